Context: an optimization exercise on an open-source flow, tuned for small area. The choices shown serve that exercise and are no tape-out recipe.
RTL that was checked went through simulation tests only; none was proved equivalent to the original.
The runs stand in the order in which they began. Some may have run side by side, so a run need not build on the results above it, and the first need not be the original design.
Not every run is shown, and edits may drop behaviour that the tests do not exercise.
Function not checked in runs 1, 2, 4, 6 and 12: the RTL went through the layout flow alone.

$ cat flow/config.mk
export PLATFORM = sky130hd
export DESIGN_NAME = sector_reader
export DESIGN_NICKNAME = sector_reader
export VERILOG_FILES = /design/flow/design.v
export SDC_FILE = /design/flow/constraint.sdc
export NUM_CORES = 4
export LEC_CHECK = 0
export CAP_MARGIN = 20
export CORE_MARGIN = 2
export CORE_UTILIZATION = 30
export PLACE_DENSITY = 0.45
export SLEW_MARGIN = 20
$ cat flow/constraint.sdc
create_clock -name core_clock -period 8.0 [get_ports {clk}]
set_input_delay 1.6000 -clock core_clock [delete_from_list [all_inputs] [get_ports {clk}]]
set_output_delay 1.6000 -clock core_clock [all_outputs]
set_load 0.01 [all_outputs]
$ cat flow/design.v
module crc16_ccitt_table (
  input  wire [7:0]  idx,
  output reg  [15:0] val
);
  always @(*) begin
    case (idx)
      8'h00: val = 16'h0000;
      8'h01: val = 16'h1021;
      8'h02: val = 16'h2042;
      8'h03: val = 16'h3063;
      8'h04: val = 16'h4084;
      8'h05: val = 16'h50A5;
      8'h06: val = 16'h60C6;
      8'h07: val = 16'h70E7;
      8'h08: val = 16'h8108;
      8'h09: val = 16'h9129;
      8'h0A: val = 16'hA14A;
      8'h0B: val = 16'hB16B;
      8'h0C: val = 16'hC18C;
      8'h0D: val = 16'hD1AD;
      8'h0E: val = 16'hE1CE;
      8'h0F: val = 16'hF1EF;
      8'h10: val = 16'h1231;
      8'h11: val = 16'h0210;
      8'h12: val = 16'h3273;
      8'h13: val = 16'h2252;
      8'h14: val = 16'h52B5;
      8'h15: val = 16'h4294;
      8'h16: val = 16'h72F7;
      8'h17: val = 16'h62D6;
      8'h18: val = 16'h9339;
      8'h19: val = 16'h8318;
      8'h1A: val = 16'hB37B;
      8'h1B: val = 16'hA35A;
      8'h1C: val = 16'hD3BD;
      8'h1D: val = 16'hC39C;
      8'h1E: val = 16'hF3FF;
      8'h1F: val = 16'hE3DE;
      8'h20: val = 16'h2462;
      8'h21: val = 16'h3443;
      8'h22: val = 16'h0420;
      8'h23: val = 16'h1401;
      8'h24: val = 16'h64E6;
      8'h25: val = 16'h74C7;
      8'h26: val = 16'h44A4;
      8'h27: val = 16'h5485;
      8'h28: val = 16'hA56A;
      8'h29: val = 16'hB54B;
      8'h2A: val = 16'h8528;
      8'h2B: val = 16'h9509;
      8'h2C: val = 16'hE5EE;
      8'h2D: val = 16'hF5CF;
      8'h2E: val = 16'hC5AC;
      8'h2F: val = 16'hD58D;
      8'h30: val = 16'h3653;
      8'h31: val = 16'h2672;
      8'h32: val = 16'h1611;
      8'h33: val = 16'h0630;
      8'h34: val = 16'h76D7;
      8'h35: val = 16'h66F6;
      8'h36: val = 16'h5695;
      8'h37: val = 16'h46B4;
      8'h38: val = 16'hB75B;
      8'h39: val = 16'hA77A;
      8'h3A: val = 16'h9719;
      8'h3B: val = 16'h8738;
      8'h3C: val = 16'hF7DF;
      8'h3D: val = 16'hE7FE;
      8'h3E: val = 16'hD79D;
      8'h3F: val = 16'hC7BC;
      8'h40: val = 16'h48C4;
      8'h41: val = 16'h58E5;
      8'h42: val = 16'h6886;
      8'h43: val = 16'h78A7;
      8'h44: val = 16'h0840;
      8'h45: val = 16'h1861;
      8'h46: val = 16'h2802;
      8'h47: val = 16'h3823;
      8'h48: val = 16'hC9CC;
      8'h49: val = 16'hD9ED;
      8'h4A: val = 16'hE98E;
      8'h4B: val = 16'hF9AF;
      8'h4C: val = 16'h8948;
      8'h4D: val = 16'h9969;
      8'h4E: val = 16'hA90A;
      8'h4F: val = 16'hB92B;
      8'h50: val = 16'h5AF5;
      8'h51: val = 16'h4AD4;
      8'h52: val = 16'h7AB7;
      8'h53: val = 16'h6A96;
      8'h54: val = 16'h1A71;
      8'h55: val = 16'h0A50;
      8'h56: val = 16'h3A33;
      8'h57: val = 16'h2A12;
      8'h58: val = 16'hDBFD;
      8'h59: val = 16'hCBDC;
      8'h5A: val = 16'hFBBF;
      8'h5B: val = 16'hEB9E;
      8'h5C: val = 16'h9B79;
      8'h5D: val = 16'h8B58;
      8'h5E: val = 16'hBB3B;
      8'h5F: val = 16'hAB1A;
      8'h60: val = 16'h6CA6;
      8'h61: val = 16'h7C87;
      8'h62: val = 16'h4CE4;
      8'h63: val = 16'h5CC5;
      8'h64: val = 16'h2C22;
      8'h65: val = 16'h3C03;
      8'h66: val = 16'h0C60;
      8'h67: val = 16'h1C41;
      8'h68: val = 16'hEDAE;
      8'h69: val = 16'hFD8F;
      8'h6A: val = 16'hCDEC;
      8'h6B: val = 16'hDDCD;
      8'h6C: val = 16'hAD2A;
      8'h6D: val = 16'hBD0B;
      8'h6E: val = 16'h8D68;
      8'h6F: val = 16'h9D49;
      8'h70: val = 16'h7E97;
      8'h71: val = 16'h6EB6;
      8'h72: val = 16'h5ED5;
      8'h73: val = 16'h4EF4;
      8'h74: val = 16'h3E13;
      8'h75: val = 16'h2E32;
      8'h76: val = 16'h1E51;
      8'h77: val = 16'h0E70;
      8'h78: val = 16'hFF9F;
      8'h79: val = 16'hEFBE;
      8'h7A: val = 16'hDFDD;
      8'h7B: val = 16'hCFFC;
      8'h7C: val = 16'hBF1B;
      8'h7D: val = 16'hAF3A;
      8'h7E: val = 16'h9F59;
      8'h7F: val = 16'h8F78;
      8'h80: val = 16'h9188;
      8'h81: val = 16'h81A9;
      8'h82: val = 16'hB1CA;
      8'h83: val = 16'hA1EB;
      8'h84: val = 16'hD10C;
      8'h85: val = 16'hC12D;
      8'h86: val = 16'hF14E;
      8'h87: val = 16'hE16F;
      8'h88: val = 16'h1080;
      8'h89: val = 16'h00A1;
      8'h8A: val = 16'h30C2;
      8'h8B: val = 16'h20E3;
      8'h8C: val = 16'h5004;
      8'h8D: val = 16'h4025;
      8'h8E: val = 16'h7046;
      8'h8F: val = 16'h6067;
      8'h90: val = 16'h83B9;
      8'h91: val = 16'h9398;
      8'h92: val = 16'hA3FB;
      8'h93: val = 16'hB3DA;
      8'h94: val = 16'hC33D;
      8'h95: val = 16'hD31C;
      8'h96: val = 16'hE37F;
      8'h97: val = 16'hF35E;
      8'h98: val = 16'h02B1;
      8'h99: val = 16'h1290;
      8'h9A: val = 16'h22F3;
      8'h9B: val = 16'h32D2;
      8'h9C: val = 16'h4235;
      8'h9D: val = 16'h5214;
      8'h9E: val = 16'h6277;
      8'h9F: val = 16'h7256;
      8'hA0: val = 16'hB5EA;
      8'hA1: val = 16'hA5CB;
      8'hA2: val = 16'h95A8;
      8'hA3: val = 16'h8589;
      8'hA4: val = 16'hF56E;
      8'hA5: val = 16'hE54F;
      8'hA6: val = 16'hD52C;
      8'hA7: val = 16'hC50D;
      8'hA8: val = 16'h34E2;
      8'hA9: val = 16'h24C3;
      8'hAA: val = 16'h14A0;
      8'hAB: val = 16'h0481;
      8'hAC: val = 16'h7466;
      8'hAD: val = 16'h6447;
      8'hAE: val = 16'h5424;
      8'hAF: val = 16'h4405;
      8'hB0: val = 16'hA7DB;
      8'hB1: val = 16'hB7FA;
      8'hB2: val = 16'h8799;
      8'hB3: val = 16'h97B8;
      8'hB4: val = 16'hE75F;
      8'hB5: val = 16'hF77E;
      8'hB6: val = 16'hC71D;
      8'hB7: val = 16'hD73C;
      8'hB8: val = 16'h26D3;
      8'hB9: val = 16'h36F2;
      8'hBA: val = 16'h0691;
      8'hBB: val = 16'h16B0;
      8'hBC: val = 16'h6657;
      8'hBD: val = 16'h7676;
      8'hBE: val = 16'h4615;
      8'hBF: val = 16'h5634;
      8'hC0: val = 16'hD94C;
      8'hC1: val = 16'hC96D;
      8'hC2: val = 16'hF90E;
      8'hC3: val = 16'hE92F;
      8'hC4: val = 16'h99C8;
      8'hC5: val = 16'h89E9;
      8'hC6: val = 16'hB98A;
      8'hC7: val = 16'hA9AB;
      8'hC8: val = 16'h5844;
      8'hC9: val = 16'h4865;
      8'hCA: val = 16'h7806;
      8'hCB: val = 16'h6827;
      8'hCC: val = 16'h18C0;
      8'hCD: val = 16'h08E1;
      8'hCE: val = 16'h3882;
      8'hCF: val = 16'h28A3;
      8'hD0: val = 16'hCB7D;
      8'hD1: val = 16'hDB5C;
      8'hD2: val = 16'hEB3F;
      8'hD3: val = 16'hFB1E;
      8'hD4: val = 16'h8BF9;
      8'hD5: val = 16'h9BD8;
      8'hD6: val = 16'hABBB;
      8'hD7: val = 16'hBB9A;
      8'hD8: val = 16'h4A75;
      8'hD9: val = 16'h5A54;
      8'hDA: val = 16'h6A37;
      8'hDB: val = 16'h7A16;
      8'hDC: val = 16'h0AF1;
      8'hDD: val = 16'h1AD0;
      8'hDE: val = 16'h2AB3;
      8'hDF: val = 16'h3A92;
      8'hE0: val = 16'hFD2E;
      8'hE1: val = 16'hED0F;
      8'hE2: val = 16'hDD6C;
      8'hE3: val = 16'hCD4D;
      8'hE4: val = 16'hBDAA;
      8'hE5: val = 16'hAD8B;
      8'hE6: val = 16'h9DE8;
      8'hE7: val = 16'h8DC9;
      8'hE8: val = 16'h7C26;
      8'hE9: val = 16'h6C07;
      8'hEA: val = 16'h5C64;
      8'hEB: val = 16'h4C45;
      8'hEC: val = 16'h3CA2;
      8'hED: val = 16'h2C83;
      8'hEE: val = 16'h1CE0;
      8'hEF: val = 16'h0CC1;
      8'hF0: val = 16'hEF1F;
      8'hF1: val = 16'hFF3E;
      8'hF2: val = 16'hCF5D;
      8'hF3: val = 16'hDF7C;
      8'hF4: val = 16'hAF9B;
      8'hF5: val = 16'hBFBA;
      8'hF6: val = 16'h8FD9;
      8'hF7: val = 16'h9FF8;
      8'hF8: val = 16'h6E17;
      8'hF9: val = 16'h7E36;
      8'hFA: val = 16'h4E55;
      8'hFB: val = 16'h5E74;
      8'hFC: val = 16'h2E93;
      8'hFD: val = 16'h3EB2;
      8'hFE: val = 16'h0ED1;
      8'hFF: val = 16'h1EF0;
      default: val = 16'h0000;
    endcase
  end
endmodule
module sector_reader (
  input  wire        clk,
  input  wire        rst,
  input  wire        cmd_valid,
  input  wire [2:0]  cmd_op,
  input  wire [7:0]  cmd_c,
  input  wire [7:0]  cmd_h,
  input  wire [7:0]  cmd_r,
  input  wire [7:0]  cmd_n,
  input  wire        stop,
  input  wire        mfm,
  input  wire        skip,
  input  wire [7:0]  gap,
  input  wire [1:0]  scan_cond,
  input  wire [7:0]  scan_byte,
  input  wire        scan_over,
  input  wire        sink_ovr,
  input  wire        poll,
  input  wire        bit_in,
  input  wire        index,
  input  wire        phys_ok,
  output wire        busy,
  output reg         data_valid,
  output reg  [7:0]  data_byte,
  output reg         done,
  output reg  [3:0]  done_code,
  output reg         wrong_am,
  output wire [7:0]  id_c,
  output wire [7:0]  id_h,
  output wire [7:0]  id_r,
  output wire [7:0]  id_n,
  output wire [15:0] id_crc,
  output wire [7:0]  err_bits,
  output reg         cmp_match
);
  localparam [7:0] S_IDLE      = 8'h00;
  localparam [7:0] S_SNF       = 8'h01;
  localparam [7:0] S_RSID_FIND = 8'h11;
  localparam [7:0] S_RD_FIND   = 8'h21;
  localparam [7:0] S_RDD_FIND  = 8'h31;
  localparam [7:0] S_SCAN_FIND = 8'h41;
  localparam [7:0] S_VFY_FIND  = 8'h51;
  localparam [7:0] S_RT_SPIN   = 8'h80;
  localparam [7:0] S_RT_FIND   = 8'h81;
  localparam [3:0] F_IDLE = 4'h0;
  localparam [3:0] F_RSID = 4'h1;
  localparam [3:0] F_RD   = 4'h2;
  localparam [3:0] F_RDD  = 4'h3;
  localparam [3:0] F_SCAN = 4'h4;
  localparam [3:0] F_VFY  = 4'h5;
  localparam [3:0] F_RT   = 4'h8;
  localparam [2:0] P_SPIN  = 3'd0;
  localparam [2:0] P_FINDID = 3'd1;
  localparam [2:0] P_READID = 3'd2;
  localparam [2:0] P_FINDDATA = 3'd3;
  localparam [2:0] P_DATA  = 3'd4;
  localparam [3:0] SIG_FINISHREAD    = 4'd1;
  localparam [3:0] SIG_TRACKFINISH   = 4'd2;
  localparam [3:0] SIG_FINISHCOMPARE = 4'd3;
  localparam [3:0] SIG_SECTORID      = 4'd4;
  localparam [3:0] SIG_HEADERCRC     = 4'd6;
  localparam [3:0] SIG_DATACRC       = 4'd7;
  localparam [3:0] SIG_OVERRUN       = 4'd8;
  localparam [3:0] SIG_NOIDAM        = 4'd9;
  localparam [3:0] SIG_NODATAAM      = 4'd10;
  localparam [3:0] SIG_BADCYL        = 4'd11;
  localparam [3:0] SIG_WRONGCYL      = 4'd12;
  localparam [3:0] SIG_NOSECTOR      = 4'd13;
  localparam [7:0]  B_IDAM = 8'hFE;
  localparam [7:0]  B_DAM  = 8'hFB;
  localparam [7:0]  B_DDAM = 8'hF8;
  localparam [15:0] FM_IDAM  = 16'hF57E;
  localparam [15:0] FM_DAM   = 16'hF56F;
  localparam [15:0] FM_DDAM  = 16'hF56A;
  localparam [15:0] MFM_IDAM = 16'h5554;
  localparam [15:0] MFM_DAM  = 16'h5545;
  localparam [15:0] MFM_DDAM = 16'h554A;
  localparam [15:0] MFM_SYNC = 16'h4489;
  localparam EC_ID_CRC    = 0;
  localparam EC_DATA_CRC  = 1;
  localparam EC_BAD_CYL   = 3;
  localparam EC_WRONG_CYL = 4;
  reg [7:0]  state;
  reg [15:0] shreg;
  reg [15:0] crc_calc;
  reg [15:0] crc_read;
  reg [7:0]  req_c, req_h, req_r, req_n;
  reg [7:0]  last_c, last_h, last_r, last_n;
  reg [4:0]  bits_obtained;
  reg [15:0] bytes_obtained;
  reg [1:0]  sync_marks;        
  reg [1:0]  index_count;       
  reg        id_found;          
  reg [7:0]  error_condition;
  reg [15:0] satisfying;
  reg [7:0]  state_n;
  reg [15:0] shreg_n;
  reg [15:0] crc_calc_n;
  reg [15:0] crc_read_n;
  reg [7:0]  req_c_n, req_h_n, req_r_n, req_n_n;
  reg [7:0]  last_c_n, last_h_n, last_r_n, last_n_n;
  reg [4:0]  bits_obtained_n;
  reg [15:0] bytes_obtained_n;
  reg [1:0]  sync_marks_n;
  reg [1:0]  index_count_n;
  reg        id_found_n;
  reg [7:0]  error_condition_n;
  reg [15:0] satisfying_n;
  reg        data_valid_n;
  reg [7:0]  data_byte_n;
  reg        done_n;
  reg [3:0]  done_code_n;
  reg        wrong_am_n;
  reg        cmp_match_n;
  assign busy     = !(state == S_IDLE || state == S_SNF);
  assign id_c     = last_c;
  assign id_h     = last_h;
  assign id_r     = last_r;
  assign id_n     = last_n;
  assign id_crc   = crc_read;
  assign err_bits = error_condition;
  wire [3:0]  fam = state[7:4];
  wire [2:0]  sub = state[2:0];
  wire [15:0] window = {shreg[14:0], bit_in};
  wire [7:0]  dec_byte = {window[14], window[12], window[10], window[8],
                          window[6],  window[4],  window[2],  window[0]};
  wire [15:0] crc_tab_val;
  crc16_ccitt_table u_crc_tab (
    .idx (crc_calc[15:8] ^ dec_byte),
    .val (crc_tab_val)
  );
  wire [15:0] crc_next = {crc_calc[7:0], 8'h00} ^ crc_tab_val;
  function [15:0] crc_acc_const;
    input [7:0]  b;
    input [15:0] c;
    reg   [15:0] x;
    integer      i;
    begin
      x = c ^ {b, 8'h00};
      for (i = 0; i < 8; i = i + 1)
        x = x[15] ? ({x[14:0], 1'b0} ^ 16'h1021) : {x[14:0], 1'b0};
      crc_acc_const = x;
    end
  endfunction
  wire [16:0] sec_len  = 17'd128 << req_n[3:0];
  wire [16:0] k_cur    = {1'b0, bytes_obtained};
  wire [16:0] k_end    = sec_len + 17'd2 + {9'd0, gap};
  wire        want_deleted = (fam == F_RDD);
  reg scan_sat;
  always @(*) begin
    if (scan_byte == 8'hFF)
      scan_sat = 1'b1;
    else if (scan_cond == 2'd0)
      scan_sat = (dec_byte == scan_byte);
    else if (scan_cond == 2'd1)
      scan_sat = (dec_byte <= scan_byte);
    else
      scan_sat = (dec_byte >= scan_byte);
  end
  reg [4:0]  bits_t;
  reg        cmd_ok;
  reg        phys_bad, idx_hit;
  reg [2:0]  sub_n;
  always @(*) begin
    state_n           = state;
    shreg_n           = shreg;
    crc_calc_n        = crc_calc;
    crc_read_n        = crc_read;
    req_c_n           = req_c;
    req_h_n           = req_h;
    req_r_n           = req_r;
    req_n_n           = req_n;
    last_c_n          = last_c;
    last_h_n          = last_h;
    last_r_n          = last_r;
    last_n_n          = last_n;
    bits_obtained_n   = bits_obtained;
    bytes_obtained_n  = bytes_obtained;
    sync_marks_n      = sync_marks;
    index_count_n     = index_count;
    id_found_n        = id_found;
    error_condition_n = error_condition;
    satisfying_n      = satisfying;
    data_valid_n      = 1'b0;
    data_byte_n       = data_byte;
    done_n            = 1'b0;
    done_code_n       = done_code;
    wrong_am_n        = 1'b0;
    cmp_match_n       = cmp_match;
    bits_t            = bits_obtained + 5'd1;
    cmd_ok            = cmd_valid && !busy && (cmd_op != 3'd7) && (cmd_n <= 8'd8);
    phys_bad          = 1'b0;
    idx_hit           = 1'b0;
    sub_n             = 3'd0;
    if (stop) begin
      state_n = S_IDLE;
    end else if (cmd_ok) begin
      req_c_n           = cmd_c;
      req_h_n           = cmd_h;
      req_r_n           = (cmd_op == 3'd5 || cmd_op == 3'd6) ? 8'd0 : cmd_r;
      req_n_n           = cmd_n;
      bits_obtained_n   = 5'd0;
      bytes_obtained_n  = 16'd0;
      sync_marks_n      = 2'd0;
      index_count_n     = 2'd0;
      id_found_n        = 1'b0;
      error_condition_n = 8'd0;
      satisfying_n      = 16'd0;
      shreg_n           = 16'd0;
      crc_calc_n        = 16'd0;
      crc_read_n        = 16'd0;
      if (!phys_ok)
        state_n = S_SNF;
      else begin
        case (cmd_op)
          3'd0:    state_n = S_RD_FIND;
          3'd1:    state_n = S_RDD_FIND;
          3'd2:    state_n = S_VFY_FIND;
          3'd3:    state_n = S_SCAN_FIND;
          3'd4:    state_n = S_RSID_FIND;
          3'd5:    state_n = S_RT_SPIN;
          default: state_n = S_RT_FIND;
        endcase
      end
    end else if (poll) begin
      if (state != S_IDLE && state != S_SNF && sub != P_SPIN) begin
        shreg_n = window;
        if (sub == P_FINDID || sub == P_FINDDATA) begin
          if (!mfm) begin
            if (sub == P_FINDID) begin
              if (window == FM_IDAM) begin
                crc_calc_n = crc_acc_const(B_IDAM, 16'hFFFF);
                bits_obtained_n = 5'd0; bytes_obtained_n = 16'd0; sync_marks_n = 2'd0;
                state_n = state + 8'd1;
              end
            end else begin
              if (window == (want_deleted ? FM_DDAM : FM_DAM)) begin
                crc_calc_n = want_deleted ? crc_acc_const(B_DDAM, 16'hFFFF)
                                          : crc_acc_const(B_DAM, 16'hFFFF);
                bits_obtained_n = 5'd0; bytes_obtained_n = 16'd0; sync_marks_n = 2'd0;
                state_n = state + 8'd1;
              end else if (window == (want_deleted ? FM_DAM : FM_DDAM)) begin
                bits_obtained_n = 5'd0; bytes_obtained_n = 16'd0; sync_marks_n = 2'd0;
                if (skip) begin
                  state_n = state - 8'd2;
                end else begin
                  crc_calc_n = want_deleted ? crc_acc_const(B_DAM, 16'hFFFF)
                                            : crc_acc_const(B_DDAM, 16'hFFFF);
                  wrong_am_n = 1'b1;
                  state_n = state + 8'd1;
                end
              end
            end
          end else begin
            if (sync_marks == 2'd0) begin
              if (window == MFM_SYNC) begin
                sync_marks_n = 2'd1;
                bits_obtained_n = 5'd0;
              end
            end else if (window == MFM_SYNC && bits_t < 5'd16) begin
              sync_marks_n = 2'd1;
              bits_obtained_n = 5'd0;
            end else if (bits_t == 5'd16) begin
              bits_obtained_n = 5'd0;
              if (window == MFM_SYNC) begin
                if (sync_marks != 2'd3)
                  sync_marks_n = sync_marks + 2'd1;
              end else if (sync_marks == 2'd3 && sub == P_FINDID && window == MFM_IDAM) begin
                crc_calc_n = crc_acc_const(B_IDAM, 16'hCDB4);
                bits_obtained_n = 5'd0; bytes_obtained_n = 16'd0; sync_marks_n = 2'd0;
                state_n = state + 8'd1;
              end else if (sync_marks == 2'd3 && sub == P_FINDDATA &&
                           window == (want_deleted ? MFM_DDAM : MFM_DAM)) begin
                crc_calc_n = want_deleted ? crc_acc_const(B_DDAM, 16'hCDB4)
                                          : crc_acc_const(B_DAM, 16'hCDB4);
                bits_obtained_n = 5'd0; bytes_obtained_n = 16'd0; sync_marks_n = 2'd0;
                state_n = state + 8'd1;
              end else if (sync_marks == 2'd3 && sub == P_FINDDATA &&
                           window == (want_deleted ? MFM_DAM : MFM_DDAM)) begin
                bits_obtained_n = 5'd0; bytes_obtained_n = 16'd0; sync_marks_n = 2'd0;
                if (skip) begin
                  state_n = state - 8'd2;
                end else begin
                  crc_calc_n = want_deleted ? crc_acc_const(B_DAM, 16'hCDB4)
                                            : crc_acc_const(B_DDAM, 16'hCDB4);
                  wrong_am_n = 1'b1;
                  state_n = state + 8'd1;
                end
              end else begin
                bits_obtained_n = 5'd0; bytes_obtained_n = 16'd0; sync_marks_n = 2'd0;
              end
            end else begin
              bits_obtained_n = bits_t;
            end
          end
        end else if (sub == P_READID) begin
          bits_obtained_n = bits_t;
          if (bits_t == 5'd16) begin
            bits_obtained_n  = 5'd0;
            bytes_obtained_n = bytes_obtained + 16'd1;
            case (bytes_obtained[2:0])
              3'd0: begin last_c_n = dec_byte; crc_calc_n = crc_next; end
              3'd1: begin last_h_n = dec_byte; crc_calc_n = crc_next; end
              3'd2: begin last_r_n = dec_byte; crc_calc_n = crc_next; end
              3'd3: begin last_n_n = dec_byte; crc_calc_n = crc_next; end
              3'd4: crc_read_n[15:8] = dec_byte;
              default: crc_read_n[7:0] = dec_byte;
            endcase
            if (bytes_obtained == 16'd5) begin
              bits_obtained_n = 5'd0; bytes_obtained_n = 16'd0; sync_marks_n = 2'd0;
              if (crc_calc != crc_read_n) begin
                if (fam == F_RT) begin
                  error_condition_n[EC_ID_CRC] = 1'b1;
                  state_n = state + 8'd1;
                end else if (fam == F_RSID) begin
                  state_n = S_RSID_FIND;
                end else begin
                  done_n = 1'b1; done_code_n = SIG_HEADERCRC;
                  state_n = S_IDLE;
                end
              end else begin
                id_found_n = 1'b1;
                if (fam == F_RSID) begin
                  done_n = 1'b1; done_code_n = SIG_SECTORID;
                  state_n = S_IDLE;
                end else if (last_c == req_c && last_h == req_h && last_n == req_n &&
                             (fam == F_RT || last_r == req_r)) begin
                  state_n = state + 8'd1;
                end else begin
                  if (last_c != req_c) begin
                    if (last_c == 8'hFF) error_condition_n[EC_BAD_CYL]   = 1'b1;
                    else                 error_condition_n[EC_WRONG_CYL] = 1'b1;
                  end
                  state_n = state - 8'd1;
                end
              end
            end
          end
        end else begin
          bits_obtained_n = bits_t;
          if (bits_t == 5'd16) begin
            bits_obtained_n  = 5'd0;
            bytes_obtained_n = bytes_obtained + 16'd1;
            if (k_cur < sec_len) begin
              crc_calc_n = crc_next;
              if (fam == F_SCAN) begin
                if (scan_over) begin
                  done_n = 1'b1; done_code_n = SIG_OVERRUN;
                  state_n = S_IDLE;
                  bytes_obtained_n = bytes_obtained;
                end else if (scan_sat) begin
                  satisfying_n = satisfying + 16'd1;
                end
              end else if (fam != F_VFY) begin
                data_valid_n = 1'b1;
                data_byte_n  = dec_byte;
                if (sink_ovr) begin
                  done_n = 1'b1; done_code_n = SIG_OVERRUN;
                  state_n = S_IDLE;
                  bytes_obtained_n = bytes_obtained;
                end
              end
            end else if (k_cur == sec_len) begin
              crc_read_n[15:8] = dec_byte;
            end else if (k_cur == sec_len + 17'd1) begin
              crc_read_n[7:0] = dec_byte;
            end
            if (state_n != S_IDLE && k_cur + 17'd1 == k_end) begin
              bits_obtained_n = 5'd0; bytes_obtained_n = 16'd0; sync_marks_n = 2'd0;
              done_n = 1'b1;
              state_n = S_IDLE;
              if (fam == F_RT) begin
                if (crc_calc_n != crc_read_n)
                  error_condition_n[EC_DATA_CRC] = 1'b1;
                done_code_n = SIG_TRACKFINISH;
              end else if (crc_calc_n != crc_read_n) begin
                done_code_n = SIG_DATACRC;
              end else if (fam == F_SCAN) begin
                done_code_n = SIG_FINISHCOMPARE;
                cmp_match_n = ({1'b0, satisfying_n} == sec_len);
              end else begin
                done_code_n = SIG_FINISHREAD;
              end
            end
          end
        end
      end
      if (index && state_n != S_IDLE && index_count_n != 2'd2)
        index_count_n = index_count_n + 2'd1;
      if (state_n == S_RT_SPIN && index_count_n == 2'd2) begin
        index_count_n   = 2'd0;
        bits_obtained_n = 5'd0; bytes_obtained_n = 16'd0; sync_marks_n = 2'd0;
        shreg_n         = 16'd0;
        state_n         = S_RT_FIND;
      end
      sub_n = state_n[2:0];
      if (state_n != S_IDLE) begin
        if (state_n == S_SNF) begin
          if (index_count_n == 2'd2) begin
            done_n = 1'b1; done_code_n = SIG_NOIDAM;
            state_n = S_IDLE;
          end
        end else begin
          phys_bad = !phys_ok;
          idx_hit  = (index_count_n == 2'd2) && sub_n != P_SPIN && sub_n != P_DATA;
          if (phys_bad || idx_hit) begin
            done_n  = 1'b1;
            if (sub_n == P_SPIN)
              done_code_n = SIG_NOIDAM;
            else if (sub_n == P_FINDID || sub_n == P_READID) begin
              if (!id_found_n)
                done_code_n = SIG_NOIDAM;
              else if (error_condition_n[EC_WRONG_CYL])
                done_code_n = SIG_WRONGCYL;
              else if (error_condition_n[EC_BAD_CYL])
                done_code_n = SIG_BADCYL;
              else
                done_code_n = SIG_NOSECTOR;
            end else
              done_code_n = SIG_NODATAAM;
            state_n = S_IDLE;
          end
        end
      end
    end
  end
  always @(posedge clk) begin
    if (rst) begin
      state           <= S_IDLE;
      shreg           <= 16'd0;
      crc_calc        <= 16'd0;
      crc_read        <= 16'd0;
      req_c           <= 8'd0;
      req_h           <= 8'd0;
      req_r           <= 8'd0;
      req_n           <= 8'd0;
      last_c          <= 8'd0;
      last_h          <= 8'd0;
      last_r          <= 8'd0;
      last_n          <= 8'd0;
      bits_obtained   <= 5'd0;
      bytes_obtained  <= 16'd0;
      sync_marks      <= 2'd0;
      index_count     <= 2'd0;
      id_found        <= 1'b0;
      error_condition <= 8'd0;
      satisfying      <= 16'd0;
      data_valid      <= 1'b0;
      data_byte       <= 8'd0;
      done            <= 1'b0;
      done_code       <= 4'd0;
      wrong_am        <= 1'b0;
      cmp_match       <= 1'b0;
    end else begin
      state           <= state_n;
      shreg           <= shreg_n;
      crc_calc        <= crc_calc_n;
      crc_read        <= crc_read_n;
      req_c           <= req_c_n;
      req_h           <= req_h_n;
      req_r           <= req_r_n;
      req_n           <= req_n_n;
      last_c          <= last_c_n;
      last_h          <= last_h_n;
      last_r          <= last_r_n;
      last_n          <= last_n_n;
      bits_obtained   <= bits_obtained_n;
      bytes_obtained  <= bytes_obtained_n;
      sync_marks      <= sync_marks_n;
      index_count     <= index_count_n;
      id_found        <= id_found_n;
      error_condition <= error_condition_n;
      satisfying      <= satisfying_n;
      data_valid      <= data_valid_n;
      data_byte       <= data_byte_n;
      done            <= done_n;
      done_code       <= done_code_n;
      wrong_am        <= wrong_am_n;
      cmp_match       <= cmp_match_n;
    end
  end
endmodule
$ cat flow/run.sh
#!/bin/bash
# synth_recipe.tcl (not shown) runs the flow's synth.tcl, then flattens the netlist and writes it again
# the make line also repeats each setting of config.mk as NAME=value (left out here)
make -C /OpenROAD-flow-scripts/flow DESIGN_CONFIG=/design/flow/config.mk WORK_HOME=/design/flow/orfs CLKGATE_MAP_FILE= SYNTH_SCRIPT=/design/flow/synth_recipe.tcl finish
==> out/qor.csv, run 1 <==
stage,metric,value,unit
drt,Pre-Repair DR Iteration Count,5,
synth,sequential fraction of the synthesis area,25.6,%
floorplanning,DIE WIDTH,221,um
synth,post-synthesis cell type count,104,
synth,compound-cell area share of the yosys netlist,21.2,%
run_status,outcome,no timing/DRC/antenna violations,
worst_setup_path,"Req. time, crit path",8.39,ns
finish,Area Growth Syn to Fin,16.7,%
worst_setup_path,WP buf/inv,1,
worst_setup_path,crit end category,flip-flop,
synth,Post-synth EDFFs,0,
clocking,H-tree Lvls,4,
clocking,worst skew pair latency,0.51,ns
synth,Yosys Warn Count,2,
flow_run,Max-Cap Viols,0,
sta,worst-margin pin slew,1.12,ns
drt,routed len/inst,23.0,um
worst_setup_path,CP startpoint,gap[1],
clocking,clk sinks,181,
global_route,vias in the first global route,13781,
synth,Synth Cell Area,14200,um2
global_route,GRT Util Overall,23.5,%
drt,DRT iter0 DRCs,1463,
floorplanning,I/O pin count,138,
sta,Slew HR,24.3,%
floorplanning,Die Area,48900,um2
sta,final worst slack,1.56,ns
worst_hold_path,Hold WC Path Type,reg -> reg,
floorplanning,core area,46600,um2
synth,area fraction of the dominant cell type after synthesis,25.6,%
synth,"top cells by area, synth","dfxtp_1 26%, xnor2_1 5.8%, mux2i_1 5.6%, nor2_1 5.2%, nand2_1 4.7%",
clocking,clock buffer depth,2,
sta,RSZ-0062 raised after global routing,no,
worst_setup_path,delay of the slowest critical-path stage,0.73,ns
worst_setup_path,Top delay family on crit path,simple AND/OR/NAND/NOR gates,
place,# port buffers,133,
drt,DR DRC count,0,
sta,maximum clock rate,155,MHz
global_route,initial antenna violation count,0,
drt,Avg Vias per Cell,5.70,
clocking,CTS resizes,0,
worst_setup_path,worst-path fanout max,13,
synth,flip-flop and latch count after synthesis,181,
drt,vias,14493,
place,hpwl dp,44100,um
sta,Clock Skew,0.0138,ns
worst_setup_path,WP data arrival,6.83,ns
worst_setup_path,Register-to-Register Path Depth,16,
drt,Routed Wire Length,58500,um
sta,setup violators final,0,
worst_setup_path,startpoint type of the worst setup path,input pin,
clocking,CTS tree,built,
worst_setup_path,Critical Path Slowest Stage Cell,nand4b_1,
worst_setup_path,r2r endpoint,cmp_match$_SDFFE_PP0P_,
synth,cell taking the most area after synthesis,dfxtp_1,
clocking,Post CTS Setup Buffer Count,0,
synth,area share of xor/xnor cells in the synthesized design,8.76,%
finish,final core area utilization,35.5,%
floorplanning,Site Rows,79,
clocking,cts bufs inserted,17,
synth,ys flop type,dfxtp_1,
place,Post-Place Setup Slack,1.09,ns
global_route,remaining global-route overflow,0,
finish,fraction of layout cells with a size suffix above 1,6.67,%
drt,Final ANT Viol Nets,0,
clocking,Clock Tree Root,clkbuf_16,
sta,final hold vios,0,
worst_setup_path,critical path depth,16,
floorplanning,Initial Util,30.4,%
sta,setup TNS after final layout,0,ns
synth,Gate Count Post-Synth,1877,
clocking,hold_buf cts,0,
global_route,largest net degree at the start of global routing,85,
sta,period utilisation layout,80.5,%
sta,max-slew violation count,0,
synth,combinational family with the most area after synthesis,simple AND/OR/NAND/NOR gates,
worst_setup_path,"reg-to-reg slack, setup",1.68,ns
place,routability congestion estimate,0.972,
worst_setup_path,crit path to,bytes_obtained[3]$_SDFFE_PP0P_,
synth,adder-cell share of the synthesized area,3.62,%
synth,Mean Syn Cell Area,7.54,um2
floorplanning,Die Ht,221,um
synth,"FFs w/ async S/R, synth",0,%
synth,mux contribution to synthesized area,6.22,%
worst_setup_path,critical path class,in -> reg,
synth,fraction of the mapped netlist area in simple logic gates,29.1,%
worst_setup_path,reg2reg start,req_n[1]$_SDFFE_PP0P_,
finish,# diodes,0,
clocking,Clock transition at path regs,0.08,ns
worst_setup_path,critical-path cell list,clkdlybuf4s50_1 -> ha_1 -> ha_1 -> xor2_1 -> xnor2_1 -> xor2_1 -> a2111oi_0 -> nand4_2 -> nor3_2 -> o21ai_0 -> a221oi_2 -> and2_4 -> nand4b_1 -> nand4b_1 -> nor3_1 -> a211o_1,
global_route,first-pass GRT wire length,88100,um
sta,Final min period,6.44,ns
finish,NumNets Final,2028,
sta,hold slack,0.467,ns
-- synthesized netlist by cell type (all sizes together), types with 10 or more instances --
library cell and n:
o22ai 15, a31oi 21, or4 14, clkbuf 99, nor3 54, and2 22
nand2b 29, ha 41, nand4b 12, or2 11, a22o 16, xor2 46
inv 42, nand2 177, mux2i 79, and3 38, nor2 199, a211o 10
a211oi 17, nand3 83, nor4 26, a221oi 13, a22oi 19, nor2b 10
a21oi 132, a21o 16, nand4 48, or3 15, dfxtp 181, o21ai 92
xnor2 93, buf 44, o21a 12
-- sequential cells by signal (all words and copies together) (netlist names), 8 cells and up --
register	flops
shreg	15
last_r	8
req_h	8
req_n	8
state	8
req_c	8
satisfying	16
last_c	8
last_n	8
crc_calc	16
data_byte	8
last_h	8
crc_read	16
bytes_obtained	16
req_r	8
-- layout make-up --
class	count	area [um2]
timing repair buffer	166	1580
sequential	181	3620
fill	4936	30000
clock inverter	14	164
multi-input combinational	1513	9800
clock buffer	18	429
tap	607	759
inverter	43	161
-- worst register-to-register path: cells and delay by family, from the launching register on --
kind	cells	cell delay (ns)
AND/OR/NAND/NOR	10	4.00
flip-flops	1	0.64
AO/OA/AOI/OAI	4	1.19
buffers and inverters	1	0.12
adder cells (fa/ha/maj)	1	0.32
-- cells in the final DEF (no fill, tap or decap), types with 46 or more instances in the layout --
cell	netlist	routed
clkdlybuf4s50_1	0	132
a21oi_1	129	128
nor3_1	53	52
o21ai_0	84	84
xnor2_1	93	93
xor2_1	46	46
nand3_1	82	82
dfxtp_1	181	181
nand2_1	176	176
mux2i_1	79	79
nor2_1	197	195
-- cell families (layout without fill, tap and decap cells) --
| family | Yosys count | in the layout |
|---|---|---|
| adders and majority gates | 41 | 41 |
| AOI/OAI and AO/OA | 454 | 454 |
| and+or+nand+nor | 787 | 787 |
| muxes | 87 | 87 |
| DFF | 181 | 181 |
| buffers and inverters | 186 | 241 |
| other | 1 | 4 |
| xor gates and xnor gates | 140 | 140 |
-- per-layer routing --
layer | up-vias | part of all wire [%] | wire length (um) | global-route usage [%]
met5 | - | 0 | 0 | 0
met1 | 7010 | 46 | 26700 | 32.2
met3 | 78 | 6.8 | 3980 | 4.79
met2 | 499 | 45 | 26500 | 37.2
met4 | 0 | 2.3 | 1330 | 7.08
li1 | 6906 | - | - | -
-- worst min path at each step --
| stage | start | endpoint | slack [ns] | cells past startpoint |
|---|---|---|---|---|
| floorplan | req_c[0]$_SDFFE_PP0P_ | req_c[0]$_SDFFE_PP0P_ | 0.45 | 2 |
| global placement | req_c[0]$_SDFFE_PP0P_ | req_c[0]$_SDFFE_PP0P_ | 0.45 | 2 |
| detailed placement | req_c[4]$_SDFFE_PP0P_ | req_c[4]$_SDFFE_PP0P_ | 0.46 | 2 |
| CTS | req_h[2]$_SDFFE_PP0P_ | req_h[2]$_SDFFE_PP0P_ | 0.47 | 2 |
| global route | req_h[0]$_SDFFE_PP0P_ | req_h[0]$_SDFFE_PP0P_ | 0.49 | 2 |
| finish | req_h[2]$_SDFFE_PP0P_ | req_h[2]$_SDFFE_PP0P_ | 0.47 | 2 |
-- through the flow --
stage	std cells	area, um2
finish	2542	16500
global route	2542	16500
CTS	2542	16500
detailed placement	2510	15900
global placement	2510	15900
floorplan	1880	14200
Power of run 1 is not shown: the default activity estimate is doubtful for this run.
==> run 2, diff against run 1 <==
==> flow/design.v (replaced) <==
module crc16_ccitt_table (
  input  wire [15:0] crc,
  input  wire        d,
  input  wire        cmp,
  output wire [15:0] nxt,
  output wire        diff
);
  assign diff = crc[15] ^ d;
  wire   g    = diff & ~cmp;
  assign nxt  = {crc[14:12], crc[11] ^ g, crc[10:5], crc[4] ^ g, crc[3:0],
                 crc[15] ^ (d & ~cmp)};
endmodule
module sector_reader (
  input  wire        clk,
  input  wire        rst,
  input  wire        cmd_valid,
  input  wire [2:0]  cmd_op,
  input  wire [7:0]  cmd_c,
  input  wire [7:0]  cmd_h,
  input  wire [7:0]  cmd_r,
  input  wire [7:0]  cmd_n,
  input  wire        stop,
  input  wire        mfm,
  input  wire        skip,
  input  wire [7:0]  gap,
  input  wire [1:0]  scan_cond,
  input  wire [7:0]  scan_byte,
  input  wire        scan_over,
  input  wire        sink_ovr,
  input  wire        poll,
  input  wire        bit_in,
  input  wire        index,
  input  wire        phys_ok,
  output wire        busy,
  output reg         data_valid,
  output wire [7:0]  data_byte,
  output reg         done,
  output reg  [3:0]  done_code,
  output reg         wrong_am,
  output wire [7:0]  id_c,
  output wire [7:0]  id_h,
  output wire [7:0]  id_r,
  output wire [7:0]  id_n,
  output wire [15:0] id_crc,
  output wire [7:0]  err_bits,
  output wire        cmp_match
);
  localparam [2:0] PH_IDLE = 3'b000;
  localparam [2:0] PH_SNF  = 3'b001;
  localparam [2:0] PH_SPIN = 3'b010;
  localparam [2:0] PH_TAIL = 3'b011;    
  localparam [2:0] PH_FID  = 3'b100;
  localparam [2:0] PH_RID  = 3'b101;
  localparam [2:0] PH_FDA  = 3'b110;
  localparam [2:0] PH_DATA = 3'b111;    
  localparam [2:0] F_RD   = 3'd0;
  localparam [2:0] F_RDD  = 3'd1;
  localparam [2:0] F_VFY  = 3'd2;
  localparam [2:0] F_SCAN = 3'd3;
  localparam [2:0] F_RSID = 3'd4;
  localparam [2:0] F_RT   = 3'd5;
  localparam [3:0] SIG_FINISHREAD    = 4'd1;
  localparam [3:0] SIG_TRACKFINISH   = 4'd2;
  localparam [3:0] SIG_FINISHCOMPARE = 4'd3;
  localparam [3:0] SIG_SECTORID      = 4'd4;
  localparam [3:0] SIG_HEADERCRC     = 4'd6;
  localparam [3:0] SIG_DATACRC       = 4'd7;
  localparam [3:0] SIG_OVERRUN       = 4'd8;
  localparam [3:0] SIG_NOIDAM        = 4'd9;
  localparam [3:0] SIG_NODATAAM      = 4'd10;
  localparam [3:0] SIG_BADCYL        = 4'd11;
  localparam [3:0] SIG_WRONGCYL      = 4'd12;
  localparam [3:0] SIG_NOSECTOR      = 4'd13;
  localparam [15:0] C_FM_IDAM  = 16'hEF21;
  localparam [15:0] C_FM_DAM   = 16'hBF84;
  localparam [15:0] C_FM_DDAM  = 16'h8FE7;
  localparam [15:0] C_MFM_IDAM = 16'hB230;
  localparam [15:0] C_MFM_DAM  = 16'hE295;
  localparam [15:0] C_MFM_DDAM = 16'hD2F6;
  reg [2:0]  ph;
  reg [2:0]  fam;
  reg [15:0] sh;           
  reg [15:0] crc;
  reg [31:0] idr;          
  reg [18:0] cnt;          
  reg [1:0]  sync;         
  reg [1:0]  idx;          
  reg        idf;          
  reg        e0, e3, e4;   
  reg        bad;          
  reg        allsat;       
  reg        p3, p4, om;   
  reg [2:0]  ph_n;
  reg [2:0]  fam_n;
  reg [15:0] sh_n;
  reg [15:0] crc_n;
  reg [31:0] idr_n;
  reg [18:0] cnt_n;
  reg [1:0]  sync_n, idx_n;
  reg        idf_n, e0_n, e3_n, e4_n, bad_n, allsat_n, p3_n, p4_n, om_n;
  reg        dv_n, dn_n, wam_n;
  reg [3:0]  code_n;
  assign busy      = ph[2] | ph[1];
  assign data_byte = {sh[14], sh[12], sh[10], sh[8], sh[6], sh[4], sh[2], sh[0]};
  assign id_c      = idr[31:24];
  assign id_h      = idr[23:16];
  assign id_r      = idr[15:8];
  assign id_n      = idr[7:0];
  assign id_crc    = crc;
  assign err_bits  = {3'b000, e4, e3, 1'b0, bad, e0};
  assign cmp_match = allsat;
  wire [15:0] win = {sh[14:0], bit_in};
  wire [7:0]  dec = {sh[13], sh[11], sh[9], sh[7], sh[5], sh[3], sh[1], bit_in};
  wire [19:0] inc  = {1'b0, cnt} + 20'd1;
  wire [15:0] binc = inc[19:4];            
  wire        bnd  = &cnt[3:0];            
  wire fm_idam  = (win == 16'hF57E);
  wire fm_dam   = (win == 16'hF56F);
  wire fm_ddam  = (win == 16'hF56A);
  wire m_sync   = (win == 16'h4489);
  wire m_idam   = (win == 16'h5554);
  wire m_dam    = (win == 16'h5545);
  wire m_ddam   = (win == 16'h554A);
  wire w_idam = mfm ? m_idam : fm_idam;
  wire w_dam  = mfm ? m_dam  : fm_dam;
  wire w_ddam = mfm ? m_ddam : fm_ddam;
  wire is_rt   = (fam == F_RT);
  wire is_rsid = (fam == F_RSID);
  wire is_rdd  = (fam == F_RDD);
  wire is_scan = (fam == F_SCAN);
  wire is_vfy  = (fam == F_VFY);
  wire [15:0] crc_step;
  wire        crc_diff;
  wire        crc_cmp = (ph == PH_RID) ? cnt[6] : (ph == PH_TAIL);
  crc16_ccitt_table u_crc (
    .crc  (crc),
    .d    (bit_in),
    .cmp  (crc_cmp),
    .nxt  (crc_step),
    .diff (crc_diff)
  );
  wire scan_lt = (dec < scan_byte);
  wire scan_eq = (dec == scan_byte);
  reg  scan_sat;
  always @(*) begin
    if (&scan_byte)
      scan_sat = 1'b1;
    else if (scan_cond == 2'd0)
      scan_sat = scan_eq;
    else if (scan_cond == 2'd1)
      scan_sat = scan_lt | scan_eq;
    else
      scan_sat = ~scan_lt;
  end
  wire idb_mis = (dec != idr[31:24]);
  wire last_data = binc[idr[3:0] + 4'd7];
  wire tail_end  = (binc[8:0] == {1'b0, gap});
  reg        cmd_ok, hit_w, hit_o, grid3;
  reg [2:0]  ph2;
  always @(*) begin
    ph_n     = ph;
    fam_n    = fam;
    sh_n     = sh;
    crc_n    = crc;
    idr_n    = idr;
    cnt_n    = poll ? inc[18:0] : cnt;
    sync_n   = sync;
    idx_n    = idx;
    idf_n    = idf;
    e0_n     = e0;
    e3_n     = e3;
    e4_n     = e4;
    bad_n    = bad;
    allsat_n = allsat;
    p3_n     = p3;
    p4_n     = p4;
    om_n     = om;
    dv_n     = 1'b0;
    dn_n     = 1'b0;
    wam_n    = 1'b0;
    code_n   = SIG_NOIDAM;
    hit_w    = 1'b0;
    hit_o    = 1'b0;
    grid3    = 1'b0;
    ph2      = ph;
    cmd_ok = cmd_valid && !busy && (cmd_op != 3'd7) && (cmd_n[7:4] == 4'd0) &&
             (cmd_n[3:0] <= 4'd8);
    if (poll)
      sh_n = win;
    if (stop) begin
      ph_n = PH_IDLE;
    end else if (cmd_ok) begin
      idr_n  = {cmd_c, cmd_h, cmd_r, cmd_n};
      fam_n  = (cmd_op == 3'd6) ? F_RT : cmd_op;
      sync_n = 2'd0;
      idx_n  = 2'd0;
      idf_n  = 1'b0;
      e0_n   = 1'b0;
      e3_n   = 1'b0;
      e4_n   = 1'b0;
      sh_n   = 16'd0;
      if (!phys_ok)
        ph_n = PH_SNF;
      else if (cmd_op == 3'd5)
        ph_n = PH_SPIN;
      else
        ph_n = PH_FID;
    end else if (poll) begin
      case (ph)
        PH_FID, PH_FDA: begin
          if (!mfm) begin
            grid3 = 1'b1;
          end else begin
            if (m_sync) begin
              cnt_n  = 19'd0;
              sync_n = (bnd && sync != 2'd0) ? ((sync == 2'd3) ? 2'd3 : sync + 2'd1) : 2'd1;
            end else if (bnd && sync != 2'd0) begin
              sync_n = 2'd0;
              grid3  = (sync == 2'd3);
            end
          end
          if (ph == PH_FID)
            hit_w = grid3 & w_idam;
          else begin
            hit_w = grid3 & (is_rdd ? w_ddam : w_dam);
            hit_o = grid3 & (is_rdd ? w_dam  : w_ddam);
          end
          if (hit_w || (hit_o && !skip)) begin
            cnt_n    = 19'd0;
            bad_n    = 1'b0;
            allsat_n = 1'b1;
            wam_n    = hit_o;
            ph2      = (ph == PH_FID) ? PH_RID : PH_DATA;
            if (ph == PH_FID)
              crc_n = mfm ? C_MFM_IDAM : C_FM_IDAM;
            else if (is_rdd ^ hit_o)
              crc_n = mfm ? C_MFM_DDAM : C_FM_DDAM;
            else
              crc_n = mfm ? C_MFM_DAM : C_FM_DAM;
          end else if (hit_o) begin
            ph2 = PH_FID;
          end
        end
        PH_RID: begin
          if (cnt[0]) begin
            crc_n = crc_step;
            if (cnt[6]) bad_n = bad | crc_diff;
          end
          if (bnd && !cnt[6]) begin
            idr_n = {idr[23:0], is_rsid ? dec : idr[31:24]};
            if (cnt[5:4] == 2'd0) begin
              p3_n = idb_mis & (&dec);
              p4_n = idb_mis & ~(&dec);
              om_n = 1'b0;
            end else if (!(cnt[5:4] == 2'd2 && is_rt)) begin
              om_n = om | idb_mis;
            end
          end
          if (bnd && cnt[6] && cnt[4]) begin
            if (bad_n) begin
              if (is_rt) begin
                e0_n = 1'b1;
                ph2  = PH_FDA;
              end else if (is_rsid) begin
                ph2  = PH_FID;
              end else begin
                dn_n   = 1'b1;
                code_n = SIG_HEADERCRC;
                ph2    = PH_IDLE;
              end
            end else begin
              idf_n = 1'b1;
              if (is_rsid) begin
                dn_n   = 1'b1;
                code_n = SIG_SECTORID;
                ph2    = PH_IDLE;
              end else if (!p3 && !p4 && !om) begin
                ph2 = PH_FDA;
              end else begin
                e3_n = e3 | p3;
                e4_n = e4 | p4;
                ph2  = PH_FID;
              end
            end
          end
        end
        PH_DATA: begin
          if (cnt[0])
            crc_n = crc_step;
          if (bnd) begin
            if (is_scan) begin
              if (scan_over) begin
                dn_n   = 1'b1;
                code_n = SIG_OVERRUN;
                ph2    = PH_IDLE;
              end else if (!scan_sat)
                allsat_n = 1'b0;
            end else if (!is_vfy) begin
              dv_n = 1'b1;
              if (sink_ovr) begin
                dn_n   = 1'b1;
                code_n = SIG_OVERRUN;
                ph2    = PH_IDLE;
              end
            end
            if (last_data) begin
              cnt_n = {6'd0, 9'h1FE, 4'd0};
              if (ph2 != PH_IDLE)
                ph2 = PH_TAIL;
            end
          end
        end
        PH_TAIL: begin
          if (cnt[0] && cnt[12]) begin
            crc_n = crc_step;
            bad_n = bad | crc_diff;
          end
          if (bnd && tail_end) begin
            dn_n = 1'b1;
            ph2  = PH_IDLE;
            if (is_rt)
              code_n = SIG_TRACKFINISH;
            else if (bad_n)
              code_n = SIG_DATACRC;
            else if (is_scan)
              code_n = SIG_FINISHCOMPARE;
            else
              code_n = SIG_FINISHREAD;
          end
        end
        default: ;
      endcase
      if (index && idx != 2'd2)
        idx_n = idx + 2'd1;
      if (ph2 == PH_SPIN && idx_n == 2'd2) begin
        idx_n = 2'd0;
        sh_n  = 16'd0;
        ph2   = PH_FID;
      end
      ph_n = ph2;
      if (ph2 == PH_SNF) begin
        if (idx_n == 2'd2) begin
          dn_n   = 1'b1;
          code_n = SIG_NOIDAM;
          ph_n   = PH_IDLE;
        end
      end else if (ph2 != PH_IDLE) begin
        if (!phys_ok || (idx_n == 2'd2 && ph2[2] && ph2 != PH_DATA)) begin
          dn_n = 1'b1;
          ph_n = PH_IDLE;
          if (ph2 == PH_SPIN)
            code_n = SIG_NOIDAM;
          else if (ph2 == PH_FID || ph2 == PH_RID) begin
            if (!idf_n)
              code_n = SIG_NOIDAM;
            else if (e4_n)
              code_n = SIG_WRONGCYL;
            else if (e3_n)
              code_n = SIG_BADCYL;
            else
              code_n = SIG_NOSECTOR;
          end else
            code_n = SIG_NODATAAM;
        end
      end
    end
  end
  always @(posedge clk) begin
    if (rst) begin
      ph         <= PH_IDLE;
      data_valid <= 1'b0;
      done       <= 1'b0;
      wrong_am   <= 1'b0;
    end else begin
      ph         <= ph_n;
      data_valid <= dv_n;
      done       <= dn_n;
      wrong_am   <= wam_n;
    end
  end
  always @(posedge clk) begin
    fam       <= fam_n;
    sh        <= sh_n;
    crc       <= crc_n;
    idr       <= idr_n;
    cnt       <= cnt_n;
    sync      <= sync_n;
    idx       <= idx_n;
    idf       <= idf_n;
    e0        <= e0_n;
    e3        <= e3_n;
    e4        <= e4_n;
    bad       <= bad_n;
    allsat    <= allsat_n;
    p3        <= p3_n;
    p4        <= p4_n;
    om        <= om_n;
    done_code <= code_n;
  end
endmodule
==> run 2 against run 1 <==
Still clean. Worst hold slack improved by 0.079 ns. Critical path type unchanged. Critical endpoint is now done_code[2]$_SDFF_PP0_. Core utilization rose by 2.9 points. Die area fell by 51%. Clock skew fell by 0.0037 ns. Flip-flop and latch count fell by 73. Sequential share of layout area rose by 11 points. Fmax rose by 29%. Clock-buffer cell count fell by 9.
==> out/qor.csv, run 2 <==
stage,metric,value,unit
global_route,initial antenna violation count,1,
synth,flip-flop and latch count after synthesis,108,
clocking,hold_buf cts,0,
global_route,GRT Util Overall,19.2,%
floorplanning,Die Ht,154,um
drt,vias,6188,
run_status,outcome,no timing/DRC/antenna violations,
drt,DRT iter0 DRCs,348,
clocking,CTS tree,built,
finish,top flop regs,"idr x32, cnt x18, crc x16",
place,hpwl dp,17100,um
finish,Top reg by flops,idr,
clocking,clock buffer depth,2,
worst_setup_path,"Req. time, crit path",8.27,ns
worst_setup_path,WP buf/inv,3,
floorplanning,I/O pin count,138,
synth,Synth Cell Area,6780,um2
sta,final worst slack,3.00,ns
drt,DR DRC count,0,
floorplanning,Initial Util,30.2,%
worst_setup_path,critical-path cell list,clkdlybuf4s50_1 -> o31ai_1 -> nand4_1 -> a31oi_4 -> buf_4 -> inv_1 -> nand2_1 -> or3_1 -> or4b_1 -> o311ai_1,
finish,most frequent cells in the layout,"133 x clkdlybuf4s50_1, 130 x nand2_1, 80 x nor2_1, 65 x edfxtp_1, 43 x dfxtp_1",
sta,period utilisation layout,62.5,%
synth,"top cells by area, synth","edfxtp_1 29%, dfxtp_1 13%, nand2_1 7.2%, nor2_1 4.4%, xnor2_1 4.4%",
finish,max FFs per register,32,
clocking,H-tree Lvls,3,
finish,fillers,2268,
finish,Area Growth Syn to Fin,26.8,%
synth,top-count cell post-synth,nand2_1,
drt,routed len/inst,19.6,um
synth,Gate Count Post-Synth,765,
sta,setup TNS after final layout,0,ns
synth,sequential fraction of the synthesis area,41.5,%
drt,Avg Vias per Cell,5.33,
synth,Mean Syn Cell Area,8.86,um2
worst_setup_path,startpoint type of the worst setup path,input pin,
synth,Synth top cells by count,"130 x nand2_1, 80 x nor2_1, 65 x edfxtp_1",
floorplanning,core area,22400,um2
clocking,CTS resizes,0,
synth,"FFs w/ async S/R, synth",0,%
global_route,vias in the first global route,6238,
finish,fraction of layout cells with a size suffix above 1,5.94,%
drt,Routed Wire Length,22800,um
clocking,Clock Tree Root,clkbuf_16,
place,Post-Place Setup Slack,2.64,ns
sta,maximum clock rate,200,MHz
global_route,first-pass GRT wire length,35600,um
global_route,largest net degree at the start of global routing,51,
place,routability congestion estimate,0.889,
floorplanning,DIE WIDTH,154,um
worst_setup_path,WP data arrival,5.27,ns
sta,setup violators final,0,
synth,post-synthesis cell type count,87,
finish,NumNets Final,948,
sta,Clock Skew,0.0102,ns
drt,Final ANT Viol Nets,0,
clocking,clk sinks,108,
worst_setup_path,crit end category,flip-flop,
drt,Pre-Repair DR Iteration Count,5,
synth,Yosys Warn Count,1,
finish,"most common cell after layout, fill and taps aside",clkdlybuf4s50_1,
worst_setup_path,Critical Path Slowest Stage Cell,inv_1,
sta,Slew HR,31.2,%
clocking,cts bufs inserted,9,
synth,ys flop type,edfxtp_1,
place,# port buffers,133,
worst_hold_path,Hold WC Path Type,reg -> reg,
sta,final hold vios,0,
floorplanning,Die Area,23800,um2
synth,area fraction of the dominant cell type after synthesis,28.8,%
worst_setup_path,delay of the slowest critical-path stage,0.81,ns
clocking,worst skew pair latency,0.36,ns
synth,Post-synth EDFFs,65,
worst_setup_path,critical path class,in -> reg,
clocking,Clock transition at path regs,0.08,ns
flow_run,Max-Cap Viols,0,
sta,Final min period,5.00,ns
clocking,Post CTS Setup Buffer Count,0,
sta,max-slew violation count,0,
global_route,remaining global-route overflow,0,
worst_setup_path,Top delay family on crit path,simple AND/OR/NAND/NOR gates,
sta,worst-margin pin slew,1.03,ns
synth,cell taking the most area after synthesis,edfxtp_1,
sta,RSZ-0062 raised after global routing,no,
floorplanning,Site Rows,55,
worst_setup_path,worst-path fanout max,50,
-- run 2: cell count changes in the layout (fill, tap and decap cells not counted), moves of 30 or more --
cell,before,now
a21oi_1,128,31
and3_1,38,8
dfxtp_1,181,43
edfxtp_1,0,65
mux2i_1,79,21
nand2_1,176,130
nand3_1,82,16
nor2_1,195,80
nor3_1,52,16
o21ai_0,84,40
xnor2_1,93,34
-- run 2: cell families after synthesis --
group | Yosys count | synth area share (%)
flip-flops | 108 | 41.5
multiplexers | 22 | 3.27
adder cells (fa/ha/maj) | 13 | 2.40
XOR/XNOR | 53 | 6.85
other | 1 | 0.0553
AO/OA/AOI/OAI | 154 | 15.8
buffers and inverters | 77 | 5.19
AND/OR/NAND/NOR | 337 | 24.9
-- run 2: worst paths after layout --
path	startpoint	endpoint	slack, ns	cells after the start
worst max-delay path	cmd_n[2]	done_code[2]$_SDFF_PP0_	3.00	10
worst max register to register	ph[2]$_SDFFE_PP0N_	done_code[2]$_SDFF_PP0_	3.85	11
worst min-delay path	crc[0]$_DFFE_PP_	crc[1]$_DFFE_PP_	0.55	1
worst min register to register	crc[0]$_DFFE_PP_	crc[1]$_DFFE_PP_	0.55	1
-- run 2: worst reg2reg max path, delay by kind of cell, from the launching register on --
kind | cells | cell delay [ns]
simple gates | 6 | 1.97
buf+inv | 3 | 1.30
flops | 1 | 0.65
compound gates | 2 | 0.14
-- run 2: metal layers --
metal	global-route usage, %	share of wire, %
met2	30.5	45
met3	4.31	6.8
met4	7.72	3.0
met1	25.4	45
met5	0	0
-- run 2: cell type report --
| cell class | instances | area [um2] | area share, % |
|---|---|---|---|
| antenna | 1 | 2.50 | 0.0291 |
| clock buffer | 9 | 225 | 2.62 |
| clock inverter | 7 | 78.8 | 0.917 |
| inverter | 30 | 113 | 1.31 |
| multi-input combinational | 583 | 3640 | 42.3 |
| sequential | 108 | 2810 | 32.7 |
| tap | 285 | 357 | 4.15 |
| timing repair buffer | 138 | 1370 | 15.9 |
-- run 2: through the flow --
step | util, % | hold slack (ns) | cells | cell area, um2
2_1_floorplan | - | 0.513 | 768 | 6790
3_5_place_dp | 37.0 | 0.530 | 1144 | 8290
5_1_grt | 38.3 | 0.570 | 1160 | 8600
6_report | 38.3 | 0.546 | 1161 | 8600
3_3_place_gp | 37.0 | 0.529 | 1144 | 8290
4_1_cts | 38.3 | 0.549 | 1160 | 8600
Power of run 2 is not shown: the default activity estimate is doubtful for this run.
==> run 3, diff against run 2 <==
--- a/flow/design.v
+++ b/flow/design.v
@@ -153,8 +153,19 @@
       scan_sat = ~scan_lt;
   end
   wire idb_mis = (dec != idr[31:24]);
-  wire last_data = binc[idr[3:0] + 4'd7];
-  wire tail_end  = (binc[8:0] == {1'b0, gap});
+  wire last_data = inc[19];
+  wire [14:0] len_start;
+  genvar gi;
+  generate
+    for (gi = 0; gi < 15; gi = gi + 1) begin : g_len
+      if (gi < 7) begin : g_lo
+        assign len_start[gi] = 1'b0;
+      end else begin : g_hi
+        assign len_start[gi] = (idr[3:0] <= gi - 7);
+      end
+    end
+  endgenerate
+  wire tail_end  = cnt[12];
   reg        cmd_ok, hit_w, hit_o, grid3;
   reg [2:0]  ph2;
   always @(*) begin
@@ -226,7 +237,7 @@
             hit_o = grid3 & (is_rdd ? w_dam  : w_ddam);
           end
           if (hit_w || (hit_o && !skip)) begin
-            cnt_n    = 19'd0;
+            cnt_n    = (ph == PH_FID) ? 19'd0 : {len_start, 4'd0};
             bad_n    = 1'b0;
             allsat_n = 1'b1;
             wam_n    = hit_o;
@@ -304,17 +315,19 @@
               end
             end
             if (last_data) begin
-              cnt_n = {6'd0, 9'h1FE, 4'd0};
+              cnt_n = {6'd0, 1'b0, ~gap, 4'd0};
               if (ph2 != PH_IDLE)
                 ph2 = PH_TAIL;
             end
           end
         end
         PH_TAIL: begin
-          if (cnt[0] && cnt[12]) begin
+          if (cnt[0] && !sync[1]) begin
             crc_n = crc_step;
             bad_n = bad | crc_diff;
           end
+          if (bnd)
+            sync_n = {sync[1] | sync[0], ~(sync[1] | sync[0])};
           if (bnd && tail_end) begin
             dn_n = 1'b1;
             ph2  = PH_IDLE;
==> flow/flow/run.sh (new file) <==
#!/bin/bash
# Standard ORFS layout (standard.sh, standard synthesis unchanged) with
# two layout choices: the port buffers are the smallest buffer cell, and clock
# tree synthesis uses smaller clock buffers without dummy loads.
set -euo pipefail
cat >> config.mk <<'EOC'
export BUFFER_PORTS_ARGS = -buffer_cell sky130_fd_sc_hd__buf_1
export CTS_ARGS = -sink_clustering_enable -repair_clock_nets -dont_use_dummy_load -buf_list sky130_fd_sc_hd__clkbuf_8
EOC
bash standard.sh finish > standard.log 2>&1
==> flow/standard.sh (new file) <==
#!/bin/bash
# synth_recipe.tcl (not shown) runs the flow's synth.tcl, then flattens the netlist and writes it again
# the make line also repeats each setting of config.mk as NAME=value (left out here)
make -C /OpenROAD-flow-scripts/flow DESIGN_CONFIG=/design/flow/config.mk WORK_HOME=/design/flow/orfs CLKGATE_MAP_FILE= SYNTH_SCRIPT=/design/flow/synth_recipe.tcl "${@:-finish}"
--- a/flow/config.mk
+++ b/flow/config.mk
@@ -7,6 +7,8 @@
 export LEC_CHECK = 0
 export CAP_MARGIN = 20
 export CORE_MARGIN = 2
-export CORE_UTILIZATION = 30
-export PLACE_DENSITY = 0.45
+export CORE_UTILIZATION = 50
+export PLACE_DENSITY = 0.65
 export SLEW_MARGIN = 20
+export BUFFER_PORTS_ARGS = -buffer_cell sky130_fd_sc_hd__buf_1
+export CTS_ARGS = -sink_clustering_enable -repair_clock_nets -dont_use_dummy_load -buf_list sky130_fd_sc_hd__clkbuf_8
removed: flow/run.sh
==> run 3 against run 2 <==
Fmax grew 19%. Critical endpoint is now cnt[3]$_DFF_P_. Critical path depth shrank 1. Flip-flop and latch count is the same. Global-route usage grew 7.4 points. Still clean. Routed wire length shrank 22%.
==> out/qor.csv, run 3 <==
stage,metric,value,unit
sta,maximum clock rate,239,MHz
place,hpwl dp,13400,um
finish,NumNets Final,904,
synth,cell taking the most area after synthesis,edfxtp_1,
finish,top flop regs,"idr x32, cnt x18, crc x16",
finish,Layout Cells excl Fill,997,
finish,# diodes,0,
floorplanning,Die Area,13600,um2
clocking,Clock Tree Root,clkbuf_8,
drt,vias,5703,
sta,Slew HR,34.0,%
floorplanning,Die Ht,117,um
clocking,cts bufs inserted,9,
finish,fraction of layout cells with a size suffix above 1,5.21,%
worst_setup_path,critical-path cell list,buf_1 -> nand2_1 -> nor4_1 -> nand4_1 -> a311oi_2 -> nor2_1 -> o21ai_2 -> nand4_2 -> and2_1,
clocking,Post CTS Setup Buffer Count,0,
sta,Final min period,4.19,ns
drt,routed len/inst,17.7,um
finish,fillers,1221,
synth,flip-flop and latch count after synthesis,108,
sta,RSZ-0062 raised after global routing,no,
worst_setup_path,"reg-to-reg slack, setup",4.54,ns
synth,sequential fraction of the synthesis area,44.2,%
drt,DRT met1 WL,7570,um
place,# port buffers,133,
drt,met3 WL post-DR,1040,um
drt,Pre-Repair DR Iteration Count,5,
synth,Yosys Warn Count,1,
global_route,largest net degree at the start of global routing,38,
global_route,vias in the first global route,5416,
synth,area fraction of the dominant cell type after synthesis,30.7,%
synth,post-synthesis cell type count,82,
synth,Synth Cell Area,6360,um2
worst_setup_path,crit end category,flip-flop,
finish,max FFs per register,32,
drt,Routed Wire Length,17700,um
floorplanning,core area,12500,um2
worst_hold_path,hold_sp,crc[14]$_DFFE_PP_,
global_route,first-pass GRT wire length,27800,um
worst_setup_path,Register-to-Register Path Depth,10,
drt,DRT iter0 DRCs,530,
synth,Synth top cells by count,"145 x nand2_1, 71 x nor2_1, 65 x edfxtp_1",
sta,final hold vios,0,
synth,top-count cell post-synth,nand2_1,
synth,"top cells by area, synth","edfxtp_1 31%, dfxtp_1 14%, nand2_1 8.6%, nor2_1 4.2%, xnor2_1 3.6%",
clocking,H-tree Lvls,3,
drt,DR DRC count,0,
worst_hold_path,hold path cells,1,
drt,highest routed metal layer,met4,
floorplanning,I/O pin count,138,
worst_hold_path,Worst Hold End,crc[15]$_SDFFCE_PN1P_,
flow_run,Max-Cap Viols,0,
finish,Area Growth Syn to Fin,10.9,%
clocking,CTS tree,built,
sta,period utilisation layout,52.4,%
worst_setup_path,worst-path fanout max,18,
clocking,clock buffer depth,2,
synth,Mean Syn Cell Area,8.87,um2
clocking,worst skew pair latency,0.40,ns
place,cell total after placement,988,
sta,Clock Skew,0.0276,ns
synth,Post-synth EDFFs,65,
clocking,hold_buf cts,0,
worst_setup_path,r2r endpoint,cnt[3]$_DFF_P_,
floorplanning,Initial Util,50.8,%
sta,worst-margin pin slew,0.988,ns
place,routability congestion estimate,0.958,
worst_setup_path,WP data arrival,4.46,ns
worst_setup_path,reg2reg start,ph[2]$_SDFFE_PP0N_,
floorplanning,DIE WIDTH,117,um
synth,ys flop type,edfxtp_1,
worst_setup_path,startpoint type of the worst setup path,input pin,
drt,Final ANT Viol Nets,0,
synth,"FFs w/ async S/R, synth",0,%
global_route,remaining global-route overflow,0,
worst_setup_path,Critical Path Slowest Stage Cell,nor4_1,
worst_setup_path,critical path class,in -> reg,
synth,Gate Count Post-Synth,717,
clocking,Clock transition at path regs,0.07,ns
worst_setup_path,delay of the slowest critical-path stage,0.49,ns
sta,setup violators final,0,
global_route,GRT Util Overall,26.6,%
sta,max-slew violation count,0,
worst_setup_path,"Req. time, crit path",8.27,ns
worst_hold_path,Hold WC Path Type,reg -> reg,
clocking,clk sinks,108,
finish,"most common cell after layout, fill and taps aside",nand2_1,
finish,final core area utilization,56.3,%
run_status,outcome,no timing/DRC/antenna violations,
clocking,CTS resizes,0,
drt,met2 wire length,8780,um
sta,setup TNS after final layout,0,ns
floorplanning,Site Rows,41,
finish,most frequent cells in the layout,"145 x nand2_1, 133 x buf_1, 71 x nor2_1, 65 x edfxtp_1, 43 x dfxtp_1",
drt,Avg Vias per Cell,5.72,
global_route,initial antenna violation count,0,
finish,Top reg by flops,idr,
## run 3: cells by family (layout without fill, tap and decap cells)
group                      Yosys count  count (layout)  share of synthesized area (%)
and+or+nand+nor                    345             345                           26.3
AOI/OAI and AO/OA                  136             136                           15.2
DFF                                108             108                           44.2
buffers and inverters               64             169                           4.47
xor gates and xnor gates            32              32                           4.41
muxes                               19              19                           3.03
adders and majority gates           12              12                           2.36
other                                1               4                         0.0590
## run 3: area by class of cell
type | count | area [um2] | share of cell area [%]
tap | 172 | 215 | 3.05
clock buffer | 9 | 124 | 1.76
timing repair buffer | 137 | 529 | 7.51
multi-input combinational | 548 | 3280 | 46.6
inverter | 23 | 86.3 | 1.22
sequential | 108 | 2810 | 39.9
## run 3: metrics by stage
stage	hold slack [ns]	area [um2]	setup WS (ns)
CTS	0.559	7050	3.81
global placement	0.520	6930	3.52
detailed placement	0.531	6930	3.41
finish	0.551	7050	3.81
global route	0.563	7050	3.53
floorplan	0.528	6370	3.30
## run 3: critical path: cells and delay by family
family | cells | cell delay (ns)
simple gates | 6 | 1.79
buf+inv | 1 | 0.47
compound gates | 2 | 0.59
## run 3: how the worst max path moves through the flow
stage | startpoint | endpoint | slack (ns) | depth (start not counted)
after detailed placement | bit_in | sh[0]$_DFF_P_ | 3.41 | 10
final | bit_in | cnt[3]$_DFF_P_ | 3.81 | 9
after CTS | bit_in | sh[0]$_DFF_P_ | 3.81 | 10
after global routing | bit_in | cnt[3]$_DFF_P_ | 3.53 | 9
after floorplan | cmd_n[0] | idr[0]$_DFFE_PP_ | 3.30 | 7
after global placement | mfm | cnt[3]$_DFF_P_ | 3.52 | 9
## run 3: routing by layer
metal	vias up	GRT usage, %
met4	0	8.08
li1	2770	-
met3	26	5.56
met2	205	46.0
met1	2702	33.6
met5	-	0
Power of run 3 is not shown: the default activity estimate is doubtful for this run.
==> run 4, diff against run 3 <==
--- a/flow/design.v
+++ b/flow/design.v
@@ -82,22 +82,21 @@
   reg [15:0] sh;           
   reg [15:0] crc;
   reg [31:0] idr;          
-  reg [18:0] cnt;          
+  reg [6:0]  cnt;          
   reg [1:0]  sync;         
   reg [1:0]  idx;          
   reg        idf;          
   reg        e0, e3, e4;   
   reg        bad;          
   reg        allsat;       
-  reg        p3, p4, om;   
   reg [2:0]  ph_n;
   reg [2:0]  fam_n;
   reg [15:0] sh_n;
   reg [15:0] crc_n;
   reg [31:0] idr_n;
-  reg [18:0] cnt_n;
+  reg [6:0]  cnt_n;
   reg [1:0]  sync_n, idx_n;
-  reg        idf_n, e0_n, e3_n, e4_n, bad_n, allsat_n, p3_n, p4_n, om_n;
+  reg        idf_n, e0_n, e3_n, e4_n, bad_n, allsat_n;
   reg        dv_n, dn_n, wam_n;
   reg [3:0]  code_n;
   assign busy      = ph[2] | ph[1];
@@ -111,8 +110,8 @@
   assign cmp_match = allsat;
   wire [15:0] win = {sh[14:0], bit_in};
   wire [7:0]  dec = {sh[13], sh[11], sh[9], sh[7], sh[5], sh[3], sh[1], bit_in};
-  wire [19:0] inc  = {1'b0, cnt} + 20'd1;
-  wire [15:0] binc = inc[19:4];            
+  wire [14:0] dcnt = idr[22:8];
+  wire [15:0] dinc = {1'b0, dcnt} + 16'd1;
   wire        bnd  = &cnt[3:0];            
   wire fm_idam  = (win == 16'hF57E);
   wire fm_dam   = (win == 16'hF56F);
@@ -153,7 +152,7 @@
       scan_sat = ~scan_lt;
   end
   wire idb_mis = (dec != idr[31:24]);
-  wire last_data = inc[19];
+  wire last_data = dinc[15];
   wire [14:0] len_start;
   genvar gi;
   generate
@@ -165,7 +164,7 @@
       end
     end
   endgenerate
-  wire tail_end  = cnt[12];
+  wire tail_end  = dcnt[8];
   reg        cmd_ok, hit_w, hit_o, grid3;
   reg [2:0]  ph2;
   always @(*) begin
@@ -174,7 +173,7 @@
     sh_n     = sh;
     crc_n    = crc;
     idr_n    = idr;
-    cnt_n    = poll ? inc[18:0] : cnt;
+    cnt_n    = poll ? cnt + 7'd1 : cnt;
     sync_n   = sync;
     idx_n    = idx;
     idf_n    = idf;
@@ -183,9 +182,6 @@
     e4_n     = e4;
     bad_n    = bad;
     allsat_n = allsat;
-    p3_n     = p3;
-    p4_n     = p4;
-    om_n     = om;
     dv_n     = 1'b0;
     dn_n     = 1'b0;
     wam_n    = 1'b0;
@@ -223,7 +219,7 @@
             grid3 = 1'b1;
           end else begin
             if (m_sync) begin
-              cnt_n  = 19'd0;
+              cnt_n  = 7'd0;
               sync_n = (bnd && sync != 2'd0) ? ((sync == 2'd3) ? 2'd3 : sync + 2'd1) : 2'd1;
             end else if (bnd && sync != 2'd0) begin
               sync_n = 2'd0;
@@ -237,7 +233,9 @@
             hit_o = grid3 & (is_rdd ? w_dam  : w_ddam);
           end
           if (hit_w || (hit_o && !skip)) begin
-            cnt_n    = (ph == PH_FID) ? 19'd0 : {len_start, 4'd0};
+            cnt_n    = 7'd0;
+            if (ph == PH_FDA)
+              idr_n[22:8] = len_start;
             bad_n    = 1'b0;
             allsat_n = 1'b1;
             wam_n    = hit_o;
@@ -260,14 +258,14 @@
           if (bnd && !cnt[6]) begin
             idr_n = {idr[23:0], is_rsid ? dec : idr[31:24]};
             if (cnt[5:4] == 2'd0) begin
-              p3_n = idb_mis & (&dec);
-              p4_n = idb_mis & ~(&dec);
-              om_n = 1'b0;
+              sync_n   = {idb_mis & ~(&dec), idb_mis & (&dec)};
+              allsat_n = 1'b1;
             end else if (!(cnt[5:4] == 2'd2 && is_rt)) begin
-              om_n = om | idb_mis;
+              allsat_n = allsat & ~idb_mis;
             end
           end
           if (bnd && cnt[6] && cnt[4]) begin
+            sync_n = 2'd0;
             if (bad_n) begin
               if (is_rt) begin
                 e0_n = 1'b1;
@@ -285,11 +283,11 @@
                 dn_n   = 1'b1;
                 code_n = SIG_SECTORID;
                 ph2    = PH_IDLE;
-              end else if (!p3 && !p4 && !om) begin
+              end else if (sync == 2'd0 && allsat) begin
                 ph2 = PH_FDA;
               end else begin
-                e3_n = e3 | p3;
-                e4_n = e4 | p4;
+                e3_n = e3 | sync[0];
+                e4_n = e4 | sync[1];
                 ph2  = PH_FID;
               end
             end
@@ -314,8 +312,9 @@
                 ph2    = PH_IDLE;
               end
             end
+            idr_n[22:8] = dinc[14:0];
             if (last_data) begin
-              cnt_n = {6'd0, 1'b0, ~gap, 4'd0};
+              idr_n[16:8] = {1'b0, ~gap};
               if (ph2 != PH_IDLE)
                 ph2 = PH_TAIL;
             end
@@ -328,6 +327,8 @@
           end
           if (bnd)
             sync_n = {sync[1] | sync[0], ~(sync[1] | sync[0])};
+          if (bnd)
+            idr_n[16:8] = dinc[8:0];
           if (bnd && tail_end) begin
             dn_n = 1'b1;
             ph2  = PH_IDLE;
@@ -405,9 +406,6 @@
     e4        <= e4_n;
     bad       <= bad_n;
     allsat    <= allsat_n;
-    p3        <= p3_n;
-    p4        <= p4_n;
-    om        <= om_n;
     done_code <= code_n;
   end
 endmodule
==> run 4 against run 3 <==
Die area fell by 5.0%. Worst hold slack got worse by 0.015 ns. Flip-flop and latch count is 15 lower. Routed wire length increased by 2.2%. Global-route usage grew 1.2 points. Core utilization down 0.26 points. Cell count shrank 6.1%. Non-clock buffer count rose by 5. Critical path depth shrank 2. Synthesized area fell by 5.2%. Clock-buffer cell count unchanged. Setup slack worse by 0.37 ns. Critical endpoint is now idr[11]$_DFFE_PP_.
==> out/qor.csv, run 4 <==
stage,metric,value,unit
run_status,outcome,no timing/DRC/antenna violations,
global_route,initial antenna violation count,0,
clocking,Clock transition at path regs,0.09,ns
worst_hold_path,hold path cells,2,
finish,Top reg by flops,idr,
synth,Synth Cell Area,6030,um2
clocking,hold_buf cts,0,
finish,most frequent cells in the layout,"132 x buf_1, 87 x nand2_1, 86 x nor2_1, 62 x edfxtp_1, 39 x a21oi_1",
global_route,largest net degree at the start of global routing,38,
worst_setup_path,WP data arrival,4.57,ns
finish,Final Instance Area,6680,um2
synth,Post-synth EDFFs,62,
floorplanning,Die Ht,114,um
place,# port buffers,133,
synth,area fraction of the dominant cell type after synthesis,30.9,%
floorplanning,Site Rows,40,
finish,# diodes,0,
synth,ys flop type,edfxtp_1,
worst_setup_path,critical path class,in -> reg,
synth,adder-cell share of the synthesized area,2.70,%
worst_setup_path,CP startpoint,mfm,
worst_setup_path,"Req. time, crit path",8.01,ns
floorplanning,Initial Util,50.6,%
finish,Layout Cells excl Fill,936,
worst_setup_path,worst-path fanout max,10,
synth,post-synthesis cell type count,76,
global_route,GRT Util Overall,27.8,%
clocking,clk sinks,93,
sta,RSZ-0062 raised after global routing,no,
clocking,CTS tree,built,
finish,max FFs per register,32,
place,Area after DPL,6560,um2
synth,Gate Count Post-Synth,685,
floorplanning,I/O pin count,138,
worst_hold_path,Worst Hold End,cnt[1]$_DFF_P_,
worst_hold_path,hold_sp,cnt[1]$_DFF_P_,
global_route,vias in the first global route,5281,
drt,vias,5716,
drt,Pre-Repair DR Iteration Count,6,
drt,Avg Vias per Cell,6.11,
worst_setup_path,startpoint type of the worst setup path,input pin,
global_route,remaining global-route overflow,0,
flow_run,Max-Cap Viols,0,
synth,Synth top cells by count,"87 x nand2_1, 86 x nor2_1, 62 x edfxtp_1",
clocking,H-tree Lvls,3,
synth,area share of xor/xnor cells in the synthesized design,5.35,%
worst_setup_path,Register-to-Register Path Depth,8,
drt,DR DRC count,0,
sta,setup violators final,0,
clocking,worst skew pair latency,0.37,ns
clocking,CTS resizes,0,
sta,max-slew violation count,0,
worst_hold_path,Hold WC Path Type,reg -> reg,
floorplanning,Die Area,13000,um2
synth,top-count cell post-synth,nand2_1,
clocking,Post CTS Setup Buffer Count,0,
synth,Yosys Warn Count,1,
sta,setup TNS after final layout,0,ns
synth,cell taking the most area after synthesis,edfxtp_1,
sta,Slew HR,33.2,%
synth,"FFs w/ async S/R, synth",0,%
sta,period utilisation layout,57.0,%
worst_setup_path,crit end category,flip-flop,
worst_setup_path,"reg-to-reg slack, setup",4.52,ns
finish,fraction of layout cells with a size suffix above 1,4.56,%
finish,top flop regs,"idr x32, crc x16, sh x15",
finish,Area Growth Syn to Fin,10.8,%
drt,Routed Wire Length,18100,um
sta,maximum clock rate,219,MHz
clocking,clock buffer depth,2,
synth,mux contribution to synthesized area,3.20,%
clocking,cts bufs inserted,9,
synth,fraction of the mapped netlist area in simple logic gates,24.4,%
worst_setup_path,r2r endpoint,idr[11]$_DFFE_PP_,
drt,routed len/inst,19.3,um
place,cell total after placement,927,
synth,Mean Syn Cell Area,8.80,um2
synth,sequential fraction of the synthesis area,41.2,%
synth,combinational family with the most area after synthesis,simple AND/OR/NAND/NOR gates,
finish,fillers,1150,
floorplanning,core area,11900,um2
floorplanning,DIE WIDTH,114,um
global_route,first-pass GRT wire length,28200,um
finish,NumNets Final,869,
synth,flip-flop and latch count after synthesis,93,
synth,compound-cell area share of the yosys netlist,18.1,%
sta,hold slack,0.536,ns
finish,"most common cell after layout, fill and taps aside",buf_1,
synth,"top cells by area, synth","edfxtp_1 31%, dfxtp_1 10%, nand2_1 5.4%, nor2_1 5.4%, xnor2_1 3.6%",
sta,Final min period,4.56,ns
drt,DRT iter0 DRCs,569,
clocking,Clock Tree Root,clkbuf_8,
sta,worst-margin pin slew,1.00,ns
sta,final hold vios,0,
place,hpwl dp,13700,um
sta,Clock Skew,0.0196,ns
drt,Final ANT Viol Nets,0,
place,routability congestion estimate,0.948,
[run 4: cells by family (layout without fill, tap and decap cells)]
logic type	Yosys count	count (layout)
xor+xnor	36	36
mux	19	19
compound gates	160	160
buf+inv	67	168
fa+ha+maj	13	13
other cells	1	4
simple gates	296	296
flops	93	93
[run 4: layer usage]
metal | routed length [um] | track usage (%) | vias to the layer above
met4 | 400 | 10.7 | 0
li1 | - | - | 2707
met1 | 8170 | 39.4 | 2713
met2 | 8140 | 43.2 | 266
met5 | 0 | 0 | -
met3 | 1360 | 3.99 | 30
[run 4: worst max-delay path by stage]
stage               slack (ns)  depth (start not counted)                 to
floorplan                 3.74                          7   crc[0]$_DFFE_PP_
global placement          3.26                          7  idr[11]$_DFFE_PP_
detailed placement        3.14                          7  idr[11]$_DFFE_PP_
CTS                       3.54                          7  idr[12]$_DFFE_PP_
global route              3.24                          7  idr[10]$_DFFE_PP_
finish                    3.44                          7  idr[11]$_DFFE_PP_
[run 4: critical path, cell delays in order]
cell and delay [ns]:
buf_1 0.37, or4b_1 0.51, a2111oi_0 0.61, o211ai_1 0.32, a211oi_1 0.37, nand2_1 0.14
a21oi_1 0.64
[run 4: metrics by stage]
| stage | setup WS, ns | util (%) |
|---|---|---|
| 5_1_grt | 3.24 | 56.1 |
| 3_5_place_dp | 3.14 | 55.0 |
| 2_1_floorplan | 3.74 | - |
| 4_1_cts | 3.54 | 56.1 |
| 3_3_place_gp | 3.26 | 55.0 |
| 6_report | 3.44 | 56.1 |
[run 4: layout make-up]
class / count / area (um2) / area share, %
Multi-Input combinational cell: 528 / 3260 / 48.8
Sequential cell: 93 / 2480 / 37.2
Timing Repair Buffer: 142 / 568 / 8.50
Tap cell: 147 / 184 / 2.75
Clock buffer: 9 / 124 / 1.85
Inverter: 17 / 63.8 / 0.955
Power of run 4 is not shown: the default activity estimate is doubtful for this run.
==> run 5, diff against run 4 <==
--- a/flow/design.v
+++ b/flow/design.v
@@ -71,6 +71,11 @@
   localparam [3:0] SIG_BADCYL        = 4'd11;
   localparam [3:0] SIG_WRONGCYL      = 4'd12;
   localparam [3:0] SIG_NOSECTOR      = 4'd13;
+  localparam [2:0] CL_ID    = 3'd0;    
+  localparam [2:0] CL_SRCH  = 3'd1;    
+  localparam [2:0] CL_OVR   = 3'd2;    
+  localparam [2:0] CL_NDA   = 3'd3;    
+  localparam [2:0] CL_FIELD = 3'd4;    
   localparam [15:0] C_FM_IDAM  = 16'hEF21;
   localparam [15:0] C_FM_DAM   = 16'hBF84;
   localparam [15:0] C_FM_DDAM  = 16'h8FE7;
@@ -98,7 +103,7 @@
   reg [1:0]  sync_n, idx_n;
   reg        idf_n, e0_n, e3_n, e4_n, bad_n, allsat_n;
   reg        dv_n, dn_n, wam_n;
-  reg [3:0]  code_n;
+  reg [2:0]  cls, cls_n;
   assign busy      = ph[2] | ph[1];
   assign data_byte = {sh[14], sh[12], sh[10], sh[8], sh[6], sh[4], sh[2], sh[0]};
   assign id_c      = idr[31:24];
@@ -128,6 +133,17 @@
   wire is_rdd  = (fam == F_RDD);
   wire is_scan = (fam == F_SCAN);
   wire is_vfy  = (fam == F_VFY);
+  always @(*) begin
+    case (cls)
+      CL_ID:    done_code = bad ? SIG_HEADERCRC : SIG_SECTORID;
+      CL_SRCH:  done_code = !idf ? SIG_NOIDAM : e4 ? SIG_WRONGCYL :
+                            e3 ? SIG_BADCYL : SIG_NOSECTOR;
+      CL_OVR:   done_code = SIG_OVERRUN;
+      CL_NDA:   done_code = SIG_NODATAAM;
+      default:  done_code = is_rt ? SIG_TRACKFINISH : bad ? SIG_DATACRC :
+                            is_scan ? SIG_FINISHCOMPARE : SIG_FINISHREAD;
+    endcase
+  end
   wire [15:0] crc_step;
   wire        crc_diff;
   wire        crc_cmp = (ph == PH_RID) ? cnt[6] : (ph == PH_TAIL);
@@ -185,7 +201,7 @@
     dv_n     = 1'b0;
     dn_n     = 1'b0;
     wam_n    = 1'b0;
-    code_n   = SIG_NOIDAM;
+    cls_n    = CL_SRCH;
     hit_w    = 1'b0;
     hit_o    = 1'b0;
     grid3    = 1'b0;
@@ -274,14 +290,14 @@
                 ph2  = PH_FID;
               end else begin
                 dn_n   = 1'b1;
-                code_n = SIG_HEADERCRC;
+                cls_n  = CL_ID;
                 ph2    = PH_IDLE;
               end
             end else begin
               idf_n = 1'b1;
               if (is_rsid) begin
                 dn_n   = 1'b1;
-                code_n = SIG_SECTORID;
+                cls_n  = CL_ID;
                 ph2    = PH_IDLE;
               end else if (sync == 2'd0 && allsat) begin
                 ph2 = PH_FDA;
@@ -300,7 +316,7 @@
             if (is_scan) begin
               if (scan_over) begin
                 dn_n   = 1'b1;
-                code_n = SIG_OVERRUN;
+                cls_n  = CL_OVR;
                 ph2    = PH_IDLE;
               end else if (!scan_sat)
                 allsat_n = 1'b0;
@@ -308,7 +324,7 @@
               dv_n = 1'b1;
               if (sink_ovr) begin
                 dn_n   = 1'b1;
-                code_n = SIG_OVERRUN;
+                cls_n  = CL_OVR;
                 ph2    = PH_IDLE;
               end
             end
@@ -332,14 +348,7 @@
           if (bnd && tail_end) begin
             dn_n = 1'b1;
             ph2  = PH_IDLE;
-            if (is_rt)
-              code_n = SIG_TRACKFINISH;
-            else if (bad_n)
-              code_n = SIG_DATACRC;
-            else if (is_scan)
-              code_n = SIG_FINISHCOMPARE;
-            else
-              code_n = SIG_FINISHREAD;
+            cls_n = CL_FIELD;
           end
         end
         default: ;
@@ -355,26 +364,14 @@
       if (ph2 == PH_SNF) begin
         if (idx_n == 2'd2) begin
           dn_n   = 1'b1;
-          code_n = SIG_NOIDAM;
           ph_n   = PH_IDLE;
         end
       end else if (ph2 != PH_IDLE) begin
         if (!phys_ok || (idx_n == 2'd2 && ph2[2] && ph2 != PH_DATA)) begin
           dn_n = 1'b1;
           ph_n = PH_IDLE;
-          if (ph2 == PH_SPIN)
-            code_n = SIG_NOIDAM;
-          else if (ph2 == PH_FID || ph2 == PH_RID) begin
-            if (!idf_n)
-              code_n = SIG_NOIDAM;
-            else if (e4_n)
-              code_n = SIG_WRONGCYL;
-            else if (e3_n)
-              code_n = SIG_BADCYL;
-            else
-              code_n = SIG_NOSECTOR;
-          end else
-            code_n = SIG_NODATAAM;
+          if (ph2 == PH_FDA || ph2 == PH_DATA || ph2 == PH_TAIL)
+            cls_n = CL_NDA;
         end
       end
     end
@@ -406,6 +403,6 @@
     e4        <= e4_n;
     bad       <= bad_n;
     allsat    <= allsat_n;
-    done_code <= code_n;
+    cls       <= cls_n;
   end
 endmodule
==> run 5 against run 4 <==
Still clean on timing, DRC and antenna. Register-to-register slack worse by 0.46 ns. Via count up 1.9%. Global-route usage up 1.7 points. Critical endpoint is now idr[8]$_DFFE_PP_. Non-clock buffer count down 2. Critical path type unchanged.
==> out/qor.csv, run 5 <==
stage,metric,value,unit
worst_setup_path,CP startpoint,mfm,
sta,max-slew violation count,0,
worst_setup_path,crit end category,flip-flop,
drt,DRT iter0 DRCs,758,
floorplanning,Site Rows,39,
run_status,outcome,no timing/DRC/antenna violations,
worst_setup_path,critical path class,in -> reg,
worst_setup_path,worst-path fanout max,9,
worst_setup_path,WP data arrival,4.42,ns
floorplanning,core area,11600,um2
place,routability congestion estimate,0.976,
synth,flip-flop and latch count after synthesis,92,
sta,maximum clock rate,226,MHz
sta,worst-margin pin slew,0.913,ns
drt,highest routed metal layer,met4,
place,# port buffers,133,
drt,Avg Vias per Cell,6.28,
synth,top-count cell post-synth,nand2_1,
drt,Final ANT Viol Nets,0,
sta,Final min period,4.42,ns
floorplanning,DIE WIDTH,113,um
worst_hold_path,hold_sp,cnt[1]$_DFF_P_,
clocking,CTS resizes,0,
floorplanning,Initial Util,51.8,%
clocking,Clock transition at path regs,0.08,ns
sta,period utilisation layout,55.3,%
sta,Clock Skew,0.0262,ns
synth,Mean Syn Cell Area,8.88,um2
synth,Synth top cells by count,"87 x nand2_1, 62 x edfxtp_1, 54 x nor2_1",
global_route,first-pass GRT wire length,29300,um
sta,RSZ-0062 raised after global routing,no,
finish,max FFs per register,32,
place,hpwl dp,14300,um
drt,DRT met1 WL,8520,um
synth,sequential fraction of the synthesis area,41.1,%
sta,Slew HR,39.1,%
drt,routed len/inst,20.4,um
worst_setup_path,reg2reg start,ph[2]$_SDFFE_PP0N_,
worst_setup_path,"Req. time, crit path",7.99,ns
flow_run,Max-Cap Viols,0,
drt,Routed Wire Length,18900,um
clocking,CTS tree,built,
finish,most frequent cells in the layout,"133 x buf_1, 87 x nand2_1, 62 x edfxtp_1, 54 x nor2_1, 41 x a21oi_1",
finish,Area Growth Syn to Fin,11.0,%
clocking,cts bufs inserted,9,
worst_hold_path,Hold WC Path Type,reg -> reg,
synth,ys flop type,edfxtp_1,
floorplanning,I/O pin count,138,
floorplanning,Die Ht,113,um
global_route,vias in the first global route,5408,
synth,"FFs w/ async S/R, synth",0,%
sta,setup violators final,0,
clocking,clock buffer depth,2,
synth,cell taking the most area after synthesis,edfxtp_1,
finish,fraction of layout cells with a size suffix above 1,5.36,%
clocking,H-tree Lvls,3,
finish,# diodes,0,
drt,Pre-Repair DR Iteration Count,9,
finish,NumNets Final,864,
clocking,worst skew pair latency,0.39,ns
sta,final hold vios,0,
synth,Yosys Warn Count,1,
clocking,clk sinks,92,
finish,Top reg by flops,idr,
synth,Post-synth EDFFs,62,
drt,DR DRC count,0,
drt,met2 wire length,8200,um
finish,top flop regs,"idr x32, crc x16, sh x15",
drt,vias,5826,
floorplanning,Die Area,12900,um2
global_route,largest net degree at the start of global routing,37,
clocking,Post CTS Setup Buffer Count,0,
synth,Synth Cell Area,5990,um2
global_route,GRT Util Overall,29.5,%
clocking,hold_buf cts,0,
finish,"most common cell after layout, fill and taps aside",buf_1,
drt,met3 WL post-DR,1690,um
clocking,Clock Tree Root,clkbuf_8,
synth,Gate Count Post-Synth,675,
synth,"top cells by area, synth","edfxtp_1 31%, dfxtp_1 10%, nand2_1 5.4%, a21oi_1 3.4%, nor2_1 3.4%",
synth,post-synthesis cell type count,70,
sta,setup TNS after final layout,0,ns
synth,area fraction of the dominant cell type after synthesis,31.1,%
global_route,remaining global-route overflow,0,
worst_setup_path,startpoint type of the worst setup path,input pin,
global_route,initial antenna violation count,0,
[run 5: cell count changes after synthesis, sizes merged, moves of 10 or more]
cell,previous run,this run
clkbuf,32,22
o21ai,27,39
nor2,86,54
mux2,2,15
and3,5,20
xnor2,25,9
[run 5: worst max-delay path, cell delays in order]
cell	delay [ns]
buf_1	0.31
nor3b_1	0.38
nor2_1	0.10
nor4_1	0.46
a21oi_1	0.12
o31ai_1	0.52
o21ai_0	0.16
a21oi_1	0.75
[run 5: cells by family after synthesis]
logic type | share of synthesized area (%)
buf+inv | 5.11
simple gates | 24.0
mux | 4.32
compound gates | 18.6
xor+xnor | 4.09
flops | 41.1
other cells | 0.0626
fa+ha+maj | 2.71
[run 5: layout make-up]
type | count | area (um2)
clock buffers | 9 | 124
fillers | 1081 | 4910
inverters | 26 | 97.6
multi-input cells | 517 | 3240
flip-flops and latches | 92 | 2460
well taps | 143 | 179
repair buffers | 140 | 552
[run 5: routing by layer]
metal	track usage [%]	vias up
li1	-	2719
met1	42.5	2742
met2	44.4	323
met3	5.63	42
met4	10.7	0
met5	0	-
[run 5: through the flow]
step	hold slack, ns	util, %	setup slack, ns	std cells	instance area [um2]
finish	0.481	57.5	3.58	927	6650
detailed placement	0.472	56.4	3.34	918	6530
CTS	0.485	57.5	3.71	927	6650
floorplan	0.457	-	3.94	678	6000
global placement	0.472	56.4	3.44	918	6530
global route	0.526	57.5	3.42	927	6650
[run 5: final timing paths]
path | slack (ns) | endpoint | cells after the start
min | 0.48 | cnt[1]$_DFF_P_ | 1
max reg2reg | 4.06 | idr[8]$_DFFE_PP_ | 7
max | 3.58 | idr[8]$_DFFE_PP_ | 8
min reg2reg | 0.48 | cnt[1]$_DFF_P_ | 1
Power of run 5 is not shown: the default activity estimate is doubtful for this run.
==> run 6, diff against run 5 <==
--- a/flow/design.v
+++ b/flow/design.v
@@ -146,7 +146,7 @@
   end
   wire [15:0] crc_step;
   wire        crc_diff;
-  wire        crc_cmp = (ph == PH_RID) ? cnt[6] : (ph == PH_TAIL);
+  wire        crc_cmp = ph[0] & (~ph[2] | (~ph[1] & cnt[6]));
   crc16_ccitt_table u_crc (
     .crc  (crc),
     .d    (bit_in),
@@ -210,6 +210,8 @@
              (cmd_n[3:0] <= 4'd8);
     if (poll)
       sh_n = win;
+    if (poll && cnt[0])
+      crc_n = crc_step;
     if (stop) begin
       ph_n = PH_IDLE;
     end else if (cmd_ok) begin
@@ -267,10 +269,8 @@
           end
         end
         PH_RID: begin
-          if (cnt[0]) begin
-            crc_n = crc_step;
-            if (cnt[6]) bad_n = bad | crc_diff;
-          end
+          if (cnt[0] && cnt[6])
+            bad_n = bad | crc_diff;
           if (bnd && !cnt[6]) begin
             idr_n = {idr[23:0], is_rsid ? dec : idr[31:24]};
             if (cnt[5:4] == 2'd0) begin
@@ -310,8 +310,6 @@
           end
         end
         PH_DATA: begin
-          if (cnt[0])
-            crc_n = crc_step;
           if (bnd) begin
             if (is_scan) begin
               if (scan_over) begin
@@ -337,10 +335,8 @@
           end
         end
         PH_TAIL: begin
-          if (cnt[0] && !sync[1]) begin
-            crc_n = crc_step;
+          if (cnt[0] && !sync[1])
             bad_n = bad | crc_diff;
-          end
           if (bnd)
             sync_n = {sync[1] | sync[0], ~(sync[1] | sync[0])};
           if (bnd)
==> run 6 against run 5 <==
Still clean. Synthesized area stayed put. Routed wire length is 7.1% lower. Register-to-register slack better by 0.22 ns. Die area stayed put. Setup slack worse by 0.45 ns. Sequential share of layout area is 2.2 points lower. Core utilization is 0.34 points lower. Clock-buffer cell count stayed put. Worst hold slack worse by 0.0033 ns. Via count is 1.4% lower. Synthesized cell count is 3.0% higher. Highest routed layer unchanged.
==> out/qor.csv, run 6 <==
stage,metric,value,unit
drt,routed len/inst,18.7,um
synth,Synth top cells by count,"93 x nor2_1, 61 x nand2_1, 57 x a21oi_1",
floorplanning,Site Rows,39,
synth,Synth Cell Area,5990,um2
clocking,hold_buf cts,0,
finish,max FFs per register,32,
sta,Slew HR,30.6,%
worst_setup_path,Critical Path Slowest Stage Cell,a21boi_0,
synth,cell taking the most area after synthesis,edfxtp_1,
worst_setup_path,delay of the slowest critical-path stage,0.70,ns
worst_setup_path,worst-path fanout max,10,
sta,max-slew violation count,0,
global_route,initial antenna violation count,0,
worst_hold_path,hold_sp,cnt[1]$_DFF_P_,
clocking,H-tree Lvls,3,
worst_setup_path,WP data arrival,4.88,ns
sta,worst-margin pin slew,1.04,ns
floorplanning,I/O pin count,138,
synth,Mean Syn Cell Area,8.62,um2
finish,Layout Cells excl Fill,939,
floorplanning,core area,11600,um2
finish,"most common cell after layout, fill and taps aside",buf_1,
global_route,remaining global-route overflow,0,
sta,maximum clock rate,205,MHz
global_route,GR met2 Demand/Resource,44.1,%
worst_setup_path,WP buf/inv,1,
worst_setup_path,Register-to-Register Path Depth,7,
sta,setup violators final,0,
sta,setup TNS after final layout,0,ns
global_route,routing usage on met1,36.4,%
drt,DRT iter0 DRCs,478,
place,# port buffers,133,
finish,fraction of layout cells with a size suffix above 1,4.15,%
sta,final hold vios,0,
synth,Yosys Warn Count,1,
drt,DR DRC count,0,
synth,sequential fraction of the synthesis area,38.4,%
floorplanning,Initial Util,51.8,%
worst_setup_path,critical path depth,8,
floorplanning,Die Area,12900,um2
finish,FF+latch area,2300,um2
place,routability congestion estimate,0.914,
finish,# diodes,0,
run_status,outcome,no timing/DRC/antenna violations,
worst_setup_path,CP startpoint,mfm,
synth,"top cells by area, synth","edfxtp_1 23%, dfxtp_1 15%, mux2i_1 6.5%, nor2_1 5.8%, a21oi_1 4.8%",
clocking,clock buffer depth,2,
worst_setup_path,critical-path cell list,buf_1 -> or3b_4 -> a2111o_1 -> or4_4 -> a21oi_1 -> a32oi_2 -> a221oi_1 -> a21boi_0,
worst_hold_path,hold path cells,2,
finish,top flop regs,"idr x32, crc x16, sh x15",
sta,Clock Skew,0.0383,ns
clocking,worst skew pair latency,0.40,ns
clocking,cts bufs inserted,9,
clocking,Post CTS Setup Buffer Count,0,
global_route,vias in the first global route,5310,
finish,most frequent cells in the layout,"133 x buf_1, 93 x nor2_1, 61 x nand2_1, 57 x a21oi_1",
floorplanning,Die Ht,113,um
place,hpwl dp,13100,um
drt,vias,5744,
worst_setup_path,crit end category,flip-flop,
worst_setup_path,startpoint type of the worst setup path,input pin,
place,cell total after placement,930,
sta,period utilisation layout,61.0,%
global_route,first-pass GRT wire length,27400,um
clocking,clk sinks,92,
synth,area fraction of the dominant cell type after synthesis,23.0,%
finish,Multi-input gate area,3370,um2
worst_setup_path,Top delay family on crit path,compound AO/OA/AOI/OAI gates,
drt,Final ANT Viol Nets,0,
synth,flip-flop and latch count after synthesis,92,
synth,ys flop type,edfxtp_1,
clocking,Clock Tree Root,clkbuf_8,
synth,"FFs w/ async S/R, synth",0,%
clocking,CTS resizes,0,
synth,top-count cell post-synth,nor2_1,
global_route,largest net degree at the start of global routing,38,
clocking,CTS tree,built,
finish,NumNets Final,877,
sta,RSZ-0062 raised after global routing,no,
worst_setup_path,reg2reg start,sh[12]$_DFF_P_,
worst_setup_path,critical path class,in -> reg,
worst_setup_path,"Req. time, crit path",8.00,ns
finish,Area Growth Syn to Fin,10.3,%
synth,post-synthesis cell type count,77,
floorplanning,DIE WIDTH,113,um
global_route,M3 GR Usage,4.57,%
clocking,Clock transition at path regs,0.07,ns
worst_hold_path,Hold WC Path Type,reg -> reg,
global_route,GRT Util Overall,27.1,%
global_route,busiest layer in global routing,met2,
finish,fillers,1113,
finish,Top reg by flops,idr,
drt,Avg Vias per Cell,6.12,
sta,Final min period,4.88,ns
drt,Routed Wire Length,17500,um
synth,Gate Count Post-Synth,695,
flow_run,Max-Cap Viols,0,
synth,Post-synth EDFFs,46,
drt,Pre-Repair DR Iteration Count,7,
-- run 6: cell families after synthesis --
logic type               count (synthesis)  share of synthesized area, %
AO/OA/AOI/OAI                          171                          19.4
XOR/XNOR                                31                          4.53
adder cells (fa/ha/maj)                 14                          2.92
buffers and inverters                   75                          5.66
flip-flops                              92                          38.4
multiplexers                            40                          6.70
other                                    1                        0.0626
AND/OR/NAND/NOR                        271                          22.3
-- run 6: worst register-to-register path, stage by stage (launching register included) --
cell and delay, ns:
dfxtp_1 0.38, or3b_4 0.43, a2111o_1 0.39, or4_4 0.59, a21oi_1 0.24, a32oi_2 0.16
a221oi_1 0.44, a21boi_0 0.70
-- run 6: through the flow --
stage	utilization (%)	setup WS (ns)	hold WS (ns)	instance area [um2]
2_1_floorplan	-	3.35	0.447	6000
3_3_place_gp	56.1	2.81	0.463	6480
3_5_place_dp	56.1	2.77	0.473	6480
4_1_cts	57.1	3.13	0.484	6610
5_1_grt	57.2	2.89	0.531	6610
6_report	57.2	3.12	0.478	6610
-- run 6: area by class of cell --
cell class / instances / area share, %
multi-input cells: 531 / 51.0
repair buffers: 138 / 8.12
well taps: 143 / 2.71
clock buffers: 9 / 1.87
inverters: 26 / 1.48
flip-flops and latches: 92 / 34.8
-- run 6: metal layers --
layer / part of all wire [%] / routed length (um) / vias to the layer above
met5: 0 / 0 / -
met4: 1.9 / 339 / 0
met3: 7.7 / 1350 / 30
met2: 47 / 8280 / 278
met1: 43 / 7560 / 2701
li1: - / - / 2735
-- run 6: final timing paths --
kind / end / slack, ns
worst max-delay path: idr[21]$_DFFE_PP_ / 3.12
worst min-delay path: cnt[1]$_DFF_P_ / 0.48
worst max register to register: idr[21]$_DFFE_PP_ / 4.28
worst min register to register: cnt[1]$_DFF_P_ / 0.48
Power of run 6 is not shown: the default activity estimate is doubtful for this run.
==> run 7, diff against run 6 <==
--- a/flow/design.v
+++ b/flow/design.v
@@ -146,7 +146,7 @@
   end
   wire [15:0] crc_step;
   wire        crc_diff;
-  wire        crc_cmp = ph[0] & (~ph[2] | (~ph[1] & cnt[6]));
+  wire        crc_cmp = (ph == PH_RID) ? cnt[6] : (ph == PH_TAIL);
   crc16_ccitt_table u_crc (
     .crc  (crc),
     .d    (bit_in),
@@ -210,8 +210,6 @@
              (cmd_n[3:0] <= 4'd8);
     if (poll)
       sh_n = win;
-    if (poll && cnt[0])
-      crc_n = crc_step;
     if (stop) begin
       ph_n = PH_IDLE;
     end else if (cmd_ok) begin
@@ -269,8 +267,10 @@
           end
         end
         PH_RID: begin
-          if (cnt[0] && cnt[6])
-            bad_n = bad | crc_diff;
+          if (cnt[0]) begin
+            crc_n = crc_step;
+            if (cnt[6]) bad_n = bad | crc_diff;
+          end
           if (bnd && !cnt[6]) begin
             idr_n = {idr[23:0], is_rsid ? dec : idr[31:24]};
             if (cnt[5:4] == 2'd0) begin
@@ -310,6 +310,8 @@
           end
         end
         PH_DATA: begin
+          if (cnt[0])
+            crc_n = crc_step;
           if (bnd) begin
             if (is_scan) begin
               if (scan_over) begin
@@ -335,8 +337,10 @@
           end
         end
         PH_TAIL: begin
-          if (cnt[0] && !sync[1])
+          if (cnt[0] && !sync[1]) begin
+            crc_n = crc_step;
             bad_n = bad | crc_diff;
+          end
           if (bnd)
             sync_n = {sync[1] | sync[0], ~(sync[1] | sync[0])};
           if (bnd)
==> flow/flow/run.sh (replaced) <==
#!/bin/bash
# Standard ORFS layout (standard.sh, standard synthesis unchanged) with
# these layout choices: the buffers that synthesis (ABC) inserted are removed
# at floorplan, the port buffers are the smallest buffer cell, and clock tree
# synthesis uses clkbuf_8 without dummy loads. The make output goes to
# standard.log; each ORFS step keeps its own log under orfs/logs.
set -euo pipefail
cat >> config.mk <<'EOC'
export REMOVE_ABC_BUFFERS = 1
export BUFFER_PORTS_ARGS = -buffer_cell sky130_fd_sc_hd__buf_1
export CTS_ARGS = -sink_clustering_enable -repair_clock_nets -dont_use_dummy_load -buf_list sky130_fd_sc_hd__clkbuf_8
EOC
bash standard.sh finish > standard.log 2>&1
--- a/flow/config.mk
+++ b/flow/config.mk
@@ -8,7 +8,9 @@
 export CAP_MARGIN = 20
 export CORE_MARGIN = 2
 export CORE_UTILIZATION = 50
+export GPL_TIMING_DRIVEN = 0
 export PLACE_DENSITY = 0.65
 export SLEW_MARGIN = 20
+export REMOVE_ABC_BUFFERS = 1
 export BUFFER_PORTS_ARGS = -buffer_cell sky130_fd_sc_hd__buf_1
 export CTS_ARGS = -sink_clustering_enable -repair_clock_nets -dont_use_dummy_load -buf_list sky130_fd_sc_hd__clkbuf_8
==> run 7 against run 6 <==
Die area is the same. Critical endpoint is now idr[14]$_DFFE_PP_. Cell area grew 0.93%. Clock skew shrank 0.0043 ns. Clock-buffer cell count is the same. Synthesized area is the same. Synthesized cell count shrank 2.9%. Via count grew 0.49%. Global-route usage grew 2.0 points. Setup slack gained 0.35 ns. Highest routed layer unchanged. Critical path type unchanged.
==> out/qor.csv, run 7 <==
stage,metric,value,unit
sta,period utilisation layout,56.6,%
sta,hold slack,0.496,ns
clocking,Clock transition at path regs,0.08,ns
synth,Synth top cells by count,"87 x nand2_1, 62 x edfxtp_1, 54 x nor2_1",
global_route,remaining global-route overflow,0,
synth,flip-flop and latch count after synthesis,92,
flow_run,Max-Cap Viols,0,
global_route,GRT Util Overall,29.1,%
worst_setup_path,crit end category,flip-flop,
sta,final hold vios,0,
clocking,Clock Tree Root,clkbuf_8,
worst_setup_path,critical path class,in -> reg,
synth,Gate Count Post-Synth,675,
floorplanning,core area,11600,um2
finish,most frequent cells in the layout,"132 x buf_1, 87 x nand2_1, 62 x edfxtp_1, 53 x nor2_1, 40 x a21oi_1",
sta,setup TNS after final layout,0,ns
drt,Final ANT Viol Nets,0,
floorplanning,Site Rows,39,
run_status,outcome,no timing/DRC/antenna violations,
finish,Area Growth Syn to Fin,11.3,%
synth,Mean Syn Cell Area,8.88,um2
global_route,vias in the first global route,5487,
synth,area fraction of the dominant cell type after synthesis,31.1,%
finish,# diodes,0,
worst_setup_path,most frequent CP cell,a21oi_1,
place,routability congestion estimate,0.954,
global_route,largest net degree at the start of global routing,37,
sta,RSZ-0062 raised after global routing,no,
synth,"FFs w/ async S/R, synth",0,%
sta,worst-margin pin slew,1.05,ns
clocking,clock buffer depth,2,
global_route,initial antenna violation count,0,
worst_setup_path,critical-path cell list,buf_1 -> nor3b_1 -> nor2_1 -> nor4_1 -> a21oi_1 -> o31ai_1 -> o21ai_0 -> a21oi_1,
finish,Multi-input gate area,3250,um2
worst_hold_path,hold path cells,1,
drt,routed len/inst,20.2,um
clocking,hold_buf cts,0,
worst_setup_path,WP data arrival,4.54,ns
synth,top-count cell post-synth,nand2_1,
floorplanning,Initial Util,51.8,%
floorplanning,DIE WIDTH,113,um
clocking,CTS resizes,0,
drt,vias,5772,
worst_setup_path,WP buf/inv,1,
sta,Clock Skew,0.0340,ns
synth,sequential fraction of the synthesis area,41.1,%
worst_setup_path,delay of the slowest critical-path stage,0.84,ns
finish,top flop regs,"idr x32, crc x16, sh x15",
worst_setup_path,worst-path fanout max,9,
finish,max FFs per register,32,
global_route,busiest layer in global routing,met2,
clocking,clk sinks,92,
synth,ys flop type,edfxtp_1,
drt,Pre-Repair DR Iteration Count,5,
sta,setup violators final,0,
worst_setup_path,Top delay family on crit path,compound AO/OA/AOI/OAI gates,
synth,"top cells by area, synth","edfxtp_1 31%, dfxtp_1 10%, nand2_1 5.4%, a21oi_1 3.4%, nor2_1 3.4%",
global_route,first-pass GRT wire length,29100,um
worst_setup_path,Register-to-Register Path Depth,7,
place,# port buffers,133,
finish,fraction of layout cells with a size suffix above 1,5.63,%
finish,"most common cell after layout, fill and taps aside",buf_1,
worst_setup_path,critical path depth,8,
finish,fillers,1112,
synth,post-synthesis cell type count,70,
synth,Synth Cell Area,5990,um2
clocking,worst skew pair latency,0.40,ns
finish,Top reg by flops,idr,
global_route,M3 GR Usage,6.22,%
clocking,CTS tree,built,
global_route,routing usage on met1,38.4,%
worst_setup_path,startpoint type of the worst setup path,input pin,
clocking,cts bufs inserted,9,
drt,Routed Wire Length,18700,um
drt,DR DRC count,0,
drt,Avg Vias per Cell,6.25,
clocking,H-tree Lvls,3,
floorplanning,I/O pin count,138,
floorplanning,Die Area,12900,um2
floorplanning,Die Ht,113,um
clocking,Post CTS Setup Buffer Count,0,
sta,maximum clock rate,221,MHz
synth,Post-synth EDFFs,62,
place,hpwl dp,13800,um
global_route,GR met2 Demand/Resource,46.7,%
synth,Yosys Warn Count,1,
finish,FF+latch area,2460,um2
finish,NumNets Final,861,
sta,Slew HR,30.1,%
drt,DRT iter0 DRCs,471,
worst_setup_path,"Req. time, crit path",8.01,ns
sta,Final min period,4.53,ns
synth,cell taking the most area after synthesis,edfxtp_1,
sta,max-slew violation count,0,
worst_setup_path,Critical Path Slowest Stage Cell,a21oi_1,
worst_hold_path,Hold WC Path Type,reg -> reg,
==> run 7: cell count changes after synthesis, sizes merged, moves of 14 or more <==
cell / change
mux2i: -30
a21oi: -17
and3: +15
dfxtp: -16
nor2: -39
edfxtp: +16
mux2: +14
nand2: +26
==> run 7: cell type report <==
class / instances / area share [%]
clock buffer: 9 / 1.86
inverter: 26 / 1.46
multi-input combinational: 517 / 48.7
sequential: 92 / 36.9
tap: 143 / 2.68
timing repair buffer: 137 / 8.42
==> run 7: worst reg2reg max path: stages, from the launching register on <==
cell	delay [ns]
dfxtp_1	0.84
and2b_1	0.44
nand2_1	0.24
nor4_1	0.52
a21oi_1	0.10
o31ai_1	0.51
o21ai_0	0.17
a21oi_1	0.84
==> run 7: path summary, 6_finish.rpt <==
check | endpoint | slack (ns) | start
setup reg to reg | idr[14]$_DFFE_PP_ | 3.99 | ph[2]$_SDFFE_PP0N_
setup / recovery | idr[14]$_DFFE_PP_ | 3.47 | mfm
hold / removal | cnt[1]$_DFF_P_ | 0.50 | cnt[1]$_DFF_P_
hold reg to reg | cnt[1]$_DFF_P_ | 0.50 | cnt[1]$_DFF_P_
==> run 7: through the flow <==
step / instance area (um2) / util [%] / setup slack [ns] / cells
global placement: 6470 / 56.0 / 1.73 / 911
floorplan: 5800 / - / 3.18 / 635
CTS: 6670 / 57.7 / 3.53 / 924
finish: 6670 / 57.7 / 3.47 / 924
global route: 6670 / 57.7 / 3.16 / 924
detailed placement: 6550 / 56.6 / 3.15 / 915
==> run 7: routing by layer <==
layer / vias up / part of all wire, %
li1: 2700 / -
met1: 2748 / 42
met5: - / 0
met3: 39 / 8.2
met4: 0 / 3.3
met2: 285 / 46
==> run 7: logic make-up after synthesis <==
logic type	count (synthesis)	synth area share [%]
XOR/XNOR	28	4.09
adder cells (fa/ha/maj)	13	2.71
multiplexers	24	4.32
other	1	0.0626
AND/OR/NAND/NOR	283	24.0
flip-flops	92	41.1
AO/OA/AOI/OAI	165	18.6
buffers and inverters	69	5.11
Power of run 7 is not shown: the default activity estimate is doubtful for this run.
==> run 8, diff against run 7 <==
--- a/flow/design.v
+++ b/flow/design.v
@@ -45,14 +45,14 @@
   output wire [7:0]  err_bits,
   output wire        cmp_match
 );
-  localparam [2:0] PH_IDLE = 3'b000;
-  localparam [2:0] PH_SNF  = 3'b001;
-  localparam [2:0] PH_SPIN = 3'b010;
-  localparam [2:0] PH_TAIL = 3'b011;    
-  localparam [2:0] PH_FID  = 3'b100;
-  localparam [2:0] PH_RID  = 3'b101;
-  localparam [2:0] PH_FDA  = 3'b110;
-  localparam [2:0] PH_DATA = 3'b111;    
+  localparam [2:0] PH_IDLE = 3'd0;
+  localparam [2:0] PH_SNF  = 3'd1;
+  localparam [2:0] PH_SPIN = 3'd2;
+  localparam [2:0] PH_TAIL = 3'd3;    
+  localparam [2:0] PH_FID  = 3'd4;
+  localparam [2:0] PH_RID  = 3'd5;
+  localparam [2:0] PH_FDA  = 3'd6;
+  localparam [2:0] PH_DATA = 3'd7;    
   localparam [2:0] F_RD   = 3'd0;
   localparam [2:0] F_RDD  = 3'd1;
   localparam [2:0] F_VFY  = 3'd2;
@@ -94,6 +94,7 @@
   reg        e0, e3, e4;   
   reg        bad;          
   reg        allsat;       
+  reg        cy;           
   reg [2:0]  ph_n;
   reg [2:0]  fam_n;
   reg [15:0] sh_n;
@@ -101,10 +102,10 @@
   reg [31:0] idr_n;
   reg [6:0]  cnt_n;
   reg [1:0]  sync_n, idx_n;
-  reg        idf_n, e0_n, e3_n, e4_n, bad_n, allsat_n;
+  reg        idf_n, e0_n, e3_n, e4_n, bad_n, allsat_n, cy_n;
   reg        dv_n, dn_n, wam_n;
   reg [2:0]  cls, cls_n;
-  assign busy      = ph[2] | ph[1];
+  assign busy      = (ph != PH_IDLE) && (ph != PH_SNF);
   assign data_byte = {sh[14], sh[12], sh[10], sh[8], sh[6], sh[4], sh[2], sh[0]};
   assign id_c      = idr[31:24];
   assign id_h      = idr[23:16];
@@ -115,8 +116,7 @@
   assign cmp_match = allsat;
   wire [15:0] win = {sh[14:0], bit_in};
   wire [7:0]  dec = {sh[13], sh[11], sh[9], sh[7], sh[5], sh[3], sh[1], bit_in};
-  wire [14:0] dcnt = idr[22:8];
-  wire [15:0] dinc = {1'b0, dcnt} + 16'd1;
+  wire        cin  = (cnt[3:0] == 4'd0) ? !(ph == PH_TAIL && sync == 2'd0) : cy;
   wire        bnd  = &cnt[3:0];            
   wire fm_idam  = (win == 16'hF57E);
   wire fm_dam   = (win == 16'hF56F);
@@ -146,7 +146,7 @@
   end
   wire [15:0] crc_step;
   wire        crc_diff;
-  wire        crc_cmp = (ph == PH_RID) ? cnt[6] : (ph == PH_TAIL);
+  wire        crc_cmp = (ph != PH_DATA) && !(ph == PH_RID && !cnt[6]);
   crc16_ccitt_table u_crc (
     .crc  (crc),
     .d    (bit_in),
@@ -168,7 +168,7 @@
       scan_sat = ~scan_lt;
   end
   wire idb_mis = (dec != idr[31:24]);
-  wire last_data = dinc[15];
+  wire last_data = cin & idr[8];      
   wire [14:0] len_start;
   genvar gi;
   generate
@@ -180,7 +180,7 @@
       end
     end
   endgenerate
-  wire tail_end  = dcnt[8];
+  wire tail_end  = idr[17];            
   reg        cmd_ok, hit_w, hit_o, grid3;
   reg [2:0]  ph2;
   always @(*) begin
@@ -198,6 +198,7 @@
     e4_n     = e4;
     bad_n    = bad;
     allsat_n = allsat;
+    cy_n     = cy;
     dv_n     = 1'b0;
     dn_n     = 1'b0;
     wam_n    = 1'b0;
@@ -210,11 +211,20 @@
              (cmd_n[3:0] <= 4'd8);
     if (poll)
       sh_n = win;
+    if (poll && cnt[0])
+      crc_n = crc_step;
     if (stop) begin
       ph_n = PH_IDLE;
     end else if (cmd_ok) begin
       idr_n  = {cmd_c, cmd_h, cmd_r, cmd_n};
-      fam_n  = (cmd_op == 3'd6) ? F_RT : cmd_op;
+      case (cmd_op)
+        3'd0:    fam_n = F_RD;
+        3'd1:    fam_n = F_RDD;
+        3'd2:    fam_n = F_VFY;
+        3'd3:    fam_n = F_SCAN;
+        3'd4:    fam_n = F_RSID;
+        default: fam_n = F_RT;
+      endcase
       sync_n = 2'd0;
       idx_n  = 2'd0;
       idf_n  = 1'b0;
@@ -251,7 +261,7 @@
           if (hit_w || (hit_o && !skip)) begin
             cnt_n    = 7'd0;
             if (ph == PH_FDA)
-              idr_n[22:8] = len_start;
+              idr_n[23:8] = {1'b1, len_start};
             bad_n    = 1'b0;
             allsat_n = 1'b1;
             wam_n    = hit_o;
@@ -267,10 +277,8 @@
           end
         end
         PH_RID: begin
-          if (cnt[0]) begin
-            crc_n = crc_step;
-            if (cnt[6]) bad_n = bad | crc_diff;
-          end
+          if (cnt[0] && cnt[6])
+            bad_n = bad | crc_diff;
           if (bnd && !cnt[6]) begin
             idr_n = {idr[23:0], is_rsid ? dec : idr[31:24]};
             if (cnt[5:4] == 2'd0) begin
@@ -310,8 +318,6 @@
           end
         end
         PH_DATA: begin
-          if (cnt[0])
-            crc_n = crc_step;
           if (bnd) begin
             if (is_scan) begin
               if (scan_over) begin
@@ -328,7 +334,6 @@
                 ph2    = PH_IDLE;
               end
             end
-            idr_n[22:8] = dinc[14:0];
             if (last_data) begin
               idr_n[16:8] = {1'b0, ~gap};
               if (ph2 != PH_IDLE)
@@ -337,14 +342,10 @@
           end
         end
         PH_TAIL: begin
-          if (cnt[0] && !sync[1]) begin
-            crc_n = crc_step;
+          if (cnt[0] && !sync[1])
             bad_n = bad | crc_diff;
-          end
           if (bnd)
             sync_n = {sync[1] | sync[0], ~(sync[1] | sync[0])};
-          if (bnd)
-            idr_n[16:8] = dinc[8:0];
           if (bnd && tail_end) begin
             dn_n = 1'b1;
             ph2  = PH_IDLE;
@@ -353,6 +354,11 @@
         end
         default: ;
       endcase
+      if (ph == PH_DATA || ph == PH_TAIL) begin
+        if (!(ph == PH_DATA && bnd && last_data))
+          idr_n[23:8] = {idr[8] ^ cin, idr[23:9]};
+        cy_n = cin & idr[8];
+      end
       if (index && idx != 2'd2)
         idx_n = idx + 2'd1;
       if (ph2 == PH_SPIN && idx_n == 2'd2) begin
@@ -367,7 +373,7 @@
           ph_n   = PH_IDLE;
         end
       end else if (ph2 != PH_IDLE) begin
-        if (!phys_ok || (idx_n == 2'd2 && ph2[2] && ph2 != PH_DATA)) begin
+        if (!phys_ok || (idx_n == 2'd2 && (ph2 == PH_FID || ph2 == PH_RID || ph2 == PH_FDA))) begin
           dn_n = 1'b1;
           ph_n = PH_IDLE;
           if (ph2 == PH_FDA || ph2 == PH_DATA || ph2 == PH_TAIL)
@@ -403,6 +409,7 @@
     e4        <= e4_n;
     bad       <= bad_n;
     allsat    <= allsat_n;
+    cy        <= cy_n;
     cls       <= cls_n;
   end
 endmodule
==> run 8 against run 7 <==
Worst hold slack improved by 0.016 ns. Still clean. Die area decreased by 2.5%. Critical endpoint is now crc[11]$_DFF_P_. Synthesized cell count decreased by 0.89%. Routed wire length decreased by 3.5%.
==> out/qor.csv, run 8 <==
stage,metric,value,unit
worst_hold_path,hold_sp,crc[9]$_DFF_P_,
floorplanning,core area,11400,um2
drt,Avg Vias per Cell,6.33,
finish,"most common cell after layout, fill and taps aside",buf_1,
clocking,Post CTS Setup Buffer Count,0,
finish,fillers,1098,
synth,sequential fraction of the synthesis area,39.9,%
drt,DR DRC count,0,
sta,maximum clock rate,230,MHz
synth,ys flop type,edfxtp_1,
finish,Top reg by flops,idr,
place,hpwl dp,13300,um
worst_setup_path,CP startpoint,mfm,
global_route,first-pass GRT wire length,28500,um
global_route,remaining global-route overflow,0,
sta,worst-margin pin slew,0.906,ns
floorplanning,DIE WIDTH,112,um
worst_hold_path,Hold WC Path Type,reg -> reg,
finish,Final Instance Area,6520,um2
clocking,CTS resizes,0,
drt,vias,5804,
synth,Synth Cell Area,5840,um2
synth,cell taking the most area after synthesis,edfxtp_1,
clocking,hold_buf cts,0,
synth,"top cells by area, synth","edfxtp_1 24%, dfxtp_1 16%, mux2i_1 5.7%, nand2_1 5.3%, a21oi_1 5.0%",
sta,period utilisation layout,54.3,%
sta,Clock Skew,0.0142,ns
worst_setup_path,crit end category,flip-flop,
global_route,vias in the first global route,5363,
global_route,initial antenna violation count,0,
synth,Mean Syn Cell Area,8.73,um2
worst_setup_path,worst-path fanout max,21,
sta,final worst slack,3.65,ns
sta,RSZ-0062 raised after global routing,no,
run_status,outcome,no timing/DRC/antenna violations,
sta,final hold vios,0,
floorplanning,Die Area,12600,um2
finish,# diodes,0,
finish,most frequent cells in the layout,"132 x buf_1, 83 x nand2_1, 70 x nor2_1, 57 x a21oi_1, 47 x edfxtp_1",
synth,Synth top cells by count,"83 x nand2_1, 72 x nor2_1, 58 x a21oi_1",
clocking,Clock transition at path regs,0.09,ns
worst_setup_path,reg2reg start,ph[2]$_SDFFE_PP0N_,
sta,hold slack,0.513,ns
worst_setup_path,Register-to-Register Path Depth,11,
synth,Post-synth EDFFs,47,
drt,routed len/inst,19.6,um
clocking,cts bufs inserted,9,
sta,Final min period,4.35,ns
global_route,largest net degree at the start of global routing,36,
synth,post-synthesis cell type count,74,
worst_setup_path,WP data arrival,4.59,ns
clocking,CTS tree,built,
drt,DRT iter0 DRCs,536,
flow_run,Max-Cap Viols,0,
floorplanning,Site Rows,39,
sta,setup violators final,0,
drt,Final ANT Viol Nets,0,
finish,max FFs per register,32,
floorplanning,Initial Util,51.1,%
sta,Slew HR,39.6,%
clocking,Clock Tree Root,clkbuf_8,
sta,setup TNS after final layout,0,ns
clocking,worst skew pair latency,0.38,ns
synth,top-count cell post-synth,nand2_1,
drt,Pre-Repair DR Iteration Count,5,
place,Area after DPL,6400,um2
clocking,clock buffer depth,2,
worst_setup_path,r2r endpoint,crc[11]$_DFF_P_,
finish,NumNets Final,856,
synth,Gate Count Post-Synth,669,
floorplanning,Die Ht,112,um
floorplanning,I/O pin count,138,
clocking,clk sinks,93,
synth,Yosys Warn Count,1,
global_route,GRT Util Overall,28.7,%
finish,Area Growth Syn to Fin,11.7,%
synth,flip-flop and latch count after synthesis,93,
worst_setup_path,"Req. time, crit path",8.24,ns
clocking,H-tree Lvls,3,
worst_setup_path,critical path class,in -> reg,
finish,top flop regs,"idr x32, crc x16, sh x15",
place,# port buffers,133,
finish,fraction of layout cells with a size suffix above 1,4.26,%
place,routability congestion estimate,0.922,
drt,Routed Wire Length,18000,um
synth,"FFs w/ async S/R, synth",0,%
worst_setup_path,crit path to,crc[11]$_DFF_P_,
place,Post-Place Setup Slack,3.31,ns
synth,area fraction of the dominant cell type after synthesis,24.2,%
sta,max-slew violation count,0,
worst_setup_path,"reg-to-reg slack, setup",3.99,ns
worst_setup_path,startpoint type of the worst setup path,input pin,
==> run 8: cell types whose count changed after synthesis, moves of 16 or more <==
cell     change
nor2_1      +18
mux2i_1     +24
o21ai_0     -24
o22ai_1     +16
a21oi_1     +17
dfxtp_1     +16
xor2_1      -16
==> run 8: worst min path at each step <==
stage,endpoint,slack (ns),cells after the start
after floorplan,cnt[2]$_DFF_P_,0.47,2
after global placement,crc[15]$_DFF_P_,0.48,2
after detailed placement,crc[9]$_DFF_P_,0.50,2
after CTS,cnt[2]$_DFF_P_,0.52,2
after global routing,cnt[2]$_DFF_P_,0.56,2
final,crc[9]$_DFF_P_,0.51,2
==> run 8: area by class of cell <==
class	count	area [um2]	area share, %
clock buffer	9	124	1.90
sequential	93	2330	35.7
inverter	19	72.6	1.11
multi-input combinational	518	3280	50.2
timing repair buffer	135	539	8.27
tap	143	179	2.74
==> run 8: logic make-up after synthesis <==
kind of cell	count (synthesis)	share of synthesized area (%)
DFF	93	39.9
and+or+nand+nor	260	22.0
muxes	36	6.24
buffers and inverters	61	4.76
other	1	0.0642
AOI/OAI and AO/OA	186	21.2
adders and majority gates	15	3.21
xor gates and xnor gates	17	2.55
==> run 8: critical path: stages <==
cell       delay (ns)
buf_1            0.39
nor4b_2          0.35
o2111ai_1        0.24
a2111oi_2        0.42
o21ai_2          0.21
nor2_1           0.32
nand2_1          0.49
nor3_1           0.49
a21oi_1          0.08
==> run 8: metal layers <==
layer  part of all wire [%]  track usage (%)
met4                    3.2             12.1
met1                     43             40.7
met3                    8.9             4.05
met5                      0                0
met2                     44             44.3
==> run 8: through the flow <==
step | cells | utilization [%]
global route | 917 | 57.1
CTS | 917 | 57.1
detailed placement | 908 | 56.0
finish | 917 | 57.1
global placement | 906 | 55.4
floorplan | 630 | -
Power of run 8 is not shown: the default activity estimate is doubtful for this run.
==> run 9, diff against run 8 <==
==> flow/flow/run.sh (replaced) <==
#!/bin/bash
# Standard ORFS layout (standard.sh, standard synthesis unchanged) with
# two layout choices: the port buffers are the smallest buffer cell, and clock
# tree synthesis uses smaller clock buffers without dummy loads.
set -euo pipefail
cat >> config.mk <<'EOC'
export BUFFER_PORTS_ARGS = -buffer_cell sky130_fd_sc_hd__buf_1
export CTS_ARGS = -sink_clustering_enable -repair_clock_nets -dont_use_dummy_load -buf_list sky130_fd_sc_hd__clkbuf_8
EOC
bash standard.sh finish > standard.log 2>&1
==> flow/config.mk (replaced) <==
export PLATFORM = sky130hd
export DESIGN_NAME = sector_reader
export DESIGN_NICKNAME = sector_reader
export VERILOG_FILES = /design/flow/design.v
export SDC_FILE = /design/flow/constraint.sdc
export NUM_CORES = 4
export LEC_CHECK = 0
export CAP_MARGIN = 0
export CORE_MARGIN = 2
export CORE_UTILIZATION = 50
export PLACE_DENSITY = 0.65
export SLEW_MARGIN = 0
export BUFFER_PORTS_ARGS = -buffer_cell sky130_fd_sc_hd__buf_1
export CTS_ARGS = -sink_clustering_enable -repair_clock_nets -dont_use_dummy_load -buf_list sky130_fd_sc_hd__clkbuf_8
==> run 9 against run 8 <==
Still clean on timing, DRC and antenna. Setup slack gained 0.17 ns. Non-clock buffer count is 5 higher. Fmax increased by 4.1%. Sequential share of layout area up 0.082 points. Routed wire length is 0.59% higher. Via count shrank 0.31%.
==> out/qor.csv, run 9 <==
stage,metric,value,unit
sta,worst-margin pin slew,0.925,ns
finish,Top reg by flops,idr,
sta,Final min period,4.18,ns
finish,most frequent cells in the layout,"133 x buf_1, 83 x nand2_1, 72 x nor2_1, 58 x a21oi_1, 47 x edfxtp_1",
worst_setup_path,worst-path fanout max,21,
floorplanning,Die Ht,112,um
global_route,largest net degree at the start of global routing,36,
clocking,hold_buf cts,0,
drt,Final ANT Viol Nets,0,
finish,fillers,1095,
clocking,CTS resizes,0,
global_route,first-pass GRT wire length,28700,um
finish,fraction of layout cells with a size suffix above 1,4.24,%
finish,Area Growth Syn to Fin,11.5,%
sta,setup violators final,0,
synth,Post-synth EDFFs,47,
clocking,cts bufs inserted,9,
clocking,CTS tree,built,
synth,Gate Count Post-Synth,669,
place,routability congestion estimate,0.984,
synth,post-synthesis cell type count,74,
sta,setup TNS after final layout,0,ns
sta,max-slew violation count,0,
global_route,vias in the first global route,5512,
sta,final hold vios,0,
synth,area fraction of the dominant cell type after synthesis,24.2,%
floorplanning,Site Rows,39,
floorplanning,Initial Util,51.1,%
synth,Synth top cells by count,"83 x nand2_1, 72 x nor2_1, 58 x a21oi_1",
synth,"top cells by area, synth","edfxtp_1 24%, dfxtp_1 16%, mux2i_1 5.7%, nand2_1 5.3%, a21oi_1 5.0%",
drt,Routed Wire Length,18100,um
floorplanning,core area,11400,um2
floorplanning,DIE WIDTH,112,um
global_route,initial antenna violation count,0,
finish,max FFs per register,32,
drt,Pre-Repair DR Iteration Count,6,
clocking,Post CTS Setup Buffer Count,0,
drt,routed len/inst,19.6,um
clocking,worst skew pair latency,0.38,ns
worst_hold_path,Hold WC Path Type,reg -> reg,
sta,maximum clock rate,239,MHz
clocking,clock buffer depth,2,
synth,sequential fraction of the synthesis area,39.9,%
synth,"FFs w/ async S/R, synth",0,%
clocking,clk sinks,93,
drt,vias,5786,
worst_setup_path,startpoint type of the worst setup path,input pin,
drt,DR DRC count,0,
synth,Mean Syn Cell Area,8.73,um2
finish,NumNets Final,861,
clocking,H-tree Lvls,3,
clocking,Clock transition at path regs,0.08,ns
worst_setup_path,"Req. time, crit path",8.24,ns
finish,# diodes,0,
synth,top-count cell post-synth,nand2_1,
place,# port buffers,133,
finish,top flop regs,"idr x32, crc x16, sh x15",
worst_setup_path,critical path class,in -> reg,
worst_setup_path,WP data arrival,4.41,ns
sta,period utilisation layout,52.2,%
synth,flip-flop and latch count after synthesis,93,
floorplanning,I/O pin count,138,
worst_setup_path,crit end category,flip-flop,
synth,Synth Cell Area,5840,um2
sta,hold slack,0.506,ns
global_route,remaining global-route overflow,0,
synth,ys flop type,edfxtp_1,
global_route,GRT Util Overall,28.9,%
drt,Avg Vias per Cell,6.28,
drt,DRT iter0 DRCs,455,
sta,Slew HR,38.4,%
sta,Clock Skew,0.0193,ns
synth,Yosys Warn Count,1,
finish,"most common cell after layout, fill and taps aside",buf_1,
floorplanning,Die Area,12600,um2
synth,cell taking the most area after synthesis,edfxtp_1,
place,hpwl dp,13500,um
sta,RSZ-0062 raised after global routing,no,
flow_run,Max-Cap Viols,0,
run_status,outcome,no timing/DRC/antenna violations,
clocking,Clock Tree Root,clkbuf_8,
-- run 9: critical path, stage by stage --
cell and delay (ns):
buf_1 0.33, nor4b_2 0.33, o2111ai_1 0.23, a2111oi_2 0.45, o21ai_2 0.22, nor2_1 0.28
nand2_1 0.46, nor3_1 0.43, a21oi_1 0.07
-- run 9: logic make-up (layout without fill, tap and decap cells) --
| group | count (synthesis) | in the layout | synth area share [%] |
|---|---|---|---|
| and+or+nand+nor | 260 | 260 | 22.0 |
| adders and majority gates | 15 | 15 | 3.21 |
| other | 1 | 4 | 0.0642 |
| muxes | 36 | 36 | 6.24 |
| xor gates and xnor gates | 17 | 17 | 2.55 |
| DFF | 93 | 93 | 39.9 |
| AOI/OAI and AO/OA | 186 | 186 | 21.2 |
| buffers and inverters | 61 | 168 | 4.76 |
-- run 9: per-stage QoR --
stage               utilization [%]  cells  instance area (um2)  setup slack [ns]
finish                         57.0    922                 6510              3.82
global route                   57.0    922                 6510              3.52
CTS                            57.0    922                 6510              3.87
detailed placement             55.9    913                 6380              3.47
global placement               55.9    913                 6380              3.70
floorplan                         -    672                 5850              3.73
-- run 9: cell type report --
class	instances	area, um2	share of cell area [%]
well taps	143	179	2.75
repair buffers	140	552	8.48
flip-flops and latches	93	2330	35.8
inverters	19	71.3	1.10
multi-input cells	518	3250	49.9
clock buffers	9	124	1.90
-- run 9: metal layers --
| layer | part of all wire [%] | track usage [%] |
|---|---|---|
| met1 | 44 | 39.7 |
| met2 | 44 | 44.1 |
| met3 | 8.9 | 5.62 |
| met4 | 2.9 | 13.8 |
| met5 | 0 | 0 |
-- run 9: path summary, 6_finish.rpt --
path | startpoint | to | slack, ns | cells after the start
worst max-delay path | mfm | crc[11]$_DFF_P_ | 3.82 | 9
worst max register to register | ph[2]$_SDFFE_PP0N_ | crc[11]$_DFF_P_ | 4.22 | 11
worst min register to register | cnt[2]$_DFF_P_ | cnt[2]$_DFF_P_ | 0.51 | 2
worst min-delay path | cnt[2]$_DFF_P_ | cnt[2]$_DFF_P_ | 0.51 | 2
Power of run 9 is not shown: the default activity estimate is doubtful for this run.
==> run 10, diff against run 9 <==
--- a/flow/config.mk
+++ b/flow/config.mk
@@ -5,10 +5,10 @@
 export SDC_FILE = /design/flow/constraint.sdc
 export NUM_CORES = 4
 export LEC_CHECK = 0
-export CAP_MARGIN = 0
+export CAP_MARGIN = 20
 export CORE_MARGIN = 2
 export CORE_UTILIZATION = 50
 export PLACE_DENSITY = 0.65
-export SLEW_MARGIN = 0
+export SLEW_MARGIN = 20
 export BUFFER_PORTS_ARGS = -buffer_cell sky130_fd_sc_hd__buf_1
 export CTS_ARGS = -sink_clustering_enable -repair_clock_nets -dont_use_dummy_load -buf_list sky130_fd_sc_hd__clkbuf_8
==> run 10 against run 9 <==
Still clean on timing, DRC and antenna. Core utilization stayed put. Sequential share of layout area stayed put. Global-route usage stayed put. Setup slack stayed put. Synthesized area stayed put. Critical path depth stayed put. Clock skew stayed put. Flip-flop and latch count stayed put. Cell count stayed put. Non-clock buffer count stayed put. Die area stayed put. Cell area stayed put. Highest routed layer unchanged.
==> out/qor.csv, run 10 <==
stage,metric,value,unit
run_status,outcome,no timing/DRC/antenna violations,
finish,"most common cell after layout, fill and taps aside",buf_1,
worst_setup_path,reg2reg start,ph[2]$_SDFFE_PP0N_,
clocking,CTS resizes,0,
sta,Clock Skew,0.0193,ns
sta,setup TNS after final layout,0,ns
finish,Top reg by flops,idr,
finish,max FFs per register,32,
clocking,worst skew pair latency,0.38,ns
worst_hold_path,Hold WC Path Type,reg -> reg,
finish,NumNets Final,861,
finish,most frequent cells in the layout,"133 x buf_1, 83 x nand2_1, 72 x nor2_1, 58 x a21oi_1, 47 x edfxtp_1",
sta,max-slew violation count,0,
global_route,initial antenna violation count,0,
worst_setup_path,WP data arrival,4.41,ns
clocking,H-tree Lvls,3,
clocking,Clock transition at path regs,0.08,ns
clocking,Post CTS Setup Buffer Count,0,
floorplanning,Die Ht,112,um
clocking,clk sinks,93,
synth,ys flop type,edfxtp_1,
sta,Final min period,4.18,ns
global_route,remaining global-route overflow,0,
clocking,hold_buf cts,0,
place,# port buffers,133,
global_route,GRT Util Overall,28.9,%
finish,fraction of layout cells with a size suffix above 1,4.24,%
sta,period utilisation layout,52.2,%
sta,setup violators final,0,
floorplanning,I/O pin count,138,
global_route,first-pass GRT wire length,28700,um
floorplanning,Site Rows,39,
synth,Post-synth EDFFs,47,
sta,hold slack,0.506,ns
synth,area fraction of the dominant cell type after synthesis,24.2,%
finish,Area Growth Syn to Fin,11.5,%
floorplanning,core area,11400,um2
clocking,clock buffer depth,2,
worst_setup_path,Register-to-Register Path Depth,11,
worst_setup_path,r2r endpoint,crc[11]$_DFF_P_,
floorplanning,Initial Util,51.1,%
sta,RSZ-0062 raised after global routing,no,
drt,Routed Wire Length,18100,um
global_route,vias in the first global route,5512,
worst_setup_path,worst-path fanout max,21,
worst_setup_path,critical path class,in -> reg,
worst_setup_path,"Req. time, crit path",8.24,ns
synth,Yosys Warn Count,1,
drt,DRT iter0 DRCs,455,
finish,top flop regs,"idr x32, crc x16, sh x15",
drt,DR DRC count,0,
synth,Gate Count Post-Synth,669,
synth,"FFs w/ async S/R, synth",0,%
floorplanning,Die Area,12600,um2
place,routability congestion estimate,0.984,
drt,vias,5786,
worst_setup_path,"reg-to-reg slack, setup",4.22,ns
drt,routed len/inst,19.6,um
sta,maximum clock rate,239,MHz
synth,top-count cell post-synth,nand2_1,
floorplanning,DIE WIDTH,112,um
drt,Avg Vias per Cell,6.28,
finish,FF+latch area,2330,um2
synth,flip-flop and latch count after synthesis,93,
worst_setup_path,startpoint type of the worst setup path,input pin,
sta,worst-margin pin slew,0.925,ns
drt,Pre-Repair DR Iteration Count,6,
clocking,CTS tree,built,
synth,Synth top cells by count,"83 x nand2_1, 72 x nor2_1, 58 x a21oi_1",
place,hpwl dp,13500,um
synth,post-synthesis cell type count,74,
synth,cell taking the most area after synthesis,edfxtp_1,
worst_setup_path,crit end category,flip-flop,
finish,# diodes,0,
clocking,cts bufs inserted,9,
synth,sequential fraction of the synthesis area,39.9,%
worst_setup_path,crit path to,crc[11]$_DFF_P_,
finish,fillers,1095,
synth,Mean Syn Cell Area,8.73,um2
global_route,largest net degree at the start of global routing,36,
synth,Synth Cell Area,5840,um2
synth,"top cells by area, synth","edfxtp_1 24%, dfxtp_1 16%, mux2i_1 5.7%, nand2_1 5.3%, a21oi_1 5.0%",
flow_run,Max-Cap Viols,0,
finish,Multi-input gate area,3250,um2
worst_hold_path,hold_sp,cnt[2]$_DFF_P_,
sta,final hold vios,0,
clocking,Clock Tree Root,clkbuf_8,
sta,Slew HR,38.4,%
drt,Final ANT Viol Nets,0,
worst_setup_path,CP startpoint,mfm,
-- run 10: area by class of cell --
class	instances	share of cell area, %
Sequential cell	93	35.8
Multi-Input combinational cell	518	49.9
Inverter	19	1.10
Clock buffer	9	1.90
Tap cell	143	2.75
Timing Repair Buffer	140	8.48
-- run 10: cell families (layout without fill, tap and decap cells) --
kind of cell	after synthesis	in the layout	synth area share (%)
compound gates	186	186	21.2
xor+xnor	17	17	2.55
fa+ha+maj	15	15	3.21
buf+inv	61	168	4.76
flops	93	93	39.9
mux	36	36	6.24
other cells	1	4	0.0642
simple gates	260	260	22.0
-- run 10: worst max-delay path, cell delays in order --
cell	delay, ns
buf_1	0.33
nor4b_2	0.33
o2111ai_1	0.23
a2111oi_2	0.45
o21ai_2	0.22
nor2_1	0.28
nand2_1	0.46
nor3_1	0.43
a21oi_1	0.07
-- run 10: metal layers --
metal / global-route usage, % / up-vias / part of all wire (%) / routed length [um]
met1: 39.7 / 2680 / 44 / 7930
met4: 13.8 / 0 / 2.9 / 530
met5: 0 / - / 0 / 0
met3: 5.62 / 46 / 8.9 / 1610
met2: 44.1 / 354 / 44 / 8040
li1: - / 2706 / - / -
-- run 10: stage by stage --
stage               utilization, %  instance area, um2  worst slack [ns]  cells
floorplan                        -                5850              3.73    672
global placement              55.9                6380              3.70    913
detailed placement            55.9                6380              3.47    913
CTS                           57.0                6510              3.87    922
global route                  57.0                6510              3.52    922
finish                        57.0                6510              3.82    922
-- run 10: worst min-delay path by stage --
| stage | end | slack [ns] | depth (start not counted) |
|---|---|---|---|
| floorplan | cnt[2]$_DFF_P_ | 0.47 | 2 |
| global placement | crc[15]$_DFF_P_ | 0.49 | 2 |
| detailed placement | cnt[2]$_DFF_P_ | 0.49 | 2 |
| CTS | cnt[2]$_DFF_P_ | 0.51 | 2 |
| global route | cnt[2]$_DFF_P_ | 0.53 | 2 |
| finish | cnt[2]$_DFF_P_ | 0.51 | 2 |
Power of run 10 is not shown: the default activity estimate is doubtful for this run.
==> run 11, diff against run 10 <==
--- a/flow/flow/run.sh
+++ b/flow/flow/run.sh
@@ -5,6 +5,6 @@
 set -euo pipefail
 cat >> config.mk <<'EOC'
 export BUFFER_PORTS_ARGS = -buffer_cell sky130_fd_sc_hd__buf_1
-export CTS_ARGS = -sink_clustering_enable -repair_clock_nets -dont_use_dummy_load -buf_list sky130_fd_sc_hd__clkbuf_8
+export CTS_ARGS = -sink_clustering_enable -repair_clock_nets -dont_use_dummy_load -buf_list sky130_fd_sc_hd__clkbuf_8 -sink_clustering_size 20 -sink_clustering_max_diameter 100
 EOC
 bash standard.sh finish > standard.log 2>&1
--- a/flow/config.mk
+++ b/flow/config.mk
@@ -11,4 +11,4 @@
 export PLACE_DENSITY = 0.65
 export SLEW_MARGIN = 20
 export BUFFER_PORTS_ARGS = -buffer_cell sky130_fd_sc_hd__buf_1
-export CTS_ARGS = -sink_clustering_enable -repair_clock_nets -dont_use_dummy_load -buf_list sky130_fd_sc_hd__clkbuf_8
+export CTS_ARGS = -sink_clustering_enable -repair_clock_nets -dont_use_dummy_load -buf_list sky130_fd_sc_hd__clkbuf_8 -sink_clustering_size 20 -sink_clustering_max_diameter 100
==> run 11 against run 10 <==
Via count unchanged. Clock-buffer cell count did not move. Clock skew unchanged. Fmax is the same. Synthesized area stayed put. Cell area unchanged. Setup slack unchanged. First-iteration DRC count did not move. Worst hold slack did not move. Global-route usage did not move. Cell count stayed put. Synthesized cell count did not move.
==> out/qor.csv, run 11 <==
stage,metric,value,unit
drt,Routed Wire Length,18100,um
finish,top flop regs,"idr x32, crc x16, sh x15",
worst_setup_path,critical path class,in -> reg,
sta,period utilisation layout,52.2,%
drt,DR DRC count,0,
clocking,Clock transition at path regs,0.08,ns
synth,Synth top cells by count,"83 x nand2_1, 72 x nor2_1, 58 x a21oi_1",
worst_setup_path,reg2reg start,ph[2]$_SDFFE_PP0N_,
synth,Synth Cell Area,5840,um2
finish,Top reg by flops,idr,
clocking,CTS tree,built,
clocking,hold_buf cts,0,
global_route,largest net degree at the start of global routing,36,
synth,Post-synth EDFFs,47,
synth,post-synthesis cell type count,74,
global_route,vias in the first global route,5512,
place,routability congestion estimate,0.984,
synth,flip-flop and latch count after synthesis,93,
synth,"FFs w/ async S/R, synth",0,%
clocking,worst skew pair latency,0.38,ns
worst_setup_path,CP startpoint,mfm,
finish,max FFs per register,32,
sta,Slew HR,38.4,%
run_status,outcome,no timing/DRC/antenna violations,
drt,Avg Vias per Cell,6.28,
worst_setup_path,worst-path fanout max,21,
floorplanning,Site Rows,39,
synth,ys flop type,edfxtp_1,
clocking,Clock Tree Root,clkbuf_8,
sta,final hold vios,0,
drt,routed len/inst,19.6,um
finish,"most common cell after layout, fill and taps aside",buf_1,
clocking,Post CTS Setup Buffer Count,0,
synth,cell taking the most area after synthesis,edfxtp_1,
worst_hold_path,Hold WC Path Type,reg -> reg,
worst_setup_path,WP data arrival,4.41,ns
clocking,clk sinks,93,
clocking,clock buffer depth,2,
sta,Clock Skew,0.0193,ns
worst_setup_path,startpoint type of the worst setup path,input pin,
synth,area fraction of the dominant cell type after synthesis,24.2,%
sta,setup violators final,0,
drt,Final ANT Viol Nets,0,
finish,Area Growth Syn to Fin,11.5,%
sta,max-slew violation count,0,
floorplanning,core area,11400,um2
floorplanning,Initial Util,51.1,%
synth,Yosys Warn Count,1,
floorplanning,Die Ht,112,um
floorplanning,Die Area,12600,um2
global_route,initial antenna violation count,0,
synth,"top cells by area, synth","edfxtp_1 24%, dfxtp_1 16%, mux2i_1 5.7%, nand2_1 5.3%, a21oi_1 5.0%",
worst_hold_path,hold_sp,cnt[2]$_DFF_P_,
sta,setup TNS after final layout,0,ns
flow_run,Max-Cap Viols,0,
finish,fillers,1095,
floorplanning,DIE WIDTH,112,um
sta,RSZ-0062 raised after global routing,no,
sta,Final min period,4.18,ns
worst_setup_path,"Req. time, crit path",8.24,ns
global_route,GRT Util Overall,28.9,%
place,hpwl dp,13500,um
drt,DRT iter0 DRCs,455,
finish,# diodes,0,
finish,most frequent cells in the layout,"133 x buf_1, 83 x nand2_1, 72 x nor2_1, 58 x a21oi_1, 47 x edfxtp_1",
synth,sequential fraction of the synthesis area,39.9,%
synth,Mean Syn Cell Area,8.73,um2
place,# port buffers,133,
clocking,cts bufs inserted,9,
finish,fraction of layout cells with a size suffix above 1,4.24,%
sta,maximum clock rate,239,MHz
sta,hold slack,0.506,ns
floorplanning,I/O pin count,138,
synth,top-count cell post-synth,nand2_1,
clocking,CTS resizes,0,
clocking,H-tree Lvls,3,
global_route,first-pass GRT wire length,28700,um
sta,worst-margin pin slew,0.925,ns
drt,Pre-Repair DR Iteration Count,6,
finish,NumNets Final,861,
synth,Gate Count Post-Synth,669,
drt,vias,5786,
global_route,remaining global-route overflow,0,
worst_setup_path,crit end category,flip-flop,
worst_setup_path,"reg-to-reg slack, setup",4.22,ns
[run 11: final timing paths]
check	cells past startpoint	end
setup / recovery	9	crc[11]$_DFF_P_
hold reg to reg	2	cnt[2]$_DFF_P_
hold / removal	2	cnt[2]$_DFF_P_
setup reg to reg	11	crc[11]$_DFF_P_
[run 11: cell type report]
type / instances / area (um2) / share of cell area (%)
multi-input cells: 518 / 3250 / 49.9
flip-flops and latches: 93 / 2330 / 35.8
clock buffers: 9 / 124 / 1.90
inverters: 19 / 71.3 / 1.10
well taps: 143 / 179 / 2.75
repair buffers: 140 / 552 / 8.48
[run 11: per-stage QoR]
| stage | util (%) | cells | area, um2 | setup slack (ns) |
|---|---|---|---|---|
| after global routing | 57.0 | 922 | 6510 | 3.52 |
| after global placement | 55.9 | 913 | 6380 | 3.70 |
| after floorplan | - | 672 | 5850 | 3.73 |
| after detailed placement | 55.9 | 913 | 6380 | 3.47 |
| after CTS | 57.0 | 922 | 6510 | 3.87 |
| final | 57.0 | 922 | 6510 | 3.82 |
[run 11: kinds of logic after synthesis]
| kind of cell | after synthesis | synth area share (%) |
|---|---|---|
| XOR/XNOR | 17 | 2.55 |
| adder cells (fa/ha/maj) | 15 | 3.21 |
| other | 1 | 0.0642 |
| AND/OR/NAND/NOR | 260 | 22.0 |
| AO/OA/AOI/OAI | 186 | 21.2 |
| buffers and inverters | 61 | 4.76 |
| multiplexers | 36 | 6.24 |
| flip-flops | 93 | 39.9 |
[run 11: routing by layer]
| metal | global-route usage (%) | part of all wire [%] |
|---|---|---|
| met2 | 44.1 | 44 |
| met5 | 0 | 0 |
| met4 | 13.8 | 2.9 |
| met3 | 5.62 | 8.9 |
| met1 | 39.7 | 44 |
[run 11: worst max-delay path, stage by stage]
cell	delay, ns
buf_1	0.33
nor4b_2	0.33
o2111ai_1	0.23
a2111oi_2	0.45
o21ai_2	0.22
nor2_1	0.28
nand2_1	0.46
nor3_1	0.43
a21oi_1	0.07
Power of run 11 is not shown: the default activity estimate is doubtful for this run.
==> run 12, diff against run 11 <==
--- a/flow/design.v
+++ b/flow/design.v
@@ -258,20 +258,20 @@
             hit_w = grid3 & (is_rdd ? w_ddam : w_dam);
             hit_o = grid3 & (is_rdd ? w_dam  : w_ddam);
           end
+          if (ph == PH_FID)
+            crc_n = mfm ? C_MFM_IDAM : C_FM_IDAM;
+          else if (w_ddam)
+            crc_n = mfm ? C_MFM_DDAM : C_FM_DDAM;
+          else
+            crc_n = mfm ? C_MFM_DAM : C_FM_DAM;
+          bad_n    = 1'b0;
+          allsat_n = 1'b1;
           if (hit_w || (hit_o && !skip)) begin
             cnt_n    = 7'd0;
             if (ph == PH_FDA)
               idr_n[23:8] = {1'b1, len_start};
-            bad_n    = 1'b0;
-            allsat_n = 1'b1;
             wam_n    = hit_o;
             ph2      = (ph == PH_FID) ? PH_RID : PH_DATA;
-            if (ph == PH_FID)
-              crc_n = mfm ? C_MFM_IDAM : C_FM_IDAM;
-            else if (is_rdd ^ hit_o)
-              crc_n = mfm ? C_MFM_DDAM : C_FM_DDAM;
-            else
-              crc_n = mfm ? C_MFM_DAM : C_FM_DAM;
           end else if (hit_o) begin
             ph2 = PH_FID;
           end
==> flow/flow/run.sh (replaced) <==
#!/bin/bash
# Standard ORFS layout (standard.sh, standard synthesis unchanged) with
# two layout choices: the port buffers are the smallest buffer cell, and clock
# tree synthesis uses smaller clock buffers without dummy loads.
set -euo pipefail
cat >> config.mk <<'EOC'
export BUFFER_PORTS_ARGS = -buffer_cell sky130_fd_sc_hd__buf_1
export CTS_ARGS = -sink_clustering_enable -repair_clock_nets -dont_use_dummy_load -buf_list sky130_fd_sc_hd__clkbuf_8
EOC
bash standard.sh finish > standard.log 2>&1
--- a/flow/config.mk
+++ b/flow/config.mk
@@ -11,4 +11,4 @@
 export PLACE_DENSITY = 0.65
 export SLEW_MARGIN = 20
 export BUFFER_PORTS_ARGS = -buffer_cell sky130_fd_sc_hd__buf_1
-export CTS_ARGS = -sink_clustering_enable -repair_clock_nets -dont_use_dummy_load -buf_list sky130_fd_sc_hd__clkbuf_8 -sink_clustering_size 20 -sink_clustering_max_diameter 100
+export CTS_ARGS = -sink_clustering_enable -repair_clock_nets -dont_use_dummy_load -buf_list sky130_fd_sc_hd__clkbuf_8
==> run 12 against run 11 <==
Global-route usage shrank 0.81 points. Flip-flop and latch count unchanged. Clock-buffer cell count unchanged. First-iteration DRC count down 6.2%. Setup slack worse by 0.061 ns. Critical path depth is 2 higher. Largest cell class unchanged. Non-clock buffer count grew 1. Routed wire length is 0.89% higher. Core utilization is 0.69 points higher. Die area rose by 2.3%. Fmax decreased by 1.4%. Critical path type unchanged. Cell area is 2.1% higher.
==> out/qor.csv, run 12 <==
stage,metric,value,unit
worst_setup_path,crit path to,idr[20]$_DFFE_PP_,
clocking,Post CTS Setup Buffer Count,0,
finish,NumNets Final,865,
finish,max FFs per register,32,
finish,fillers,1111,
drt,highest routed metal layer,met4,
clocking,Clock Tree Root,clkbuf_8,
drt,met3 WL post-DR,1250,um
synth,cell taking the most area after synthesis,edfxtp_1,
finish,Multi-input gate area,3360,um2
sta,Clock Skew,0.0207,ns
synth,"top cells by area, synth","edfxtp_1 24%, dfxtp_1 15%, mux2i_1 6.9%, nand2_1 4.5%, a21oi_1 4.1%",
finish,Layout Cells excl Fill,926,
sta,final worst slack,3.76,ns
synth,flip-flop and latch count after synthesis,93,
place,Post-Place Setup Slack,3.47,ns
worst_hold_path,Hold WC Path Type,reg -> reg,
place,routability congestion estimate,0.946,
drt,DRT iter0 DRCs,427,
floorplanning,Initial Util,51.9,%
synth,Post-synth EDFFs,47,
synth,area fraction of the dominant cell type after synthesis,23.6,%
run_status,outcome,no timing/DRC/antenna violations,
sta,hold slack,0.511,ns
synth,sequential fraction of the synthesis area,39.0,%
clocking,CTS tree,built,
sta,setup violators final,0,
synth,top-count cell post-synth,nand2_1,
synth,"FFs w/ async S/R, synth",0,%
drt,Avg Vias per Cell,6.17,
clocking,clock buffer depth,2,
place,cell total after placement,917,
sta,Slew HR,25.2,%
worst_setup_path,worst-path fanout max,40,
drt,DRT met1 WL,8030,um
worst_setup_path,"Req. time, crit path",8.22,ns
sta,Final min period,4.24,ns
clocking,hold_buf cts,0,
global_route,first-pass GRT wire length,28600,um
flow_run,Max-Cap Viols,0,
sta,RSZ-0062 raised after global routing,no,
worst_setup_path,crit end category,flip-flop,
place,hpwl dp,13300,um
place,# port buffers,133,
drt,Routed Wire Length,18300,um
synth,Mean Syn Cell Area,8.80,um2
worst_setup_path,critical path class,in -> reg,
floorplanning,core area,11500,um2
drt,Pre-Repair DR Iteration Count,5,
sta,setup TNS after final layout,0,ns
synth,Yosys Warn Count,1,
worst_setup_path,"reg-to-reg slack, setup",3.95,ns
clocking,clk sinks,93,
synth,Synth Cell Area,5970,um2
sta,max-slew violation count,0,
worst_setup_path,WP data arrival,4.46,ns
drt,vias,5718,
worst_setup_path,startpoint type of the worst setup path,input pin,
clocking,worst skew pair latency,0.37,ns
floorplanning,Site Rows,39,
worst_setup_path,CP startpoint,cmd_n[0],
floorplanning,I/O pin count,138,
synth,post-synthesis cell type count,72,
finish,"most common cell after layout, fill and taps aside",buf_1,
synth,Synth top cells by count,"72 x nand2_1, 64 x nor2_1, 49 x a21oi_1",
sta,worst-margin pin slew,1.12,ns
drt,routed len/inst,19.7,um
global_route,GRT Util Overall,28.1,%
worst_setup_path,Register-to-Register Path Depth,12,
floorplanning,DIE WIDTH,113,um
drt,met2 wire length,8700,um
finish,most frequent cells in the layout,"132 x buf_1, 72 x nand2_1, 63 x nor2_1, 49 x a21oi_1, 47 x edfxtp_1",
synth,ys flop type,edfxtp_1,
global_route,largest net degree at the start of global routing,41,
clocking,H-tree Lvls,3,
sta,final hold vios,0,
global_route,vias in the first global route,5460,
clocking,Clock transition at path regs,0.09,ns
worst_setup_path,r2r endpoint,idr[20]$_DFFE_PP_,
sta,maximum clock rate,236,MHz
synth,Gate Count Post-Synth,679,
floorplanning,Die Area,12800,um2
finish,# diodes,0,
sta,period utilisation layout,53.0,%
drt,Final ANT Viol Nets,0,
clocking,CTS resizes,0,
finish,fraction of layout cells with a size suffix above 1,6.13,%
global_route,remaining global-route overflow,0,
finish,top flop regs,"idr x32, crc x16, sh x15",
global_route,initial antenna violation count,0,
clocking,cts bufs inserted,9,
finish,FF+latch area,2330,um2
finish,Top reg by flops,idr,
drt,DR DRC count,0,
floorplanning,Die Ht,113,um
finish,Area Growth Syn to Fin,11.2,%
[run 12: worst min-delay path by stage]
| stage | startpoint | endpoint | slack (ns) | cells past startpoint |
|---|---|---|---|---|
| 2_1_floorplan | cnt[1]$_DFF_P_ | cnt[1]$_DFF_P_ | 0.51 | 2 |
| 3_3_place_gp | crc[14]$_DFF_P_ | crc[15]$_DFF_P_ | 0.48 | 2 |
| 3_5_place_dp | crc[14]$_DFF_P_ | crc[15]$_DFF_P_ | 0.49 | 2 |
| 4_1_cts | crc[14]$_DFF_P_ | crc[15]$_DFF_P_ | 0.51 | 2 |
| 5_1_grt | crc[9]$_DFF_P_ | crc[9]$_DFF_P_ | 0.55 | 2 |
| 6_report | crc[14]$_DFF_P_ | crc[15]$_DFF_P_ | 0.51 | 2 |
[run 12: cells by family after synthesis]
kind of cell    after synthesis  share of synthesized area [%]
mux                          45                           7.62
compound gates              187                           21.7
flops                        93                           39.0
simple gates                247                           20.4
other cells                   1                         0.0628
fa+ha+maj                    15                           3.14
xor+xnor                     19                           2.79
buf+inv                      72                           5.26
[run 12: metal layers]
| layer | GRT usage (%) | vias to the layer above |
|---|---|---|
| li1 | - | 2708 |
| met1 | 38.2 | 2741 |
| met2 | 46.3 | 247 |
| met3 | 4.55 | 22 |
| met4 | 8.29 | 0 |
| met5 | 0 | - |
[run 12: through the flow]
stage / util [%] / area (um2)
6_report: 57.7 / 6640
5_1_grt: 57.7 / 6640
4_1_cts: 57.7 / 6640
3_5_place_dp: 56.6 / 6520
3_3_place_gp: 56.6 / 6520
2_1_floorplan: - / 5990
[run 12: layout make-up]
class / instances / share of cell area [%]
Clock buffer: 9 / 1.86
Inverter: 23 / 1.30
Multi-Input combinational cell: 517 / 50.6
Sequential cell: 93 / 35.1
Tap cell: 143 / 2.69
Timing Repair Buffer: 141 / 8.44
[run 12: worst max-delay path, cell delays in order]
cell and delay (ns):
buf_1 0.09, o31ai_1 0.63, nand4_1 0.27, a31oi_4 0.19
buf_4 0.43, inv_1 0.28, buf_4 0.30, nand2_1 0.24
a221oi_1 0.09, o21ai_0 0.10, o221a_2 0.21
Power of run 12 is not shown: the default activity estimate is doubtful for this run.
==> run 13, diff against run 12 <==
--- a/flow/design.v
+++ b/flow/design.v
@@ -258,20 +258,20 @@
             hit_w = grid3 & (is_rdd ? w_ddam : w_dam);
             hit_o = grid3 & (is_rdd ? w_dam  : w_ddam);
           end
-          if (ph == PH_FID)
-            crc_n = mfm ? C_MFM_IDAM : C_FM_IDAM;
-          else if (w_ddam)
-            crc_n = mfm ? C_MFM_DDAM : C_FM_DDAM;
-          else
-            crc_n = mfm ? C_MFM_DAM : C_FM_DAM;
-          bad_n    = 1'b0;
-          allsat_n = 1'b1;
           if (hit_w || (hit_o && !skip)) begin
             cnt_n    = 7'd0;
             if (ph == PH_FDA)
               idr_n[23:8] = {1'b1, len_start};
+            bad_n    = 1'b0;
+            allsat_n = 1'b1;
             wam_n    = hit_o;
             ph2      = (ph == PH_FID) ? PH_RID : PH_DATA;
+            if (ph == PH_FID)
+              crc_n = mfm ? C_MFM_IDAM : C_FM_IDAM;
+            else if (is_rdd ^ hit_o)
+              crc_n = mfm ? C_MFM_DDAM : C_FM_DDAM;
+            else
+              crc_n = mfm ? C_MFM_DAM : C_FM_DAM;
           end else if (hit_o) begin
             ph2 = PH_FID;
           end
--- a/flow/flow/run.sh
+++ b/flow/flow/run.sh
@@ -5,6 +5,7 @@
 set -euo pipefail
 cat >> config.mk <<'EOC'
 export BUFFER_PORTS_ARGS = -buffer_cell sky130_fd_sc_hd__buf_1
+export GPL_KEEP_OVERFLOW = 0
 export CTS_ARGS = -sink_clustering_enable -repair_clock_nets -dont_use_dummy_load -buf_list sky130_fd_sc_hd__clkbuf_8
 EOC
 bash standard.sh finish > standard.log 2>&1
--- a/flow/config.mk
+++ b/flow/config.mk
@@ -11,4 +11,5 @@
 export PLACE_DENSITY = 0.65
 export SLEW_MARGIN = 20
 export BUFFER_PORTS_ARGS = -buffer_cell sky130_fd_sc_hd__buf_1
+export GPL_KEEP_OVERFLOW = 0
 export CTS_ARGS = -sink_clustering_enable -repair_clock_nets -dont_use_dummy_load -buf_list sky130_fd_sc_hd__clkbuf_8
==> run 13 against run 12 <==
Cell count decreased by 0.86%. Critical path depth fell by 2. Worst hold slack got worse by 0.0070 ns. Clock skew rose by 0.0014 ns. Setup slack worse by 0.13 ns.
==> out/qor.csv, run 13 <==
stage,metric,value,unit
synth,Mean Syn Cell Area,8.73,um2
global_route,largest net degree at the start of global routing,36,
sta,RSZ-0062 raised after global routing,no,
worst_hold_path,Hold WC Path Type,reg -> reg,
synth,"top cells by area, synth","edfxtp_1 24%, dfxtp_1 16%, mux2i_1 5.7%, nand2_1 5.3%, a21oi_1 5.0%",
worst_setup_path,WP data arrival,4.62,ns
drt,routed len/inst,19.9,um
global_route,GR met2 Demand/Resource,44.9,%
finish,Multi-input gate area,3280,um2
finish,FF+latch area,2330,um2
global_route,busiest layer in global routing,met2,
finish,NumNets Final,857,
place,routability congestion estimate,0.922,
floorplanning,core area,11400,um2
drt,DRT iter0 DRCs,504,
global_route,first-pass GRT wire length,29400,um
synth,Post-synth EDFFs,47,
synth,cell taking the most area after synthesis,edfxtp_1,
drt,Final ANT Viol Nets,0,
finish,Area Growth Syn to Fin,12.2,%
synth,Synth Cell Area,5840,um2
floorplanning,DIE WIDTH,112,um
floorplanning,Die Ht,112,um
worst_setup_path,startpoint type of the worst setup path,input pin,
worst_setup_path,r2r endpoint,crc[8]$_DFF_P_,
clocking,worst skew pair latency,0.39,ns
finish,fraction of layout cells with a size suffix above 1,4.26,%
sta,worst-margin pin slew,0.930,ns
flow_run,Max-Cap Viols,0,
place,hpwl dp,13700,um
floorplanning,Die Area,12600,um2
drt,vias,5791,
clocking,CTS resizes,0,
worst_setup_path,delay of the slowest critical-path stage,0.52,ns
worst_setup_path,critical path class,in -> reg,
drt,DR DRC count,0,
sta,Final min period,4.37,ns
synth,Synth top cells by count,"83 x nand2_1, 72 x nor2_1, 58 x a21oi_1",
clocking,H-tree Lvls,3,
synth,ys flop type,edfxtp_1,
synth,top-count cell post-synth,nand2_1,
finish,most frequent cells in the layout,"132 x buf_1, 83 x nand2_1, 70 x nor2_1, 57 x a21oi_1, 47 x edfxtp_1",
drt,Pre-Repair DR Iteration Count,5,
worst_setup_path,CP startpoint,mfm,
worst_setup_path,critical-path cell list,buf_1 -> nor4b_2 -> o2111ai_1 -> a2111oi_2 -> o21ai_2 -> nor2_1 -> nand2_1 -> nor3_1 -> a21oi_1,
global_route,GRT Util Overall,29.7,%
global_route,vias in the first global route,5518,
finish,top flop regs,"idr x32, crc x16, sh x15",
finish,max FFs per register,32,
sta,Clock Skew,0.0221,ns
run_status,outcome,no timing/DRC/antenna violations,
synth,area fraction of the dominant cell type after synthesis,24.2,%
floorplanning,Site Rows,39,
synth,post-synthesis cell type count,74,
clocking,clock buffer depth,2,
clocking,Clock Tree Root,clkbuf_8,
global_route,M3 GR Usage,4.43,%
sta,final hold vios,0,
worst_setup_path,"reg-to-reg slack, setup",3.98,ns
global_route,remaining global-route overflow,0,
worst_setup_path,Register-to-Register Path Depth,11,
synth,"FFs w/ async S/R, synth",0,%
floorplanning,Initial Util,51.1,%
clocking,Clock transition at path regs,0.08,ns
sta,max-slew violation count,0,
clocking,Post CTS Setup Buffer Count,0,
drt,Avg Vias per Cell,6.31,
worst_setup_path,crit end category,flip-flop,
sta,Slew HR,38.0,%
synth,Yosys Warn Count,1,
clocking,CTS tree,built,
synth,flip-flop and latch count after synthesis,93,
global_route,routing usage on met1,42.1,%
clocking,hold_buf cts,0,
worst_setup_path,"Req. time, crit path",8.25,ns
sta,maximum clock rate,229,MHz
finish,fillers,1119,
finish,final core area utilization,57.3,%
place,# port buffers,133,
worst_setup_path,worst-path fanout max,21,
sta,period utilisation layout,54.6,%
sta,hold slack,0.504,ns
drt,Routed Wire Length,18300,um
finish,"most common cell after layout, fill and taps aside",buf_1,
finish,# diodes,0,
clocking,cts bufs inserted,9,
synth,sequential fraction of the synthesis area,39.9,%
floorplanning,I/O pin count,138,
sta,setup TNS after final layout,0,ns
worst_setup_path,reg2reg start,ph[2]$_SDFFE_PP0N_,
global_route,initial antenna violation count,0,
sta,setup violators final,0,
worst_setup_path,Critical Path Slowest Stage Cell,nand2_1,
finish,Top reg by flops,idr,
clocking,clk sinks,93,
synth,Gate Count Post-Synth,669,
worst_setup_path,crit path to,crc[8]$_DFF_P_,
run 13: changes by cell type after synthesis, moves of 5 or more:
cell,previous run,this run
nor2_1,64,72
o21ai_0,45,14
a31oi_1,6,18
clkbuf_1,33,22
mux2i_1,41,33
nand4_1,15,9
o22ai_1,13,18
a21oi_1,49,58
nand2_1,72,83
inv_1,23,15
o211ai_1,2,9
buf_2,2,9
a221oi_2,7,0
run 13: stage by stage:
step	instances	cell area, um2	setup WS, ns
final	918	6550	3.63
after global routing	918	6550	3.41
after CTS	917	6520	3.28
after detailed placement	908	6400	2.87
after global placement	906	6320	-0.690
after floorplan	672	5850	3.73
run 13: cells by family after synthesis:
kind of cell,Yosys count,synth area share [%]
DFF,93,39.9
muxes,36,6.24
buffers and inverters,61,4.76
xor gates and xnor gates,17,2.55
other,1,0.0642
and+or+nand+nor,260,22.0
adders and majority gates,15,3.21
AOI/OAI and AO/OA,186,21.2
run 13: layout make-up:
class                      instances  share of cell area (%)
multi-input combinational        518                    50.0
clock buffer                       9                    1.89
sequential                        93                    35.6
inverter                          19                    1.09
tap                              143                    2.73
timing repair buffer             136                    8.62
run 13: how the worst min path moves through the flow:
stage | startpoint | end | slack (ns) | depth (start not counted)
2_1_floorplan | cnt[2]$_DFF_P_ | cnt[2]$_DFF_P_ | 0.47 | 2
3_3_place_gp | crc[8]$_DFF_P_ | crc[9]$_DFF_P_ | 0.48 | 2
3_5_place_dp | crc[8]$_DFF_P_ | crc[9]$_DFF_P_ | 0.49 | 2
4_1_cts | cnt[2]$_DFF_P_ | cnt[2]$_DFF_P_ | 0.51 | 2
5_1_grt | crc[8]$_DFF_P_ | crc[9]$_DFF_P_ | 0.54 | 2
6_report | crc[8]$_DFF_P_ | crc[9]$_DFF_P_ | 0.50 | 2
run 13: layer usage:
layer	wire length (um)	vias up
met5	0	-
met4	635	0
met3	1510	46
met2	8120	320
met1	8030	2724
li1	-	2701
run 13: worst max-delay path: cells and delay by family:
family | cells | cell delay [ns]
compound gates | 4 | 0.96
buf+inv | 1 | 0.34
simple gates | 4 | 1.71
Power of run 13 is not shown: the default activity estimate is doubtful for this run.
==> run 14, diff against run 13 <==
--- a/flow/flow/run.sh
+++ b/flow/flow/run.sh
@@ -5,7 +5,6 @@
 set -euo pipefail
 cat >> config.mk <<'EOC'
 export BUFFER_PORTS_ARGS = -buffer_cell sky130_fd_sc_hd__buf_1
-export GPL_KEEP_OVERFLOW = 0
 export CTS_ARGS = -sink_clustering_enable -repair_clock_nets -dont_use_dummy_load -buf_list sky130_fd_sc_hd__clkbuf_8
 EOC
 bash standard.sh finish > standard.log 2>&1
--- a/flow/config.mk
+++ b/flow/config.mk
@@ -7,9 +7,8 @@
 export LEC_CHECK = 0
 export CAP_MARGIN = 20
 export CORE_MARGIN = 2
-export CORE_UTILIZATION = 50
-export PLACE_DENSITY = 0.65
+export CORE_UTILIZATION = 65
+export PLACE_DENSITY = 0.8
 export SLEW_MARGIN = 20
 export BUFFER_PORTS_ARGS = -buffer_cell sky130_fd_sc_hd__buf_1
-export GPL_KEEP_OVERFLOW = 0
 export CTS_ARGS = -sink_clustering_enable -repair_clock_nets -dont_use_dummy_load -buf_list sky130_fd_sc_hd__clkbuf_8
==> run 14 against run 13 <==
Fmax is 3.4% higher. Routed wire length is 3.3% lower. Worst hold slack better by 0.012 ns. Still clean. Non-clock buffer count is 1 higher. Synthesized cell count stayed put. Via count is 2.5% higher. Clock-buffer cell count stayed put. Sequential share of layout area is 0.53 points higher. Cell area is 1.5% lower.
==> out/qor.csv, run 14 <==
stage,metric,value,unit
run_status,outcome,no timing/DRC/antenna violations,
finish,Layout Cells excl Fill,884,
worst_setup_path,delay of the slowest critical-path stage,0.86,ns
worst_setup_path,critical-path cell list,buf_1 -> nor4b_1 -> nand3_1 -> a31oi_2 -> buf_4 -> clkinv_1 -> a21oi_2 -> o21a_2 -> nor2_1,
worst_setup_path,"Req. time, crit path",8.23,ns
finish,max FFs per register,32,
clocking,worst skew pair latency,0.37,ns
drt,Final ANT Viol Nets,0,
worst_setup_path,crit end category,flip-flop,
sta,period utilisation layout,52.9,%
clocking,Clock Tree Root,clkbuf_8,
clocking,hold_buf cts,0,
place,routability congestion estimate,1.01,
synth,Yosys Warn Count,1,
drt,DRT iter0 DRCs,575,
global_route,first-pass GRT wire length,28200,um
clocking,Clock transition at path regs,0.09,ns
finish,"most common cell after layout, fill and taps aside",buf_1,
worst_setup_path,WP buf/inv,3,
sta,worst-margin pin slew,1.13,ns
synth,Synth Cell Area,5840,um2
drt,Routed Wire Length,17700,um
finish,most frequent cells in the layout,"133 x buf_1, 83 x nand2_1, 70 x nor2_1, 57 x a21oi_1, 47 x edfxtp_1",
worst_setup_path,critical path class,in -> reg,
synth,"FFs w/ async S/R, synth",0,%
sta,setup violators final,0,
clocking,H-tree Lvls,3,
worst_hold_path,Hold WC Path Type,reg -> reg,
clocking,Post CTS Setup Buffer Count,0,
place,cell total after placement,875,
finish,Top reg by flops,idr,
sta,maximum clock rate,236,MHz
clocking,clock buffer depth,2,
worst_setup_path,Critical Path Slowest Stage Cell,a21oi_2,
finish,NumNets Final,858,
global_route,vias in the first global route,5545,
worst_setup_path,WP data arrival,4.46,ns
finish,top flop regs,"idr x32, crc x16, sh x15",
worst_setup_path,startpoint type of the worst setup path,input pin,
worst_hold_path,hold path cells,2,
finish,# diodes,0,
floorplanning,I/O pin count,138,
sta,Final min period,4.23,ns
worst_setup_path,Top delay family on crit path,compound AO/OA/AOI/OAI gates,
clocking,cts bufs inserted,9,
drt,vias,5937,
floorplanning,DIE WIDTH,98.8,um
floorplanning,Initial Util,66.9,%
sta,final hold vios,0,
worst_setup_path,Register-to-Register Path Depth,11,
sta,Clock Skew,0.0252,ns
synth,ys flop type,edfxtp_1,
floorplanning,core area,8720,um2
finish,fraction of layout cells with a size suffix above 1,4.25,%
floorplanning,Site Rows,34,
global_route,remaining global-route overflow,0,
synth,Gate Count Post-Synth,669,
sta,Slew HR,24.7,%
global_route,largest net degree at the start of global routing,36,
drt,DR DRC count,0,
worst_setup_path,critical path depth,9,
synth,Mean Syn Cell Area,8.73,um2
synth,top-count cell post-synth,nand2_1,
floorplanning,Die Area,9760,um2
finish,Area Growth Syn to Fin,10.5,%
floorplanning,Die Ht,98.8,um
synth,Post-synth EDFFs,47,
flow_run,Max-Cap Viols,0,
drt,Pre-Repair DR Iteration Count,6,
sta,hold slack,0.516,ns
clocking,clk sinks,93,
clocking,CTS resizes,0,
synth,flip-flop and latch count after synthesis,93,
synth,sequential fraction of the synthesis area,39.9,%
clocking,CTS tree,built,
synth,cell taking the most area after synthesis,edfxtp_1,
synth,Synth top cells by count,"83 x nand2_1, 72 x nor2_1, 58 x a21oi_1",
finish,final core area utilization,74.0,%
global_route,GRT Util Overall,36.4,%
synth,post-synthesis cell type count,74,
sta,RSZ-0062 raised after global routing,no,
worst_setup_path,"reg-to-reg slack, setup",4.08,ns
drt,Avg Vias per Cell,6.72,
sta,setup TNS after final layout,0,ns
place,hpwl dp,13100,um
worst_setup_path,worst-path fanout max,35,
synth,"top cells by area, synth","edfxtp_1 24%, dfxtp_1 16%, mux2i_1 5.7%, nand2_1 5.3%, a21oi_1 5.0%",
drt,routed len/inst,20.0,um
global_route,initial antenna violation count,0,
sta,max-slew violation count,0,
synth,area fraction of the dominant cell type after synthesis,24.2,%
place,# port buffers,133,
## run 14: changes by cell type in the layout (fill, tap and decap cells not counted), sizes merged
cell,previous run,this run
clkbuf,10,9
buf,135,137
## run 14: worst register-to-register path, stage by stage, from the launching register on
cell,delay (ns)
dfxtp_1,0.86
inv_2,0.24
nor2_2,0.37
nand2_1,0.20
inv_2,0.20
a31oi_1,0.10
a221oi_1,0.44
o21ai_2,0.19
nor2_1,0.30
a31oi_1,0.24
a221oi_1,0.44
nor2_1,0.08
## run 14: logic make-up after synthesis
family,synth area share [%]
simple gates,22.0
compound gates,21.2
flops,39.9
buf+inv,4.76
mux,6.24
xor+xnor,2.55
fa+ha+maj,3.21
other cells,0.0642
## run 14: final timing paths
check,to,start
hold / removal,crc[9]$_DFF_P_,crc[8]$_DFF_P_
hold reg to reg,crc[9]$_DFF_P_,crc[8]$_DFF_P_
setup / recovery,sh[3]$_DFF_P_,cmd_n[7]
setup reg to reg,idr[15]$_DFFE_PP_,ph[2]$_SDFFE_PP0N_
## run 14: stage by stage
step	instance area (um2)	worst slack, ns
after detailed placement	6320	3.50
after CTS	6450	3.87
after global routing	6450	3.61
after floorplan	5850	3.73
final	6450	3.77
after global placement	6320	3.61
## run 14: layer usage
metal | track usage [%] | wire length (um) | vias to the layer above
met5 | 0 | 0 | -
met4 | 15.3 | 558 | 0
met2 | 58.5 | 8320 | 410
met3 | 6.24 | 1980 | 65
met1 | 48.9 | 6820 | 2767
li1 | - | - | 2695
## run 14: final cells by class
type                       instances  area (um2)
multi-input combinational        518        3260
inverter                          19        71.3
clock buffer                       9         124
fill                             683        2270
timing repair buffer             137         529
tap                              108         135
sequential                        93        2330
Power of run 14 is not shown: the default activity estimate is doubtful for this run.
==> run 15, diff against run 14 <==
--- a/flow/flow/run.sh
+++ b/flow/flow/run.sh
@@ -5,6 +5,6 @@
 set -euo pipefail
 cat >> config.mk <<'EOC'
 export BUFFER_PORTS_ARGS = -buffer_cell sky130_fd_sc_hd__buf_1
-export CTS_ARGS = -sink_clustering_enable -repair_clock_nets -dont_use_dummy_load -buf_list sky130_fd_sc_hd__clkbuf_8
+export CTS_ARGS = -sink_clustering_enable -repair_clock_nets -dont_use_dummy_load -root_buf sky130_fd_sc_hd__clkbuf_8 -buf_list sky130_fd_sc_hd__clkbuf_4
 EOC
 bash standard.sh finish > standard.log 2>&1
--- a/flow/config.mk
+++ b/flow/config.mk
@@ -11,4 +11,4 @@
 export PLACE_DENSITY = 0.8
 export SLEW_MARGIN = 20
 export BUFFER_PORTS_ARGS = -buffer_cell sky130_fd_sc_hd__buf_1
-export CTS_ARGS = -sink_clustering_enable -repair_clock_nets -dont_use_dummy_load -buf_list sky130_fd_sc_hd__clkbuf_8
+export CTS_ARGS = -sink_clustering_enable -repair_clock_nets -dont_use_dummy_load -root_buf sky130_fd_sc_hd__clkbuf_8 -buf_list sky130_fd_sc_hd__clkbuf_4
==> run 15 against run 14 <==
Still clean. Critical endpoint unchanged. Sequential share of layout area did not move. Highest routed layer unchanged. Fmax did not move. Cell count did not move. Setup slack did not move. Die area did not move. First-iteration DRC count did not move. Flip-flop and latch count did not move. Worst hold slack did not move. Global-route usage did not move. Clock skew did not move.
==> out/qor.csv, run 15 <==
stage,metric,value,unit
run_status,outcome,no timing/DRC/antenna violations,
sta,maximum clock rate,236,MHz
drt,Final ANT Viol Nets,0,
clocking,CTS resizes,0,
floorplanning,Die Ht,98.8,um
synth,cell taking the most area after synthesis,edfxtp_1,
sta,Clock Skew,0.0252,ns
clocking,hold_buf cts,0,
synth,sequential fraction of the synthesis area,39.9,%
place,# port buffers,133,
worst_setup_path,r2r endpoint,idr[15]$_DFFE_PP_,
worst_setup_path,WP buf/inv,3,
synth,Yosys Warn Count,1,
clocking,cts bufs inserted,9,
worst_setup_path,crit path to,sh[3]$_DFF_P_,
synth,top-count cell post-synth,nand2_1,
global_route,initial antenna violation count,0,
sta,setup violators final,0,
place,routability congestion estimate,1.01,
global_route,largest net degree at the start of global routing,36,
sta,RSZ-0062 raised after global routing,no,
clocking,H-tree Lvls,3,
sta,Slew HR,24.7,%
synth,"top cells by area, synth","edfxtp_1 24%, dfxtp_1 16%, mux2i_1 5.7%, nand2_1 5.3%, a21oi_1 5.0%",
worst_setup_path,crit end category,flip-flop,
drt,Routed Wire Length,17700,um
global_route,busiest layer in global routing,met2,
clocking,CTS tree,built,
drt,DRT iter0 DRCs,575,
place,hpwl dp,13100,um
worst_setup_path,delay of the slowest critical-path stage,0.86,ns
flow_run,Max-Cap Viols,0,
finish,"most common cell after layout, fill and taps aside",buf_1,
worst_setup_path,reg2reg start,ph[2]$_SDFFE_PP0N_,
synth,Mean Syn Cell Area,8.73,um2
sta,worst-margin pin slew,1.13,ns
sta,setup TNS after final layout,0,ns
worst_setup_path,"reg-to-reg slack, setup",4.08,ns
synth,"FFs w/ async S/R, synth",0,%
worst_hold_path,hold path cells,2,
floorplanning,Initial Util,66.9,%
synth,Synth top cells by count,"83 x nand2_1, 72 x nor2_1, 58 x a21oi_1",
synth,Gate Count Post-Synth,669,
clocking,Clock transition at path regs,0.09,ns
synth,Post-synth EDFFs,47,
drt,routed len/inst,20.0,um
worst_setup_path,worst-path fanout max,35,
floorplanning,core area,8720,um2
finish,Top reg by flops,idr,
clocking,clock buffer depth,2,
finish,most frequent cells in the layout,"133 x buf_1, 83 x nand2_1, 70 x nor2_1, 57 x a21oi_1, 47 x edfxtp_1",
worst_setup_path,"Req. time, crit path",8.23,ns
finish,NumNets Final,858,
synth,ys flop type,edfxtp_1,
finish,# diodes,0,
drt,Avg Vias per Cell,6.72,
clocking,Clock Tree Root,clkbuf_8,
global_route,GRT Util Overall,36.4,%
finish,top flop regs,"idr x32, crc x16, sh x15",
global_route,M3 GR Usage,6.24,%
worst_setup_path,critical path depth,9,
finish,Area Growth Syn to Fin,10.5,%
worst_setup_path,startpoint type of the worst setup path,input pin,
worst_setup_path,WP data arrival,4.46,ns
clocking,clk sinks,93,
global_route,remaining global-route overflow,0,
worst_setup_path,CP startpoint,cmd_n[7],
drt,DR DRC count,0,
sta,final hold vios,0,
floorplanning,Die Area,9760,um2
floorplanning,Site Rows,34,
floorplanning,DIE WIDTH,98.8,um
drt,vias,5937,
global_route,vias in the first global route,5545,
worst_setup_path,Critical Path Slowest Stage Cell,a21oi_2,
global_route,GR met2 Demand/Resource,58.5,%
finish,fraction of layout cells with a size suffix above 1,4.25,%
clocking,Post CTS Setup Buffer Count,0,
worst_setup_path,Top delay family on crit path,compound AO/OA/AOI/OAI gates,
worst_setup_path,critical path class,in -> reg,
synth,flip-flop and latch count after synthesis,93,
global_route,routing usage on met1,48.9,%
worst_setup_path,critical-path cell list,buf_1 -> nor4b_1 -> nand3_1 -> a31oi_2 -> buf_4 -> clkinv_1 -> a21oi_2 -> o21a_2 -> nor2_1,
worst_setup_path,Register-to-Register Path Depth,11,
finish,max FFs per register,32,
synth,post-synthesis cell type count,74,
global_route,first-pass GRT wire length,28200,um
worst_hold_path,Hold WC Path Type,reg -> reg,
sta,period utilisation layout,52.9,%
floorplanning,I/O pin count,138,
clocking,worst skew pair latency,0.37,ns
drt,Pre-Repair DR Iteration Count,6,
sta,Final min period,4.23,ns
synth,area fraction of the dominant cell type after synthesis,24.2,%
sta,max-slew violation count,0,
synth,Synth Cell Area,5840,um2
==> run 15: cell counts in the layout (fill, tap and decap cells not counted) <==
Identical to the previous run, type by type.
==> run 15: layout make-up <==
class / instances / area, um2
timing repair buffer: 137 / 529
inverter: 19 / 71.3
multi-input combinational: 518 / 3260
fill: 683 / 2270
tap: 108 / 135
clock buffer: 9 / 124
sequential: 93 / 2330
==> run 15: cell families (layout without fill, tap and decap cells) <==
logic type | count (synthesis) | after routing | share of synthesized area (%)
other | 1 | 4 | 0.0642
AOI/OAI and AO/OA | 186 | 186 | 21.2
DFF | 93 | 93 | 39.9
buffers and inverters | 61 | 165 | 4.76
muxes | 36 | 36 | 6.24
xor gates and xnor gates | 17 | 17 | 2.55
adders and majority gates | 15 | 15 | 3.21
and+or+nand+nor | 260 | 260 | 22.0
==> run 15: worst min-delay path, stage by stage, from the launching register on <==
cell	delay, ns
dfxtp_1	0.35
mux2i_1	0.08
nand2_1	0.06
==> run 15: worst min path at each step <==
| stage | from | endpoint | slack, ns |
|---|---|---|---|
| 3_3_place_gp | cnt[2]$_DFF_P_ | cnt[2]$_DFF_P_ | 0.48 |
| 5_1_grt | cnt[1]$_DFF_P_ | cnt[1]$_DFF_P_ | 0.55 |
| 4_1_cts | crc[9]$_DFF_P_ | crc[9]$_DFF_P_ | 0.52 |
| 2_1_floorplan | cnt[2]$_DFF_P_ | cnt[2]$_DFF_P_ | 0.47 |
| 6_report | crc[8]$_DFF_P_ | crc[9]$_DFF_P_ | 0.52 |
| 3_5_place_dp | crc[8]$_DFF_P_ | crc[9]$_DFF_P_ | 0.49 |
==> run 15: routing by layer <==
layer | vias to the layer above | wire [um] | part of all wire (%)
li1 | 2695 | - | -
met1 | 2767 | 6820 | 39
met2 | 410 | 8320 | 47
met3 | 65 | 1980 | 11
met4 | 0 | 558 | 3.2
met5 | - | 0 | 0
==> run 15: metrics by stage <==
step | cells | setup WS (ns) | hold WS [ns] | instance area (um2) | utilization [%]
global route | 884 | 3.61 | 0.550 | 6450 | 74.0
CTS | 884 | 3.87 | 0.519 | 6450 | 73.9
floorplan | 672 | 3.73 | 0.468 | 5850 | -
finish | 884 | 3.77 | 0.516 | 6450 | 74.0
global placement | 875 | 3.61 | 0.482 | 6320 | 72.5
detailed placement | 875 | 3.50 | 0.495 | 6320 | 72.5
Power of run 15 is not shown: the default activity estimate is doubtful for this run.
==> run 16, diff against run 15 <==
--- a/flow/flow/run.sh
+++ b/flow/flow/run.sh
@@ -5,6 +5,6 @@
 set -euo pipefail
 cat >> config.mk <<'EOC'
 export BUFFER_PORTS_ARGS = -buffer_cell sky130_fd_sc_hd__buf_1
-export CTS_ARGS = -sink_clustering_enable -repair_clock_nets -dont_use_dummy_load -root_buf sky130_fd_sc_hd__clkbuf_8 -buf_list sky130_fd_sc_hd__clkbuf_4
+export CTS_ARGS = -sink_clustering_enable -repair_clock_nets -dont_use_dummy_load -buf_list sky130_fd_sc_hd__clkbuf_8
 EOC
 bash standard.sh finish > standard.log 2>&1
==> flow/config.mk (replaced) <==
export PLATFORM = sky130hd
export DESIGN_NAME = sector_reader
export DESIGN_NICKNAME = sector_reader
export VERILOG_FILES = /design/flow/design.v
export SDC_FILE = /design/flow/constraint.sdc
export NUM_CORES = 4
export LEC_CHECK = 0
export CAP_MARGIN = 20
export CORE_MARGIN = 2
export CORE_UTILIZATION = 80
export PLACE_DENSITY = 0.92
export SLEW_MARGIN = 20
export BUFFER_PORTS_ARGS = -buffer_cell sky130_fd_sc_hd__buf_1
export CTS_ARGS = -sink_clustering_enable -repair_clock_nets -dont_use_dummy_load -buf_list sky130_fd_sc_hd__clkbuf_8
==> run 16 against run 15 <==
Still clean on timing, DRC and antenna. Worst hold slack lost 0.0030 ns. Cell area is essentially flat. Register-to-register slack gained 0.07 ns. Flip-flop and latch count is the same. Core utilization grew 16 points. Setup slack gained 0.032 ns. Critical path depth is the same. Synthesized area is the same. Clock-buffer cell count is the same. Global-route usage grew 9.5 points. Largest cell class unchanged.
==> out/qor.csv, run 16 <==
stage,metric,value,unit
drt,DR DRC count,0,
floorplanning,Site Rows,31,
drt,DRT iter0 DRCs,1132,
synth,"FFs w/ async S/R, synth",0,%
sta,RSZ-0062 raised after global routing,no,
floorplanning,core area,7180,um2
finish,top flop regs,"idr x32, crc x16, sh x15",
clocking,CTS resizes,0,
clocking,clock buffer depth,2,
clocking,hold_buf cts,0,
worst_setup_path,Critical Path Slowest Stage Cell,a2111oi_2,
place,cell total after placement,868,
clocking,clk sinks,93,
global_route,GRT Util Overall,45.9,%
sta,Clock Skew,0.0223,ns
synth,Synth Cell Area,5840,um2
finish,final core area utilization,89.9,%
finish,Area Growth Syn to Fin,10.5,%
drt,vias,6317,
synth,mux contribution to synthesized area,6.24,%
worst_setup_path,WP data arrival,4.43,ns
clocking,worst skew pair latency,0.37,ns
clocking,cts bufs inserted,9,
finish,# diodes,0,
sta,worst-margin pin slew,0.957,ns
worst_setup_path,worst-path fanout max,21,
sta,Final min period,4.20,ns
synth,area fraction of the dominant cell type after synthesis,24.2,%
sta,setup violators final,0,
sta,maximum clock rate,238,MHz
finish,fillers,333,
worst_setup_path,crit end category,flip-flop,
synth,flip-flop and latch count after synthesis,93,
drt,Avg Vias per Cell,7.20,
finish,"most common cell after layout, fill and taps aside",buf_1,
global_route,first-pass GRT wire length,28000,um
synth,Post-synth EDFFs,47,
finish,most frequent cells in the layout,"133 x buf_1, 83 x nand2_1, 71 x nor2_1, 58 x a21oi_1, 47 x edfxtp_1",
place,Area after DPL,6320,um2
worst_setup_path,critical path class,in -> reg,
sta,max-slew violation count,0,
global_route,initial antenna violation count,0,
floorplanning,I/O pin count,138,
finish,fraction of layout cells with a size suffix above 1,4.24,%
synth,"top cells by area, synth","edfxtp_1 24%, dfxtp_1 16%, mux2i_1 5.7%, nand2_1 5.3%, a21oi_1 5.0%",
synth,Mean Syn Cell Area,8.73,um2
synth,Synth top cells by count,"83 x nand2_1, 72 x nor2_1, 58 x a21oi_1",
place,routability congestion estimate,1.09,
synth,top-count cell post-synth,nand2_1,
floorplanning,Die Ht,89.4,um
place,hpwl dp,13200,um
clocking,Post CTS Setup Buffer Count,0,
sta,Slew HR,36.2,%
finish,Top reg by flops,idr,
finish,NumNets Final,860,
floorplanning,Die Area,8000,um2
clocking,Clock transition at path regs,0.09,ns
synth,combinational family with the most area after synthesis,simple AND/OR/NAND/NOR gates,
clocking,H-tree Lvls,3,
drt,Routed Wire Length,18300,um
synth,sequential fraction of the synthesis area,39.9,%
drt,Pre-Repair DR Iteration Count,10,
synth,adder-cell share of the synthesized area,3.21,%
synth,Yosys Warn Count,1,
finish,FF+latch area,2330,um2
synth,area share of xor/xnor cells in the synthesized design,2.55,%
global_route,largest net degree at the start of global routing,36,
worst_setup_path,"Req. time, crit path",8.23,ns
finish,max FFs per register,32,
clocking,Clock Tree Root,clkbuf_8,
finish,Layout Cells excl Fill,877,
drt,Final ANT Viol Nets,0,
sta,setup TNS after final layout,0,ns
global_route,vias in the first global route,5650,
floorplanning,DIE WIDTH,89.4,um
synth,Gate Count Post-Synth,669,
flow_run,Max-Cap Viols,0,
global_route,remaining global-route overflow,0,
synth,ys flop type,edfxtp_1,
sta,final hold vios,0,
synth,cell taking the most area after synthesis,edfxtp_1,
worst_setup_path,most frequent CP cell,a21oi_1,
finish,Final Instance Area,6450,um2
synth,compound-cell area share of the yosys netlist,21.2,%
drt,routed len/inst,20.8,um
floorplanning,Initial Util,81.4,%
sta,period utilisation layout,52.5,%
worst_setup_path,critical-path cell list,buf_1 -> nor4b_2 -> o2111ai_1 -> a2111oi_2 -> o21ai_2 -> nor2_1 -> nand2_1 -> a21oi_1 -> a21oi_1,
synth,post-synthesis cell type count,74,
clocking,CTS tree,built,
run_status,outcome,no timing/DRC/antenna violations,
place,# port buffers,133,
worst_setup_path,startpoint type of the worst setup path,input pin,
worst_hold_path,Hold WC Path Type,reg -> reg,
finish,Multi-input gate area,3250,um2
worst_setup_path,delay of the slowest critical-path stage,0.44,ns
synth,fraction of the mapped netlist area in simple logic gates,22.0,%
-- run 16: cell counts after synthesis --
Identical to the previous run, type by type.
-- run 16: stage by stage --
stage          worst slack (ns)  hold slack, ns
4_1_cts                    3.92           0.513
2_1_floorplan              3.73           0.468
3_5_place_dp               3.61           0.499
5_1_grt                    3.60           0.555
3_3_place_gp               3.71           0.485
6_report                   3.80           0.513
-- run 16: cell families (layout without fill, tap and decap cells) --
group / count (synthesis) / in the layout
compound gates: 186 / 186
xor+xnor: 17 / 17
fa+ha+maj: 15 / 15
buf+inv: 61 / 167
flops: 93 / 93
mux: 36 / 36
other cells: 1 / 4
simple gates: 260 / 260
-- run 16: path summary, 6_finish.rpt --
kind | start | slack (ns) | endpoint | cells past startpoint
setup / recovery | mfm | 3.80 | crc[6]$_DFF_P_ | 9
hold / removal | cnt[2]$_DFF_P_ | 0.51 | cnt[2]$_DFF_P_ | 2
setup reg to reg | ph[2]$_SDFFE_PP0N_ | 4.15 | crc[6]$_DFF_P_ | 11
hold reg to reg | cnt[2]$_DFF_P_ | 0.51 | cnt[2]$_DFF_P_ | 2
-- run 16: layer usage --
layer,track usage [%],wire (um)
met5,0,0
met4,22.9,1210
met3,13.9,2790
met2,73.3,8210
met1,56.6,6070
-- run 16: layout make-up --
class	instances	share of cell area, %
Inverter	19	1.11
Sequential cell	93	36.2
Clock buffer	9	1.92
Timing Repair Buffer	139	8.44
Multi-Input combinational cell	518	50.4
Tap cell	99	1.92
-- run 16: worst max-delay path: cells and delay by family --
kind	cells	cell delay, ns
AOI/OAI and AO/OA	5	1.37
and+or+nand+nor	3	1.09
buffers and inverters	1	0.38
Power of run 16 is not shown: the default activity estimate is doubtful for this run.
==> run 17, diff against run 16 <==
--- a/flow/config.mk
+++ b/flow/config.mk
@@ -7,8 +7,9 @@
 export LEC_CHECK = 0
 export CAP_MARGIN = 20
 export CORE_MARGIN = 2
-export CORE_UTILIZATION = 80
-export PLACE_DENSITY = 0.92
+export CORE_UTILIZATION = 70
+export GPL_ROUTABILITY_DRIVEN = 0
+export PLACE_DENSITY = 0.85
 export SLEW_MARGIN = 20
 export BUFFER_PORTS_ARGS = -buffer_cell sky130_fd_sc_hd__buf_1
 export CTS_ARGS = -sink_clustering_enable -repair_clock_nets -dont_use_dummy_load -buf_list sky130_fd_sc_hd__clkbuf_8
==> run 17 against run 16 <==
Still clean. Cell area is the same. Synthesized cell count stayed put. Critical path depth is 1 higher. Fmax shrank 8.2%. Routed wire length shrank 4.2%. Setup slack worse by 0.38 ns. Non-clock buffer count shrank 1. Clock-buffer cell count unchanged. Register-to-register slack worse by 0.05 ns. Die area rose by 14%. Core utilization is 11 points lower. Critical path type unchanged. Critical endpoint is now sh[3]$_DFF_P_.
==> out/qor.csv, run 17 <==
stage,metric,value,unit
global_route,largest net degree at the start of global routing,36,
flow_run,Max-Cap Viols,0,
finish,NumNets Final,859,
sta,period utilisation layout,57.2,%
synth,Mean Syn Cell Area,8.73,um2
finish,top flop regs,"idr x32, crc x16, sh x15",
synth,Post-synth EDFFs,47,
synth,area fraction of the dominant cell type after synthesis,24.2,%
synth,flip-flop and latch count after synthesis,93,
clocking,CTS resizes,0,
clocking,Clock Tree Root,clkbuf_8,
worst_setup_path,worst-path fanout max,35,
drt,vias,6078,
clocking,clock buffer depth,2,
clocking,Post CTS Setup Buffer Count,0,
global_route,initial antenna violation count,0,
run_status,outcome,no timing/DRC/antenna violations,
sta,setup violators final,0,
floorplanning,DIE WIDTH,95.3,um
clocking,H-tree Lvls,3,
global_route,vias in the first global route,5458,
drt,Avg Vias per Cell,6.89,
global_route,remaining global-route overflow,0,
sta,final hold vios,0,
finish,Top reg by flops,idr,
floorplanning,Die Area,9090,um2
floorplanning,core area,8130,um2
sta,setup TNS after final layout,0,ns
synth,Gate Count Post-Synth,669,
sta,max-slew violation count,0,
worst_setup_path,startpoint type of the worst setup path,input pin,
global_route,GRT Util Overall,38.7,%
clocking,cts bufs inserted,9,
finish,Area Growth Syn to Fin,10.5,%
drt,Pre-Repair DR Iteration Count,9,
worst_setup_path,WP data arrival,4.81,ns
clocking,hold_buf cts,0,
floorplanning,I/O pin count,138,
clocking,Clock transition at path regs,0.08,ns
synth,ys flop type,edfxtp_1,
finish,most frequent cells in the layout,"133 x buf_1, 83 x nand2_1, 71 x nor2_1, 58 x a21oi_1, 47 x edfxtp_1",
finish,"most common cell after layout, fill and taps aside",buf_1,
synth,sequential fraction of the synthesis area,39.9,%
finish,fraction of layout cells with a size suffix above 1,4.12,%
sta,Final min period,4.57,ns
drt,routed len/inst,19.9,um
finish,max FFs per register,32,
synth,"top cells by area, synth","edfxtp_1 24%, dfxtp_1 16%, mux2i_1 5.7%, nand2_1 5.3%, a21oi_1 5.0%",
clocking,worst skew pair latency,0.37,ns
drt,Routed Wire Length,17500,um
place,# port buffers,133,
sta,worst-margin pin slew,1.01,ns
place,hpwl dp,12700,um
synth,Yosys Warn Count,1,
clocking,clk sinks,93,
worst_hold_path,Hold WC Path Type,reg -> reg,
drt,DRT iter0 DRCs,616,
floorplanning,Die Ht,95.3,um
sta,Clock Skew,0.0338,ns
worst_setup_path,"Req. time, crit path",8.24,ns
clocking,CTS tree,built,
sta,Slew HR,32.5,%
synth,post-synthesis cell type count,74,
synth,Synth top cells by count,"83 x nand2_1, 72 x nor2_1, 58 x a21oi_1",
drt,Final ANT Viol Nets,0,
synth,top-count cell post-synth,nand2_1,
synth,"FFs w/ async S/R, synth",0,%
worst_setup_path,critical path class,in -> reg,
floorplanning,Site Rows,33,
synth,Synth Cell Area,5840,um2
floorplanning,Initial Util,71.8,%
sta,maximum clock rate,219,MHz
finish,# diodes,0,
drt,DR DRC count,0,
global_route,first-pass GRT wire length,27000,um
sta,RSZ-0062 raised after global routing,no,
worst_setup_path,crit end category,flip-flop,
synth,cell taking the most area after synthesis,edfxtp_1,
## run 17: cells by family (layout without fill, tap and decap cells)
| logic type | Yosys count | in the layout | share of synthesized area (%) |
|---|---|---|---|
| adder cells (fa/ha/maj) | 15 | 15 | 3.21 |
| buffers and inverters | 61 | 166 | 4.76 |
| multiplexers | 36 | 36 | 6.24 |
| flip-flops | 93 | 93 | 39.9 |
| XOR/XNOR | 17 | 17 | 2.55 |
| other | 1 | 4 | 0.0642 |
| AO/OA/AOI/OAI | 186 | 186 | 21.2 |
| AND/OR/NAND/NOR | 260 | 260 | 22.0 |
## run 17: per-layer routing
metal	track usage [%]	wire (um)	vias up
met3	7.11	2230	95
met1	51.0	6400	2763
met5	0	0	-
met2	61.7	7980	514
met4	18.1	902	0
li1	-	-	2706
## run 17: final timing paths
path / startpoint / endpoint / slack (ns) / cells past startpoint
worst max-delay path: cmd_n[7] / sh[3]$_DFF_P_ / 3.43 / 10
worst min-delay path: cnt[2]$_DFF_P_ / cnt[2]$_DFF_P_ / 0.51 / 2
worst max register to register: ph[2]$_SDFFE_PP0N_ / sh[3]$_DFF_P_ / 4.10 / 9
worst min register to register: cnt[2]$_DFF_P_ / cnt[2]$_DFF_P_ / 0.51 / 2
## run 17: through the flow
step	util (%)	std cells	setup slack [ns]	area, um2	hold slack (ns)
global placement	77.7	873	3.26	6320	0.481
global route	79.3	882	3.13	6450	0.527
CTS	79.2	882	3.55	6450	0.505
floorplan	-	672	3.73	5850	0.468
finish	79.3	882	3.43	6450	0.508
detailed placement	77.7	873	3.20	6320	0.491
## run 17: layout make-up
cell class / count / area (um2)
repair buffers: 138 / 537
multi-input cells: 518 / 3250
clock buffers: 9 / 124
flip-flops and latches: 93 / 2330
well taps: 105 / 131
inverters: 19 / 71.3
fillers: 564 / 1690
## run 17: critical path: stages
cell and delay (ns):
buf_1 0.07, nor4b_1 0.36, nand3_1 0.15, a31oi_2 0.17, buf_4 0.37, clkinv_1 0.89
a21oi_1 0.40, buf_4 0.31, o21a_2 0.36, nor2_1 0.09
Power of run 17 is not shown: the default activity estimate is doubtful for this run.
==> run 18, diff against run 17 <==
--- a/flow/design.v
+++ b/flow/design.v
@@ -167,7 +167,7 @@
     else
       scan_sat = ~scan_lt;
   end
-  wire idb_mis = (dec != idr[31:24]);
+  wire idb_diff = bit_in ^ idr[31];     
   wire last_data = cin & idr[8];      
   wire [14:0] len_start;
   genvar gi;
@@ -258,20 +258,20 @@
             hit_w = grid3 & (is_rdd ? w_ddam : w_dam);
             hit_o = grid3 & (is_rdd ? w_dam  : w_ddam);
           end
+          if (ph == PH_FID)
+            crc_n = mfm ? C_MFM_IDAM : C_FM_IDAM;
+          else if (w_ddam)
+            crc_n = mfm ? C_MFM_DDAM : C_FM_DDAM;
+          else
+            crc_n = mfm ? C_MFM_DAM : C_FM_DAM;
+          bad_n    = 1'b0;
+          allsat_n = 1'b1;
           if (hit_w || (hit_o && !skip)) begin
             cnt_n    = 7'd0;
             if (ph == PH_FDA)
               idr_n[23:8] = {1'b1, len_start};
-            bad_n    = 1'b0;
-            allsat_n = 1'b1;
             wam_n    = hit_o;
             ph2      = (ph == PH_FID) ? PH_RID : PH_DATA;
-            if (ph == PH_FID)
-              crc_n = mfm ? C_MFM_IDAM : C_FM_IDAM;
-            else if (is_rdd ^ hit_o)
-              crc_n = mfm ? C_MFM_DDAM : C_FM_DDAM;
-            else
-              crc_n = mfm ? C_MFM_DAM : C_FM_DAM;
           end else if (hit_o) begin
             ph2 = PH_FID;
           end
@@ -279,14 +279,12 @@
         PH_RID: begin
           if (cnt[0] && cnt[6])
             bad_n = bad | crc_diff;
-          if (bnd && !cnt[6]) begin
-            idr_n = {idr[23:0], is_rsid ? dec : idr[31:24]};
-            if (cnt[5:4] == 2'd0) begin
-              sync_n   = {idb_mis & ~(&dec), idb_mis & (&dec)};
-              allsat_n = 1'b1;
-            end else if (!(cnt[5:4] == 2'd2 && is_rt)) begin
-              allsat_n = allsat & ~idb_mis;
-            end
+          if (cnt[0] && !cnt[6]) begin
+            idr_n = {idr[30:0], is_rsid ? bit_in : idr[31]};
+            if (cnt[5:4] == 2'd0)
+              sync_n = {sync[1] | ~bit_in, sync[0] | idb_diff};
+            else if (!(cnt[5:4] == 2'd2 && is_rt))
+              allsat_n = allsat & ~idb_diff;
           end
           if (bnd && cnt[6] && cnt[4]) begin
             sync_n = 2'd0;
@@ -307,11 +305,11 @@
                 dn_n   = 1'b1;
                 cls_n  = CL_ID;
                 ph2    = PH_IDLE;
-              end else if (sync == 2'd0 && allsat) begin
+              end else if (!sync[0] && allsat) begin
                 ph2 = PH_FDA;
               end else begin
-                e3_n = e3 | sync[0];
-                e4_n = e4 | sync[1];
+                e3_n = e3 | (sync[0] & ~sync[1]);
+                e4_n = e4 | (sync[0] & sync[1]);
                 ph2  = PH_FID;
               end
             end
--- a/flow/config.mk
+++ b/flow/config.mk
@@ -7,9 +7,8 @@
 export LEC_CHECK = 0
 export CAP_MARGIN = 20
 export CORE_MARGIN = 2
-export CORE_UTILIZATION = 70
-export GPL_ROUTABILITY_DRIVEN = 0
-export PLACE_DENSITY = 0.85
+export CORE_UTILIZATION = 65
+export PLACE_DENSITY = 0.8
 export SLEW_MARGIN = 20
 export BUFFER_PORTS_ARGS = -buffer_cell sky130_fd_sc_hd__buf_1
 export CTS_ARGS = -sink_clustering_enable -repair_clock_nets -dont_use_dummy_load -buf_list sky130_fd_sc_hd__clkbuf_8
==> run 18 against run 17 <==
Clock skew fell by 0.0042 ns. Cell area fell by 2.6%. Die area rose by 4.8%. Highest routed layer unchanged.
==> out/qor.csv, run 18 <==
stage,metric,value,unit
run_status,outcome,no timing/DRC/antenna violations,
sta,RSZ-0062 raised after global routing,no,
clocking,CTS resizes,0,
synth,ys flop type,edfxtp_1,
clocking,H-tree Lvls,3,
synth,flip-flop and latch count after synthesis,93,
worst_setup_path,CP startpoint,mfm,
clocking,Clock transition at path regs,0.10,ns
worst_hold_path,hold_sp,crc[8]$_DFF_P_,
floorplanning,I/O pin count,138,
synth,Yosys Warn Count,1,
finish,# diodes,0,
sta,Slew HR,27.6,%
worst_setup_path,startpoint type of the worst setup path,input pin,
synth,Synth top cells by count,"81 x nand2_1, 62 x nor2_1, 61 x o21ai_0",
clocking,Post CTS Setup Buffer Count,0,
synth,"top cells by area, synth","edfxtp_1 25%, dfxtp_1 16%, mux2i_1 5.5%, o21ai_0 5.4%, nand2_1 5.3%",
sta,Clock Skew,0.0296,ns
place,routability congestion estimate,1.02,
synth,Mean Syn Cell Area,8.77,um2
worst_setup_path,delay of the slowest critical-path stage,0.72,ns
drt,vias,5554,
finish,max FFs per register,32,
place,# port buffers,133,
clocking,worst skew pair latency,0.37,ns
synth,Synth Cell Area,5690,um2
drt,Routed Wire Length,15900,um
synth,cell taking the most area after synthesis,edfxtp_1,
synth,Gate Count Post-Synth,649,
drt,Pre-Repair DR Iteration Count,6,
sta,maximum clock rate,236,MHz
worst_setup_path,Register-to-Register Path Depth,8,
worst_setup_path,critical path class,in -> reg,
clocking,Clock Tree Root,clkbuf_8,
worst_setup_path,reg2reg start,ph[0]$_SDFFE_PP0N_,
worst_setup_path,"Req. time, crit path",8.14,ns
worst_setup_path,worst-path fanout max,13,
worst_setup_path,Critical Path Slowest Stage Cell,nor3_2,
global_route,vias in the first global route,5123,
synth,post-synthesis cell type count,81,
worst_setup_path,crit end category,flip-flop,
sta,setup violators final,0,
sta,worst-margin pin slew,1.08,ns
sta,setup TNS after final layout,0,ns
synth,area fraction of the dominant cell type after synthesis,24.8,%
synth,Post-synth EDFFs,47,
sta,max-slew violation count,0,
floorplanning,Die Ht,97.6,um
synth,sequential fraction of the synthesis area,41.0,%
floorplanning,core area,8590,um2
place,hpwl dp,11600,um
drt,DRT iter0 DRCs,589,
global_route,largest net degree at the start of global routing,44,
worst_setup_path,WP data arrival,4.37,ns
drt,Final ANT Viol Nets,0,
clocking,CTS tree,built,
synth,"FFs w/ async S/R, synth",0,%
place,cell total after placement,855,
flow_run,Max-Cap Viols,0,
floorplanning,DIE WIDTH,97.6,um
clocking,clk sinks,93,
global_route,remaining global-route overflow,0,
clocking,hold_buf cts,0,
floorplanning,Site Rows,34,
finish,Top reg by flops,idr,
worst_hold_path,Hold WC Path Type,reg -> reg,
finish,"most common cell after layout, fill and taps aside",buf_1,
drt,routed len/inst,18.3,um
finish,Layout Cells excl Fill,864,
global_route,initial antenna violation count,0,
clocking,cts bufs inserted,9,
drt,Avg Vias per Cell,6.43,
sta,final hold vios,0,
worst_setup_path,most frequent CP cell,a21oi_1,
global_route,GRT Util Overall,33.4,%
floorplanning,Die Area,9520,um2
finish,fraction of layout cells with a size suffix above 1,5.82,%
worst_hold_path,hold path cells,2,
sta,Final min period,4.24,ns
finish,Area Growth Syn to Fin,10.4,%
worst_setup_path,"reg-to-reg slack, setup",4.53,ns
clocking,clock buffer depth,2,
sta,period utilisation layout,53.0,%
finish,most frequent cells in the layout,"132 x buf_1, 81 x nand2_1, 62 x nor2_1, 61 x o21ai_0, 47 x edfxtp_1",
floorplanning,Initial Util,66.2,%
global_route,first-pass GRT wire length,25900,um
finish,NumNets Final,838,
finish,top flop regs,"idr x32, crc x16, sh x15",
synth,top-count cell post-synth,nand2_1,
worst_setup_path,critical-path cell list,buf_1 -> or3b_1 -> a21oi_1 -> o221ai_1 -> nor3_2 -> mux2_2 -> a222oi_1 -> a21oi_1 -> a21o_1,
drt,DR DRC count,0,
[run 18: changes by cell type in the layout (fill, tap and decap cells not counted), moves of 8 or more]
| cell | change |
|---|---|
| inv_1 | +9 |
| a31oi_1 | -8 |
| a21oi_1 | -23 |
| o22ai_1 | -9 |
| nor2_1 | -9 |
| nor3_1 | -8 |
| nor2_2 | +8 |
| o211ai_1 | -8 |
| o21ai_0 | +47 |
[run 18: logic make-up after synthesis]
group | Yosys count | synth area share, %
xor gates and xnor gates | 14 | 2.15
adders and majority gates | 15 | 3.30
muxes | 35 | 6.24
AOI/OAI and AO/OA | 181 | 20.8
DFF | 93 | 41.0
buffers and inverters | 67 | 5.45
other | 1 | 0.0659
and+or+nand+nor | 243 | 21.0
[run 18: per-layer routing]
| layer | routed length, um | vias up | GRT usage (%) |
|---|---|---|---|
| li1 | - | 2582 | - |
| met1 | 6580 | 2602 | 46.9 |
| met2 | 7440 | 325 | 52.6 |
| met3 | 1380 | 45 | 5.97 |
| met4 | 446 | 0 | 11.0 |
| met5 | 0 | - | 0 |
[run 18: final timing paths]
path | end
max | idr[21]$_DFFE_PP_
min | crc[9]$_DFF_P_
max reg2reg | idr[21]$_DFFE_PP_
min reg2reg | crc[9]$_DFF_P_
[run 18: layout make-up]
| type | count | area [um2] |
|---|---|---|
| multi-input cells | 492 | 3060 |
| flip-flops and latches | 93 | 2330 |
| fillers | 703 | 2310 |
| repair buffers | 138 | 538 |
| well taps | 108 | 135 |
| clock buffers | 9 | 124 |
| inverters | 24 | 90.1 |
[run 18: worst max-delay path: cells and delay by family]
kind	cells	cell delay, ns
simple gates	2	1.13
compound gates	5	0.96
mux	1	0.41
buf+inv	1	0.25
[run 18: through the flow]
stage                     hold WS [ns]  util, %  cell area [um2]  setup slack [ns]
after CTS                        0.514     73.1             6280              3.78
after floorplan                  0.486        -             5700              4.04
after global routing             0.559     73.1             6280              3.59
after global placement           0.481     71.7             6160              3.55
final                            0.507     73.1             6280              3.76
after detailed placement         0.495     71.7             6160              3.39
Power of run 18 is not shown: the default activity estimate is doubtful for this run.

-- port drivers added, routing unchanged --
No port has a modelled driver above. Below, the same layouts with a new extraction and two added sets of constraints. Step 1, drivers: a clkbuf_16 drives clk and a buf_2 each remaining input, both assumed. Step 2 times the ports against the registers' clock, not the clock port: input delays grow and output delays shrink by t, the midpoint of the rising clock arrivals with the driver on. Slacks: ideal / step 1 / step 2; pairs: ideal / step 1.
run | t, ns | setup WS [ns] | pins driven straight from the clock port
run 1 | 0.551 | 1.559 / 1.589 / 1.038 | 1
run 2 | 0.402 | 3.000 / 3.019 / 2.617 | 1
run 3 | 0.424 | 3.810 / 3.826 / 3.401 | 1
run 4 | 0.399 | 3.440 / 3.429 / 3.030 | 1
run 5 | 0.410 | 3.576 / 3.583 / 3.172 | 1
run 6 | 0.412 | 3.121 / 3.122 / 2.710 | 1
run 7 | 0.417 | 3.473 / 3.484 / 3.067 | 1
run 8 | 0.410 | 3.653 / 3.667 / 3.257 | 1
run 9 | 0.407 | 3.824 / 3.840 / 3.433 | 1
run 10 | 0.407 | 3.824 / 3.840 / 3.433 | 1
run 11 | 0.407 | 3.824 / 3.840 / 3.433 | 1
run 12 | 0.394 | 3.763 / 3.777 / 3.383 | 1
run 13 | 0.416 | 3.629 / 3.642 / 3.226 | 1
run 14 | 0.393 | 3.771 / 3.780 / 3.387 | 1
run 15 | 0.393 | 3.771 / 3.780 / 3.387 | 1
run 16 | 0.391 | 3.803 / 3.811 / 3.420 | 1
run 17 | 0.389 | 3.427 / 3.438 / 3.050 | 1
run 18 | 0.387 | 3.763 / 3.770 / 3.384 | 1
After both steps setup and hold are still met in every run listed. The setup slack of run 1, which loses most, moves by +0.030 ns with the drivers and by -0.521 ns with both steps.
